What follows belongs to an exercise in optimizing a design on an open flow for small area, a short achievable clock period and few clock cycles per item; a production flow would make more cautious choices. In this exercise RTL edits were held to simulation tests only and were not proved equivalent to the original. Order is by start time. A run may have started before the one above it ended, and the first run may already hold edits. The series may have gaps, and a smaller design here may also do less where the tests do not look. Power and IR drop assume default switching activity.

File: design/flow/config.mk
export PLATFORM = sky130hd
export DESIGN_NAME = csc_elem
export DESIGN_NICKNAME = csc_elem
export VERILOG_FILES = /design/flow/design.v
export SDC_FILE = /design/flow/constraint.sdc
export NUM_CORES = 4
export LEC_CHECK = 0
export CAP_MARGIN = 20
export CORE_MARGIN = 2
export CORE_UTILIZATION = 30
export PLACE_DENSITY = 0.45
export SLEW_MARGIN = 20
File: design/flow/constraint.sdc
create_clock -name core_clock -period 28.0 [get_ports {clk}]
set_input_delay 5.6000 -clock core_clock [delete_from_list [all_inputs] [get_ports {clk}]]
set_output_delay 5.6000 -clock core_clock [all_outputs]
set_load 0.01 [all_outputs]
File: design/flow/design.v
module csc_fp_add (
    input  wire [31:0] a,
    input  wire [31:0] b,
    input  wire        sub,    
    output reg  [31:0] y
);
    localparam [31:0] QNAN = 32'h7FC00000;
    wire        sa = a[31];
    wire        sb = b[31] ^ sub;
    wire [7:0]  ea = a[30:23];
    wire [7:0]  eb = b[30:23];
    wire        a_nan = (ea == 8'hFF) && (a[22:0] != 0);
    wire        b_nan = (eb == 8'hFF) && (b[22:0] != 0);
    wire        a_inf = (ea == 8'hFF) && (a[22:0] == 0);
    wire        b_inf = (eb == 8'hFF) && (b[22:0] == 0);
    wire [23:0] ma = {ea != 0, a[22:0]};
    wire [23:0] mb = {eb != 0, b[22:0]};
    wire [7:0]  xa = (ea == 0) ? 8'd1 : ea;
    wire [7:0]  xb = (eb == 0) ? 8'd1 : eb;
    wire        swap = {xb, mb} > {xa, ma};
    wire        sl   = swap ? sb : sa;
    wire        ss   = swap ? sa : sb;
    wire [7:0]  el   = swap ? xb : xa;
    wire [7:0]  es   = swap ? xa : xb;
    wire [23:0] ml   = swap ? mb : ma;
    wire [23:0] ms   = swap ? ma : mb;
    wire        eff_sub = sl ^ ss;
    wire [7:0]  d    = el - es;
    wire [4:0]  dd   = (d > 8'd27) ? 5'd27 : d[4:0];
    wire [50:0] wide = {ms, 27'd0} >> dd;
    wire [26:0] al   = {wide[50:25], |wide[24:0]};
    wire [26:0] lw   = {ml, 3'b000};
    wire [27:0] sum  = eff_sub ? ({1'b0, lw} - {1'b0, al}) : ({1'b0, lw} + {1'b0, al});
    reg  [4:0]  lz;
    integer     k;
    always @* begin
        lz = 5'd27;
        for (k = 0; k <= 26; k = k + 1)
            if (sum[k]) lz = 5'd26 - k[4:0];
    end
    reg  [26:0] n;
    reg  [9:0]  e;
    reg  [4:0]  sh;
    reg  [9:0]  lim;
    reg  [7:0]  exp_enc;
    reg         rnd_up;
    always @* begin
        n  = sum[26:0];
        e  = {2'b00, el};
        sh = 5'd0;
        lim = 10'd0;
        if (sum[27]) begin
            n = {sum[27:2], sum[1] | sum[0]};
            e = e + 10'd1;
        end else begin
            lim = e - 10'd1;
            sh  = ({5'd0, lz} < lim) ? lz : lim[4:0];
            n  = sum[26:0] << sh;
            e  = e - {5'd0, sh};
        end
        exp_enc = n[26] ? e[7:0] : 8'd0;
        rnd_up  = n[2] & (n[1] | n[0] | n[3]);
        if (a_nan || b_nan || (a_inf && b_inf && eff_sub))
            y = QNAN;
        else if (a_inf)
            y = {sa, 8'hFF, 23'd0};
        else if (b_inf)
            y = {sb, 8'hFF, 23'd0};
        else if (sum == 28'd0)
            y = {eff_sub ? 1'b0 : sl, 31'd0};
        else if (e >= 10'd255)
            y = {sl, 8'hFF, 23'd0};
        else
            y = {sl, exp_enc, n[25:3]} + {31'd0, rnd_up};
    end
endmodule
module csc_fp_mul (
    input  wire [31:0] a,
    input  wire [31:0] b,
    output reg  [31:0] y
);
    localparam [31:0] QNAN = 32'h7FC00000;
    wire        s  = a[31] ^ b[31];
    wire [7:0]  ea = a[30:23];
    wire [7:0]  eb = b[30:23];
    wire        a_nan  = (ea == 8'hFF) && (a[22:0] != 0);
    wire        b_nan  = (eb == 8'hFF) && (b[22:0] != 0);
    wire        a_inf  = (ea == 8'hFF) && (a[22:0] == 0);
    wire        b_inf  = (eb == 8'hFF) && (b[22:0] == 0);
    wire        a_zero = (a[30:0] == 0);
    wire        b_zero = (b[30:0] == 0);
    wire [23:0] ma = {ea != 0, a[22:0]};
    wire [23:0] mb = {eb != 0, b[22:0]};
    wire [7:0]  xa = (ea == 0) ? 8'd1 : ea;
    wire [7:0]  xb = (eb == 0) ? 8'd1 : eb;
    wire [47:0] p = ma * mb;
    reg  [5:0]  lz;
    integer     k;
    always @* begin
        lz = 6'd48;
        for (k = 0; k <= 47; k = k + 1)
            if (p[k]) lz = 6'd47 - k[5:0];
    end
    wire [47:0]        pn = p << lz;
    wire signed [11:0] ex = $signed({4'd0, xa}) + $signed({4'd0, xb}) - 12'sd126 - $signed({6'd0, lz});
    reg  [11:0] shr;
    reg  [47:0] q;
    reg         st_lost;
    reg  [7:0]  exp_enc;
    reg         g, st, rnd_up;
    always @* begin
        shr = 12'd0;
        if (ex < 12'sd1)
            shr = (12'sd1 - ex > 12'sd48) ? 12'd48 : 12'd1 - ex;
        q       = pn >> shr;
        st_lost = |(pn & ~({48{1'b1}} << shr));
        exp_enc = (ex < 12'sd1) ? 8'd0 : ex[7:0];
        g       = q[23];
        st      = (|q[22:0]) | st_lost;
        rnd_up  = g & (st | q[24]);
        if (a_nan || b_nan || (a_inf && b_zero) || (b_inf && a_zero))
            y = QNAN;
        else if (a_inf || b_inf)
            y = {s, 8'hFF, 23'd0};
        else if (a_zero || b_zero)
            y = {s, 31'd0};
        else if (ex > 12'sd254)
            y = {s, 8'hFF, 23'd0};
        else
            y = {s, exp_enc, q[46:24]} + {31'd0, rnd_up};
    end
endmodule
module csc_fp_round (
    input  wire [31:0] x,
    output reg  [31:0] y
);
    wire [7:0]  e  = x[30:23];
    wire [23:0] m  = {1'b1, x[22:0]};
    wire [7:0]  fbw = 8'd150 - e;                
    wire [4:0]  fb  = fbw[4:0];
    reg  [24:0] keep_mask;
    reg  [24:0] m2;
    reg         half;
    always @* begin
        keep_mask = {25{1'b1}} << fb;
        half      = m[fb - 5'd1];
        m2        = ({1'b0, m} & keep_mask) + (half ? (25'd1 << fb) : 25'd0);
        if (e == 8'hFF && x[22:0] != 0)
            y = 32'h7FC00000;
        else if (e >= 8'd150)
            y = x;
        else if (e < 8'd126)
            y = {x[31], 31'd0};
        else if (m2[24])
            y = {x[31], e + 8'd1, m2[23:1]};
        else
            y = {x[31], e, m2[22:0]};
    end
endmodule
module csc_elem (
    input  wire        clk,
    input  wire        rst,         
    input  wire        in_valid,
    output wire        in_ready,
    input  wire [2:0]  in_op,       
    input  wire [31:0] in_max,      
    input  wire [31:0] in_half,     
    input  wire [31:0] in_kscale,   
    input  wire [31:0] in_x0,
    input  wire [31:0] in_x1,
    input  wire [31:0] in_x2,
    input  wire [31:0] in_x3,
    output wire        out_valid,
    input  wire        out_ready,
    output wire [31:0] out_y0,
    output wire [31:0] out_y1,
    output wire [31:0] out_y2
);
    localparam [4:0] S_X0 = 5'd0,  S_X1 = 5'd1,  S_X2 = 5'd2,  S_X3 = 5'd3;
    localparam [4:0] S_MAX = 5'd4, S_HALF = 5'd5, S_KS = 5'd6;
    localparam [4:0] S_T0 = 5'd8,  S_T1 = 5'd9,  S_T2 = 5'd10, S_T3 = 5'd11;
    localparam [4:0] S_T4 = 5'd12, S_T5 = 5'd13;
    localparam [4:0] S_C1402    = 5'd16, S_C0344136 = 5'd17, S_C0714136 = 5'd18;
    localparam [4:0] S_C1772    = 5'd19, S_C0299    = 5'd20, S_C0587    = 5'd21;
    localparam [4:0] S_C0114    = 5'd22, S_C0168736 = 5'd23, S_C0331264 = 5'd24;
    localparam [4:0] S_C05      = 5'd25, S_C0418688 = 5'd26, S_C0081312 = 5'd27;
    localparam [3:0] D_T0 = 4'd0, D_T1 = 4'd1, D_T2 = 4'd2, D_T3 = 4'd3;
    localparam [3:0] D_T4 = 4'd4, D_T5 = 4'd5;
    localparam [3:0] D_O0 = 4'd8, D_O1 = 4'd9, D_O2 = 4'd10;
    localparam [1:0] U_ADD = 2'd0, U_SUB = 2'd1, U_MUL = 2'd2, U_RND = 2'd3;
    localparam [2:0] OP_RGB2CMY = 3'd1, OP_CMY2RGB = 3'd2, OP_YCCK2RGB = 3'd3, OP_RGB2YCCK = 3'd4;
    localparam [1:0] ST_IDLE = 2'd0, ST_RUN = 2'd1, ST_DONE = 2'd2;
    reg [1:0]  state;
    reg [4:0]  step;
    reg [2:0]  op;
    reg [31:0] x0, x1, x2, x3, smax, shalf, skscale;
    reg [31:0] t0, t1, t2, t3, t4, t5;
    reg [31:0] o0, o1, o2;
    assign in_ready  = (state == ST_IDLE);
    assign out_valid = (state == ST_DONE);
    assign out_y0    = o0;
    assign out_y1    = o1;
    assign out_y2    = o2;
    reg [1:0] u_unit;
    reg [4:0] u_a, u_b;
    reg [3:0] u_dst;
    reg       u_last;
    always @* begin
        u_unit = U_ADD; u_a = S_X0; u_b = S_X0; u_dst = D_T0; u_last = 1'b0;
        case (op)
        OP_RGB2CMY, OP_CMY2RGB:
            case (step)
            5'd0: begin u_unit = U_SUB; u_a = S_MAX; u_b = S_X0; u_dst = D_O0; end
            5'd1: begin u_unit = U_SUB; u_a = S_MAX; u_b = S_X1; u_dst = D_O1; end
            default: begin u_unit = U_SUB; u_a = S_MAX; u_b = S_X2; u_dst = D_O2; u_last = 1'b1; end
            endcase
        OP_YCCK2RGB:
            case (step)
            5'd0:  begin u_unit = U_SUB; u_a = S_X1;       u_b = S_HALF; u_dst = D_T0; end
            5'd1:  begin u_unit = U_SUB; u_a = S_X2;       u_b = S_HALF; u_dst = D_T1; end
            5'd2:  begin u_unit = U_MUL; u_a = S_X3;       u_b = S_KS;   u_dst = D_T2; end
            5'd3:  begin u_unit = U_MUL; u_a = S_C1402;    u_b = S_T1;   u_dst = D_T3; end
            5'd4:  begin u_unit = U_ADD; u_a = S_X0;       u_b = S_T3;   u_dst = D_T3; end
            5'd5:  begin u_unit = U_RND; u_a = S_T3;       u_b = S_T3;   u_dst = D_T3; end
            5'd6:  begin u_unit = U_MUL; u_a = S_C0344136; u_b = S_T0;   u_dst = D_T4; end
            5'd7:  begin u_unit = U_SUB; u_a = S_X0;       u_b = S_T4;   u_dst = D_T4; end
            5'd8:  begin u_unit = U_MUL; u_a = S_C0714136; u_b = S_T1;   u_dst = D_T5; end
            5'd9:  begin u_unit = U_SUB; u_a = S_T4;       u_b = S_T5;   u_dst = D_T4; end
            5'd10: begin u_unit = U_RND; u_a = S_T4;       u_b = S_T4;   u_dst = D_T4; end
            5'd11: begin u_unit = U_MUL; u_a = S_C1772;    u_b = S_T0;   u_dst = D_T5; end
            5'd12: begin u_unit = U_ADD; u_a = S_X0;       u_b = S_T5;   u_dst = D_T5; end
            5'd13: begin u_unit = U_RND; u_a = S_T5;       u_b = S_T5;   u_dst = D_T5; end
            5'd14: begin u_unit = U_SUB; u_a = S_MAX;      u_b = S_T3;   u_dst = D_T3; end
            5'd15: begin u_unit = U_MUL; u_a = S_T3;       u_b = S_T2;   u_dst = D_O0; end
            5'd16: begin u_unit = U_SUB; u_a = S_MAX;      u_b = S_T4;   u_dst = D_T4; end
            5'd17: begin u_unit = U_MUL; u_a = S_T4;       u_b = S_T2;   u_dst = D_O1; end
            5'd18: begin u_unit = U_SUB; u_a = S_MAX;      u_b = S_T5;   u_dst = D_T5; end
            default: begin u_unit = U_MUL; u_a = S_T5;     u_b = S_T2;   u_dst = D_O2; u_last = 1'b1; end
            endcase
        default:  
            case (step)
            5'd0:  begin u_unit = U_SUB; u_a = S_MAX;      u_b = S_X0;   u_dst = D_T0; end
            5'd1:  begin u_unit = U_SUB; u_a = S_MAX;      u_b = S_X1;   u_dst = D_T1; end
            5'd2:  begin u_unit = U_SUB; u_a = S_MAX;      u_b = S_X2;   u_dst = D_T2; end
            5'd3:  begin u_unit = U_SUB; u_a = S_MAX;      u_b = S_T0;   u_dst = D_T0; end
            5'd4:  begin u_unit = U_SUB; u_a = S_MAX;      u_b = S_T1;   u_dst = D_T1; end
            5'd5:  begin u_unit = U_SUB; u_a = S_MAX;      u_b = S_T2;   u_dst = D_T2; end
            5'd6:  begin u_unit = U_MUL; u_a = S_C0299;    u_b = S_T0;   u_dst = D_T3; end
            5'd7:  begin u_unit = U_MUL; u_a = S_C0587;    u_b = S_T1;   u_dst = D_T4; end
            5'd8:  begin u_unit = U_ADD; u_a = S_T3;       u_b = S_T4;   u_dst = D_T3; end
            5'd9:  begin u_unit = U_MUL; u_a = S_C0114;    u_b = S_T2;   u_dst = D_T4; end
            5'd10: begin u_unit = U_ADD; u_a = S_T3;       u_b = S_T4;   u_dst = D_O0; end
            5'd11: begin u_unit = U_MUL; u_a = S_C0168736; u_b = S_T0;   u_dst = D_T3; end
            5'd12: begin u_unit = U_SUB; u_a = S_HALF;     u_b = S_T3;   u_dst = D_T3; end
            5'd13: begin u_unit = U_MUL; u_a = S_C0331264; u_b = S_T1;   u_dst = D_T4; end
            5'd14: begin u_unit = U_SUB; u_a = S_T3;       u_b = S_T4;   u_dst = D_T3; end
            5'd15: begin u_unit = U_MUL; u_a = S_C05;      u_b = S_T2;   u_dst = D_T4; end
            5'd16: begin u_unit = U_ADD; u_a = S_T3;       u_b = S_T4;   u_dst = D_O1; end
            5'd17: begin u_unit = U_MUL; u_a = S_C05;      u_b = S_T0;   u_dst = D_T3; end
            5'd18: begin u_unit = U_ADD; u_a = S_HALF;     u_b = S_T3;   u_dst = D_T3; end
            5'd19: begin u_unit = U_MUL; u_a = S_C0418688; u_b = S_T1;   u_dst = D_T4; end
            5'd20: begin u_unit = U_SUB; u_a = S_T3;       u_b = S_T4;   u_dst = D_T3; end
            5'd21: begin u_unit = U_MUL; u_a = S_C0081312; u_b = S_T2;   u_dst = D_T4; end
            default: begin u_unit = U_SUB; u_a = S_T3;     u_b = S_T4;   u_dst = D_O2; u_last = 1'b1; end
            endcase
        endcase
    end
    function [31:0] src;
        input [4:0] sel;
        begin
            case (sel)
            S_X0:       src = x0;
            S_X1:       src = x1;
            S_X2:       src = x2;
            S_X3:       src = x3;
            S_MAX:      src = smax;
            S_HALF:     src = shalf;
            S_KS:       src = skscale;
            S_T0:       src = t0;
            S_T1:       src = t1;
            S_T2:       src = t2;
            S_T3:       src = t3;
            S_T4:       src = t4;
            S_T5:       src = t5;
            S_C1402:    src = 32'h3FB374BC;
            S_C0344136: src = 32'h3EB03298;
            S_C0714136: src = 32'h3F36D19E;
            S_C1772:    src = 32'h3FE2D0E5;
            S_C0299:    src = 32'h3E991687;
            S_C0587:    src = 32'h3F1645A2;
            S_C0114:    src = 32'h3DE978D5;
            S_C0168736: src = 32'h3E2CC921;
            S_C0331264: src = 32'h3EA99B6F;
            S_C05:      src = 32'h3F000000;
            S_C0418688: src = 32'h3ED65E46;
            S_C0081312: src = 32'h3DA686E8;
            default:    src = 32'd0;
            endcase
        end
    endfunction
    wire [31:0] opa = src(u_a);
    wire [31:0] opb = src(u_b);
    wire [31:0] add_y, mul_y, rnd_y;
    csc_fp_add u_add (.a(opa), .b(opb), .sub(u_unit == U_SUB), .y(add_y));
    csc_fp_mul u_mul (.a(opa), .b(opb), .y(mul_y));
    csc_fp_round u_rnd (.x(opa), .y(rnd_y));
    reg [31:0] res;
    always @* begin
        case (u_unit)
        U_MUL:   res = mul_y;
        U_RND:   res = rnd_y;
        default: res = add_y;
        endcase
    end
    always @(posedge clk) begin
        if (rst) begin
            state <= ST_IDLE;
            step  <= 5'd0;
        end else begin
            case (state)
            ST_IDLE:
                if (in_valid) begin
                    op      <= in_op;
                    x0      <= in_x0;
                    x1      <= in_x1;
                    x2      <= in_x2;
                    x3      <= in_x3;
                    smax    <= in_max;
                    shalf   <= in_half;
                    skscale <= in_kscale;
                    step    <= 5'd0;
                    state   <= ST_RUN;
                end
            ST_RUN: begin
                case (u_dst)
                D_T0: t0 <= res;
                D_T1: t1 <= res;
                D_T2: t2 <= res;
                D_T3: t3 <= res;
                D_T4: t4 <= res;
                D_T5: t5 <= res;
                D_O0: o0 <= res;
                D_O1: o1 <= res;
                default: o2 <= res;
                endcase
                step <= step + 5'd1;
                if (u_last)
                    state <= ST_DONE;
            end
            default:  
                if (out_ready)
                    state <= ST_IDLE;
            endcase
        end
    end
endmodule
File: design/flow/run.sh
#!/bin/bash
# synth_recipe.tcl (not shown) runs the flow's synth.tcl, then flattens the netlist and writes it again
# the make line also repeats each setting of config.mk as NAME=value (left out here)
make -C /OpenROAD-flow-scripts/flow DESIGN_CONFIG=/design/flow/config.mk WORK_HOME=/design/flow/orfs CLKGATE_MAP_FILE= SYNTH_SCRIPT=/design/flow/synth_recipe.tcl finish
==> flow_metrics.env, run 1 <==
export IMPL_status="no timing/DRC/antenna violations"
export IMPL_grt_pass1_vias=65400
export IMPL_initial_utilization=0.301
export IMPL_cts_hold_buf=0
export IMPL_async_reset_ff_frac=0
export IMPL_postRouteAntennaNets=0
export IMPL_synth_avg_cell_area_um2=8.61
export IMPL_syn_area_mm2=0.0659
export IMPL_path_clk_slew_ns=0.08
export IMPL_drtIter0Drc=8086
export IMPL_grt_max_degree=78
export IMPL_crit_type="reg -> reg"
export IMPL_htreeDepth=2
export IMPL_finalSetupViolations=0
export IMPL_final_setup_skew_ns=0.0354
export IMPL_maxSlewHeadroom=0.170
export IMPL_clock_root_buffer="clkbuf_16"
export IMPL_gp_congestion=0.967
export IMPL_post_route_period_util=0.843
export IMPL_drv_cap=0
export IMPL_cpPeakStageDelay_ns=0.75
export IMPL_cts_sinks=552
export IMPL_rsz0062_at_grt="false"
export IMPL_cp_common_cell="a21oi_1"
export IMPL_synth_comb_area_leader="compound AO/OA/AOI/OAI gates"
export IMPL_clock_latency_ns=0.65
export IMPL_ys_flop_type="edfxtp_1"
export IMPL_tns_ns=0
export IMPL_drc=0
export IMPL_met2_usage=0.494
export IMPL_top_usage_layer="met2"
export IMPL_synth_compound_area_frac=0.233
export IMPL_vias=66100
export IMPL_syn_inst=7660
export IMPL_fin_nets=8851
export IMPL_drive_gt1_frac=0.0716
export IMPL_die_area_mm2=0.223
export IMPL_core_area_mm2=0.219
export IMPL_min_path_type="reg -> reg"
export IMPL_yosysSeqAreaShare=0.246
export IMPL_hold_viol=0
export IMPL_synth_distinct_cells=123
export IMPL_cts_tree="built"
export IMPL_area_growth_synth_to_final_pct=13.3
export IMPL_max_slew_worst_pin_slew_ns=1.24
export IMPL_startpoint_type="register"
export IMPL_routed_wl_mm=351
export IMPL_numCtsBuffers=50
export IMPL_cts_setup_buffers=0
export IMPL_detail_route_first_pass_iterations=10
export IMPL_grt_usage=0.304
export IMPL_routed_via_density=6.19
export IMPL_grt_overflow_total=0
export IMPL_portBuffers=328
export IMPL_synth_nets=8741
export IMPL_antenna_found_initial=14
export IMPL_die_h_um=473
export IMPL_critical_path_endpoint_type="register"
export IMPL_slowest_stage="and3b_1"
export IMPL_dieWidth_um=473
export IMPL_clockBufferDepth=3
export IMPL_wl_per_cell_um=32.9
export IMPL_rows=172
export IMPL_cp_arrival_ns=23.76
export IMPL_yosys_warnings=4
export IMPL_place_hpwl_mm=268
export IMPL_cp_required_ns=28.16
export IMPL_fmax_mhz=42.4
export IMPL_synth_edf_count=515
export IMPL_synth_seq_cells=552
export IMPL_synth_adder_area_share=0.217
export IMPL_yosys_area_share_simple=0.189
export IMPL_grt_util_met1=0.404
export IMPL_fin_crit_ns=23.60
export IMPL_synth_mux_area_frac=0.0281
export IMPL_synth_xor_area_share=0.0242
export IMPL_grt_util_met3=0.0470
export IMPL_postCtsResizedCells=0
export IMPL_io_pins=329
export IMPL_critPathMaxFanout=39
export IMPL_maxSlewViolCount=0
export IMPL_grt_pass1_wl_mm=497
## critical path: cells and delay by family, from the launching register on
| family | cells | cell delay [ns] |
|---|---|---|
| compound gates | 43 | 10.03 |
| simple gates | 20 | 7.52 |
| buf+inv | 9 | 2.43 |
| fa+ha+maj | 7 | 2.08 |
| flops | 1 | 0.64 |
| mux | 1 | 0.19 |
| xor+xnor | 1 | 0.10 |
## cells by family (layout without fill, tap and decap cells)
logic type               after synthesis  count (layout)
multiplexers                         167             167
other                                  0               3
XOR/XNOR                             182             182
buffers and inverters               1073            1225
flip-flops                           552             552
adder cells (fa/ha/maj)              850             850
AND/OR/NAND/NOR                     2661            2661
AO/OA/AOI/OAI                       2175            2175
## area by class of cell
class | count | area, µm²
Timing Repair Buffer | 544 | 4900
Inverter | 587 | 2210
Fill cell | 22900 | 144000
Clock buffer | 57 | 1300
Antenna cell | 3 | 7.51
Tap cell | 2871 | 3590
Clock inverter | 37 | 450
Multi-Input combinational cell | 6035 | 46000
Sequential cell | 552 | 16200
## cells in the final DEF (no fill, tap or decap), drive strengths merged, types with 106 or more instances in the layout
cell type / count
a21oi: 442
o22ai: 106
nor2: 666
inv: 582
ha: 363
fa: 487
o21ai: 339
nand3: 250
nor3: 179
mux2i: 110
buf: 216
edfxtp: 515
clkdlybuf4s50: 328
nand2: 955
xnor2: 137
a22oi: 194
## per-layer routing
| layer | up-vias | share of wire |
|---|---|---|
| li1 | 28300 | - |
| met1 | 33300 | 0.41 |
| met2 | 3768 | 0.46 |
| met3 | 722 | 0.081 |
| met4 | 8 | 0.049 |
| met5 | - | 0.00013 |
## final timing paths
kind / startpoint / end / slack, ns / cells past startpoint
setup / recovery: op[0] / o1[11] / 4.40 / 81
hold / removal: state[0] / state[0] / 0.60 / 2
setup reg to reg: op[0] / o1[11] / 4.40 / 81
hold reg to reg: state[0] / state[0] / 0.60 / 2
## sequential cells by signal (all words and copies together), names as in the netlist, named ones only
register	cells
o0	32
o1	32
o2	32
shalf	32
skscale	32
smax	32
t0	32
t1	32
t2	32
t3	32
t4	32
t5	32
x0	32
x1	32
x2	32
x3	32
step	5
op	3
state	2
## synthesized netlist by cell type, types with 109 or more instances
library cell	number	area (µm²)
nor3_1	173	866
a22oi_1	190	1430
inv_1	560	2100
nand3_1	249	1250
nand2_1	951	3570
ha_1	363	4540
edfxtp_1	515	15500
o21ai_0	320	1600
mux2i_1	109	1090
nor2_1	666	2500
clkbuf_1	377	1420
xnor2_1	137	1200
a21oi_1	441	2210
fa_1	487	9750
## through the flow
stage | utilization | setup slack, ns | hold slack [ns] | std cells | instance area (µm²)
finish | 0.341 | 4.40 | 0.596 | 10700 | 74700
global route | 0.341 | 3.05 | 0.640 | 10700 | 74700
CTS | 0.341 | 4.70 | 0.596 | 10700 | 74600
detailed placement | 0.333 | 4.77 | 0.588 | 10600 | 72900
global placement | 0.332 | 4.97 | 0.582 | 10600 | 72800
floorplan | - | 9.46 | 0.509 | 7660 | 65900
Testbench counts, summed over its fixed seeds: cycles 47,749, items 2,400.
Power of run 1 is not shown: default switching activity piles up to over one toggle a cycle in this logic, so the estimate is an artifact.
==> run 2, diff against run 1 <==
==> design/flow/design.v (replaced) <==
module csc_fp_add_s1 (
    input  wire [31:0] a,
    input  wire [31:0] b,
    input  wire        sub,    
    output wire [40:0] mid
);
    wire        sa = a[31];
    wire        sb = b[31] ^ sub;
    wire [7:0]  ea = a[30:23];
    wire [7:0]  eb = b[30:23];
    wire        a_nan = (ea == 8'hFF) && (a[22:0] != 0);
    wire        b_nan = (eb == 8'hFF) && (b[22:0] != 0);
    wire        a_inf = (ea == 8'hFF) && (a[22:0] == 0);
    wire        b_inf = (eb == 8'hFF) && (b[22:0] == 0);
    wire        eff_sub = sa ^ sb;
    wire        is_nan = a_nan || b_nan || (a_inf && b_inf && eff_sub);
    wire        is_inf = a_inf || b_inf;
    wire        inf_s  = a_inf ? sa : sb;
    wire        swap = b[30:0] > a[30:0];
    wire [30:0] l    = swap ? b[30:0] : a[30:0];
    wire [30:0] s    = swap ? a[30:0] : b[30:0];
    wire        sl   = swap ? sb : sa;
    wire [7:0]  el   = (l[30:23] == 0) ? 8'd1 : l[30:23];
    wire [7:0]  es   = (s[30:23] == 0) ? 8'd1 : s[30:23];
    wire [23:0] ml   = {l[30:23] != 0, l[22:0]};
    wire [23:0] ms   = {s[30:23] != 0, s[22:0]};
    wire [7:0]  d    = el - es;
    wire [4:0]  dd   = (d > 8'd27) ? 5'd27 : d[4:0];
    wire [25:0] t    = {ms, 2'b00};
    wire [25:0] ts   = t >> dd;
    wire        lost = |(t & ~({26{1'b1}} << dd));
    wire [26:0] al   = {ts, lost};
    wire [26:0] lw   = {ml, 3'b000};
    wire [27:0] sum  = eff_sub ? ({1'b0, lw} - {1'b0, al}) : ({1'b0, lw} + {1'b0, al});
    assign mid = {is_nan ? 2'd1 : is_inf ? 2'd2 : 2'd0, inf_s, sl, eff_sub, el, sum};
endmodule
module csc_fp_add_s2 (
    input  wire [40:0] mid,
    output reg  [31:0] y
);
    localparam [31:0] QNAN = 32'h7FC00000;
    wire [1:0]  spec    = mid[40:39];
    wire        inf_s   = mid[38];
    wire        sl      = mid[37];
    wire        eff_sub = mid[36];
    wire [7:0]  el      = mid[35:28];
    wire [27:0] sum     = mid[27:0];
    wire [7:0]  lim  = el - 8'd1;
    wire [26:0] mark = (lim > 8'd26) ? 27'd0 : (27'h4000000 >> lim[4:0]);
    wire [26:0] v0   = sum[26:0];
    wire [26:0] z0   = v0 | mark;
    wire        c4 = (z0[26:11] == 0);
    wire [26:0] z1 = c4 ? {z0[10:0], 16'd0} : z0;
    wire [26:0] v1 = c4 ? {v0[10:0], 16'd0} : v0;
    wire        c3 = (z1[26:19] == 0);
    wire [26:0] z2 = c3 ? {z1[18:0], 8'd0} : z1;
    wire [26:0] v2 = c3 ? {v1[18:0], 8'd0} : v1;
    wire        c2 = (z2[26:23] == 0);
    wire [26:0] z3 = c2 ? {z2[22:0], 4'd0} : z2;
    wire [26:0] v3 = c2 ? {v2[22:0], 4'd0} : v2;
    wire        c1 = (z3[26:25] == 0);
    wire [26:0] z4 = c1 ? {z3[24:0], 2'd0} : z3;
    wire [26:0] v4 = c1 ? {v3[24:0], 2'd0} : v3;
    wire        c0 = ~z4[26];
    wire [26:0] v5 = c0 ? {v4[25:0], 1'd0} : v4;
    wire [4:0]  sh = {c4, c3, c2, c1, c0};
    reg  [26:0] n;
    reg  [9:0]  e;
    reg  [7:0]  exp_enc;
    reg         rnd_up;
    always @* begin
        if (sum[27]) begin
            n = {sum[27:2], sum[1] | sum[0]};
            e = {2'b00, el} + 10'd1;
        end else begin
            n = v5;
            e = {2'b00, el} - {5'd0, sh};
        end
        exp_enc = n[26] ? e[7:0] : 8'd0;
        rnd_up  = n[2] & (n[1] | n[0] | n[3]);
        if (spec == 2'd1)
            y = QNAN;
        else if (spec == 2'd2)
            y = {inf_s, 8'hFF, 23'd0};
        else if (sum == 28'd0)
            y = {eff_sub ? 1'b0 : sl, 31'd0};
        else if (e >= 10'd255)
            y = {sl, 8'hFF, 23'd0};
        else
            y = {sl, exp_enc, n[25:3]} + {31'd0, rnd_up};
    end
endmodule
module csc_fp_add (
    input  wire [31:0] a,
    input  wire [31:0] b,
    input  wire        sub,
    output wire [31:0] y
);
    wire [40:0] mid;
    csc_fp_add_s1 u1 (.a(a), .b(b), .sub(sub), .mid(mid));
    csc_fp_add_s2 u2 (.mid(mid), .y(y));
endmodule
module csc_fp_add_p (
    input  wire        clk,
    input  wire        en,
    input  wire [31:0] a,
    input  wire [31:0] b,
    input  wire        sub,
    output wire [31:0] y
);
    wire [40:0] mid;
    reg  [40:0] mid_r;
    csc_fp_add_s1 u1 (.a(a), .b(b), .sub(sub), .mid(mid));
    csc_fp_add_s2 u2 (.mid(mid_r), .y(y));
    always @(posedge clk)
        if (en) mid_r <= mid;
endmodule
module csc_fp_mul_s1 (
    input  wire [31:0] a,
    input  wire [31:0] b,
    output wire [84:0] mid
);
    wire        s  = a[31] ^ b[31];
    wire [7:0]  ea = a[30:23];
    wire [7:0]  eb = b[30:23];
    wire        a_nan  = (ea == 8'hFF) && (a[22:0] != 0);
    wire        b_nan  = (eb == 8'hFF) && (b[22:0] != 0);
    wire        a_inf  = (ea == 8'hFF) && (a[22:0] == 0);
    wire        b_inf  = (eb == 8'hFF) && (b[22:0] == 0);
    wire        a_zero = (a[30:0] == 0);
    wire        b_zero = (b[30:0] == 0);
    wire [1:0]  spec = (a_nan || b_nan || (a_inf && b_zero) || (b_inf && a_zero)) ? 2'd1 :
                       (a_inf || b_inf) ? 2'd2 : (a_zero || b_zero) ? 2'd3 : 2'd0;
    wire [23:0] na, nb;
    wire [4:0]  lza, lzb;
    csc_fp_norm24 u_na (.m({ea != 0, a[22:0]}), .n(na), .lz(lza));
    csc_fp_norm24 u_nb (.m({eb != 0, b[22:0]}), .n(nb), .lz(lzb));
    wire [9:0]  ex = {2'b00, (ea == 0) ? 8'd1 : ea} + {2'b00, (eb == 0) ? 8'd1 : eb}
                   - {5'd0, lza} - {5'd0, lzb} - 10'd127;
    wire [35:0] ph = na * nb[23:12];
    wire [35:0] pl = na * nb[11:0];
    assign mid = {spec, s, ex, ph, pl};
endmodule
module csc_fp_mul_s2 (
    input  wire [84:0] mid,
    output reg  [31:0] y
);
    localparam [31:0] QNAN = 32'h7FC00000;
    wire [1:0]  spec = mid[84:83];
    wire        s    = mid[82];
    wire [9:0]  ex0  = mid[81:72];
    wire [35:0] ph   = mid[71:36];
    wire [35:0] pl   = mid[35:0];
    wire [47:0] p  = {ph, 12'd0} + {12'd0, pl};
    wire signed [9:0] ex = $signed(ex0) + $signed({9'd0, p[47]});
    wire [47:0] m  = p[47] ? p : {p[46:0], 1'b0};
    wire [26:0] mc = {m[47:22], |m[21:0]};
    wire        tiny = (ex < 10'sd1);
    wire signed [9:0] shw = 10'sd1 - ex;
    wire [4:0]  shr = !tiny ? 5'd0 : (shw > 10'sd26) ? 5'd26 : shw[4:0];
    wire [26:0] q    = mc >> shr;
    wire        lost = |(mc & ~({27{1'b1}} << shr));
    wire        g    = q[2];
    wire        st   = q[1] | q[0] | lost;
    wire        rnd_up = g & (st | q[3]);
    wire [7:0]  exp_enc = tiny ? 8'd0 : ex[7:0];
    always @* begin
        if (spec == 2'd1)
            y = QNAN;
        else if (spec == 2'd2)
            y = {s, 8'hFF, 23'd0};
        else if (spec == 2'd3)
            y = {s, 31'd0};
        else if (ex > 10'sd254)
            y = {s, 8'hFF, 23'd0};
        else
            y = {s, exp_enc, q[25:3]} + {31'd0, rnd_up};
    end
endmodule
module csc_fp_mul (
    input  wire [31:0] a,
    input  wire [31:0] b,
    output wire [31:0] y
);
    wire [84:0] mid;
    csc_fp_mul_s1 u1 (.a(a), .b(b), .mid(mid));
    csc_fp_mul_s2 u2 (.mid(mid), .y(y));
endmodule
module csc_fp_mul_p (
    input  wire        clk,
    input  wire        en,
    input  wire [31:0] a,
    input  wire [31:0] b,
    output wire [31:0] y
);
    wire [84:0] mid;
    reg  [84:0] mid_r;
    csc_fp_mul_s1 u1 (.a(a), .b(b), .mid(mid));
    csc_fp_mul_s2 u2 (.mid(mid_r), .y(y));
    always @(posedge clk)
        if (en) mid_r <= mid;
endmodule
module csc_fp_norm24 (
    input  wire [23:0] m,
    output wire [23:0] n,
    output wire [4:0]  lz
);
    wire        c4 = (m[23:8] == 0);
    wire [23:0] m1 = c4 ? {m[7:0], 16'd0} : m;
    wire        c3 = (m1[23:16] == 0);
    wire [23:0] m2 = c3 ? {m1[15:0], 8'd0} : m1;
    wire        c2 = (m2[23:20] == 0);
    wire [23:0] m3 = c2 ? {m2[19:0], 4'd0} : m2;
    wire        c1 = (m3[23:22] == 0);
    wire [23:0] m4 = c1 ? {m3[21:0], 2'd0} : m3;
    wire        c0 = ~m4[23];
    assign n  = c0 ? {m4[22:0], 1'b0} : m4;
    assign lz = {c4, c3, c2, c1, c0};
endmodule
module csc_fp_round (
    input  wire [31:0] x,
    output reg  [31:0] y
);
    wire [7:0]  e  = x[30:23];
    wire [23:0] m  = {1'b1, x[22:0]};
    wire [7:0]  fbw = 8'd150 - e;                
    wire [4:0]  fb  = fbw[4:0];
    reg  [24:0] keep_mask;
    reg  [24:0] m2;
    reg         half;
    always @* begin
        keep_mask = {25{1'b1}} << fb;
        half      = m[fb - 5'd1];
        m2        = ({1'b0, m} & keep_mask) + (half ? (25'd1 << fb) : 25'd0);
        if (e == 8'hFF && x[22:0] != 0)
            y = 32'h7FC00000;
        else if (e >= 8'd150)
            y = x;
        else if (e < 8'd126)
            y = {x[31], 31'd0};
        else if (m2[24])
            y = {x[31], e + 8'd1, m2[23:1]};
        else
            y = {x[31], e, m2[22:0]};
    end
endmodule
module csc_elem (
    input  wire        clk,
    input  wire        rst,         
    input  wire        in_valid,
    output wire        in_ready,
    input  wire [2:0]  in_op,       
    input  wire [31:0] in_max,      
    input  wire [31:0] in_half,     
    input  wire [31:0] in_kscale,   
    input  wire [31:0] in_x0,
    input  wire [31:0] in_x1,
    input  wire [31:0] in_x2,
    input  wire [31:0] in_x3,
    output wire        out_valid,
    input  wire        out_ready,
    output wire [31:0] out_y0,
    output wire [31:0] out_y1,
    output wire [31:0] out_y2
);
    localparam [31:0] F_NZERO = 32'h80000000;    
    localparam [31:0] F_ONE   = 32'h3F800000;    
    localparam [31:0] C_1402 = 32'h3FB374BC, C_0344136 = 32'h3EB03298, C_0714136 = 32'h3F36D19E;
    localparam [31:0] C_1772 = 32'h3FE2D0E5, C_0299 = 32'h3E991687, C_0587 = 32'h3F1645A2;
    localparam [31:0] C_0114 = 32'h3DE978D5, C_0168736 = 32'h3E2CC921, C_0331264 = 32'h3EA99B6F;
    localparam [31:0] C_05 = 32'h3F000000, C_0418688 = 32'h3ED65E46, C_0081312 = 32'h3DA686E8;
    localparam [1:0] K_CMY = 2'd0, K_YCC = 2'd1, K_RGB = 2'd2;
    localparam TW = 7;
    reg        stall;
    wire       adv = ~stall;
    reg [1:0]  ph;
    reg        started;
    reg [1:0]  slot_ctr, cur_slot;
    wire [1:0] in_kind = (in_op == 3'd3) ? K_YCC : (in_op == 3'd4) ? K_RGB :
                         (in_op == 3'd1 || in_op == 3'd2) ? K_CMY : K_RGB;
    wire       issue   = in_valid && (ph == 2'd0 || started);
    wire [1:0] is_slot = (ph == 2'd0) ? slot_ctr : cur_slot;
    assign in_ready = started && (ph == 2'd2) && !stall;
    reg [31:0] ctx_m  [0:3];    
    reg [31:0] ctx_a  [0:3];    
    reg [31:0] ctx_k  [0:3];    
    reg [31:0] ctx_ks [0:3];    
    reg [31:0] ctx_kp [0:3];    
    reg [TW-1:0] tk0;
    reg [31:0]   p0_a, p0_b;
    reg          p0_sub;
    reg [31:0] sel_a, sel_b;
    reg        sel_sub;
    always @* begin
        sel_a = in_max; sel_b = in_x0; sel_sub = 1'b1;
        case (in_kind)
        K_YCC:
            case (ph)
            2'd0:    begin sel_a = in_x1;  sel_b = in_half; sel_sub = 1'b1; end    
            2'd1:    begin sel_a = in_x2;  sel_b = in_half; sel_sub = 1'b1; end    
            default: begin sel_a = in_max; sel_b = F_NZERO; sel_sub = 1'b0; end    
            endcase
        default:    
            case (ph)
            2'd0:    begin sel_a = in_max; sel_b = in_x0; end
            2'd1:    begin sel_a = in_max; sel_b = in_x1; end
            default: begin sel_a = in_max; sel_b = in_x2; end
            endcase
        endcase
    end
    always @(posedge clk) begin
        if (rst) begin
            ph       <= 2'd0;
            started  <= 1'b0;
            slot_ctr <= 2'd0;
            tk0      <= {TW{1'b0}};
        end else if (adv) begin
            ph  <= (ph == 2'd2) ? 2'd0 : ph + 2'd1;
            tk0 <= {issue, in_kind, ph, is_slot};
            if (ph == 2'd0 && in_valid) begin
                started  <= 1'b1;
                cur_slot <= slot_ctr;
                slot_ctr <= slot_ctr + 2'd1;
            end else if (ph == 2'd2) begin
                started  <= 1'b0;
            end
        end
        if (!rst && adv) begin
            p0_a   <= sel_a;
            p0_b   <= sel_b;
            p0_sub <= sel_sub;
            if (ph == 2'd0 && in_valid) begin
                ctx_m[slot_ctr]  <= in_max;
                ctx_a[slot_ctr]  <= (in_kind == K_YCC) ? in_x0 : in_half;
                ctx_k[slot_ctr]  <= in_x3;
                ctx_ks[slot_ctr] <= in_kscale;
            end
        end
    end
    wire [31:0] p1_y;
    csc_fp_add_p u_p1 (.clk(clk), .en(adv), .a(p0_a), .b(p0_b), .sub(p0_sub), .y(p1_y));
    reg [TW-1:0] tk1a, tk1;
    reg [31:0]   p1_r;
    always @(posedge clk) begin
        if (rst) begin tk1a <= {TW{1'b0}}; tk1 <= {TW{1'b0}}; end
        else if (adv) begin tk1a <= tk0; tk1 <= tk1a; end
        if (adv) p1_r <= p1_y;
    end
    wire [1:0]  k1 = tk1[5:4];
    wire [31:0] p2_a = (k1 == K_RGB) ? ctx_m[tk1[1:0]] : p1_r;
    wire [31:0] p2_b = (k1 == K_RGB) ? p1_r : F_NZERO;
    wire [31:0] p2_y;
    csc_fp_add_p u_p2 (.clk(clk), .en(adv), .a(p2_a), .b(p2_b), .sub(k1 == K_RGB), .y(p2_y));
    reg [TW-1:0] tk2a, tk2;
    reg [31:0]   p2_r;
    always @(posedge clk) begin
        if (rst) begin tk2a <= {TW{1'b0}}; tk2 <= {TW{1'b0}}; end
        else if (adv) begin tk2a <= tk1; tk2 <= tk2a; end
        if (adv) p2_r <= p2_y;
    end
    reg [31:0] g0, g1, x0r, x1r, x2r;
    reg [TW-1:0] tkx;           
    reg [1:0]  l2_cnt;          
    wire       l2_start = tk2[6] && tk2[3:2] == 2'd2;
    always @(posedge clk) begin
        if (rst) begin
            l2_cnt <= 2'd0;
        end else if (adv) begin
            if (l2_start)            l2_cnt <= 2'd1;
            else if (l2_cnt == 2'd1) l2_cnt <= 2'd2;
            else                     l2_cnt <= 2'd0;
        end
        if (adv) begin
            if (tk2[3:2] == 2'd0) g0 <= p2_r;
            if (tk2[3:2] == 2'd1) g1 <= p2_r;
            if (l2_start) begin
                x0r <= g0; x1r <= g1; x2r <= p2_r; tkx <= tk2;
            end
        end
    end
    wire [31:0] x0 = l2_start ? g0   : x0r;
    wire [31:0] x1 = l2_start ? g1   : x1r;
    wire [31:0] x2 = l2_start ? p2_r : x2r;
    wire [1:0]  lk = l2_start ? tk2[5:4] : tkx[5:4];
    wire [1:0]  ls = l2_start ? tk2[1:0] : tkx[1:0];
    wire [1:0]  lc = l2_start ? 2'd0 : l2_cnt;
    wire        lv = l2_start || (l2_cnt != 2'd0);
    wire [TW-1:0] tkl2 = {lv, lk, lc, ls};
    reg [31:0] ma_a, ma_b, mb_a, mb_b, mc_a, mc_b;
    always @* begin
        ma_a = x0; ma_b = F_ONE; mb_a = x1; mb_b = F_ONE; mc_a = x2; mc_b = F_ONE;
        case (lk)
        K_RGB:
            case (lc)
            2'd0:    begin ma_b = C_0299;    mb_b = C_0587;    mc_b = C_0114;    end
            2'd1:    begin ma_b = C_0168736; mb_b = C_0331264; mc_b = C_05;      end
            default: begin ma_b = C_05;      mb_b = C_0418688; mc_b = C_0081312; end
            endcase
        K_YCC:
            case (lc)
            2'd0:    begin ma_a = x1; ma_b = C_1402; mb_a = ctx_k[ls]; mb_b = ctx_ks[ls]; end
            2'd1:    begin ma_a = x0; ma_b = C_0344136; mb_a = x1; mb_b = C_0714136; end
            default: begin ma_a = x0; ma_b = C_1772; end
            endcase
        default:    
            case (lc)
            2'd0:    ma_a = x0;
            2'd1:    ma_a = x1;
            default: ma_a = x2;
            endcase
        endcase
    end
    wire [31:0] ma_y, mb_y, mc_y;
    csc_fp_mul_p u_ma (.clk(clk), .en(adv), .a(ma_a), .b(ma_b), .y(ma_y));
    csc_fp_mul_p u_mb (.clk(clk), .en(adv), .a(mb_a), .b(mb_b), .y(mb_y));
    csc_fp_mul_p u_mc (.clk(clk), .en(adv), .a(mc_a), .b(mc_b), .y(mc_y));
    reg [TW-1:0] tk3a, tk3;
    reg [31:0]   pa, pb, pc;
    always @(posedge clk) begin
        if (rst) begin tk3a <= {TW{1'b0}}; tk3 <= {TW{1'b0}}; end
        else if (adv) begin tk3a <= tkl2; tk3 <= tk3a; end
        if (adv) begin pa <= ma_y; pb <= mb_y; pc <= mc_y; end
    end
    wire [1:0]  k3 = tk3[5:4];
    wire [1:0]  c3 = tk3[3:2];
    always @(posedge clk)
        if (adv && tk3[6] && k3 == K_YCC && c3 == 2'd0) ctx_kp[tk3[1:0]] <= pb;
    reg [31:0] l3_a, l3_b;
    reg        l3_sub;
    always @* begin
        l3_a = ctx_a[tk3[1:0]]; l3_b = pa; l3_sub = 1'b0;
        case (k3)
        K_RGB:   begin
                     if (c3 == 2'd0) l3_a = pb;
                     l3_sub = (c3 == 2'd1);
                 end
        K_YCC:   l3_sub = (c3 == 2'd1);
        default: begin l3_a = pa; l3_b = F_NZERO; end
        endcase
    end
    wire [31:0] l3_y;
    csc_fp_add_p u_l3 (.clk(clk), .en(adv), .a(l3_a), .b(l3_b), .sub(l3_sub), .y(l3_y));
    reg [TW-1:0] tk4a, tk4;
    reg [31:0]   s4, pb4a, pc4a, pb4, pc4;
    always @(posedge clk) begin
        if (rst) begin tk4a <= {TW{1'b0}}; tk4 <= {TW{1'b0}}; end
        else if (adv) begin tk4a <= tk3; tk4 <= tk4a; end
        if (adv) begin s4 <= l3_y; pb4a <= pb; pc4a <= pc; pb4 <= pb4a; pc4 <= pc4a; end
    end
    wire [1:0]  k4 = tk4[5:4];
    wire [1:0]  c4 = tk4[3:2];
    reg [31:0] l4_b;
    reg        l4_sub;
    always @* begin
        l4_b = F_NZERO; l4_sub = 1'b0;
        if (k4 == K_RGB) begin
            l4_b = (c4 == 2'd0) ? pc4 : pb4;
            l4_sub = (c4 != 2'd0);
        end else if (k4 == K_YCC && c4 == 2'd1) begin
            l4_b = pb4; l4_sub = 1'b1;
        end
    end
    wire [31:0] l4_y;
    csc_fp_add_p u_l4 (.clk(clk), .en(adv), .a(s4), .b(l4_b), .sub(l4_sub), .y(l4_y));
    wire [31:0] rnd_y;
    csc_fp_round u_rnd (.x(l4_y), .y(rnd_y));
    reg [TW-1:0] tk5a, tk5;
    reg [31:0]   s5, pc5a, pc5;
    always @(posedge clk) begin
        if (rst) begin tk5a <= {TW{1'b0}}; tk5 <= {TW{1'b0}}; end
        else if (adv) begin tk5a <= tk4; tk5 <= tk5a; end
        if (adv) begin s5 <= (tk5a[5:4] == K_YCC) ? rnd_y : l4_y; pc5a <= pc4; pc5 <= pc5a; end
    end
    wire [1:0]  k5 = tk5[5:4];
    wire [1:0]  c5 = tk5[3:2];
    reg [31:0] l5_a, l5_b;
    reg        l5_sub;
    always @* begin
        l5_a = s5; l5_b = F_NZERO; l5_sub = 1'b0;
        if (k5 == K_YCC) begin
            l5_a = pc5; l5_b = s5; l5_sub = 1'b1;
        end else if (k5 == K_RGB && c5 != 2'd0) begin
            l5_b = pc5; l5_sub = (c5 == 2'd2);
        end
    end
    wire [31:0] l5_y;
    csc_fp_add_p u_l5 (.clk(clk), .en(adv), .a(l5_a), .b(l5_b), .sub(l5_sub), .y(l5_y));
    reg [TW-1:0] tk6a, tk6;
    reg [31:0]   d6;
    always @(posedge clk) begin
        if (rst) begin tk6a <= {TW{1'b0}}; tk6 <= {TW{1'b0}}; end
        else if (adv) begin tk6a <= tk5; tk6 <= tk6a; end
        if (adv) d6 <= l5_y;
    end
    wire [31:0] l6_b = (tk6[5:4] == K_YCC) ? ctx_kp[tk6[1:0]] : F_ONE;
    wire [31:0] l6_y;
    csc_fp_mul_p u_l6 (.clk(clk), .en(adv), .a(d6), .b(l6_b), .y(l6_y));
    reg [TW-1:0] tk7a, tk7;
    reg [31:0]   y7;
    always @(posedge clk) begin
        if (rst) begin tk7a <= {TW{1'b0}}; tk7 <= {TW{1'b0}}; end
        else if (adv) begin tk7a <= tk6; tk7 <= tk7a; end
        if (adv) y7 <= l6_y;
    end
    reg [31:0] ya0, ya1, o0, o1, o2;
    reg        ov;
    wire       done    = tk7[6] && tk7[3:2] == 2'd2;
    wire       take    = ov && out_ready;
    wire       load    = adv && done;
    wire       ov_next = load || (ov && !out_ready);
    wire [TW-1:0] tk7_next = adv ? tk7a : tk7;
    always @(posedge clk) begin
        if (rst) begin
            ov    <= 1'b0;
            stall <= 1'b0;
        end else begin
            ov    <= ov_next;
            stall <= ov_next && tk7_next[6] && tk7_next[3:2] == 2'd2;
        end
        if (adv) begin
            if (tk7[6] && tk7[3:2] == 2'd0) ya0 <= y7;
            if (tk7[6] && tk7[3:2] == 2'd1) ya1 <= y7;
            if (done) begin o0 <= ya0; o1 <= ya1; o2 <= y7; end
        end
    end
    assign out_valid = ov;
    assign out_y0 = o0;
    assign out_y1 = o1;
    assign out_y2 = o2;
endmodule
==> run 2 against run 1 <==
Net effect:
- wire length grew 140%
- largest cell class unchanged
- synthesized cell count grew to 3.2 times the previous value
- clock skew increased by 0.048 ns
- register-to-register slack better by 5.9 ns
- utilization decreased by 0.80 points
- first-iteration DRC count grew 97%
- cell count rose to 3.3 times the previous value
- global-route usage down 9.3 points
- worst hold slack got worse by 0.21 ns
- maximum frequency up 33%
- critical endpoint is now u_mb.mid_r[70]
==> flow_metrics.env, run 2 <==
export IMPL_die_area_mm2=0.757
export IMPL_antenna_found_initial=44
export IMPL_clock_root_buffer="clkbuf_16"
export IMPL_startpoint_type="register"
export IMPL_place_hpwl_mm=649
export IMPL_final_setup_skew_ns=0.0838
export IMPL_routed_via_density=5.35
export IMPL_fillers=77500
export IMPL_p_leak_uw=0.102
export IMPL_path_clk_slew_ns=0.06
export IMPL_numCtsBuffers=271
export IMPL_core_area_mm2=0.748
export IMPL_p_per_area_mw_per_mm2=86.6
export IMPL_grt_overflow_total=0
export IMPL_syn_inst=24900
export IMPL_yosys_area_share_simple=0.164
export IMPL_hold_end="pb4[16]"
export IMPL_synth_compound_area_frac=0.158
export IMPL_power_uw=21600
export IMPL_htreeDepth=5
export IMPL_detail_route_first_pass_iterations=8
export IMPL_cp_arrival_ns=18.45
export IMPL_synth_edf_count=2054
export IMPL_dpl_worst_slack_ns=10.30
export IMPL_postRouteAntennaNets=0
export IMPL_drtIter0Drc=15900
export IMPL_dieWidth_um=870
export IMPL_portBuffers=328
export IMPL_drv_cap=0
export IMPL_ys_flop_type="edfxtp_1"
export IMPL_synth_distinct_cells=121
export IMPL_postCtsResizedCells=0
export IMPL_synth_adder_area_share=0.230
export IMPL_min_path_type="reg -> reg"
export IMPL_syn_area_mm2=0.225
export IMPL_grt_max_degree=135
export IMPL_cts_sinks=2166
export IMPL_critPathMaxFanout=42
export IMPL_crit_type="reg -> reg"
export IMPL_cts_setup_buffers=0
export IMPL_final_cell_mix="nand2_1, inv_1, nor2_1"
export IMPL_cts_hold_buf=0
export IMPL_cp_common_cell="o21ai_0"
export IMPL_yosys_top_cells_count="nand2_1, inv_1, nor2_1"
export IMPL_ir_drop_mv=0.134
export IMPL_drive_gt1_frac=0.0683
export IMPL_synth_mux_area_frac=0.0651
export IMPL_initial_utilization=0.300
export IMPL_setup_ws_ns=10.27
export IMPL_synth_seq_cells=2166
export IMPL_grt_usage=0.211
export IMPL_synth_avg_cell_area_um2=9.04
export IMPL_cpPeakStageDelay_ns=0.91
export IMPL_clock_latency_ns=1.00
export IMPL_final_common_cell="nand2_1"
export IMPL_yosys_warnings=6
export IMPL_status="no timing/DRC/antenna violations"
export IMPL_io_pins=329
export IMPL_synth_xor_area_share=0.0311
export IMPL_fin_nets=28000
export IMPL_cts_tree="built"
export IMPL_maxSlewHeadroom=0.212
export IMPL_synth_largest_area_cell="edfxtp_1"
export IMPL_area_growth_synth_to_final_pct=10.8
export IMPL_vias=186000
export IMPL_rsz0062_at_grt="false"
export IMPL_rows=318
export IMPL_fmax_mhz=56.4
export IMPL_routed_wl_mm=829
export IMPL_hold_viol=0
export IMPL_rr_worst_depth=56
export IMPL_post_route_period_util=0.633
export IMPL_hold_start="pb4a[16]"
export IMPL_fin_hold_ws_ns=0.383
export IMPL_synth_top_area_share=0.274
export IMPL_clockBufferDepth=4
export IMPL_finalSetupViolations=0
export IMPL_drc=0
export IMPL_synthMostInstantiatedCell="nand2_1"
export IMPL_gp_congestion=0.919
export IMPL_yosysSeqAreaShare=0.284
export IMPL_rrSetupSlack_ns=10.27
export IMPL_critical_path_endpoint_type="register"
export IMPL_slowest_stage="or4_1"
export IMPL_max_slew_worst_pin_slew_ns=1.18
export IMPL_cp_required_ns=28.72
export IMPL_fin_util=0.333
export IMPL_synth_area_leaders="edfxtp_1, fa_1, ha_1"
export IMPL_grt_pass1_wl_mm=1240
export IMPL_rr_startpoint="tk2[3]"
export IMPL_die_h_um=870
export IMPL_fin_crit_ns=17.73
export IMPL_tns_ns=0
export IMPL_min_path_cells=0
export IMPL_async_reset_ff_frac=0
export IMPL_grt_pass1_vias=185000
export IMPL_synth_comb_area_leader="adder cells"
export IMPL_maxSlewViolCount=0
export IMPL_r2r_end="u_mb.mid_r[70]"
export IMPL_synth_nets=28200
export IMPL_wl_per_cell_um=23.8
==> run 2: changes by cell type after synthesis, moves of 967 or more <==
| cell | change |
|---|---|
| inv_1 | +2158 |
| nand2_1 | +1894 |
| nor2_1 | +1585 |
| edfxtp_1 | +1539 |
| fa_1 | +1228 |
| ha_1 | +1026 |
| o21ai_0 | +1022 |
| a21oi_1 | +967 |
==> run 2: logic make-up after synthesis <==
family	Yosys count
multiplexers	1249
buffers and inverters	4022
flip-flops	2166
AND/OR/NAND/NOR	8061
adder cells (fa/ha/maj)	3108
AO/OA/AOI/OAI	5479
XOR/XNOR	796
==> run 2: per-layer routing <==
metal | global-route usage | up-vias | routed length (µm)
li1 | - | 86700 | -
met1 | 0.290 | 93100 | 372000
met2 | 0.351 | 5503 | 386000
met3 | 0.0221 | 1098 | 40700
met4 | 0.0659 | 4 | 30100
met5 | 0 | - | 21
==> run 2: stage by stage <==
stage	instances	area, µm²
2_1_floorplan	24900	225000
3_3_place_gp	34300	240000
3_5_place_dp	34300	240000
4_1_cts	34800	249000
5_1_grt	34800	249000
6_report	34800	249000
==> run 2: worst max-delay path by stage <==
| stage | to | slack [ns] | from |
|---|---|---|---|
| 3_3_place_gp | u_ma.mid_r[34] | 10.34 | tk2[3] |
| 5_1_grt | u_mb.mid_r[70] | 8.63 | tk2[3] |
| 4_1_cts | u_mb.mid_r[70] | 10.25 | tk2[3] |
| 6_report | u_mb.mid_r[70] | 10.27 | tk2[3] |
| 2_1_floorplan | ctx_kp[1][0] | 8.87 | stall |
| 3_5_place_dp | u_mb.mid_r[70] | 10.30 | tk2[3] |
==> run 2: where the power goes <==
part,total [µW],internal [µW],switching [µW]
Combinational,12600,4350,8200
Clock,3570,2060,1510
Sequential,5460,4480,983
==> run 2: area by class of cell <==
type                    count  area (µm²)  area share
diodes                     10        25.0    0.000100
clock buffers             331        7160      0.0287
clock inverters           155        1760     0.00704
inverters                2750       10300      0.0415
multi-input cells       18700      147000       0.589
flip-flops and latches   2166       63900       0.257
well taps                9920       12400      0.0498
repair buffers            803        6880      0.0276
==> run 2: critical path: cells and delay by family (launching register included) <==
kind | cells | cell delay (ns)
fa+ha+maj | 7 | 3.19
buf+inv | 9 | 2.34
mux | 3 | 1.22
compound gates | 23 | 5.27
flops | 1 | 0.59
simple gates | 13 | 4.58
xor+xnor | 1 | 0.08
Testbench counts for the RTL of run 2, summed over its fixed seeds: cycles 7,360, items 2,400.
==> run 3, diff against run 2 <==
==> design/flow/design.v (replaced) <==
module csc_fp_add_s1 (
    input  wire [31:0] a,
    input  wire [31:0] b,
    input  wire        sub,    
    output wire [65:0] m1
);
    wire        sa = a[31];
    wire        sb = b[31] ^ sub;
    wire [7:0]  ea = a[30:23];
    wire [7:0]  eb = b[30:23];
    wire        a_nan = (ea == 8'hFF) && (a[22:0] != 0);
    wire        b_nan = (eb == 8'hFF) && (b[22:0] != 0);
    wire        a_inf = (ea == 8'hFF) && (a[22:0] == 0);
    wire        b_inf = (eb == 8'hFF) && (b[22:0] == 0);
    wire        eff_sub = sa ^ sb;
    wire        is_nan = a_nan || b_nan || (a_inf && b_inf && eff_sub);
    wire        is_inf = a_inf || b_inf;
    wire        inf_s  = a_inf ? sa : sb;
    wire        swap = b[30:0] > a[30:0];
    wire [7:0]  xa   = (ea == 0) ? 8'd1 : ea;
    wire [7:0]  xb   = (eb == 0) ? 8'd1 : eb;
    wire [7:0]  dab  = xa - xb;
    wire [7:0]  dba  = xb - xa;
    wire [7:0]  d    = swap ? dba : dab;
    wire        sl   = swap ? sb : sa;
    wire [7:0]  el   = swap ? xb : xa;
    wire [23:0] ml   = swap ? {eb != 0, b[22:0]} : {ea != 0, a[22:0]};
    wire [23:0] ms   = swap ? {ea != 0, a[22:0]} : {eb != 0, b[22:0]};
    wire [4:0]  dd   = (d > 8'd27) ? 5'd27 : d[4:0];
    assign m1 = {is_nan ? 2'd1 : is_inf ? 2'd2 : 2'd0, inf_s, sl, eff_sub, el, dd, ml, ms};
endmodule
module csc_fp_add_s2 (
    input  wire [65:0] m1,
    output wire [67:0] m2
);
    wire [4:0]  hi      = m1[65:61];    
    wire        eff_sub = m1[61];
    wire [7:0]  el      = m1[60:53];
    wire [4:0]  dd      = m1[52:48];
    wire [23:0] ml      = m1[47:24];
    wire [23:0] ms      = m1[23:0];
    wire [25:0] t    = {ms, 2'b00};
    wire [25:0] ts   = t >> dd;
    wire        lost = |(t & ~({26{1'b1}} << dd));
    wire [26:0] al   = {ts, lost};
    wire [26:0] lw      = {ml, 3'b000};
    wire [27:0] sum     = eff_sub ? ({1'b0, lw} - {1'b0, al}) : ({1'b0, lw} + {1'b0, al});
    wire [7:0]  lim  = el - 8'd1;
    wire [26:0] mark = (lim > 8'd26) ? 27'd0 : (27'h4000000 >> lim[4:0]);
    assign m2 = {hi, el, mark, sum};
endmodule
module csc_fp_add_s3 (
    input  wire [67:0] m2,
    output reg  [31:0] y
);
    localparam [31:0] QNAN = 32'h7FC00000;
    wire [1:0]  spec    = m2[67:66];
    wire        inf_s   = m2[65];
    wire        sl      = m2[64];
    wire        eff_sub = m2[63];
    wire [7:0]  el      = m2[62:55];
    wire [26:0] mark    = m2[54:28];
    wire [27:0] sum     = m2[27:0];
    wire [26:0] v0   = sum[26:0];
    wire [26:0] z0   = v0 | mark;
    wire        c4 = (z0[26:11] == 0);
    wire [26:0] z1 = c4 ? {z0[10:0], 16'd0} : z0;
    wire [26:0] v1 = c4 ? {v0[10:0], 16'd0} : v0;
    wire        c3 = (z1[26:19] == 0);
    wire [26:0] z2 = c3 ? {z1[18:0], 8'd0} : z1;
    wire [26:0] v2 = c3 ? {v1[18:0], 8'd0} : v1;
    wire        c2 = (z2[26:23] == 0);
    wire [26:0] z3 = c2 ? {z2[22:0], 4'd0} : z2;
    wire [26:0] v3 = c2 ? {v2[22:0], 4'd0} : v2;
    wire        c1 = (z3[26:25] == 0);
    wire [26:0] z4 = c1 ? {z3[24:0], 2'd0} : z3;
    wire [26:0] v4 = c1 ? {v3[24:0], 2'd0} : v3;
    wire        c0 = ~z4[26];
    wire [26:0] v5 = c0 ? {v4[25:0], 1'd0} : v4;
    wire [4:0]  sh = {c4, c3, c2, c1, c0};
    reg  [26:0] n;
    reg  [9:0]  e;
    reg  [7:0]  exp_enc;
    reg         rnd_up;
    always @* begin
        if (sum[27]) begin
            n = {sum[27:2], sum[1] | sum[0]};
            e = {2'b00, el} + 10'd1;
        end else begin
            n = v5;
            e = {2'b00, el} - {5'd0, sh};
        end
        exp_enc = n[26] ? e[7:0] : 8'd0;
        rnd_up  = n[2] & (n[1] | n[0] | n[3]);
        if (spec == 2'd1)
            y = QNAN;
        else if (spec == 2'd2)
            y = {inf_s, 8'hFF, 23'd0};
        else if (sum == 28'd0)
            y = {eff_sub ? 1'b0 : sl, 31'd0};
        else if (e >= 10'd255)
            y = {sl, 8'hFF, 23'd0};
        else
            y = {sl, exp_enc, n[25:3]} + {31'd0, rnd_up};
    end
endmodule
module csc_fp_add (
    input  wire [31:0] a,
    input  wire [31:0] b,
    input  wire        sub,
    output wire [31:0] y
);
    wire [65:0] m1;
    wire [67:0] m2;
    csc_fp_add_s1 u1 (.a(a), .b(b), .sub(sub), .m1(m1));
    csc_fp_add_s2 u2 (.m1(m1), .m2(m2));
    csc_fp_add_s3 u3 (.m2(m2), .y(y));
endmodule
module csc_fp_add3 (
    input  wire        clk,
    input  wire        en,
    input  wire [31:0] a,
    input  wire [31:0] b,
    input  wire        sub,
    output wire [31:0] y
);
    wire [65:0] m1;
    wire [67:0] m2;
    reg  [65:0] m1_r;
    reg  [67:0] m2_r;
    csc_fp_add_s1 u1 (.a(a), .b(b), .sub(sub), .m1(m1));
    csc_fp_add_s2 u2 (.m1(m1_r), .m2(m2));
    csc_fp_add_s3 u3 (.m2(m2_r), .y(y));
    always @(posedge clk)
        if (en) begin
            m1_r <= m1;
            m2_r <= m2;
        end
endmodule
module csc_fp_mul_s1 (
    input  wire [31:0] a,
    input  wire [31:0] b,
    output wire [66:0] m1
);
    wire        s  = a[31] ^ b[31];
    wire [7:0]  ea = a[30:23];
    wire [7:0]  eb = b[30:23];
    wire        a_nan  = (ea == 8'hFF) && (a[22:0] != 0);
    wire        b_nan  = (eb == 8'hFF) && (b[22:0] != 0);
    wire        a_inf  = (ea == 8'hFF) && (a[22:0] == 0);
    wire        b_inf  = (eb == 8'hFF) && (b[22:0] == 0);
    wire        a_zero = (a[30:0] == 0);
    wire        b_zero = (b[30:0] == 0);
    wire [1:0]  spec = (a_nan || b_nan || (a_inf && b_zero) || (b_inf && a_zero)) ? 2'd1 :
                       (a_inf || b_inf) ? 2'd2 : (a_zero || b_zero) ? 2'd3 : 2'd0;
    wire [23:0] na, nb;
    wire [4:0]  lza, lzb;
    csc_fp_norm24 u_na (.m({ea != 0, a[22:0]}), .n(na), .lz(lza));
    csc_fp_norm24 u_nb (.m({eb != 0, b[22:0]}), .n(nb), .lz(lzb));
    wire [9:0]  exs = {2'b00, (ea == 0) ? 8'd1 : ea} + {2'b00, (eb == 0) ? 8'd1 : eb} - 10'd127;
    wire [5:0]  lzs = {1'b0, lza} + {1'b0, lzb};
    assign m1 = {spec, s, exs, lzs, na, nb};
endmodule
module csc_fp_mul_s2 (
    input  wire [66:0] m1,
    output wire [84:0] m2
);
    wire [9:0]  ex = m1[63:54] - {4'd0, m1[53:48]};
    wire [35:0] ph, pl;
    csc_mul2412 u_ph (.a(m1[47:24]), .b(m1[23:12]), .p(ph));
    csc_mul2412 u_pl (.a(m1[47:24]), .b(m1[11:0]),  .p(pl));
    assign m2 = {m1[66:64], ex, ph, pl};
endmodule
module csc_fp_mul_s3 (
    input  wire [84:0] m2,
    output wire [43:0] m3
);
    wire [2:0]  hi   = m2[84:82];       
    wire [9:0]  ex0  = m2[81:72];
    wire [35:0] ph   = m2[71:36];
    wire [35:0] pl   = m2[35:0];
    wire [47:0] p  = {ph, 12'd0} + {12'd0, pl};
    wire signed [9:0] exa = $signed(ex0);
    wire signed [9:0] exb = $signed(ex0) + 10'sd1;
    wire        tiny_a = (exa < 10'sd1);
    wire        tiny_b = (exb < 10'sd1);
    wire signed [9:0] shwa = 10'sd1 - exa;
    wire signed [9:0] shwb = 10'sd1 - exb;
    wire [4:0]  shra = !tiny_a ? 5'd0 : (shwa > 10'sd26) ? 5'd26 : shwa[4:0];
    wire [4:0]  shrb = !tiny_b ? 5'd0 : (shwb > 10'sd26) ? 5'd26 : shwb[4:0];
    wire        ovf  = p[47] ? (exb > 10'sd254) : (exa > 10'sd254);
    wire [7:0]  exp_enc = p[47] ? (tiny_b ? 8'd0 : exb[7:0]) : (tiny_a ? 8'd0 : exa[7:0]);
    wire [4:0]  shr  = p[47] ? shrb : shra;
    wire [47:0] m  = p[47] ? p : {p[46:0], 1'b0};
    wire [26:0] mc = {m[47:22], |m[21:0]};
    assign m3 = {hi, ovf, exp_enc, shr, mc};
endmodule
module csc_fp_mul_s4 (
    input  wire [43:0] m3,
    output reg  [31:0] y
);
    localparam [31:0] QNAN = 32'h7FC00000;
    wire [1:0]  spec    = m3[43:42];
    wire        s       = m3[41];
    wire        ovf     = m3[40];
    wire [7:0]  exp_enc = m3[39:32];
    wire [4:0]  shr     = m3[31:27];
    wire [26:0] mc      = m3[26:0];
    wire [26:0] q    = mc >> shr;
    wire        lost = |(mc & ~({27{1'b1}} << shr));
    wire        g    = q[2];
    wire        st   = q[1] | q[0] | lost;
    wire        rnd_up = g & (st | q[3]);
    always @* begin
        if (spec == 2'd1)
            y = QNAN;
        else if (spec == 2'd2)
            y = {s, 8'hFF, 23'd0};
        else if (spec == 2'd3)
            y = {s, 31'd0};
        else if (ovf)
            y = {s, 8'hFF, 23'd0};
        else
            y = {s, exp_enc, q[25:3]} + {31'd0, rnd_up};
    end
endmodule
module csc_fp_mul (
    input  wire [31:0] a,
    input  wire [31:0] b,
    output wire [31:0] y
);
    wire [66:0] m1;
    wire [84:0] m2;
    wire [43:0] m3;
    csc_fp_mul_s1 u1 (.a(a), .b(b), .m1(m1));
    csc_fp_mul_s2 u2 (.m1(m1), .m2(m2));
    csc_fp_mul_s3 u3 (.m2(m2), .m3(m3));
    csc_fp_mul_s4 u4 (.m3(m3), .y(y));
endmodule
module csc_fp_mul4 (
    input  wire        clk,
    input  wire        en,
    input  wire [31:0] a,
    input  wire [31:0] b,
    output wire [31:0] y
);
    wire [66:0] m1;
    wire [84:0] m2;
    wire [43:0] m3;
    reg  [66:0] m1_r;
    reg  [84:0] m2_r;
    reg  [43:0] m3_r;
    csc_fp_mul_s1 u1 (.a(a), .b(b), .m1(m1));
    csc_fp_mul_s2 u2 (.m1(m1_r), .m2(m2));
    csc_fp_mul_s3 u3 (.m2(m2_r), .m3(m3));
    csc_fp_mul_s4 u4 (.m3(m3_r), .y(y));
    always @(posedge clk)
        if (en) begin
            m1_r <= m1;
            m2_r <= m2;
            m3_r <= m3;
        end
endmodule
module csc_fp_norm24 (
    input  wire [23:0] m,
    output wire [23:0] n,
    output wire [4:0]  lz
);
    wire        c4 = (m[23:8] == 0);
    wire [23:0] m1 = c4 ? {m[7:0], 16'd0} : m;
    wire        c3 = (m1[23:16] == 0);
    wire [23:0] m2 = c3 ? {m1[15:0], 8'd0} : m1;
    wire        c2 = (m2[23:20] == 0);
    wire [23:0] m3 = c2 ? {m2[19:0], 4'd0} : m2;
    wire        c1 = (m3[23:22] == 0);
    wire [23:0] m4 = c1 ? {m3[21:0], 2'd0} : m3;
    wire        c0 = ~m4[23];
    assign n  = c0 ? {m4[22:0], 1'b0} : m4;
    assign lz = {c4, c3, c2, c1, c0};
endmodule
module csc_mul2412 (
    input  wire [23:0] a,
    input  wire [11:0] b,
    output wire [35:0] p
);
    wire s1 = (a[9] & b[0]) ^ (a[8] & b[1]);
    wire c2 = (a[9] & b[0]) & (a[8] & b[1]);
    wire s3 = (a[10] & b[0]) ^ (a[9] & b[1]) ^ (a[8] & b[2]);
    wire c4 = ((a[10] & b[0]) & (a[9] & b[1])) | ((a[10] & b[0]) & (a[8] & b[2])) | ((a[9] & b[1]) & (a[8] & b[2]));
    wire s5 = (a[7] & b[3]) ^ (a[6] & b[4]);
    wire c6 = (a[7] & b[3]) & (a[6] & b[4]);
    wire s7 = (a[11] & b[0]) ^ (a[10] & b[1]) ^ (a[9] & b[2]);
    wire c8 = ((a[11] & b[0]) & (a[10] & b[1])) | ((a[11] & b[0]) & (a[9] & b[2])) | ((a[10] & b[1]) & (a[9] & b[2]));
    wire s9 = (a[8] & b[3]) ^ (a[7] & b[4]) ^ (a[6] & b[5]);
    wire c10 = ((a[8] & b[3]) & (a[7] & b[4])) | ((a[8] & b[3]) & (a[6] & b[5])) | ((a[7] & b[4]) & (a[6] & b[5]));
    wire s11 = (a[5] & b[6]) ^ (a[4] & b[7]);
    wire c12 = (a[5] & b[6]) & (a[4] & b[7]);
    wire s13 = (a[12] & b[0]) ^ (a[11] & b[1]) ^ (a[10] & b[2]);
    wire c14 = ((a[12] & b[0]) & (a[11] & b[1])) | ((a[12] & b[0]) & (a[10] & b[2])) | ((a[11] & b[1]) & (a[10] & b[2]));
    wire s15 = (a[9] & b[3]) ^ (a[8] & b[4]) ^ (a[7] & b[5]);
    wire c16 = ((a[9] & b[3]) & (a[8] & b[4])) | ((a[9] & b[3]) & (a[7] & b[5])) | ((a[8] & b[4]) & (a[7] & b[5]));
    wire s17 = (a[6] & b[6]) ^ (a[5] & b[7]) ^ (a[4] & b[8]);
    wire c18 = ((a[6] & b[6]) & (a[5] & b[7])) | ((a[6] & b[6]) & (a[4] & b[8])) | ((a[5] & b[7]) & (a[4] & b[8]));
    wire s19 = (a[13] & b[0]) ^ (a[12] & b[1]) ^ (a[11] & b[2]);
    wire c20 = ((a[13] & b[0]) & (a[12] & b[1])) | ((a[13] & b[0]) & (a[11] & b[2])) | ((a[12] & b[1]) & (a[11] & b[2]));
    wire s21 = (a[10] & b[3]) ^ (a[9] & b[4]) ^ (a[8] & b[5]);
    wire c22 = ((a[10] & b[3]) & (a[9] & b[4])) | ((a[10] & b[3]) & (a[8] & b[5])) | ((a[9] & b[4]) & (a[8] & b[5]));
    wire s23 = (a[7] & b[6]) ^ (a[6] & b[7]) ^ (a[5] & b[8]);
    wire c24 = ((a[7] & b[6]) & (a[6] & b[7])) | ((a[7] & b[6]) & (a[5] & b[8])) | ((a[6] & b[7]) & (a[5] & b[8]));
    wire s25 = (a[14] & b[0]) ^ (a[13] & b[1]) ^ (a[12] & b[2]);
    wire c26 = ((a[14] & b[0]) & (a[13] & b[1])) | ((a[14] & b[0]) & (a[12] & b[2])) | ((a[13] & b[1]) & (a[12] & b[2]));
    wire s27 = (a[11] & b[3]) ^ (a[10] & b[4]) ^ (a[9] & b[5]);
    wire c28 = ((a[11] & b[3]) & (a[10] & b[4])) | ((a[11] & b[3]) & (a[9] & b[5])) | ((a[10] & b[4]) & (a[9] & b[5]));
    wire s29 = (a[8] & b[6]) ^ (a[7] & b[7]) ^ (a[6] & b[8]);
    wire c30 = ((a[8] & b[6]) & (a[7] & b[7])) | ((a[8] & b[6]) & (a[6] & b[8])) | ((a[7] & b[7]) & (a[6] & b[8]));
    wire s31 = (a[15] & b[0]) ^ (a[14] & b[1]) ^ (a[13] & b[2]);
    wire c32 = ((a[15] & b[0]) & (a[14] & b[1])) | ((a[15] & b[0]) & (a[13] & b[2])) | ((a[14] & b[1]) & (a[13] & b[2]));
    wire s33 = (a[12] & b[3]) ^ (a[11] & b[4]) ^ (a[10] & b[5]);
    wire c34 = ((a[12] & b[3]) & (a[11] & b[4])) | ((a[12] & b[3]) & (a[10] & b[5])) | ((a[11] & b[4]) & (a[10] & b[5]));
    wire s35 = (a[9] & b[6]) ^ (a[8] & b[7]) ^ (a[7] & b[8]);
    wire c36 = ((a[9] & b[6]) & (a[8] & b[7])) | ((a[9] & b[6]) & (a[7] & b[8])) | ((a[8] & b[7]) & (a[7] & b[8]));
    wire s37 = (a[16] & b[0]) ^ (a[15] & b[1]) ^ (a[14] & b[2]);
    wire c38 = ((a[16] & b[0]) & (a[15] & b[1])) | ((a[16] & b[0]) & (a[14] & b[2])) | ((a[15] & b[1]) & (a[14] & b[2]));
    wire s39 = (a[13] & b[3]) ^ (a[12] & b[4]) ^ (a[11] & b[5]);
    wire c40 = ((a[13] & b[3]) & (a[12] & b[4])) | ((a[13] & b[3]) & (a[11] & b[5])) | ((a[12] & b[4]) & (a[11] & b[5]));
    wire s41 = (a[10] & b[6]) ^ (a[9] & b[7]) ^ (a[8] & b[8]);
    wire c42 = ((a[10] & b[6]) & (a[9] & b[7])) | ((a[10] & b[6]) & (a[8] & b[8])) | ((a[9] & b[7]) & (a[8] & b[8]));
    wire s43 = (a[17] & b[0]) ^ (a[16] & b[1]) ^ (a[15] & b[2]);
    wire c44 = ((a[17] & b[0]) & (a[16] & b[1])) | ((a[17] & b[0]) & (a[15] & b[2])) | ((a[16] & b[1]) & (a[15] & b[2]));
    wire s45 = (a[14] & b[3]) ^ (a[13] & b[4]) ^ (a[12] & b[5]);
    wire c46 = ((a[14] & b[3]) & (a[13] & b[4])) | ((a[14] & b[3]) & (a[12] & b[5])) | ((a[13] & b[4]) & (a[12] & b[5]));
    wire s47 = (a[11] & b[6]) ^ (a[10] & b[7]) ^ (a[9] & b[8]);
    wire c48 = ((a[11] & b[6]) & (a[10] & b[7])) | ((a[11] & b[6]) & (a[9] & b[8])) | ((a[10] & b[7]) & (a[9] & b[8]));
    wire s49 = (a[18] & b[0]) ^ (a[17] & b[1]) ^ (a[16] & b[2]);
    wire c50 = ((a[18] & b[0]) & (a[17] & b[1])) | ((a[18] & b[0]) & (a[16] & b[2])) | ((a[17] & b[1]) & (a[16] & b[2]));
    wire s51 = (a[15] & b[3]) ^ (a[14] & b[4]) ^ (a[13] & b[5]);
    wire c52 = ((a[15] & b[3]) & (a[14] & b[4])) | ((a[15] & b[3]) & (a[13] & b[5])) | ((a[14] & b[4]) & (a[13] & b[5]));
    wire s53 = (a[12] & b[6]) ^ (a[11] & b[7]) ^ (a[10] & b[8]);
    wire c54 = ((a[12] & b[6]) & (a[11] & b[7])) | ((a[12] & b[6]) & (a[10] & b[8])) | ((a[11] & b[7]) & (a[10] & b[8]));
    wire s55 = (a[19] & b[0]) ^ (a[18] & b[1]) ^ (a[17] & b[2]);
    wire c56 = ((a[19] & b[0]) & (a[18] & b[1])) | ((a[19] & b[0]) & (a[17] & b[2])) | ((a[18] & b[1]) & (a[17] & b[2]));
    wire s57 = (a[16] & b[3]) ^ (a[15] & b[4]) ^ (a[14] & b[5]);
    wire c58 = ((a[16] & b[3]) & (a[15] & b[4])) | ((a[16] & b[3]) & (a[14] & b[5])) | ((a[15] & b[4]) & (a[14] & b[5]));
    wire s59 = (a[13] & b[6]) ^ (a[12] & b[7]) ^ (a[11] & b[8]);
    wire c60 = ((a[13] & b[6]) & (a[12] & b[7])) | ((a[13] & b[6]) & (a[11] & b[8])) | ((a[12] & b[7]) & (a[11] & b[8]));
    wire s61 = (a[20] & b[0]) ^ (a[19] & b[1]) ^ (a[18] & b[2]);
    wire c62 = ((a[20] & b[0]) & (a[19] & b[1])) | ((a[20] & b[0]) & (a[18] & b[2])) | ((a[19] & b[1]) & (a[18] & b[2]));
    wire s63 = (a[17] & b[3]) ^ (a[16] & b[4]) ^ (a[15] & b[5]);
    wire c64 = ((a[17] & b[3]) & (a[16] & b[4])) | ((a[17] & b[3]) & (a[15] & b[5])) | ((a[16] & b[4]) & (a[15] & b[5]));
    wire s65 = (a[14] & b[6]) ^ (a[13] & b[7]) ^ (a[12] & b[8]);
    wire c66 = ((a[14] & b[6]) & (a[13] & b[7])) | ((a[14] & b[6]) & (a[12] & b[8])) | ((a[13] & b[7]) & (a[12] & b[8]));
    wire s67 = (a[21] & b[0]) ^ (a[20] & b[1]) ^ (a[19] & b[2]);
    wire c68 = ((a[21] & b[0]) & (a[20] & b[1])) | ((a[21] & b[0]) & (a[19] & b[2])) | ((a[20] & b[1]) & (a[19] & b[2]));
    wire s69 = (a[18] & b[3]) ^ (a[17] & b[4]) ^ (a[16] & b[5]);
    wire c70 = ((a[18] & b[3]) & (a[17] & b[4])) | ((a[18] & b[3]) & (a[16] & b[5])) | ((a[17] & b[4]) & (a[16] & b[5]));
    wire s71 = (a[15] & b[6]) ^ (a[14] & b[7]) ^ (a[13] & b[8]);
    wire c72 = ((a[15] & b[6]) & (a[14] & b[7])) | ((a[15] & b[6]) & (a[13] & b[8])) | ((a[14] & b[7]) & (a[13] & b[8]));
    wire s73 = (a[22] & b[0]) ^ (a[21] & b[1]) ^ (a[20] & b[2]);
    wire c74 = ((a[22] & b[0]) & (a[21] & b[1])) | ((a[22] & b[0]) & (a[20] & b[2])) | ((a[21] & b[1]) & (a[20] & b[2]));
    wire s75 = (a[19] & b[3]) ^ (a[18] & b[4]) ^ (a[17] & b[5]);
    wire c76 = ((a[19] & b[3]) & (a[18] & b[4])) | ((a[19] & b[3]) & (a[17] & b[5])) | ((a[18] & b[4]) & (a[17] & b[5]));
    wire s77 = (a[16] & b[6]) ^ (a[15] & b[7]) ^ (a[14] & b[8]);
    wire c78 = ((a[16] & b[6]) & (a[15] & b[7])) | ((a[16] & b[6]) & (a[14] & b[8])) | ((a[15] & b[7]) & (a[14] & b[8]));
    wire s79 = (a[23] & b[0]) ^ (a[22] & b[1]) ^ (a[21] & b[2]);
    wire c80 = ((a[23] & b[0]) & (a[22] & b[1])) | ((a[23] & b[0]) & (a[21] & b[2])) | ((a[22] & b[1]) & (a[21] & b[2]));
    wire s81 = (a[20] & b[3]) ^ (a[19] & b[4]) ^ (a[18] & b[5]);
    wire c82 = ((a[20] & b[3]) & (a[19] & b[4])) | ((a[20] & b[3]) & (a[18] & b[5])) | ((a[19] & b[4]) & (a[18] & b[5]));
    wire s83 = (a[17] & b[6]) ^ (a[16] & b[7]) ^ (a[15] & b[8]);
    wire c84 = ((a[17] & b[6]) & (a[16] & b[7])) | ((a[17] & b[6]) & (a[15] & b[8])) | ((a[16] & b[7]) & (a[15] & b[8]));
    wire s85 = (a[23] & b[1]) ^ (a[22] & b[2]) ^ (a[21] & b[3]);
    wire c86 = ((a[23] & b[1]) & (a[22] & b[2])) | ((a[23] & b[1]) & (a[21] & b[3])) | ((a[22] & b[2]) & (a[21] & b[3]));
    wire s87 = (a[20] & b[4]) ^ (a[19] & b[5]) ^ (a[18] & b[6]);
    wire c88 = ((a[20] & b[4]) & (a[19] & b[5])) | ((a[20] & b[4]) & (a[18] & b[6])) | ((a[19] & b[5]) & (a[18] & b[6]));
    wire s89 = (a[17] & b[7]) ^ (a[16] & b[8]);
    wire c90 = (a[17] & b[7]) & (a[16] & b[8]);
    wire s91 = (a[23] & b[2]) ^ (a[22] & b[3]) ^ (a[21] & b[4]);
    wire c92 = ((a[23] & b[2]) & (a[22] & b[3])) | ((a[23] & b[2]) & (a[21] & b[4])) | ((a[22] & b[3]) & (a[21] & b[4]));
    wire s93 = (a[20] & b[5]) ^ (a[19] & b[6]) ^ (a[18] & b[7]);
    wire c94 = ((a[20] & b[5]) & (a[19] & b[6])) | ((a[20] & b[5]) & (a[18] & b[7])) | ((a[19] & b[6]) & (a[18] & b[7]));
    wire s95 = (a[23] & b[3]) ^ (a[22] & b[4]) ^ (a[21] & b[5]);
    wire c96 = ((a[23] & b[3]) & (a[22] & b[4])) | ((a[23] & b[3]) & (a[21] & b[5])) | ((a[22] & b[4]) & (a[21] & b[5]));
    wire s97 = (a[6] & b[0]) ^ (a[5] & b[1]);
    wire c98 = (a[6] & b[0]) & (a[5] & b[1]);
    wire s99 = (a[7] & b[0]) ^ (a[6] & b[1]) ^ (a[5] & b[2]);
    wire c100 = ((a[7] & b[0]) & (a[6] & b[1])) | ((a[7] & b[0]) & (a[5] & b[2])) | ((a[6] & b[1]) & (a[5] & b[2]));
    wire s101 = (a[4] & b[3]) ^ (a[3] & b[4]);
    wire c102 = (a[4] & b[3]) & (a[3] & b[4]);
    wire s103 = (a[8] & b[0]) ^ (a[7] & b[1]) ^ (a[6] & b[2]);
    wire c104 = ((a[8] & b[0]) & (a[7] & b[1])) | ((a[8] & b[0]) & (a[6] & b[2])) | ((a[7] & b[1]) & (a[6] & b[2]));
    wire s105 = (a[5] & b[3]) ^ (a[4] & b[4]) ^ (a[3] & b[5]);
    wire c106 = ((a[5] & b[3]) & (a[4] & b[4])) | ((a[5] & b[3]) & (a[3] & b[5])) | ((a[4] & b[4]) & (a[3] & b[5]));
    wire s107 = (a[2] & b[6]) ^ (a[1] & b[7]);
    wire c108 = (a[2] & b[6]) & (a[1] & b[7]);
    wire s109 = s1 ^ (a[7] & b[2]) ^ (a[6] & b[3]);
    wire c110 = (s1 & (a[7] & b[2])) | (s1 & (a[6] & b[3])) | ((a[7] & b[2]) & (a[6] & b[3]));
    wire s111 = (a[5] & b[4]) ^ (a[4] & b[5]) ^ (a[3] & b[6]);
    wire c112 = ((a[5] & b[4]) & (a[4] & b[5])) | ((a[5] & b[4]) & (a[3] & b[6])) | ((a[4] & b[5]) & (a[3] & b[6]));
    wire s113 = (a[2] & b[7]) ^ (a[1] & b[8]) ^ (a[0] & b[9]);
    wire c114 = ((a[2] & b[7]) & (a[1] & b[8])) | ((a[2] & b[7]) & (a[0] & b[9])) | ((a[1] & b[8]) & (a[0] & b[9]));
    wire s115 = s3 ^ s5 ^ (a[5] & b[5]);
    wire c116 = (s3 & s5) | (s3 & (a[5] & b[5])) | (s5 & (a[5] & b[5]));
    wire s117 = (a[4] & b[6]) ^ (a[3] & b[7]) ^ (a[2] & b[8]);
    wire c118 = ((a[4] & b[6]) & (a[3] & b[7])) | ((a[4] & b[6]) & (a[2] & b[8])) | ((a[3] & b[7]) & (a[2] & b[8]));
    wire s119 = (a[1] & b[9]) ^ (a[0] & b[10]) ^ c2;
    wire c120 = ((a[1] & b[9]) & (a[0] & b[10])) | ((a[1] & b[9]) & c2) | ((a[0] & b[10]) & c2);
    wire s121 = s7 ^ s9 ^ s11;
    wire c122 = (s7 & s9) | (s7 & s11) | (s9 & s11);
    wire s123 = (a[3] & b[8]) ^ (a[2] & b[9]) ^ (a[1] & b[10]);
    wire c124 = ((a[3] & b[8]) & (a[2] & b[9])) | ((a[3] & b[8]) & (a[1] & b[10])) | ((a[2] & b[9]) & (a[1] & b[10]));
    wire s125 = (a[0] & b[11]) ^ c4 ^ c6;
    wire c126 = ((a[0] & b[11]) & c4) | ((a[0] & b[11]) & c6) | (c4 & c6);
    wire s127 = s13 ^ s15 ^ s17;
    wire c128 = (s13 & s15) | (s13 & s17) | (s15 & s17);
    wire s129 = (a[3] & b[9]) ^ (a[2] & b[10]) ^ (a[1] & b[11]);
    wire c130 = ((a[3] & b[9]) & (a[2] & b[10])) | ((a[3] & b[9]) & (a[1] & b[11])) | ((a[2] & b[10]) & (a[1] & b[11]));
    wire s131 = c8 ^ c10 ^ c12;
    wire c132 = (c8 & c10) | (c8 & c12) | (c10 & c12);
    wire s133 = s19 ^ s21 ^ s23;
    wire c134 = (s19 & s21) | (s19 & s23) | (s21 & s23);
    wire s135 = (a[4] & b[9]) ^ (a[3] & b[10]) ^ (a[2] & b[11]);
    wire c136 = ((a[4] & b[9]) & (a[3] & b[10])) | ((a[4] & b[9]) & (a[2] & b[11])) | ((a[3] & b[10]) & (a[2] & b[11]));
    wire s137 = c14 ^ c16 ^ c18;
    wire c138 = (c14 & c16) | (c14 & c18) | (c16 & c18);
    wire s139 = s25 ^ s27 ^ s29;
    wire c140 = (s25 & s27) | (s25 & s29) | (s27 & s29);
    wire s141 = (a[5] & b[9]) ^ (a[4] & b[10]) ^ (a[3] & b[11]);
    wire c142 = ((a[5] & b[9]) & (a[4] & b[10])) | ((a[5] & b[9]) & (a[3] & b[11])) | ((a[4] & b[10]) & (a[3] & b[11]));
    wire s143 = c20 ^ c22 ^ c24;
    wire c144 = (c20 & c22) | (c20 & c24) | (c22 & c24);
    wire s145 = s31 ^ s33 ^ s35;
    wire c146 = (s31 & s33) | (s31 & s35) | (s33 & s35);
    wire s147 = (a[6] & b[9]) ^ (a[5] & b[10]) ^ (a[4] & b[11]);
    wire c148 = ((a[6] & b[9]) & (a[5] & b[10])) | ((a[6] & b[9]) & (a[4] & b[11])) | ((a[5] & b[10]) & (a[4] & b[11]));
    wire s149 = c26 ^ c28 ^ c30;
    wire c150 = (c26 & c28) | (c26 & c30) | (c28 & c30);
    wire s151 = s37 ^ s39 ^ s41;
    wire c152 = (s37 & s39) | (s37 & s41) | (s39 & s41);
    wire s153 = (a[7] & b[9]) ^ (a[6] & b[10]) ^ (a[5] & b[11]);
    wire c154 = ((a[7] & b[9]) & (a[6] & b[10])) | ((a[7] & b[9]) & (a[5] & b[11])) | ((a[6] & b[10]) & (a[5] & b[11]));
    wire s155 = c32 ^ c34 ^ c36;
    wire c156 = (c32 & c34) | (c32 & c36) | (c34 & c36);
    wire s157 = s43 ^ s45 ^ s47;
    wire c158 = (s43 & s45) | (s43 & s47) | (s45 & s47);
    wire s159 = (a[8] & b[9]) ^ (a[7] & b[10]) ^ (a[6] & b[11]);
    wire c160 = ((a[8] & b[9]) & (a[7] & b[10])) | ((a[8] & b[9]) & (a[6] & b[11])) | ((a[7] & b[10]) & (a[6] & b[11]));
    wire s161 = c38 ^ c40 ^ c42;
    wire c162 = (c38 & c40) | (c38 & c42) | (c40 & c42);
    wire s163 = s49 ^ s51 ^ s53;
    wire c164 = (s49 & s51) | (s49 & s53) | (s51 & s53);
    wire s165 = (a[9] & b[9]) ^ (a[8] & b[10]) ^ (a[7] & b[11]);
    wire c166 = ((a[9] & b[9]) & (a[8] & b[10])) | ((a[9] & b[9]) & (a[7] & b[11])) | ((a[8] & b[10]) & (a[7] & b[11]));
    wire s167 = c44 ^ c46 ^ c48;
    wire c168 = (c44 & c46) | (c44 & c48) | (c46 & c48);
    wire s169 = s55 ^ s57 ^ s59;
    wire c170 = (s55 & s57) | (s55 & s59) | (s57 & s59);
    wire s171 = (a[10] & b[9]) ^ (a[9] & b[10]) ^ (a[8] & b[11]);
    wire c172 = ((a[10] & b[9]) & (a[9] & b[10])) | ((a[10] & b[9]) & (a[8] & b[11])) | ((a[9] & b[10]) & (a[8] & b[11]));
    wire s173 = c50 ^ c52 ^ c54;
    wire c174 = (c50 & c52) | (c50 & c54) | (c52 & c54);
    wire s175 = s61 ^ s63 ^ s65;
    wire c176 = (s61 & s63) | (s61 & s65) | (s63 & s65);
    wire s177 = (a[11] & b[9]) ^ (a[10] & b[10]) ^ (a[9] & b[11]);
    wire c178 = ((a[11] & b[9]) & (a[10] & b[10])) | ((a[11] & b[9]) & (a[9] & b[11])) | ((a[10] & b[10]) & (a[9] & b[11]));
    wire s179 = c56 ^ c58 ^ c60;
    wire c180 = (c56 & c58) | (c56 & c60) | (c58 & c60);
    wire s181 = s67 ^ s69 ^ s71;
    wire c182 = (s67 & s69) | (s67 & s71) | (s69 & s71);
    wire s183 = (a[12] & b[9]) ^ (a[11] & b[10]) ^ (a[10] & b[11]);
    wire c184 = ((a[12] & b[9]) & (a[11] & b[10])) | ((a[12] & b[9]) & (a[10] & b[11])) | ((a[11] & b[10]) & (a[10] & b[11]));
    wire s185 = c62 ^ c64 ^ c66;
    wire c186 = (c62 & c64) | (c62 & c66) | (c64 & c66);
    wire s187 = s73 ^ s75 ^ s77;
    wire c188 = (s73 & s75) | (s73 & s77) | (s75 & s77);
    wire s189 = (a[13] & b[9]) ^ (a[12] & b[10]) ^ (a[11] & b[11]);
    wire c190 = ((a[13] & b[9]) & (a[12] & b[10])) | ((a[13] & b[9]) & (a[11] & b[11])) | ((a[12] & b[10]) & (a[11] & b[11]));
    wire s191 = c68 ^ c70 ^ c72;
    wire c192 = (c68 & c70) | (c68 & c72) | (c70 & c72);
    wire s193 = s79 ^ s81 ^ s83;
    wire c194 = (s79 & s81) | (s79 & s83) | (s81 & s83);
    wire s195 = (a[14] & b[9]) ^ (a[13] & b[10]) ^ (a[12] & b[11]);
    wire c196 = ((a[14] & b[9]) & (a[13] & b[10])) | ((a[14] & b[9]) & (a[12] & b[11])) | ((a[13] & b[10]) & (a[12] & b[11]));
    wire s197 = c74 ^ c76 ^ c78;
    wire c198 = (c74 & c76) | (c74 & c78) | (c76 & c78);
    wire s199 = s85 ^ s87 ^ s89;
    wire c200 = (s85 & s87) | (s85 & s89) | (s87 & s89);
    wire s201 = (a[15] & b[9]) ^ (a[14] & b[10]) ^ (a[13] & b[11]);
    wire c202 = ((a[15] & b[9]) & (a[14] & b[10])) | ((a[15] & b[9]) & (a[13] & b[11])) | ((a[14] & b[10]) & (a[13] & b[11]));
    wire s203 = c80 ^ c82 ^ c84;
    wire c204 = (c80 & c82) | (c80 & c84) | (c82 & c84);
    wire s205 = s91 ^ s93 ^ (a[17] & b[8]);
    wire c206 = (s91 & s93) | (s91 & (a[17] & b[8])) | (s93 & (a[17] & b[8]));
    wire s207 = (a[16] & b[9]) ^ (a[15] & b[10]) ^ (a[14] & b[11]);
    wire c208 = ((a[16] & b[9]) & (a[15] & b[10])) | ((a[16] & b[9]) & (a[14] & b[11])) | ((a[15] & b[10]) & (a[14] & b[11]));
    wire s209 = c86 ^ c88 ^ c90;
    wire c210 = (c86 & c88) | (c86 & c90) | (c88 & c90);
    wire s211 = s95 ^ (a[20] & b[6]) ^ (a[19] & b[7]);
    wire c212 = (s95 & (a[20] & b[6])) | (s95 & (a[19] & b[7])) | ((a[20] & b[6]) & (a[19] & b[7]));
    wire s213 = (a[18] & b[8]) ^ (a[17] & b[9]) ^ (a[16] & b[10]);
    wire c214 = ((a[18] & b[8]) & (a[17] & b[9])) | ((a[18] & b[8]) & (a[16] & b[10])) | ((a[17] & b[9]) & (a[16] & b[10]));
    wire s215 = (a[15] & b[11]) ^ c92 ^ c94;
    wire c216 = ((a[15] & b[11]) & c92) | ((a[15] & b[11]) & c94) | (c92 & c94);
    wire s217 = (a[23] & b[4]) ^ (a[22] & b[5]) ^ (a[21] & b[6]);
    wire c218 = ((a[23] & b[4]) & (a[22] & b[5])) | ((a[23] & b[4]) & (a[21] & b[6])) | ((a[22] & b[5]) & (a[21] & b[6]));
    wire s219 = (a[20] & b[7]) ^ (a[19] & b[8]) ^ (a[18] & b[9]);
    wire c220 = ((a[20] & b[7]) & (a[19] & b[8])) | ((a[20] & b[7]) & (a[18] & b[9])) | ((a[19] & b[8]) & (a[18] & b[9]));
    wire s221 = (a[17] & b[10]) ^ (a[16] & b[11]) ^ c96;
    wire c222 = ((a[17] & b[10]) & (a[16] & b[11])) | ((a[17] & b[10]) & c96) | ((a[16] & b[11]) & c96);
    wire s223 = (a[23] & b[5]) ^ (a[22] & b[6]) ^ (a[21] & b[7]);
    wire c224 = ((a[23] & b[5]) & (a[22] & b[6])) | ((a[23] & b[5]) & (a[21] & b[7])) | ((a[22] & b[6]) & (a[21] & b[7]));
    wire s225 = (a[20] & b[8]) ^ (a[19] & b[9]) ^ (a[18] & b[10]);
    wire c226 = ((a[20] & b[8]) & (a[19] & b[9])) | ((a[20] & b[8]) & (a[18] & b[10])) | ((a[19] & b[9]) & (a[18] & b[10]));
    wire s227 = (a[23] & b[6]) ^ (a[22] & b[7]) ^ (a[21] & b[8]);
    wire c228 = ((a[23] & b[6]) & (a[22] & b[7])) | ((a[23] & b[6]) & (a[21] & b[8])) | ((a[22] & b[7]) & (a[21] & b[8]));
    wire s229 = (a[4] & b[0]) ^ (a[3] & b[1]);
    wire c230 = (a[4] & b[0]) & (a[3] & b[1]);
    wire s231 = (a[5] & b[0]) ^ (a[4] & b[1]) ^ (a[3] & b[2]);
    wire c232 = ((a[5] & b[0]) & (a[4] & b[1])) | ((a[5] & b[0]) & (a[3] & b[2])) | ((a[4] & b[1]) & (a[3] & b[2]));
    wire s233 = (a[2] & b[3]) ^ (a[1] & b[4]);
    wire c234 = (a[2] & b[3]) & (a[1] & b[4]);
    wire s235 = s97 ^ (a[4] & b[2]) ^ (a[3] & b[3]);
    wire c236 = (s97 & (a[4] & b[2])) | (s97 & (a[3] & b[3])) | ((a[4] & b[2]) & (a[3] & b[3]));
    wire s237 = (a[2] & b[4]) ^ (a[1] & b[5]) ^ (a[0] & b[6]);
    wire c238 = ((a[2] & b[4]) & (a[1] & b[5])) | ((a[2] & b[4]) & (a[0] & b[6])) | ((a[1] & b[5]) & (a[0] & b[6]));
    wire s239 = s99 ^ s101 ^ (a[2] & b[5]);
    wire c240 = (s99 & s101) | (s99 & (a[2] & b[5])) | (s101 & (a[2] & b[5]));
    wire s241 = (a[1] & b[6]) ^ (a[0] & b[7]) ^ c98;
    wire c242 = ((a[1] & b[6]) & (a[0] & b[7])) | ((a[1] & b[6]) & c98) | ((a[0] & b[7]) & c98);
    wire s243 = s103 ^ s105 ^ s107;
    wire c244 = (s103 & s105) | (s103 & s107) | (s105 & s107);
    wire s245 = (a[0] & b[8]) ^ c100 ^ c102;
    wire c246 = ((a[0] & b[8]) & c100) | ((a[0] & b[8]) & c102) | (c100 & c102);
    wire s247 = s109 ^ s111 ^ s113;
    wire c248 = (s109 & s111) | (s109 & s113) | (s111 & s113);
    wire s249 = c104 ^ c106 ^ c108;
    wire c250 = (c104 & c106) | (c104 & c108) | (c106 & c108);
    wire s251 = s115 ^ s117 ^ s119;
    wire c252 = (s115 & s117) | (s115 & s119) | (s117 & s119);
    wire s253 = c110 ^ c112 ^ c114;
    wire c254 = (c110 & c112) | (c110 & c114) | (c112 & c114);
    wire s255 = s121 ^ s123 ^ s125;
    wire c256 = (s121 & s123) | (s121 & s125) | (s123 & s125);
    wire s257 = c116 ^ c118 ^ c120;
    wire c258 = (c116 & c118) | (c116 & c120) | (c118 & c120);
    wire s259 = s127 ^ s129 ^ s131;
    wire c260 = (s127 & s129) | (s127 & s131) | (s129 & s131);
    wire s261 = c122 ^ c124 ^ c126;
    wire c262 = (c122 & c124) | (c122 & c126) | (c124 & c126);
    wire s263 = s133 ^ s135 ^ s137;
    wire c264 = (s133 & s135) | (s133 & s137) | (s135 & s137);
    wire s265 = c128 ^ c130 ^ c132;
    wire c266 = (c128 & c130) | (c128 & c132) | (c130 & c132);
    wire s267 = s139 ^ s141 ^ s143;
    wire c268 = (s139 & s141) | (s139 & s143) | (s141 & s143);
    wire s269 = c134 ^ c136 ^ c138;
    wire c270 = (c134 & c136) | (c134 & c138) | (c136 & c138);
    wire s271 = s145 ^ s147 ^ s149;
    wire c272 = (s145 & s147) | (s145 & s149) | (s147 & s149);
    wire s273 = c140 ^ c142 ^ c144;
    wire c274 = (c140 & c142) | (c140 & c144) | (c142 & c144);
    wire s275 = s151 ^ s153 ^ s155;
    wire c276 = (s151 & s153) | (s151 & s155) | (s153 & s155);
    wire s277 = c146 ^ c148 ^ c150;
    wire c278 = (c146 & c148) | (c146 & c150) | (c148 & c150);
    wire s279 = s157 ^ s159 ^ s161;
    wire c280 = (s157 & s159) | (s157 & s161) | (s159 & s161);
    wire s281 = c152 ^ c154 ^ c156;
    wire c282 = (c152 & c154) | (c152 & c156) | (c154 & c156);
    wire s283 = s163 ^ s165 ^ s167;
    wire c284 = (s163 & s165) | (s163 & s167) | (s165 & s167);
    wire s285 = c158 ^ c160 ^ c162;
    wire c286 = (c158 & c160) | (c158 & c162) | (c160 & c162);
    wire s287 = s169 ^ s171 ^ s173;
    wire c288 = (s169 & s171) | (s169 & s173) | (s171 & s173);
    wire s289 = c164 ^ c166 ^ c168;
    wire c290 = (c164 & c166) | (c164 & c168) | (c166 & c168);
    wire s291 = s175 ^ s177 ^ s179;
    wire c292 = (s175 & s177) | (s175 & s179) | (s177 & s179);
    wire s293 = c170 ^ c172 ^ c174;
    wire c294 = (c170 & c172) | (c170 & c174) | (c172 & c174);
    wire s295 = s181 ^ s183 ^ s185;
    wire c296 = (s181 & s183) | (s181 & s185) | (s183 & s185);
    wire s297 = c176 ^ c178 ^ c180;
    wire c298 = (c176 & c178) | (c176 & c180) | (c178 & c180);
    wire s299 = s187 ^ s189 ^ s191;
    wire c300 = (s187 & s189) | (s187 & s191) | (s189 & s191);
    wire s301 = c182 ^ c184 ^ c186;
    wire c302 = (c182 & c184) | (c182 & c186) | (c184 & c186);
    wire s303 = s193 ^ s195 ^ s197;
    wire c304 = (s193 & s195) | (s193 & s197) | (s195 & s197);
    wire s305 = c188 ^ c190 ^ c192;
    wire c306 = (c188 & c190) | (c188 & c192) | (c190 & c192);
    wire s307 = s199 ^ s201 ^ s203;
    wire c308 = (s199 & s201) | (s199 & s203) | (s201 & s203);
    wire s309 = c194 ^ c196 ^ c198;
    wire c310 = (c194 & c196) | (c194 & c198) | (c196 & c198);
    wire s311 = s205 ^ s207 ^ s209;
    wire c312 = (s205 & s207) | (s205 & s209) | (s207 & s209);
    wire s313 = c200 ^ c202 ^ c204;
    wire c314 = (c200 & c202) | (c200 & c204) | (c202 & c204);
    wire s315 = s211 ^ s213 ^ s215;
    wire c316 = (s211 & s213) | (s211 & s215) | (s213 & s215);
    wire s317 = c206 ^ c208 ^ c210;
    wire c318 = (c206 & c208) | (c206 & c210) | (c208 & c210);
    wire s319 = s217 ^ s219 ^ s221;
    wire c320 = (s217 & s219) | (s217 & s221) | (s219 & s221);
    wire s321 = c212 ^ c214 ^ c216;
    wire c322 = (c212 & c214) | (c212 & c216) | (c214 & c216);
    wire s323 = s223 ^ s225 ^ (a[17] & b[11]);
    wire c324 = (s223 & s225) | (s223 & (a[17] & b[11])) | (s225 & (a[17] & b[11]));
    wire s325 = c218 ^ c220 ^ c222;
    wire c326 = (c218 & c220) | (c218 & c222) | (c220 & c222);
    wire s327 = s227 ^ (a[20] & b[9]) ^ (a[19] & b[10]);
    wire c328 = (s227 & (a[20] & b[9])) | (s227 & (a[19] & b[10])) | ((a[20] & b[9]) & (a[19] & b[10]));
    wire s329 = (a[18] & b[11]) ^ c224 ^ c226;
    wire c330 = ((a[18] & b[11]) & c224) | ((a[18] & b[11]) & c226) | (c224 & c226);
    wire s331 = (a[23] & b[7]) ^ (a[22] & b[8]) ^ (a[21] & b[9]);
    wire c332 = ((a[23] & b[7]) & (a[22] & b[8])) | ((a[23] & b[7]) & (a[21] & b[9])) | ((a[22] & b[8]) & (a[21] & b[9]));
    wire s333 = (a[20] & b[10]) ^ (a[19] & b[11]) ^ c228;
    wire c334 = ((a[20] & b[10]) & (a[19] & b[11])) | ((a[20] & b[10]) & c228) | ((a[19] & b[11]) & c228);
    wire s335 = (a[23] & b[8]) ^ (a[22] & b[9]) ^ (a[21] & b[10]);
    wire c336 = ((a[23] & b[8]) & (a[22] & b[9])) | ((a[23] & b[8]) & (a[21] & b[10])) | ((a[22] & b[9]) & (a[21] & b[10]));
    wire s337 = (a[3] & b[0]) ^ (a[2] & b[1]);
    wire c338 = (a[3] & b[0]) & (a[2] & b[1]);
    wire s339 = s229 ^ (a[2] & b[2]) ^ (a[1] & b[3]);
    wire c340 = (s229 & (a[2] & b[2])) | (s229 & (a[1] & b[3])) | ((a[2] & b[2]) & (a[1] & b[3]));
    wire s341 = s231 ^ s233 ^ (a[0] & b[5]);
    wire c342 = (s231 & s233) | (s231 & (a[0] & b[5])) | (s233 & (a[0] & b[5]));
    wire s343 = s235 ^ s237 ^ c232;
    wire c344 = (s235 & s237) | (s235 & c232) | (s237 & c232);
    wire s345 = s239 ^ s241 ^ c236;
    wire c346 = (s239 & s241) | (s239 & c236) | (s241 & c236);
    wire s347 = s243 ^ s245 ^ c240;
    wire c348 = (s243 & s245) | (s243 & c240) | (s245 & c240);
    wire s349 = s247 ^ s249 ^ c244;
    wire c350 = (s247 & s249) | (s247 & c244) | (s249 & c244);
    wire s351 = s251 ^ s253 ^ c248;
    wire c352 = (s251 & s253) | (s251 & c248) | (s253 & c248);
    wire s353 = s255 ^ s257 ^ c252;
    wire c354 = (s255 & s257) | (s255 & c252) | (s257 & c252);
    wire s355 = s259 ^ s261 ^ c256;
    wire c356 = (s259 & s261) | (s259 & c256) | (s261 & c256);
    wire s357 = s263 ^ s265 ^ c260;
    wire c358 = (s263 & s265) | (s263 & c260) | (s265 & c260);
    wire s359 = s267 ^ s269 ^ c264;
    wire c360 = (s267 & s269) | (s267 & c264) | (s269 & c264);
    wire s361 = s271 ^ s273 ^ c268;
    wire c362 = (s271 & s273) | (s271 & c268) | (s273 & c268);
    wire s363 = s275 ^ s277 ^ c272;
    wire c364 = (s275 & s277) | (s275 & c272) | (s277 & c272);
    wire s365 = s279 ^ s281 ^ c276;
    wire c366 = (s279 & s281) | (s279 & c276) | (s281 & c276);
    wire s367 = s283 ^ s285 ^ c280;
    wire c368 = (s283 & s285) | (s283 & c280) | (s285 & c280);
    wire s369 = s287 ^ s289 ^ c284;
    wire c370 = (s287 & s289) | (s287 & c284) | (s289 & c284);
    wire s371 = s291 ^ s293 ^ c288;
    wire c372 = (s291 & s293) | (s291 & c288) | (s293 & c288);
    wire s373 = s295 ^ s297 ^ c292;
    wire c374 = (s295 & s297) | (s295 & c292) | (s297 & c292);
    wire s375 = s299 ^ s301 ^ c296;
    wire c376 = (s299 & s301) | (s299 & c296) | (s301 & c296);
    wire s377 = s303 ^ s305 ^ c300;
    wire c378 = (s303 & s305) | (s303 & c300) | (s305 & c300);
    wire s379 = s307 ^ s309 ^ c304;
    wire c380 = (s307 & s309) | (s307 & c304) | (s309 & c304);
    wire s381 = s311 ^ s313 ^ c308;
    wire c382 = (s311 & s313) | (s311 & c308) | (s313 & c308);
    wire s383 = s315 ^ s317 ^ c312;
    wire c384 = (s315 & s317) | (s315 & c312) | (s317 & c312);
    wire s385 = s319 ^ s321 ^ c316;
    wire c386 = (s319 & s321) | (s319 & c316) | (s321 & c316);
    wire s387 = s323 ^ s325 ^ c320;
    wire c388 = (s323 & s325) | (s323 & c320) | (s325 & c320);
    wire s389 = s327 ^ s329 ^ c324;
    wire c390 = (s327 & s329) | (s327 & c324) | (s329 & c324);
    wire s391 = s331 ^ s333 ^ c328;
    wire c392 = (s331 & s333) | (s331 & c328) | (s333 & c328);
    wire s393 = s335 ^ (a[20] & b[11]) ^ c332;
    wire c394 = (s335 & (a[20] & b[11])) | (s335 & c332) | ((a[20] & b[11]) & c332);
    wire s395 = (a[23] & b[9]) ^ (a[22] & b[10]) ^ (a[21] & b[11]);
    wire c396 = ((a[23] & b[9]) & (a[22] & b[10])) | ((a[23] & b[9]) & (a[21] & b[11])) | ((a[22] & b[10]) & (a[21] & b[11]));
    wire s397 = (a[2] & b[0]) ^ (a[1] & b[1]);
    wire c398 = (a[2] & b[0]) & (a[1] & b[1]);
    wire s399 = s337 ^ (a[1] & b[2]) ^ (a[0] & b[3]);
    wire c400 = (s337 & (a[1] & b[2])) | (s337 & (a[0] & b[3])) | ((a[1] & b[2]) & (a[0] & b[3]));
    wire s401 = s339 ^ (a[0] & b[4]) ^ c338;
    wire c402 = (s339 & (a[0] & b[4])) | (s339 & c338) | ((a[0] & b[4]) & c338);
    wire s403 = s341 ^ c230 ^ c340;
    wire c404 = (s341 & c230) | (s341 & c340) | (c230 & c340);
    wire s405 = s343 ^ c234 ^ c342;
    wire c406 = (s343 & c234) | (s343 & c342) | (c234 & c342);
    wire s407 = s345 ^ c238 ^ c344;
    wire c408 = (s345 & c238) | (s345 & c344) | (c238 & c344);
    wire s409 = s347 ^ c242 ^ c346;
    wire c410 = (s347 & c242) | (s347 & c346) | (c242 & c346);
    wire s411 = s349 ^ c246 ^ c348;
    wire c412 = (s349 & c246) | (s349 & c348) | (c246 & c348);
    wire s413 = s351 ^ c250 ^ c350;
    wire c414 = (s351 & c250) | (s351 & c350) | (c250 & c350);
    wire s415 = s353 ^ c254 ^ c352;
    wire c416 = (s353 & c254) | (s353 & c352) | (c254 & c352);
    wire s417 = s355 ^ c258 ^ c354;
    wire c418 = (s355 & c258) | (s355 & c354) | (c258 & c354);
    wire s419 = s357 ^ c262 ^ c356;
    wire c420 = (s357 & c262) | (s357 & c356) | (c262 & c356);
    wire s421 = s359 ^ c266 ^ c358;
    wire c422 = (s359 & c266) | (s359 & c358) | (c266 & c358);
    wire s423 = s361 ^ c270 ^ c360;
    wire c424 = (s361 & c270) | (s361 & c360) | (c270 & c360);
    wire s425 = s363 ^ c274 ^ c362;
    wire c426 = (s363 & c274) | (s363 & c362) | (c274 & c362);
    wire s427 = s365 ^ c278 ^ c364;
    wire c428 = (s365 & c278) | (s365 & c364) | (c278 & c364);
    wire s429 = s367 ^ c282 ^ c366;
    wire c430 = (s367 & c282) | (s367 & c366) | (c282 & c366);
    wire s431 = s369 ^ c286 ^ c368;
    wire c432 = (s369 & c286) | (s369 & c368) | (c286 & c368);
    wire s433 = s371 ^ c290 ^ c370;
    wire c434 = (s371 & c290) | (s371 & c370) | (c290 & c370);
    wire s435 = s373 ^ c294 ^ c372;
    wire c436 = (s373 & c294) | (s373 & c372) | (c294 & c372);
    wire s437 = s375 ^ c298 ^ c374;
    wire c438 = (s375 & c298) | (s375 & c374) | (c298 & c374);
    wire s439 = s377 ^ c302 ^ c376;
    wire c440 = (s377 & c302) | (s377 & c376) | (c302 & c376);
    wire s441 = s379 ^ c306 ^ c378;
    wire c442 = (s379 & c306) | (s379 & c378) | (c306 & c378);
    wire s443 = s381 ^ c310 ^ c380;
    wire c444 = (s381 & c310) | (s381 & c380) | (c310 & c380);
    wire s445 = s383 ^ c314 ^ c382;
    wire c446 = (s383 & c314) | (s383 & c382) | (c314 & c382);
    wire s447 = s385 ^ c318 ^ c384;
    wire c448 = (s385 & c318) | (s385 & c384) | (c318 & c384);
    wire s449 = s387 ^ c322 ^ c386;
    wire c450 = (s387 & c322) | (s387 & c386) | (c322 & c386);
    wire s451 = s389 ^ c326 ^ c388;
    wire c452 = (s389 & c326) | (s389 & c388) | (c326 & c388);
    wire s453 = s391 ^ c330 ^ c390;
    wire c454 = (s391 & c330) | (s391 & c390) | (c330 & c390);
    wire s455 = s393 ^ c334 ^ c392;
    wire c456 = (s393 & c334) | (s393 & c392) | (c334 & c392);
    wire s457 = s395 ^ c336 ^ c394;
    wire c458 = (s395 & c336) | (s395 & c394) | (c336 & c394);
    wire s459 = (a[23] & b[10]) ^ (a[22] & b[11]) ^ c396;
    wire c460 = ((a[23] & b[10]) & (a[22] & b[11])) | ((a[23] & b[10]) & c396) | ((a[22] & b[11]) & c396);
    wire [35:0] r0 = {1'b0, (a[23] & b[11]), s459, s457, s455, s453, s451, s449, s447, s445, s443, s441, s439, s437, s435, s433, s431, s429, s427, s425, s423, s421, s419, s417, s415, s413, s411, s409, s407, s405, s403, s401, s399, s397, (a[1] & b[0]), (a[0] & b[0])};
    wire [35:0] r1 = {1'b0, c460, c458, c456, c454, c452, c450, c448, c446, c444, c442, c440, c438, c436, c434, c432, c430, c428, c426, c424, c422, c420, c418, c416, c414, c412, c410, c408, c406, c404, c402, c400, c398, (a[0] & b[2]), (a[0] & b[1]), 1'b0};
    assign p = r0 + r1;
endmodule
module csc_fp_round (
    input  wire [31:0] x,
    output reg  [31:0] y
);
    wire [7:0]  e  = x[30:23];
    wire [23:0] m  = {1'b1, x[22:0]};
    wire [7:0]  fbw = 8'd150 - e;                
    wire [4:0]  fb  = fbw[4:0];
    wire [24:0] low  = ~({25{1'b1}} << fb);
    wire [24:0] kept = {1'b0, m} & ~low;
    wire [24:0] up   = ({1'b0, m} | low) + 25'd1;
    wire        half = m[fb - 5'd1];
    wire [24:0] m2   = half ? up : kept;
    always @* begin
        if (e == 8'hFF && x[22:0] != 0)
            y = 32'h7FC00000;
        else if (e >= 8'd150)
            y = x;
        else if (e < 8'd126)
            y = {x[31], 31'd0};
        else if (m2[24])
            y = {x[31], e + 8'd1, m2[23:1]};
        else
            y = {x[31], e, m2[22:0]};
    end
endmodule
module csc_elem (
    input  wire        clk,
    input  wire        rst,         
    input  wire        in_valid,
    output wire        in_ready,
    input  wire [2:0]  in_op,       
    input  wire [31:0] in_max,      
    input  wire [31:0] in_half,     
    input  wire [31:0] in_kscale,   
    input  wire [31:0] in_x0,
    input  wire [31:0] in_x1,
    input  wire [31:0] in_x2,
    input  wire [31:0] in_x3,
    output wire        out_valid,
    input  wire        out_ready,
    output wire [31:0] out_y0,
    output wire [31:0] out_y1,
    output wire [31:0] out_y2
);
    localparam [31:0] F_NZERO = 32'h80000000;    
    localparam [31:0] F_ONE   = 32'h3F800000;    
    localparam [31:0] C_1402 = 32'h3FB374BC, C_0344136 = 32'h3EB03298, C_0714136 = 32'h3F36D19E;
    localparam [31:0] C_1772 = 32'h3FE2D0E5, C_0299 = 32'h3E991687, C_0587 = 32'h3F1645A2;
    localparam [31:0] C_0114 = 32'h3DE978D5, C_0168736 = 32'h3E2CC921, C_0331264 = 32'h3EA99B6F;
    localparam [31:0] C_05 = 32'h3F000000, C_0418688 = 32'h3ED65E46, C_0081312 = 32'h3DA686E8;
    localparam [1:0] K_CMY = 2'd0, K_YCC = 2'd1, K_RGB = 2'd2;
    localparam TW = 12;
    localparam [TW-1:0] T0 = {TW{1'b0}};
    reg        stall;
    wire       adv = ~stall;
    reg [1:0]  ph;
    reg        started;
    reg [2:0]  s5_ctr, cur_s5;
    reg [1:0]  s4_ctr, s3_ctr, cur_s4, cur_s3;
    wire [1:0] in_kind = (in_op == 3'd3) ? K_YCC : (in_op == 3'd4) ? K_RGB :
                         (in_op == 3'd1 || in_op == 3'd2) ? K_CMY : K_RGB;
    wire       issue   = in_valid && (ph == 2'd0 || started);
    wire [6:0] is_slot = (ph == 2'd0) ? {s5_ctr, s4_ctr, s3_ctr} : {cur_s5, cur_s4, cur_s3};
    assign in_ready = started && (ph == 2'd2) && !stall;
    reg [31:0] ctx_m  [0:1];    
    reg [31:0] ctx_a  [0:4];    
    reg [31:0] ctx_k  [0:2];    
    reg [31:0] ctx_ks [0:2];    
    reg [31:0] ctx_kp [0:3];    
    reg [TW-1:0] tk0;
    reg [31:0]   p0_a, p0_b;
    reg          p0_sub;
    reg [31:0] sel_a, sel_b;
    reg        sel_sub;
    always @* begin
        sel_a = in_max; sel_b = in_x0; sel_sub = 1'b1;
        case (in_kind)
        K_YCC:
            case (ph)
            2'd0:    begin sel_a = in_x1;  sel_b = in_half; sel_sub = 1'b1; end    
            2'd1:    begin sel_a = in_x2;  sel_b = in_half; sel_sub = 1'b1; end    
            default: begin sel_a = in_max; sel_b = F_NZERO; sel_sub = 1'b0; end    
            endcase
        default:    
            case (ph)
            2'd0:    begin sel_a = in_max; sel_b = in_x0; end
            2'd1:    begin sel_a = in_max; sel_b = in_x1; end
            default: begin sel_a = in_max; sel_b = in_x2; end
            endcase
        endcase
    end
    always @(posedge clk) begin
        if (rst) begin
            ph       <= 2'd0;
            started  <= 1'b0;
            s5_ctr   <= 3'd0;
            s4_ctr   <= 2'd0;
            s3_ctr   <= 2'd0;
            tk0      <= T0;
        end else if (adv) begin
            ph  <= (ph == 2'd2) ? 2'd0 : ph + 2'd1;
            tk0 <= {issue, in_kind, ph, is_slot};
            if (ph == 2'd0 && in_valid) begin
                started  <= 1'b1;
                cur_s5   <= s5_ctr;
                cur_s4   <= s4_ctr;
                s5_ctr   <= (s5_ctr == 3'd4) ? 3'd0 : s5_ctr + 3'd1;
                cur_s3   <= s3_ctr;
                s4_ctr   <= s4_ctr + 2'd1;
                s3_ctr   <= (s3_ctr == 2'd2) ? 2'd0 : s3_ctr + 2'd1;
            end else if (ph == 2'd2) begin
                started  <= 1'b0;
            end
        end
        if (!rst && adv) begin
            p0_a   <= sel_a;
            p0_b   <= sel_b;
            p0_sub <= sel_sub;
            if (ph == 2'd0 && in_valid) begin
                ctx_m[s4_ctr[0]] <= in_max;
                ctx_a[s5_ctr]    <= (in_kind == K_YCC) ? in_x0 : in_half;
                ctx_k[s3_ctr]    <= in_x3;
                ctx_ks[s3_ctr]   <= in_kscale;
            end
        end
    end
    wire [31:0] p1_y;
    csc_fp_add3 u_p1 (.clk(clk), .en(adv), .a(p0_a), .b(p0_b), .sub(p0_sub), .y(p1_y));
    reg [TW-1:0] tk1a, tk1b, tk1;
    reg [31:0]   p1_r;
    always @(posedge clk) begin
        if (rst) begin tk1a <= T0; tk1b <= T0; tk1 <= T0; end
        else if (adv) begin tk1a <= tk0; tk1b <= tk1a; tk1 <= tk1b; end
        if (adv) p1_r <= p1_y;
    end
    wire [1:0]  k1 = tk1[10:9];
    wire [31:0] p2_a = (k1 == K_RGB) ? ctx_m[tk1[2]] : p1_r;
    wire [31:0] p2_b = (k1 == K_RGB) ? p1_r : F_NZERO;
    wire [31:0] p2_y;
    csc_fp_add3 u_p2 (.clk(clk), .en(adv), .a(p2_a), .b(p2_b), .sub(k1 == K_RGB), .y(p2_y));
    reg [TW-1:0] tk2a, tk2b, tk2;
    reg [31:0]   p2_r;
    always @(posedge clk) begin
        if (rst) begin tk2a <= T0; tk2b <= T0; tk2 <= T0; end
        else if (adv) begin tk2a <= tk1; tk2b <= tk2a; tk2 <= tk2b; end
        if (adv) p2_r <= p2_y;
    end
    reg [31:0] g0, g1, x0, x1, x2, kx, ksx;
    reg [TW-1:0] tkx;           
    reg [1:0]  l2_cnt;          
    reg        l2_v;
    wire       x_load = tk2[11] && tk2[8:7] == 2'd2;
    always @(posedge clk) begin
        if (rst) begin
            l2_cnt <= 2'd0;
            l2_v   <= 1'b0;
        end else if (adv) begin
            if (x_load)              begin l2_cnt <= 2'd0; l2_v <= 1'b1; end
            else if (l2_cnt == 2'd2) begin l2_cnt <= 2'd0; l2_v <= 1'b0; end
            else if (l2_v)           l2_cnt <= l2_cnt + 2'd1;
        end
        if (adv) begin
            if (tk2[8:7] == 2'd0) g0 <= p2_r;
            if (tk2[8:7] == 2'd1) g1 <= p2_r;
            if (x_load) begin
                x0 <= g0; x1 <= g1; x2 <= p2_r; tkx <= tk2;
                kx <= ctx_k[tk2[1:0]]; ksx <= ctx_ks[tk2[1:0]];
            end
        end
    end
    wire [1:0]  lk = tkx[10:9];
    wire [6:0]  ls = tkx[6:0];
    wire [1:0]  lc = l2_cnt;
    wire [TW-1:0] tkl2 = {l2_v, lk, lc, ls};
    reg [31:0] ma_a, ma_b, mb_a, mb_b, mc_a, mc_b;
    always @* begin
        ma_a = x0; ma_b = F_ONE; mb_a = x1; mb_b = F_ONE; mc_a = x2; mc_b = F_ONE;
        case (lk)
        K_RGB:
            case (lc)
            2'd0:    begin ma_b = C_0299;    mb_b = C_0587;    mc_b = C_0114;    end
            2'd1:    begin ma_b = C_0168736; mb_b = C_0331264; mc_b = C_05;      end
            default: begin ma_b = C_05;      mb_b = C_0418688; mc_b = C_0081312; end
            endcase
        K_YCC:
            case (lc)
            2'd0:    begin ma_a = x1; ma_b = C_1402; mb_a = kx; mb_b = ksx; end
            2'd1:    begin ma_a = x0; ma_b = C_0344136; mb_a = x1; mb_b = C_0714136; end
            default: begin ma_a = x0; ma_b = C_1772; end
            endcase
        default:    
            case (lc)
            2'd0:    ma_a = x0;
            2'd1:    ma_a = x1;
            default: ma_a = x2;
            endcase
        endcase
    end
    wire [31:0] ma_y, mb_y, mc_y;
    csc_fp_mul4 u_ma (.clk(clk), .en(adv), .a(ma_a), .b(ma_b), .y(ma_y));
    csc_fp_mul4 u_mb (.clk(clk), .en(adv), .a(mb_a), .b(mb_b), .y(mb_y));
    csc_fp_mul4 u_mc (.clk(clk), .en(adv), .a(mc_a), .b(mc_b), .y(mc_y));
    reg [TW-1:0] tk3a, tk3b, tk3c, tk3;
    reg [31:0]   pa, pb, pc;
    always @(posedge clk) begin
        if (rst) begin tk3a <= T0; tk3b <= T0; tk3c <= T0; tk3 <= T0; end
        else if (adv) begin tk3a <= tkl2; tk3b <= tk3a; tk3c <= tk3b; tk3 <= tk3c; end
        if (adv) begin pa <= ma_y; pb <= mb_y; pc <= mc_y; end
    end
    wire [1:0]  k3 = tk3[10:9];
    wire [1:0]  c3 = tk3[8:7];
    always @(posedge clk)
        if (adv && tk3[11] && k3 == K_YCC && c3 == 2'd0) ctx_kp[tk3[3:2]] <= pb;
    reg [31:0] a3_r;
    wire [31:0] a3 = (c3 == 2'd0) ? ctx_a[tk3[6:4]] : a3_r;
    always @(posedge clk)
        if (adv && c3 == 2'd0) a3_r <= ctx_a[tk3[6:4]];
    reg [31:0] l3_a, l3_b;
    reg        l3_sub;
    always @* begin
        l3_a = a3; l3_b = pa; l3_sub = 1'b0;
        case (k3)
        K_RGB:   begin
                     if (c3 == 2'd0) l3_a = pb;
                     l3_sub = (c3 == 2'd1);
                 end
        K_YCC:   l3_sub = (c3 == 2'd1);
        default: begin l3_a = pa; l3_b = F_NZERO; end
        endcase
    end
    wire [31:0] l3_y;
    csc_fp_add3 u_l3 (.clk(clk), .en(adv), .a(l3_a), .b(l3_b), .sub(l3_sub), .y(l3_y));
    reg [TW-1:0] tk4a, tk4b, tk4;
    reg [31:0]   s4, pb4a, pc4a, pb4b, pc4b, pb4, pc4;
    always @(posedge clk) begin
        if (rst) begin tk4a <= T0; tk4b <= T0; tk4 <= T0; end
        else if (adv) begin tk4a <= tk3; tk4b <= tk4a; tk4 <= tk4b; end
        if (adv) begin
            s4 <= l3_y;
            pb4a <= pb; pb4b <= pb4a; pb4 <= pb4b;
            pc4a <= pc; pc4b <= pc4a; pc4 <= pc4b;
        end
    end
    wire [1:0]  k4 = tk4[10:9];
    wire [1:0]  c4 = tk4[8:7];
    reg [31:0] l4_b;
    reg        l4_sub;
    always @* begin
        l4_b = F_NZERO; l4_sub = 1'b0;
        if (k4 == K_RGB) begin
            l4_b = (c4 == 2'd0) ? pc4 : pb4;
            l4_sub = (c4 != 2'd0);
        end else if (k4 == K_YCC && c4 == 2'd1) begin
            l4_b = pb4; l4_sub = 1'b1;
        end
    end
    wire [31:0] l4_y;
    csc_fp_add3 u_l4 (.clk(clk), .en(adv), .a(s4), .b(l4_b), .sub(l4_sub), .y(l4_y));
    reg [TW-1:0] tk5a, tk5b, tk5, tkr;
    reg [31:0]   s5, pc5a, pc5b, pc5, pcr, sr;
    wire [31:0] rnd_y;
    csc_fp_round u_rnd (.x(s5), .y(rnd_y));
    always @(posedge clk) begin
        if (rst) begin tk5a <= T0; tk5b <= T0; tk5 <= T0; tkr <= T0; end
        else if (adv) begin tk5a <= tk4; tk5b <= tk5a; tk5 <= tk5b; tkr <= tk5; end
        if (adv) begin
            s5 <= l4_y;
            pc5a <= pc4; pc5b <= pc5a; pc5 <= pc5b; pcr <= pc5;
            sr <= (tk5[10:9] == K_YCC) ? rnd_y : s5;
        end
    end
    wire [1:0]  k5 = tkr[10:9];
    wire [1:0]  c5 = tkr[8:7];
    reg [31:0] l5_a, l5_b;
    reg        l5_sub;
    always @* begin
        l5_a = sr; l5_b = F_NZERO; l5_sub = 1'b0;
        if (k5 == K_YCC) begin
            l5_a = pcr; l5_b = sr; l5_sub = 1'b1;
        end else if (k5 == K_RGB && c5 != 2'd0) begin
            l5_b = pcr; l5_sub = (c5 == 2'd2);
        end
    end
    wire [31:0] l5_y;
    csc_fp_add3 u_l5 (.clk(clk), .en(adv), .a(l5_a), .b(l5_b), .sub(l5_sub), .y(l5_y));
    reg [TW-1:0] tk6a, tk6b, tk6;
    reg [31:0]   d6;
    always @(posedge clk) begin
        if (rst) begin tk6a <= T0; tk6b <= T0; tk6 <= T0; end
        else if (adv) begin tk6a <= tkr; tk6b <= tk6a; tk6 <= tk6b; end
        if (adv) d6 <= l5_y;
    end
    reg [31:0] kp6_r;
    wire [31:0] kp6 = (tk6[8:7] == 2'd0) ? ctx_kp[tk6[3:2]] : kp6_r;
    always @(posedge clk)
        if (adv && tk6[8:7] == 2'd0) kp6_r <= ctx_kp[tk6[3:2]];
    wire [31:0] l6_b = (tk6[10:9] == K_YCC) ? kp6 : F_ONE;
    wire [31:0] l6_y;
    csc_fp_mul4 u_l6 (.clk(clk), .en(adv), .a(d6), .b(l6_b), .y(l6_y));
    reg [TW-1:0] tk7a, tk7b, tk7c, tk7;
    reg [31:0]   y7;
    always @(posedge clk) begin
        if (rst) begin tk7a <= T0; tk7b <= T0; tk7c <= T0; tk7 <= T0; end
        else if (adv) begin tk7a <= tk6; tk7b <= tk7a; tk7c <= tk7b; tk7 <= tk7c; end
        if (adv) y7 <= l6_y;
    end
    reg [31:0] ya0, ya1, o0, o1, o2;
    reg        ov;
    wire       done    = tk7[11] && tk7[8:7] == 2'd2;
    wire       load    = adv && done;
    wire       ov_next = load || (ov && !out_ready);
    wire [TW-1:0] tk7_next = adv ? tk7c : tk7;
    always @(posedge clk) begin
        if (rst) begin
            ov    <= 1'b0;
            stall <= 1'b0;
        end else begin
            ov    <= ov_next;
            stall <= ov_next && tk7_next[11] && tk7_next[8:7] == 2'd2;
        end
        if (adv) begin
            if (tk7[11] && tk7[8:7] == 2'd0) ya0 <= y7;
            if (tk7[11] && tk7[8:7] == 2'd1) ya1 <= y7;
            if (done) begin o0 <= ya0; o1 <= ya1; o2 <= y7; end
        end
    end
    assign out_valid = ov;
    assign out_y0 = o0;
    assign out_y1 = o1;
    assign out_y2 = o2;
endmodule
--- a/design/flow/config.mk
+++ b/design/flow/config.mk
@@ -9,4 +9,4 @@
 export CORE_MARGIN = 2
-export CORE_UTILIZATION = 30
-export PLACE_DENSITY = 0.45
+export CORE_UTILIZATION = 45
+export PLACE_DENSITY = 0.6
 export SLEW_MARGIN = 20
==> run 3 against run 2 <==
Net effect:
- critical path depth down 53
- combinational power down 65%
- maximum frequency up 110%
- clock skew down 0.019 ns
- area after synthesis up 14%
- sequential power up 26%
- worst hold slack better by 0.0089 ns
- critical endpoint is now in_ready
- sequential share of layout area up 9.6 points
- die area down 24%
- register-to-register slack better by 9.8 ns
- design area up 12%
- wire length down 12%
==> flow_metrics.env, run 3 <==
export IMPL_place_hpwl_mm=547
export IMPL_grt_usage=0.249
export IMPL_postCtsResizedCells=0
export IMPL_drv_cap=0
export IMPL_ir_drop_mv=0.0597
export IMPL_finalSetupViolations=0
export IMPL_ys_flop_type="edfxtp_1"
export IMPL_cts_setup_buffers=0
export IMPL_setup_ws_ns=19.69
export IMPL_rows=277
export IMPL_maxSlewViolCount=0
export IMPL_grt_max_degree=184
export IMPL_synth_nets=28300
export IMPL_final_common_cell="edfxtp_1"
export IMPL_die_area_mm2=0.576
export IMPL_io_pins=329
export IMPL_startpoint_type="register"
export IMPL_antenna_found_initial=53
export IMPL_routed_wl_mm=730
export IMPL_largest_reg_flops=160
export IMPL_portBuffers=328
export IMPL_area_growth_synth_to_final_pct=9.20
export IMPL_yosysSeqAreaShare=0.385
export IMPL_grt_overflow_total=0
export IMPL_drc=0
export IMPL_numCtsBuffers=373
export IMPL_status="no timing/DRC/antenna violations"
export IMPL_detail_route_first_pass_iterations=8
export IMPL_cts_tree="built"
export IMPL_async_reset_ff_frac=0
export IMPL_routed_via_density=5.72
export IMPL_p_sw_frac=0.342
export IMPL_ff_latch_area_mm2=0.0986
export IMPL_synthMostInstantiatedCell="edfxtp_1"
export IMPL_synth_area_leaders="edfxtp_1, fa_1, ha_1"
export IMPL_p_per_area_mw_per_mm2=58.4
export IMPL_yosys_warnings=6
export IMPL_synth_edf_count=3132
export IMPL_htreeDepth=5
export IMPL_syn_area_mm2=0.256
export IMPL_synth_distinct_cells=126
export IMPL_postRouteAntennaNets=0
export IMPL_dieWidth_um=759
export IMPL_die_h_um=759
export IMPL_clock_root_buffer="clkbuf_16"
export IMPL_syn_inst=25200
export IMPL_hold_viol=0
export IMPL_synth_largest_area_cell="edfxtp_1"
export IMPL_vias=188000
export IMPL_critical_path_endpoint_type="output pin"
export IMPL_wl_per_cell_um=22.2
export IMPL_dpl_worst_slack_ns=19.24
export IMPL_regMostFlops="ctx_a"
export IMPL_synth_top_area_share=0.367
export IMPL_clock_latency_ns=1.00
export IMPL_fillers=52000
export IMPL_initial_utilization=0.451
export IMPL_tns_ns=0
export IMPL_rsz0062_at_grt="false"
export IMPL_maxSlewHeadroom=0.181
export IMPL_cp_required_ns=22.40
export IMPL_core_area_mm2=0.568
export IMPL_crit_type="reg -> out"
export IMPL_placed_cell_area_mm2=0.267
export IMPL_p_int_uw=10700
export IMPL_max_slew_worst_pin_slew_ns=1.23
export IMPL_gp_congestion=0.939
export IMPL_min_path_type="reg -> reg"
export IMPL_pwr_share_comb=0.272
export IMPL_post_route_period_util=0.297
export IMPL_final_cell_mix="edfxtp_1, inv_1, nand2_1"
export IMPL_fin_util=0.492
export IMPL_p_leak_uw=0.117
export IMPL_cp_arrival_ns=2.71
export IMPL_drive_gt1_frac=0.0618
export IMPL_cts_sinks=3359
export IMPL_drtIter0Drc=16700
export IMPL_design_area_mm2=0.280
export IMPL_path_clk_slew_ns=0.07
export IMPL_synth_seq_cells=3359
export IMPL_multiInputGateArea_mm2=0.144
export IMPL_clkPwrFrac=0.308
export IMPL_critPathMaxFanout=32
export IMPL_fin_hold_ws_ns=0.392
export IMPL_grt_pass1_vias=185000
export IMPL_synth_avg_cell_area_um2=10.2
export IMPL_fmax_mhz=120
export IMPL_clockBufferDepth=4
export IMPL_fin_crit_ns=8.31
export IMPL_grt_pass1_wl_mm=1120
export IMPL_p_sw_uw=5590
export IMPL_yosys_top_cells_count="edfxtp_1, inv_1, nand2_1"
export IMPL_cts_hold_buf=0
export IMPL_p_seq_frac=0.420
export IMPL_fin_nets=28100
export IMPL_final_setup_skew_ns=0.0645
-- run 3: cell count changes after synthesis, moves of 154 or more --
cell      change
ha_1        -212
nand2_1     -463
edfxtp_1   +1078
mux2i_1     +154
nor2_1      -175
inv_1       -243
nand3_1     -172
and2_1     +1102
-- run 3: routing by layer --
layer	vias to the layer above	share of wire	global-route usage
met5	-	0.00021	0
met1	93100	0.43	0.342
met4	26	0.036	0.0824
met3	1177	0.063	0.0343
li1	87800	-	-
met2	5876	0.47	0.407
-- run 3: critical path, stage by stage (launching register included) --
cell and delay [ns]:
dfxtp_4 0.52, nor2_1 0.23, and3_1 0.35, clkdlybuf4s50_1 0.60
-- run 3: kinds of logic (layout without fill, tap and decap cells) --
kind of cell	after synthesis	in the layout	synth area share
simple gates	8095	8095	0.152
compound gates	4720	4720	0.118
buf+inv	3736	3856	0.0551
flops	3359	3359	0.385
fa+ha+maj	2890	2890	0.191
mux	1452	1452	0.0673
xor+xnor	928	928	0.0317
other cells	0	17	0
-- run 3: final timing paths --
kind | start | endpoint | slack, ns | cells after the start
max | ph[0] | in_ready | 19.69 | 3
max reg2reg | l2_cnt[0] | u_mb.m1_r[53] | 20.07 | 20
min | pb4b[26] | pb4[26] | 0.39 | 0
min reg2reg | pb4b[26] | pb4[26] | 0.39 | 0
-- run 3: through the flow --
step,total power (µW),cells
5_1_grt,17100,32800
3_5_place_dp,11300,32100
3_3_place_gp,11300,32100
2_1_floorplan,9870,25200
4_1_cts,16400,32800
6_report,16300,32900
-- run 3: layout make-up --
cell class                 instances  area share
antenna                           17    0.000152
clock buffer                     442      0.0350
clock inverter                   243     0.00970
inverter                        2512      0.0337
multi-input combinational      18100       0.514
sequential                      3359       0.352
tap                             7533      0.0337
timing repair buffer             659      0.0212
-- run 3: power groups by stage --
stage          combinational, µW  sequential (µW)  clock [µW]
2_1_floorplan               3390             6480           0
3_3_place_gp                4330             6940           0
3_5_place_dp                4360             6930           0
4_1_cts                     4390             6840        5150
5_1_grt                     4920             6900        5330
6_report                    4450             6860        5030
Testbench counts for the RTL of run 3, summed over its fixed seeds: cycles 7,448, items 2,400.
==> run 4, diff against run 3 <==
--- a/design/flow/design.v
+++ b/design/flow/design.v
@@ -142,3 +142,3 @@
     input  wire [31:0] b,
-    output wire [66:0] m1
+    output wire [70:0] m1
 );
@@ -160,10 +160,9 @@
     wire [9:0]  exs = {2'b00, (ea == 0) ? 8'd1 : ea} + {2'b00, (eb == 0) ? 8'd1 : eb} - 10'd127;
-    wire [5:0]  lzs = {1'b0, lza} + {1'b0, lzb};
-    assign m1 = {spec, s, exs, lzs, na, nb};
+    assign m1 = {spec, s, exs, lza, lzb, na, nb};
 endmodule
 module csc_fp_mul_s2 (
-    input  wire [66:0] m1,
+    input  wire [70:0] m1,
     output wire [84:0] m2
 );
-    wire [9:0]  ex = m1[63:54] - {4'd0, m1[53:48]};
+    wire [9:0]  ex = m1[67:58] - {5'd0, m1[57:53]} - {5'd0, m1[52:48]};
     wire [35:0] ph, pl;
@@ -171,3 +170,3 @@
     csc_mul2412 u_pl (.a(m1[47:24]), .b(m1[11:0]),  .p(pl));
-    assign m2 = {m1[66:64], ex, ph, pl};
+    assign m2 = {m1[70:68], ex, ph, pl};
 endmodule
@@ -231,3 +230,3 @@
 );
-    wire [66:0] m1;
+    wire [70:0] m1;
     wire [84:0] m2;
@@ -246,6 +245,6 @@
 );
-    wire [66:0] m1;
+    wire [70:0] m1;
     wire [84:0] m2;
     wire [43:0] m3;
-    reg  [66:0] m1_r;
+    reg  [70:0] m1_r;
     reg  [84:0] m2_r;
@@ -813,3 +812,8 @@
     wire [6:0] is_slot = (ph == 2'd0) ? {s5_ctr, s4_ctr, s3_ctr} : {cur_s5, cur_s4, cur_s3};
-    assign in_ready = started && (ph == 2'd2) && !stall;
+    reg        in_ready_r;
+    assign in_ready = in_ready_r;
+    wire [1:0] ph_n      = adv ? ((ph == 2'd2) ? 2'd0 : ph + 2'd1) : ph;
+    wire       started_n = !adv ? started : (ph == 2'd0 && in_valid) ? 1'b1 :
+                           (ph == 2'd2) ? 1'b0 : started;
+    wire       stall_n;
     reg [31:0] ctx_m  [0:1];    
@@ -843,2 +847,3 @@
         if (rst) begin
+            in_ready_r <= 1'b0;
             ph       <= 2'd0;
@@ -849,7 +854,10 @@
             tk0      <= T0;
-        end else if (adv) begin
-            ph  <= (ph == 2'd2) ? 2'd0 : ph + 2'd1;
+        end else begin
+            in_ready_r <= started_n && ph_n == 2'd2 && !stall_n;
+        end
+        if (!rst && adv) begin
+            ph  <= ph_n;
+            started <= started_n;
             tk0 <= {issue, in_kind, ph, is_slot};
             if (ph == 2'd0 && in_valid) begin
-                started  <= 1'b1;
                 cur_s5   <= s5_ctr;
@@ -860,4 +868,2 @@
                 s3_ctr   <= (s3_ctr == 2'd2) ? 2'd0 : s3_ctr + 2'd1;
-            end else if (ph == 2'd2) begin
-                started  <= 1'b0;
             end
@@ -901,2 +907,3 @@
     reg        l2_v;
+    reg        l2_kp;           
     wire       x_load = tk2[11] && tk2[8:7] == 2'd2;
@@ -906,3 +913,5 @@
             l2_v   <= 1'b0;
+            l2_kp  <= 1'b0;
         end else if (adv) begin
+            l2_kp <= x_load && tk2[10:9] == K_YCC;
             if (x_load)              begin l2_cnt <= 2'd0; l2_v <= 1'b1; end
@@ -924,5 +933,5 @@
     wire [TW-1:0] tkl2 = {l2_v, lk, lc, ls};
-    reg [31:0] ma_a, ma_b, mb_a, mb_b, mc_a, mc_b;
+    reg [31:0] ma_a, ma_b, mb_a, mb_b;
     always @* begin
-        ma_a = x0; ma_b = F_ONE; mb_a = x1; mb_b = F_ONE; mc_a = x2; mc_b = F_ONE;
+        ma_a = x0; ma_b = F_ONE; mb_a = x1; mb_b = F_ONE;
         case (lk)
@@ -930,5 +939,5 @@
             case (lc)
-            2'd0:    begin ma_b = C_0299;    mb_b = C_0587;    mc_b = C_0114;    end
-            2'd1:    begin ma_b = C_0168736; mb_b = C_0331264; mc_b = C_05;      end
-            default: begin ma_b = C_05;      mb_b = C_0418688; mc_b = C_0081312; end
+            2'd0:    begin ma_b = C_0299;    mb_b = C_0587;    end
+            2'd1:    begin ma_b = C_0168736; mb_b = C_0331264; end
+            default: begin ma_b = C_05;      mb_b = C_0418688; end
             endcase
@@ -936,3 +945,3 @@
             case (lc)
-            2'd0:    begin ma_a = x1; ma_b = C_1402; mb_a = kx; mb_b = ksx; end
+            2'd0:    begin ma_a = x1; ma_b = C_1402; end
             2'd1:    begin ma_a = x0; ma_b = C_0344136; mb_a = x1; mb_b = C_0714136; end
@@ -948,8 +957,9 @@
     end
-    wire [31:0] ma_y, mb_y, mc_y;
+    wire [31:0] mb_a2 = l2_kp ? kx  : mb_a;
+    wire [31:0] mb_b2 = l2_kp ? ksx : mb_b;
+    wire [31:0] ma_y, mb_y;
     csc_fp_mul4 u_ma (.clk(clk), .en(adv), .a(ma_a), .b(ma_b), .y(ma_y));
-    csc_fp_mul4 u_mb (.clk(clk), .en(adv), .a(mb_a), .b(mb_b), .y(mb_y));
-    csc_fp_mul4 u_mc (.clk(clk), .en(adv), .a(mc_a), .b(mc_b), .y(mc_y));
+    csc_fp_mul4 u_mb (.clk(clk), .en(adv), .a(mb_a2), .b(mb_b2), .y(mb_y));
     reg [TW-1:0] tk3a, tk3b, tk3c, tk3;
-    reg [31:0]   pa, pb, pc;
+    reg [31:0]   pa, pb;
     always @(posedge clk) begin
@@ -957,3 +967,3 @@
         else if (adv) begin tk3a <= tkl2; tk3b <= tk3a; tk3c <= tk3b; tk3 <= tk3c; end
-        if (adv) begin pa <= ma_y; pb <= mb_y; pc <= mc_y; end
+        if (adv) begin pa <= ma_y; pb <= mb_y; end
     end
@@ -963,6 +973,5 @@
         if (adv && tk3[11] && k3 == K_YCC && c3 == 2'd0) ctx_kp[tk3[3:2]] <= pb;
-    reg [31:0] a3_r;
-    wire [31:0] a3 = (c3 == 2'd0) ? ctx_a[tk3[6:4]] : a3_r;
+    reg [31:0] a3;
     always @(posedge clk)
-        if (adv && c3 == 2'd0) a3_r <= ctx_a[tk3[6:4]];
+        if (adv && tk3c[8:7] == 2'd0) a3 <= ctx_a[tk3c[6:4]];
     reg [31:0] l3_a, l3_b;
@@ -983,3 +992,3 @@
     reg [TW-1:0] tk4a, tk4b, tk4;
-    reg [31:0]   s4, pb4a, pc4a, pb4b, pc4b, pb4, pc4;
+    reg [31:0]   s4, pb4a, pb4b, pb4;
     always @(posedge clk) begin
@@ -990,5 +999,19 @@
             pb4a <= pb; pb4b <= pb4a; pb4 <= pb4b;
-            pc4a <= pc; pc4b <= pc4a; pc4 <= pc4b;
         end
     end
+    reg [31:0] xc1, xc2, xc3;
+    always @(posedge clk)
+        if (adv) begin
+            if (tkl2[11] && tkl2[8:7] == 2'd2) xc1 <= x2;
+            if (tk3c[11] && tk3c[8:7] == 2'd2) xc2 <= xc1;
+            if (tk3[11]  && tk3[8:7]  == 2'd2) xc3 <= xc2;
+        end
+    reg [31:0] mc_b;
+    always @*
+        if (tk4[10:9] == K_RGB)
+            mc_b = (tk4[8:7] == 2'd0) ? C_0114 : (tk4[8:7] == 2'd1) ? C_05 : C_0081312;
+        else
+            mc_b = F_ONE;
+    wire [31:0] mc_y;
+    csc_fp_mul4 u_mc (.clk(clk), .en(adv), .a(xc3), .b(mc_b), .y(mc_y));
     wire [1:0]  k4 = tk4[10:9];
@@ -999,6 +1022,3 @@
         l4_b = F_NZERO; l4_sub = 1'b0;
-        if (k4 == K_RGB) begin
-            l4_b = (c4 == 2'd0) ? pc4 : pb4;
-            l4_sub = (c4 != 2'd0);
-        end else if (k4 == K_YCC && c4 == 2'd1) begin
+        if ((k4 == K_RGB && c4 != 2'd0) || (k4 == K_YCC && c4 == 2'd1)) begin
             l4_b = pb4; l4_sub = 1'b1;
@@ -1009,3 +1029,3 @@
     reg [TW-1:0] tk5a, tk5b, tk5, tkr;
-    reg [31:0]   s5, pc5a, pc5b, pc5, pcr, sr;
+    reg [31:0]   s5, pcr, sr;
     wire [31:0] rnd_y;
@@ -1017,3 +1037,3 @@
             s5 <= l4_y;
-            pc5a <= pc4; pc5b <= pc5a; pc5 <= pc5b; pcr <= pc5;
+            pcr <= mc_y;
             sr <= (tk5[10:9] == K_YCC) ? rnd_y : s5;
@@ -1029,3 +1049,3 @@
             l5_a = pcr; l5_b = sr; l5_sub = 1'b1;
-        end else if (k5 == K_RGB && c5 != 2'd0) begin
+        end else if (k5 == K_RGB) begin
             l5_b = pcr; l5_sub = (c5 == 2'd2);
@@ -1042,7 +1062,5 @@
     end
-    reg [31:0] kp6_r;
-    wire [31:0] kp6 = (tk6[8:7] == 2'd0) ? ctx_kp[tk6[3:2]] : kp6_r;
+    reg [31:0] l6_b;
     always @(posedge clk)
-        if (adv && tk6[8:7] == 2'd0) kp6_r <= ctx_kp[tk6[3:2]];
-    wire [31:0] l6_b = (tk6[10:9] == K_YCC) ? kp6 : F_ONE;
+        if (adv && tk6b[8:7] == 2'd0) l6_b <= (tk6b[10:9] == K_YCC) ? ctx_kp[tk6b[3:2]] : F_ONE;
     wire [31:0] l6_y;
@@ -1062,2 +1080,3 @@
     wire [TW-1:0] tk7_next = adv ? tk7c : tk7;
+    assign stall_n = ov_next && tk7_next[11] && tk7_next[8:7] == 2'd2;
     always @(posedge clk) begin
@@ -1068,3 +1087,3 @@
             ov    <= ov_next;
-            stall <= ov_next && tk7_next[11] && tk7_next[8:7] == 2'd2;
+            stall <= stall_n;
         end
==> run 4 against run 3 <==
Net effect:
- flip-flop and latch count is 130 lower
- setup slack lost 0.0029 ns
- count of clock-buffer cells in the layout shrank 9
- highest routed layer unchanged
- largest power group unchanged
==> flow_metrics.env, run 4 <==
export IMPL_routed_wl_mm=721
export IMPL_maxSlewViolCount=0
export IMPL_gp_congestion=0.938
export IMPL_antenna_found_initial=36
export IMPL_max_slew_worst_pin_slew_ns=1.20
export IMPL_final_setup_skew_ns=0.0875
export IMPL_startpoint_type="register"
export IMPL_grt_usage=0.247
export IMPL_hold_viol=0
export IMPL_routed_via_density=5.75
export IMPL_status="no timing/DRC/antenna violations"
export IMPL_critical_path_endpoint="s5[8]"
export IMPL_rows=275
export IMPL_synthMostInstantiatedCell="edfxtp_1"
export IMPL_synth_seq_cells=3229
export IMPL_crit_type="reg -> reg"
export IMPL_fin_crit_ns=8.31
export IMPL_p_leak_uw=0.115
export IMPL_synth_avg_cell_area_um2=10.2
export IMPL_drive_gt1_frac=0.0653
export IMPL_clock_root_buffer="clkbuf_16"
export IMPL_ir_drop_mv=0.0558
export IMPL_synth_top_area_share=0.359
export IMPL_dieWidth_um=754
export IMPL_async_reset_ff_frac=0
export IMPL_tns_ns=0
export IMPL_min_path_type="reg -> reg"
export IMPL_fin_nets=27800
export IMPL_synth_edf_count=3027
export IMPL_final_common_cell="edfxtp_1"
export IMPL_critPathLaunch="u_l4.m2_r[23]"
export IMPL_cts_tree="built"
export IMPL_detail_route_first_pass_iterations=10
export IMPL_yosys_top_cells_count="edfxtp_1, inv_1, nand2_1"
export IMPL_fmax_mhz=120
export IMPL_largest_reg_flops=160
export IMPL_area_growth_synth_to_final_pct=9.00
export IMPL_ys_flop_type="edfxtp_1"
export IMPL_final_cell_mix="edfxtp_1, inv_1, nand2_1"
export IMPL_wl_per_cell_um=22.2
export IMPL_postRouteAntennaNets=0
export IMPL_clockBufferDepth=4
export IMPL_vias=187000
export IMPL_maxSlewHeadroom=0.200
export IMPL_numCtsBuffers=361
export IMPL_cpPeakStageDelay_ns=0.84
export IMPL_slowest_stage="nor4_1"
export IMPL_drc=0
export IMPL_critPathMaxFanout=22
export IMPL_core_area_mm2=0.561
export IMPL_place_hpwl_mm=541
export IMPL_yosysSeqAreaShare=0.375
export IMPL_synth_area_leaders="edfxtp_1, fa_1, ha_1"
export IMPL_regMostFlops="ctx_a"
export IMPL_syn_inst=24900
export IMPL_initial_utilization=0.452
export IMPL_cts_sinks=3229
export IMPL_r2r_end="s5[8]"
export IMPL_fillers=51300
export IMPL_cts_setup_buffers=0
export IMPL_die_area_mm2=0.569
export IMPL_cp_common_cell="o21ai_0"
export IMPL_io_pins=329
export IMPL_rr_startpoint="u_l4.m2_r[23]"
export IMPL_cp_arrival_ns=9.02
export IMPL_cp_required_ns=28.71
export IMPL_drv_cap=0
export IMPL_grt_pass1_wl_mm=1110
export IMPL_p_per_area_mw_per_mm2=56.4
export IMPL_critical_path_endpoint_type="register"
export IMPL_rsz0062_at_grt="false"
export IMPL_postCtsResizedCells=0
export IMPL_portBuffers=328
export IMPL_htreeDepth=5
export IMPL_cts_hold_buf=0
export IMPL_drtIter0Drc=16500
export IMPL_synth_nets=28000
export IMPL_grt_overflow_total=0
export IMPL_synth_distinct_cells=126
export IMPL_rrSetupSlack_ns=19.69
export IMPL_die_h_um=754
export IMPL_clock_latency_ns=1.03
export IMPL_grt_pass1_vias=183000
export IMPL_post_route_period_util=0.297
export IMPL_finalSetupViolations=0
export IMPL_yosys_warnings=6
export IMPL_rr_worst_depth=26
export IMPL_syn_area_mm2=0.253
export IMPL_synth_largest_area_cell="edfxtp_1"
export IMPL_grt_max_degree=179
export IMPL_path_clk_slew_ns=0.06
export IMPL_power_uw=15600
-- run 4: changes by cell type after synthesis, sizes merged, moves of 35 or more --
cell    change
clkbuf     +35
edfxtp    -105
inv        -35
mux2       +47
mux2i      -84
nand2     -225
nand3      +45
nor2      -199
nor2b      +98
o21ai      -36
-- run 4: power by group --
| group | switching (µW) | internal (µW) |
|---|---|---|
| sequential | 718 | 5880 |
| clock | 2040 | 2790 |
| combinational | 2580 | 1550 |
-- run 4: worst min path at each step --
stage / startpoint / end / slack [ns] / cells past startpoint
after global placement: pb4a[30] / pb4b[30] / 0.40 / 0
final: u_p2.m1_r[63] / u_p2.m2_r[65] / 0.39 / 0
after CTS: u_p2.m1_r[63] / u_p2.m2_r[65] / 0.39 / 0
after floorplan: ya0[0] / o0[0] / 0.40 / 0
after detailed placement: ya0[16] / o0[16] / 0.40 / 0
after global routing: g0[5] / x0[5] / 0.42 / 0
-- run 4: layout make-up --
class                      instances  area (µm²)  share of cell area
timing repair buffer             636        5750              0.0208
clock inverter                   233        2570             0.00931
clock buffer                     433        9470              0.0343
multi-input combinational      17900      145000               0.524
inverter                        2479        9310              0.0337
sequential                      3229       95000               0.344
tap                             7479        9360              0.0339
antenna                            9        22.5           0.0000816
-- run 4: metal layers --
layer | wire, µm | up-vias | share of wire | GRT usage
li1 | - | 87000 | - | -
met1 | 313000 | 92200 | 0.43 | 0.342
met2 | 333000 | 6291 | 0.46 | 0.400
met3 | 45800 | 1228 | 0.064 | 0.0333
met4 | 28500 | 22 | 0.040 | 0.0875
met5 | 145 | - | 0.00020 | 0
-- run 4: worst max-delay path: cells and delay by family (launching register included) --
| family | cells | cell delay, ns |
|---|---|---|
| AND/OR/NAND/NOR | 12 | 3.64 |
| buffers and inverters | 3 | 1.11 |
| flip-flops | 1 | 0.47 |
| AO/OA/AOI/OAI | 9 | 2.30 |
| XOR/XNOR | 1 | 0.28 |
| adder cells (fa/ha/maj) | 1 | 0.24 |
-- run 4: cells by family after synthesis --
logic type,count (synthesis),synth area share
compound gates,4812,0.122
mux,1434,0.0686
fa+ha+maj,2899,0.194
xor+xnor,895,0.0310
buf+inv,3719,0.0556
simple gates,7906,0.154
flops,3229,0.375
-- run 4: stage by stage --
| stage | instances | setup slack [ns] | hold WS, ns | area [µm²] | util |
|---|---|---|---|---|---|
| CTS | 32400 | 19.85 | 0.392 | 276000 | 0.492 |
| floorplan | 24900 | -1.45 | 0.400 | 253000 | - |
| detailed placement | 31800 | 19.74 | 0.405 | 264000 | 0.470 |
| global route | 32400 | 18.80 | 0.416 | 276000 | 0.492 |
| finish | 32400 | 19.69 | 0.390 | 276000 | 0.492 |
| global placement | 31800 | 19.78 | 0.400 | 264000 | 0.470 |
Testbench counts for the RTL of run 4, summed over its fixed seeds: cycles 7,448, items 2,400.
==> run 5, diff against run 4 <==
==> design/flow/design.v (replaced) <==
module csc_fp_add_s1 (
    input  wire [31:0] a,
    input  wire [31:0] b,
    input  wire        sub,    
    output wire [65:0] m1
);
    wire        sa = a[31];
    wire        sb = b[31] ^ sub;
    wire [7:0]  ea = a[30:23];
    wire [7:0]  eb = b[30:23];
    wire        a_nan = (ea == 8'hFF) && (a[22:0] != 0);
    wire        b_nan = (eb == 8'hFF) && (b[22:0] != 0);
    wire        a_inf = (ea == 8'hFF) && (a[22:0] == 0);
    wire        b_inf = (eb == 8'hFF) && (b[22:0] == 0);
    wire        eff_sub = sa ^ sb;
    wire        is_nan = a_nan || b_nan || (a_inf && b_inf && eff_sub);
    wire        is_inf = a_inf || b_inf;
    wire        inf_s  = a_inf ? sa : sb;
    wire        swap = b[30:0] > a[30:0];
    wire [7:0]  xa   = (ea == 0) ? 8'd1 : ea;
    wire [7:0]  xb   = (eb == 0) ? 8'd1 : eb;
    wire [7:0]  dab  = xa - xb;
    wire [7:0]  dba  = xb - xa;
    wire [7:0]  d    = swap ? dba : dab;
    wire        sl   = swap ? sb : sa;
    wire [7:0]  el   = swap ? xb : xa;
    wire [23:0] ml   = swap ? {eb != 0, b[22:0]} : {ea != 0, a[22:0]};
    wire [23:0] ms   = swap ? {ea != 0, a[22:0]} : {eb != 0, b[22:0]};
    wire [4:0]  dd   = (d > 8'd27) ? 5'd27 : d[4:0];
    assign m1 = {is_nan ? 2'd1 : is_inf ? 2'd2 : 2'd0, inf_s, sl, eff_sub, el, dd, ml, ms};
endmodule
module csc_fp_add_s2 (
    input  wire [65:0] m1,
    output wire [67:0] m2
);
    wire [4:0]  hi      = m1[65:61];    
    wire        eff_sub = m1[61];
    wire [7:0]  el      = m1[60:53];
    wire [4:0]  dd      = m1[52:48];
    wire [23:0] ml      = m1[47:24];
    wire [23:0] ms      = m1[23:0];
    wire [25:0] t    = {ms, 2'b00};
    wire [25:0] ts   = t >> dd;
    wire        lost = |(t & ~({26{1'b1}} << dd));
    wire [26:0] al   = {ts, lost};
    wire [26:0] lw      = {ml, 3'b000};
    wire [27:0] sum     = eff_sub ? ({1'b0, lw} - {1'b0, al}) : ({1'b0, lw} + {1'b0, al});
    wire [7:0]  lim  = el - 8'd1;
    wire [26:0] mark = (lim > 8'd26) ? 27'd0 : (27'h4000000 >> lim[4:0]);
    assign m2 = {hi, el, mark, sum};
endmodule
module csc_fp_add_s3 (
    input  wire [67:0] m2,
    output wire [42:0] m3
);
    wire [4:0]  hi      = m2[67:63];    
    wire [7:0]  el      = m2[62:55];
    wire [26:0] mark    = m2[54:28];
    wire [27:0] sum     = m2[27:0];
    wire [26:0] v0   = sum[26:0];
    wire [26:0] z0   = v0 | mark;
    wire        c4 = (z0[26:11] == 0);
    wire [26:0] z1 = c4 ? {z0[10:0], 16'd0} : z0;
    wire [26:0] v1 = c4 ? {v0[10:0], 16'd0} : v0;
    wire        c3 = (z1[26:19] == 0);
    wire [26:0] z2 = c3 ? {z1[18:0], 8'd0} : z1;
    wire [26:0] v2 = c3 ? {v1[18:0], 8'd0} : v1;
    wire        c2 = (z2[26:23] == 0);
    wire [26:0] z3 = c2 ? {z2[22:0], 4'd0} : z2;
    wire [26:0] v3 = c2 ? {v2[22:0], 4'd0} : v2;
    wire        c1 = (z3[26:25] == 0);
    wire [26:0] z4 = c1 ? {z3[24:0], 2'd0} : z3;
    wire [26:0] v4 = c1 ? {v3[24:0], 2'd0} : v3;
    wire        c0 = ~z4[26];
    wire [26:0] v5 = c0 ? {v4[25:0], 1'd0} : v4;
    wire [4:0]  sh = {c4, c3, c2, c1, c0};
    wire [26:0] n = sum[27] ? {sum[27:2], sum[1] | sum[0]} : v5;
    wire [9:0]  e = sum[27] ? {2'b00, el} + 10'd1 : {2'b00, el} - {5'd0, sh};
    assign m3 = {hi, sum == 28'd0, e, n};
endmodule
module csc_fp_add_s4 (
    input  wire [42:0] m3,
    output reg  [31:0] y
);
    localparam [31:0] QNAN = 32'h7FC00000;
    wire [1:0]  spec    = m3[42:41];
    wire        inf_s   = m3[40];
    wire        sl      = m3[39];
    wire        eff_sub = m3[38];
    wire        zero    = m3[37];
    wire [9:0]  e       = m3[36:27];
    wire [26:0] n       = m3[26:0];
    wire [7:0]  exp_enc = n[26] ? e[7:0] : 8'd0;
    wire        rnd_up  = n[2] & (n[1] | n[0] | n[3]);
    always @* begin
        if (spec == 2'd1)
            y = QNAN;
        else if (spec == 2'd2)
            y = {inf_s, 8'hFF, 23'd0};
        else if (zero)
            y = {eff_sub ? 1'b0 : sl, 31'd0};
        else if (e >= 10'd255)
            y = {sl, 8'hFF, 23'd0};
        else
            y = {sl, exp_enc, n[25:3]} + {31'd0, rnd_up};
    end
endmodule
module csc_fp_add (
    input  wire [31:0] a,
    input  wire [31:0] b,
    input  wire        sub,
    output wire [31:0] y
);
    wire [65:0] m1;
    wire [67:0] m2;
    wire [42:0] m3;
    csc_fp_add_s1 u1 (.a(a), .b(b), .sub(sub), .m1(m1));
    csc_fp_add_s2 u2 (.m1(m1), .m2(m2));
    csc_fp_add_s3 u3 (.m2(m2), .m3(m3));
    csc_fp_add_s4 u4 (.m3(m3), .y(y));
endmodule
module csc_fp_add4 (
    input  wire        clk,
    input  wire        en,
    input  wire [31:0] a,
    input  wire [31:0] b,
    input  wire        sub,
    output wire [31:0] y
);
    wire [65:0] m1;
    wire [67:0] m2;
    wire [42:0] m3;
    reg  [65:0] m1_r;
    reg  [67:0] m2_r;
    reg  [42:0] m3_r;
    csc_fp_add_s1 u1 (.a(a), .b(b), .sub(sub), .m1(m1));
    csc_fp_add_s2 u2 (.m1(m1_r), .m2(m2));
    csc_fp_add_s3 u3 (.m2(m2_r), .m3(m3));
    csc_fp_add_s4 u4 (.m3(m3_r), .y(y));
    always @(posedge clk)
        if (en) begin
            m1_r <= m1;
            m2_r <= m2;
            m3_r <= m3;
        end
endmodule
module csc_fp_mul_s1 (
    input  wire [31:0] a,
    input  wire [31:0] b,
    output wire [70:0] m1
);
    wire        s  = a[31] ^ b[31];
    wire [7:0]  ea = a[30:23];
    wire [7:0]  eb = b[30:23];
    wire        a_nan  = (ea == 8'hFF) && (a[22:0] != 0);
    wire        b_nan  = (eb == 8'hFF) && (b[22:0] != 0);
    wire        a_inf  = (ea == 8'hFF) && (a[22:0] == 0);
    wire        b_inf  = (eb == 8'hFF) && (b[22:0] == 0);
    wire        a_zero = (a[30:0] == 0);
    wire        b_zero = (b[30:0] == 0);
    wire [1:0]  spec = (a_nan || b_nan || (a_inf && b_zero) || (b_inf && a_zero)) ? 2'd1 :
                       (a_inf || b_inf) ? 2'd2 : (a_zero || b_zero) ? 2'd3 : 2'd0;
    wire [23:0] na, nb;
    wire [4:0]  lza, lzb;
    csc_fp_norm24 u_na (.m({ea != 0, a[22:0]}), .n(na), .lz(lza));
    csc_fp_norm24 u_nb (.m({eb != 0, b[22:0]}), .n(nb), .lz(lzb));
    wire [9:0]  exs = {2'b00, (ea == 0) ? 8'd1 : ea} + {2'b00, (eb == 0) ? 8'd1 : eb} - 10'd127;
    assign m1 = {spec, s, exs, lza, lzb, na, nb};
endmodule
module csc_fp_mul_s2 (
    input  wire [70:0] m1,
    output wire [108:0] m2
);
    wire [9:0]  ex = m1[67:58] - {5'd0, m1[57:53]} - {5'd0, m1[52:48]};
    wire [31:0] p2, p1, p0;
    csc_mul248 u_p2 (.a(m1[47:24]), .b(m1[23:16]), .p(p2));
    csc_mul248 u_p1 (.a(m1[47:24]), .b(m1[15:8]),  .p(p1));
    csc_mul248 u_p0 (.a(m1[47:24]), .b(m1[7:0]),   .p(p0));
    assign m2 = {m1[70:68], ex, p2, p1, p0};
endmodule
module csc_fp_mul_s3 (
    input  wire [108:0] m2,
    output wire [43:0] m3
);
    wire [2:0]  hi   = m2[108:106];     
    wire [9:0]  ex0  = m2[105:96];
    wire [47:0] q2   = {m2[95:64], 16'd0};
    wire [47:0] q1   = {8'd0, m2[63:32], 8'd0};
    wire [47:0] q0   = {16'd0, m2[31:0]};
    wire [47:0] cs_s = q2 ^ q1 ^ q0;
    wire [47:0] cs_c = {(q2[46:0] & q1[46:0]) | (q2[46:0] & q0[46:0]) | (q1[46:0] & q0[46:0]), 1'b0};
    wire [47:0] p  = cs_s + cs_c;
    wire signed [9:0] exa = $signed(ex0);
    wire signed [9:0] exb = $signed(ex0) + 10'sd1;
    wire        tiny_a = (exa < 10'sd1);
    wire        tiny_b = (exb < 10'sd1);
    wire signed [9:0] shwa = 10'sd1 - exa;
    wire signed [9:0] shwb = 10'sd1 - exb;
    wire [4:0]  shra = !tiny_a ? 5'd0 : (shwa > 10'sd26) ? 5'd26 : shwa[4:0];
    wire [4:0]  shrb = !tiny_b ? 5'd0 : (shwb > 10'sd26) ? 5'd26 : shwb[4:0];
    wire        ovf  = p[47] ? (exb > 10'sd254) : (exa > 10'sd254);
    wire [7:0]  exp_enc = p[47] ? (tiny_b ? 8'd0 : exb[7:0]) : (tiny_a ? 8'd0 : exa[7:0]);
    wire [4:0]  shr  = p[47] ? shrb : shra;
    wire [47:0] m  = p[47] ? p : {p[46:0], 1'b0};
    wire [26:0] mc = {m[47:22], |m[21:0]};
    assign m3 = {hi, ovf, exp_enc, shr, mc};
endmodule
module csc_fp_mul_s4 (
    input  wire [43:0] m3,
    output reg  [31:0] y
);
    localparam [31:0] QNAN = 32'h7FC00000;
    wire [1:0]  spec    = m3[43:42];
    wire        s       = m3[41];
    wire        ovf     = m3[40];
    wire [7:0]  exp_enc = m3[39:32];
    wire [4:0]  shr     = m3[31:27];
    wire [26:0] mc      = m3[26:0];
    wire [26:0] q    = mc >> shr;
    wire        lost = |(mc & ~({27{1'b1}} << shr));
    wire        g    = q[2];
    wire        st   = q[1] | q[0] | lost;
    wire        rnd_up = g & (st | q[3]);
    always @* begin
        if (spec == 2'd1)
            y = QNAN;
        else if (spec == 2'd2)
            y = {s, 8'hFF, 23'd0};
        else if (spec == 2'd3)
            y = {s, 31'd0};
        else if (ovf)
            y = {s, 8'hFF, 23'd0};
        else
            y = {s, exp_enc, q[25:3]} + {31'd0, rnd_up};
    end
endmodule
module csc_fp_mul (
    input  wire [31:0] a,
    input  wire [31:0] b,
    output wire [31:0] y
);
    wire [70:0] m1;
    wire [108:0] m2;
    wire [43:0] m3;
    csc_fp_mul_s1 u1 (.a(a), .b(b), .m1(m1));
    csc_fp_mul_s2 u2 (.m1(m1), .m2(m2));
    csc_fp_mul_s3 u3 (.m2(m2), .m3(m3));
    csc_fp_mul_s4 u4 (.m3(m3), .y(y));
endmodule
module csc_fp_mul4 (
    input  wire        clk,
    input  wire        en,
    input  wire [31:0] a,
    input  wire [31:0] b,
    output wire [31:0] y
);
    wire [70:0] m1;
    wire [108:0] m2;
    wire [43:0] m3;
    reg  [70:0] m1_r;
    reg  [108:0] m2_r;
    reg  [43:0] m3_r;
    csc_fp_mul_s1 u1 (.a(a), .b(b), .m1(m1));
    csc_fp_mul_s2 u2 (.m1(m1_r), .m2(m2));
    csc_fp_mul_s3 u3 (.m2(m2_r), .m3(m3));
    csc_fp_mul_s4 u4 (.m3(m3_r), .y(y));
    always @(posedge clk)
        if (en) begin
            m1_r <= m1;
            m2_r <= m2;
            m3_r <= m3;
        end
endmodule
module csc_fp_norm24 (
    input  wire [23:0] m,
    output wire [23:0] n,
    output wire [4:0]  lz
);
    wire        c4 = (m[23:8] == 0);
    wire [23:0] m1 = c4 ? {m[7:0], 16'd0} : m;
    wire        c3 = (m1[23:16] == 0);
    wire [23:0] m2 = c3 ? {m1[15:0], 8'd0} : m1;
    wire        c2 = (m2[23:20] == 0);
    wire [23:0] m3 = c2 ? {m2[19:0], 4'd0} : m2;
    wire        c1 = (m3[23:22] == 0);
    wire [23:0] m4 = c1 ? {m3[21:0], 2'd0} : m3;
    wire        c0 = ~m4[23];
    assign n  = c0 ? {m4[22:0], 1'b0} : m4;
    assign lz = {c4, c3, c2, c1, c0};
endmodule
module csc_mul248 (
    input  wire [23:0] a,
    input  wire [7:0] b,
    output wire [31:0] p
);
    wire s1 = (a[6] & b[0]) ^ (a[5] & b[1]);
    wire c2 = (a[6] & b[0]) & (a[5] & b[1]);
    wire s3 = (a[7] & b[0]) ^ (a[6] & b[1]) ^ (a[5] & b[2]);
    wire c4 = ((a[7] & b[0]) & (a[6] & b[1])) | ((a[7] & b[0]) & (a[5] & b[2])) | ((a[6] & b[1]) & (a[5] & b[2]));
    wire s5 = (a[4] & b[3]) ^ (a[3] & b[4]);
    wire c6 = (a[4] & b[3]) & (a[3] & b[4]);
    wire s7 = (a[8] & b[0]) ^ (a[7] & b[1]) ^ (a[6] & b[2]);
    wire c8 = ((a[8] & b[0]) & (a[7] & b[1])) | ((a[8] & b[0]) & (a[6] & b[2])) | ((a[7] & b[1]) & (a[6] & b[2]));
    wire s9 = (a[5] & b[3]) ^ (a[4] & b[4]) ^ (a[3] & b[5]);
    wire c10 = ((a[5] & b[3]) & (a[4] & b[4])) | ((a[5] & b[3]) & (a[3] & b[5])) | ((a[4] & b[4]) & (a[3] & b[5]));
    wire s11 = (a[9] & b[0]) ^ (a[8] & b[1]) ^ (a[7] & b[2]);
    wire c12 = ((a[9] & b[0]) & (a[8] & b[1])) | ((a[9] & b[0]) & (a[7] & b[2])) | ((a[8] & b[1]) & (a[7] & b[2]));
    wire s13 = (a[6] & b[3]) ^ (a[5] & b[4]) ^ (a[4] & b[5]);
    wire c14 = ((a[6] & b[3]) & (a[5] & b[4])) | ((a[6] & b[3]) & (a[4] & b[5])) | ((a[5] & b[4]) & (a[4] & b[5]));
    wire s15 = (a[10] & b[0]) ^ (a[9] & b[1]) ^ (a[8] & b[2]);
    wire c16 = ((a[10] & b[0]) & (a[9] & b[1])) | ((a[10] & b[0]) & (a[8] & b[2])) | ((a[9] & b[1]) & (a[8] & b[2]));
    wire s17 = (a[7] & b[3]) ^ (a[6] & b[4]) ^ (a[5] & b[5]);
    wire c18 = ((a[7] & b[3]) & (a[6] & b[4])) | ((a[7] & b[3]) & (a[5] & b[5])) | ((a[6] & b[4]) & (a[5] & b[5]));
    wire s19 = (a[11] & b[0]) ^ (a[10] & b[1]) ^ (a[9] & b[2]);
    wire c20 = ((a[11] & b[0]) & (a[10] & b[1])) | ((a[11] & b[0]) & (a[9] & b[2])) | ((a[10] & b[1]) & (a[9] & b[2]));
    wire s21 = (a[8] & b[3]) ^ (a[7] & b[4]) ^ (a[6] & b[5]);
    wire c22 = ((a[8] & b[3]) & (a[7] & b[4])) | ((a[8] & b[3]) & (a[6] & b[5])) | ((a[7] & b[4]) & (a[6] & b[5]));
    wire s23 = (a[12] & b[0]) ^ (a[11] & b[1]) ^ (a[10] & b[2]);
    wire c24 = ((a[12] & b[0]) & (a[11] & b[1])) | ((a[12] & b[0]) & (a[10] & b[2])) | ((a[11] & b[1]) & (a[10] & b[2]));
    wire s25 = (a[9] & b[3]) ^ (a[8] & b[4]) ^ (a[7] & b[5]);
    wire c26 = ((a[9] & b[3]) & (a[8] & b[4])) | ((a[9] & b[3]) & (a[7] & b[5])) | ((a[8] & b[4]) & (a[7] & b[5]));
    wire s27 = (a[13] & b[0]) ^ (a[12] & b[1]) ^ (a[11] & b[2]);
    wire c28 = ((a[13] & b[0]) & (a[12] & b[1])) | ((a[13] & b[0]) & (a[11] & b[2])) | ((a[12] & b[1]) & (a[11] & b[2]));
    wire s29 = (a[10] & b[3]) ^ (a[9] & b[4]) ^ (a[8] & b[5]);
    wire c30 = ((a[10] & b[3]) & (a[9] & b[4])) | ((a[10] & b[3]) & (a[8] & b[5])) | ((a[9] & b[4]) & (a[8] & b[5]));
    wire s31 = (a[14] & b[0]) ^ (a[13] & b[1]) ^ (a[12] & b[2]);
    wire c32 = ((a[14] & b[0]) & (a[13] & b[1])) | ((a[14] & b[0]) & (a[12] & b[2])) | ((a[13] & b[1]) & (a[12] & b[2]));
    wire s33 = (a[11] & b[3]) ^ (a[10] & b[4]) ^ (a[9] & b[5]);
    wire c34 = ((a[11] & b[3]) & (a[10] & b[4])) | ((a[11] & b[3]) & (a[9] & b[5])) | ((a[10] & b[4]) & (a[9] & b[5]));
    wire s35 = (a[15] & b[0]) ^ (a[14] & b[1]) ^ (a[13] & b[2]);
    wire c36 = ((a[15] & b[0]) & (a[14] & b[1])) | ((a[15] & b[0]) & (a[13] & b[2])) | ((a[14] & b[1]) & (a[13] & b[2]));
    wire s37 = (a[12] & b[3]) ^ (a[11] & b[4]) ^ (a[10] & b[5]);
    wire c38 = ((a[12] & b[3]) & (a[11] & b[4])) | ((a[12] & b[3]) & (a[10] & b[5])) | ((a[11] & b[4]) & (a[10] & b[5]));
    wire s39 = (a[16] & b[0]) ^ (a[15] & b[1]) ^ (a[14] & b[2]);
    wire c40 = ((a[16] & b[0]) & (a[15] & b[1])) | ((a[16] & b[0]) & (a[14] & b[2])) | ((a[15] & b[1]) & (a[14] & b[2]));
    wire s41 = (a[13] & b[3]) ^ (a[12] & b[4]) ^ (a[11] & b[5]);
    wire c42 = ((a[13] & b[3]) & (a[12] & b[4])) | ((a[13] & b[3]) & (a[11] & b[5])) | ((a[12] & b[4]) & (a[11] & b[5]));
    wire s43 = (a[17] & b[0]) ^ (a[16] & b[1]) ^ (a[15] & b[2]);
    wire c44 = ((a[17] & b[0]) & (a[16] & b[1])) | ((a[17] & b[0]) & (a[15] & b[2])) | ((a[16] & b[1]) & (a[15] & b[2]));
    wire s45 = (a[14] & b[3]) ^ (a[13] & b[4]) ^ (a[12] & b[5]);
    wire c46 = ((a[14] & b[3]) & (a[13] & b[4])) | ((a[14] & b[3]) & (a[12] & b[5])) | ((a[13] & b[4]) & (a[12] & b[5]));
    wire s47 = (a[18] & b[0]) ^ (a[17] & b[1]) ^ (a[16] & b[2]);
    wire c48 = ((a[18] & b[0]) & (a[17] & b[1])) | ((a[18] & b[0]) & (a[16] & b[2])) | ((a[17] & b[1]) & (a[16] & b[2]));
    wire s49 = (a[15] & b[3]) ^ (a[14] & b[4]) ^ (a[13] & b[5]);
    wire c50 = ((a[15] & b[3]) & (a[14] & b[4])) | ((a[15] & b[3]) & (a[13] & b[5])) | ((a[14] & b[4]) & (a[13] & b[5]));
    wire s51 = (a[19] & b[0]) ^ (a[18] & b[1]) ^ (a[17] & b[2]);
    wire c52 = ((a[19] & b[0]) & (a[18] & b[1])) | ((a[19] & b[0]) & (a[17] & b[2])) | ((a[18] & b[1]) & (a[17] & b[2]));
    wire s53 = (a[16] & b[3]) ^ (a[15] & b[4]) ^ (a[14] & b[5]);
    wire c54 = ((a[16] & b[3]) & (a[15] & b[4])) | ((a[16] & b[3]) & (a[14] & b[5])) | ((a[15] & b[4]) & (a[14] & b[5]));
    wire s55 = (a[20] & b[0]) ^ (a[19] & b[1]) ^ (a[18] & b[2]);
    wire c56 = ((a[20] & b[0]) & (a[19] & b[1])) | ((a[20] & b[0]) & (a[18] & b[2])) | ((a[19] & b[1]) & (a[18] & b[2]));
    wire s57 = (a[17] & b[3]) ^ (a[16] & b[4]) ^ (a[15] & b[5]);
    wire c58 = ((a[17] & b[3]) & (a[16] & b[4])) | ((a[17] & b[3]) & (a[15] & b[5])) | ((a[16] & b[4]) & (a[15] & b[5]));
    wire s59 = (a[21] & b[0]) ^ (a[20] & b[1]) ^ (a[19] & b[2]);
    wire c60 = ((a[21] & b[0]) & (a[20] & b[1])) | ((a[21] & b[0]) & (a[19] & b[2])) | ((a[20] & b[1]) & (a[19] & b[2]));
    wire s61 = (a[18] & b[3]) ^ (a[17] & b[4]) ^ (a[16] & b[5]);
    wire c62 = ((a[18] & b[3]) & (a[17] & b[4])) | ((a[18] & b[3]) & (a[16] & b[5])) | ((a[17] & b[4]) & (a[16] & b[5]));
    wire s63 = (a[22] & b[0]) ^ (a[21] & b[1]) ^ (a[20] & b[2]);
    wire c64 = ((a[22] & b[0]) & (a[21] & b[1])) | ((a[22] & b[0]) & (a[20] & b[2])) | ((a[21] & b[1]) & (a[20] & b[2]));
    wire s65 = (a[19] & b[3]) ^ (a[18] & b[4]) ^ (a[17] & b[5]);
    wire c66 = ((a[19] & b[3]) & (a[18] & b[4])) | ((a[19] & b[3]) & (a[17] & b[5])) | ((a[18] & b[4]) & (a[17] & b[5]));
    wire s67 = (a[23] & b[0]) ^ (a[22] & b[1]) ^ (a[21] & b[2]);
    wire c68 = ((a[23] & b[0]) & (a[22] & b[1])) | ((a[23] & b[0]) & (a[21] & b[2])) | ((a[22] & b[1]) & (a[21] & b[2]));
    wire s69 = (a[20] & b[3]) ^ (a[19] & b[4]) ^ (a[18] & b[5]);
    wire c70 = ((a[20] & b[3]) & (a[19] & b[4])) | ((a[20] & b[3]) & (a[18] & b[5])) | ((a[19] & b[4]) & (a[18] & b[5]));
    wire s71 = (a[23] & b[1]) ^ (a[22] & b[2]) ^ (a[21] & b[3]);
    wire c72 = ((a[23] & b[1]) & (a[22] & b[2])) | ((a[23] & b[1]) & (a[21] & b[3])) | ((a[22] & b[2]) & (a[21] & b[3]));
    wire s73 = (a[20] & b[4]) ^ (a[19] & b[5]);
    wire c74 = (a[20] & b[4]) & (a[19] & b[5]);
    wire s75 = (a[23] & b[2]) ^ (a[22] & b[3]) ^ (a[21] & b[4]);
    wire c76 = ((a[23] & b[2]) & (a[22] & b[3])) | ((a[23] & b[2]) & (a[21] & b[4])) | ((a[22] & b[3]) & (a[21] & b[4]));
    wire s77 = (a[4] & b[0]) ^ (a[3] & b[1]);
    wire c78 = (a[4] & b[0]) & (a[3] & b[1]);
    wire s79 = (a[5] & b[0]) ^ (a[4] & b[1]) ^ (a[3] & b[2]);
    wire c80 = ((a[5] & b[0]) & (a[4] & b[1])) | ((a[5] & b[0]) & (a[3] & b[2])) | ((a[4] & b[1]) & (a[3] & b[2]));
    wire s81 = (a[2] & b[3]) ^ (a[1] & b[4]);
    wire c82 = (a[2] & b[3]) & (a[1] & b[4]);
    wire s83 = s1 ^ (a[4] & b[2]) ^ (a[3] & b[3]);
    wire c84 = (s1 & (a[4] & b[2])) | (s1 & (a[3] & b[3])) | ((a[4] & b[2]) & (a[3] & b[3]));
    wire s85 = (a[2] & b[4]) ^ (a[1] & b[5]) ^ (a[0] & b[6]);
    wire c86 = ((a[2] & b[4]) & (a[1] & b[5])) | ((a[2] & b[4]) & (a[0] & b[6])) | ((a[1] & b[5]) & (a[0] & b[6]));
    wire s87 = s3 ^ s5 ^ (a[2] & b[5]);
    wire c88 = (s3 & s5) | (s3 & (a[2] & b[5])) | (s5 & (a[2] & b[5]));
    wire s89 = (a[1] & b[6]) ^ (a[0] & b[7]) ^ c2;
    wire c90 = ((a[1] & b[6]) & (a[0] & b[7])) | ((a[1] & b[6]) & c2) | ((a[0] & b[7]) & c2);
    wire s91 = s7 ^ s9 ^ (a[2] & b[6]);
    wire c92 = (s7 & s9) | (s7 & (a[2] & b[6])) | (s9 & (a[2] & b[6]));
    wire s93 = (a[1] & b[7]) ^ c4 ^ c6;
    wire c94 = ((a[1] & b[7]) & c4) | ((a[1] & b[7]) & c6) | (c4 & c6);
    wire s95 = s11 ^ s13 ^ (a[3] & b[6]);
    wire c96 = (s11 & s13) | (s11 & (a[3] & b[6])) | (s13 & (a[3] & b[6]));
    wire s97 = (a[2] & b[7]) ^ c8 ^ c10;
    wire c98 = ((a[2] & b[7]) & c8) | ((a[2] & b[7]) & c10) | (c8 & c10);
    wire s99 = s15 ^ s17 ^ (a[4] & b[6]);
    wire c100 = (s15 & s17) | (s15 & (a[4] & b[6])) | (s17 & (a[4] & b[6]));
    wire s101 = (a[3] & b[7]) ^ c12 ^ c14;
    wire c102 = ((a[3] & b[7]) & c12) | ((a[3] & b[7]) & c14) | (c12 & c14);
    wire s103 = s19 ^ s21 ^ (a[5] & b[6]);
    wire c104 = (s19 & s21) | (s19 & (a[5] & b[6])) | (s21 & (a[5] & b[6]));
    wire s105 = (a[4] & b[7]) ^ c16 ^ c18;
    wire c106 = ((a[4] & b[7]) & c16) | ((a[4] & b[7]) & c18) | (c16 & c18);
    wire s107 = s23 ^ s25 ^ (a[6] & b[6]);
    wire c108 = (s23 & s25) | (s23 & (a[6] & b[6])) | (s25 & (a[6] & b[6]));
    wire s109 = (a[5] & b[7]) ^ c20 ^ c22;
    wire c110 = ((a[5] & b[7]) & c20) | ((a[5] & b[7]) & c22) | (c20 & c22);
    wire s111 = s27 ^ s29 ^ (a[7] & b[6]);
    wire c112 = (s27 & s29) | (s27 & (a[7] & b[6])) | (s29 & (a[7] & b[6]));
    wire s113 = (a[6] & b[7]) ^ c24 ^ c26;
    wire c114 = ((a[6] & b[7]) & c24) | ((a[6] & b[7]) & c26) | (c24 & c26);
    wire s115 = s31 ^ s33 ^ (a[8] & b[6]);
    wire c116 = (s31 & s33) | (s31 & (a[8] & b[6])) | (s33 & (a[8] & b[6]));
    wire s117 = (a[7] & b[7]) ^ c28 ^ c30;
    wire c118 = ((a[7] & b[7]) & c28) | ((a[7] & b[7]) & c30) | (c28 & c30);
    wire s119 = s35 ^ s37 ^ (a[9] & b[6]);
    wire c120 = (s35 & s37) | (s35 & (a[9] & b[6])) | (s37 & (a[9] & b[6]));
    wire s121 = (a[8] & b[7]) ^ c32 ^ c34;
    wire c122 = ((a[8] & b[7]) & c32) | ((a[8] & b[7]) & c34) | (c32 & c34);
    wire s123 = s39 ^ s41 ^ (a[10] & b[6]);
    wire c124 = (s39 & s41) | (s39 & (a[10] & b[6])) | (s41 & (a[10] & b[6]));
    wire s125 = (a[9] & b[7]) ^ c36 ^ c38;
    wire c126 = ((a[9] & b[7]) & c36) | ((a[9] & b[7]) & c38) | (c36 & c38);
    wire s127 = s43 ^ s45 ^ (a[11] & b[6]);
    wire c128 = (s43 & s45) | (s43 & (a[11] & b[6])) | (s45 & (a[11] & b[6]));
    wire s129 = (a[10] & b[7]) ^ c40 ^ c42;
    wire c130 = ((a[10] & b[7]) & c40) | ((a[10] & b[7]) & c42) | (c40 & c42);
    wire s131 = s47 ^ s49 ^ (a[12] & b[6]);
    wire c132 = (s47 & s49) | (s47 & (a[12] & b[6])) | (s49 & (a[12] & b[6]));
    wire s133 = (a[11] & b[7]) ^ c44 ^ c46;
    wire c134 = ((a[11] & b[7]) & c44) | ((a[11] & b[7]) & c46) | (c44 & c46);
    wire s135 = s51 ^ s53 ^ (a[13] & b[6]);
    wire c136 = (s51 & s53) | (s51 & (a[13] & b[6])) | (s53 & (a[13] & b[6]));
    wire s137 = (a[12] & b[7]) ^ c48 ^ c50;
    wire c138 = ((a[12] & b[7]) & c48) | ((a[12] & b[7]) & c50) | (c48 & c50);
    wire s139 = s55 ^ s57 ^ (a[14] & b[6]);
    wire c140 = (s55 & s57) | (s55 & (a[14] & b[6])) | (s57 & (a[14] & b[6]));
    wire s141 = (a[13] & b[7]) ^ c52 ^ c54;
    wire c142 = ((a[13] & b[7]) & c52) | ((a[13] & b[7]) & c54) | (c52 & c54);
    wire s143 = s59 ^ s61 ^ (a[15] & b[6]);
    wire c144 = (s59 & s61) | (s59 & (a[15] & b[6])) | (s61 & (a[15] & b[6]));
    wire s145 = (a[14] & b[7]) ^ c56 ^ c58;
    wire c146 = ((a[14] & b[7]) & c56) | ((a[14] & b[7]) & c58) | (c56 & c58);
    wire s147 = s63 ^ s65 ^ (a[16] & b[6]);
    wire c148 = (s63 & s65) | (s63 & (a[16] & b[6])) | (s65 & (a[16] & b[6]));
    wire s149 = (a[15] & b[7]) ^ c60 ^ c62;
    wire c150 = ((a[15] & b[7]) & c60) | ((a[15] & b[7]) & c62) | (c60 & c62);
    wire s151 = s67 ^ s69 ^ (a[17] & b[6]);
    wire c152 = (s67 & s69) | (s67 & (a[17] & b[6])) | (s69 & (a[17] & b[6]));
    wire s153 = (a[16] & b[7]) ^ c64 ^ c66;
    wire c154 = ((a[16] & b[7]) & c64) | ((a[16] & b[7]) & c66) | (c64 & c66);
    wire s155 = s71 ^ s73 ^ (a[18] & b[6]);
    wire c156 = (s71 & s73) | (s71 & (a[18] & b[6])) | (s73 & (a[18] & b[6]));
    wire s157 = (a[17] & b[7]) ^ c68 ^ c70;
    wire c158 = ((a[17] & b[7]) & c68) | ((a[17] & b[7]) & c70) | (c68 & c70);
    wire s159 = s75 ^ (a[20] & b[5]) ^ (a[19] & b[6]);
    wire c160 = (s75 & (a[20] & b[5])) | (s75 & (a[19] & b[6])) | ((a[20] & b[5]) & (a[19] & b[6]));
    wire s161 = (a[18] & b[7]) ^ c72 ^ c74;
    wire c162 = ((a[18] & b[7]) & c72) | ((a[18] & b[7]) & c74) | (c72 & c74);
    wire s163 = (a[23] & b[3]) ^ (a[22] & b[4]) ^ (a[21] & b[5]);
    wire c164 = ((a[23] & b[3]) & (a[22] & b[4])) | ((a[23] & b[3]) & (a[21] & b[5])) | ((a[22] & b[4]) & (a[21] & b[5]));
    wire s165 = (a[20] & b[6]) ^ (a[19] & b[7]) ^ c76;
    wire c166 = ((a[20] & b[6]) & (a[19] & b[7])) | ((a[20] & b[6]) & c76) | ((a[19] & b[7]) & c76);
    wire s167 = (a[23] & b[4]) ^ (a[22] & b[5]) ^ (a[21] & b[6]);
    wire c168 = ((a[23] & b[4]) & (a[22] & b[5])) | ((a[23] & b[4]) & (a[21] & b[6])) | ((a[22] & b[5]) & (a[21] & b[6]));
    wire s169 = (a[3] & b[0]) ^ (a[2] & b[1]);
    wire c170 = (a[3] & b[0]) & (a[2] & b[1]);
    wire s171 = s77 ^ (a[2] & b[2]) ^ (a[1] & b[3]);
    wire c172 = (s77 & (a[2] & b[2])) | (s77 & (a[1] & b[3])) | ((a[2] & b[2]) & (a[1] & b[3]));
    wire s173 = s79 ^ s81 ^ (a[0] & b[5]);
    wire c174 = (s79 & s81) | (s79 & (a[0] & b[5])) | (s81 & (a[0] & b[5]));
    wire s175 = s83 ^ s85 ^ c80;
    wire c176 = (s83 & s85) | (s83 & c80) | (s85 & c80);
    wire s177 = s87 ^ s89 ^ c84;
    wire c178 = (s87 & s89) | (s87 & c84) | (s89 & c84);
    wire s179 = s91 ^ s93 ^ c88;
    wire c180 = (s91 & s93) | (s91 & c88) | (s93 & c88);
    wire s181 = s95 ^ s97 ^ c92;
    wire c182 = (s95 & s97) | (s95 & c92) | (s97 & c92);
    wire s183 = s99 ^ s101 ^ c96;
    wire c184 = (s99 & s101) | (s99 & c96) | (s101 & c96);
    wire s185 = s103 ^ s105 ^ c100;
    wire c186 = (s103 & s105) | (s103 & c100) | (s105 & c100);
    wire s187 = s107 ^ s109 ^ c104;
    wire c188 = (s107 & s109) | (s107 & c104) | (s109 & c104);
    wire s189 = s111 ^ s113 ^ c108;
    wire c190 = (s111 & s113) | (s111 & c108) | (s113 & c108);
    wire s191 = s115 ^ s117 ^ c112;
    wire c192 = (s115 & s117) | (s115 & c112) | (s117 & c112);
    wire s193 = s119 ^ s121 ^ c116;
    wire c194 = (s119 & s121) | (s119 & c116) | (s121 & c116);
    wire s195 = s123 ^ s125 ^ c120;
    wire c196 = (s123 & s125) | (s123 & c120) | (s125 & c120);
    wire s197 = s127 ^ s129 ^ c124;
    wire c198 = (s127 & s129) | (s127 & c124) | (s129 & c124);
    wire s199 = s131 ^ s133 ^ c128;
    wire c200 = (s131 & s133) | (s131 & c128) | (s133 & c128);
    wire s201 = s135 ^ s137 ^ c132;
    wire c202 = (s135 & s137) | (s135 & c132) | (s137 & c132);
    wire s203 = s139 ^ s141 ^ c136;
    wire c204 = (s139 & s141) | (s139 & c136) | (s141 & c136);
    wire s205 = s143 ^ s145 ^ c140;
    wire c206 = (s143 & s145) | (s143 & c140) | (s145 & c140);
    wire s207 = s147 ^ s149 ^ c144;
    wire c208 = (s147 & s149) | (s147 & c144) | (s149 & c144);
    wire s209 = s151 ^ s153 ^ c148;
    wire c210 = (s151 & s153) | (s151 & c148) | (s153 & c148);
    wire s211 = s155 ^ s157 ^ c152;
    wire c212 = (s155 & s157) | (s155 & c152) | (s157 & c152);
    wire s213 = s159 ^ s161 ^ c156;
    wire c214 = (s159 & s161) | (s159 & c156) | (s161 & c156);
    wire s215 = s163 ^ s165 ^ c160;
    wire c216 = (s163 & s165) | (s163 & c160) | (s165 & c160);
    wire s217 = s167 ^ (a[20] & b[7]) ^ c164;
    wire c218 = (s167 & (a[20] & b[7])) | (s167 & c164) | ((a[20] & b[7]) & c164);
    wire s219 = (a[23] & b[5]) ^ (a[22] & b[6]) ^ (a[21] & b[7]);
    wire c220 = ((a[23] & b[5]) & (a[22] & b[6])) | ((a[23] & b[5]) & (a[21] & b[7])) | ((a[22] & b[6]) & (a[21] & b[7]));
    wire s221 = (a[2] & b[0]) ^ (a[1] & b[1]);
    wire c222 = (a[2] & b[0]) & (a[1] & b[1]);
    wire s223 = s169 ^ (a[1] & b[2]) ^ (a[0] & b[3]);
    wire c224 = (s169 & (a[1] & b[2])) | (s169 & (a[0] & b[3])) | ((a[1] & b[2]) & (a[0] & b[3]));
    wire s225 = s171 ^ (a[0] & b[4]) ^ c170;
    wire c226 = (s171 & (a[0] & b[4])) | (s171 & c170) | ((a[0] & b[4]) & c170);
    wire s227 = s173 ^ c78 ^ c172;
    wire c228 = (s173 & c78) | (s173 & c172) | (c78 & c172);
    wire s229 = s175 ^ c82 ^ c174;
    wire c230 = (s175 & c82) | (s175 & c174) | (c82 & c174);
    wire s231 = s177 ^ c86 ^ c176;
    wire c232 = (s177 & c86) | (s177 & c176) | (c86 & c176);
    wire s233 = s179 ^ c90 ^ c178;
    wire c234 = (s179 & c90) | (s179 & c178) | (c90 & c178);
    wire s235 = s181 ^ c94 ^ c180;
    wire c236 = (s181 & c94) | (s181 & c180) | (c94 & c180);
    wire s237 = s183 ^ c98 ^ c182;
    wire c238 = (s183 & c98) | (s183 & c182) | (c98 & c182);
    wire s239 = s185 ^ c102 ^ c184;
    wire c240 = (s185 & c102) | (s185 & c184) | (c102 & c184);
    wire s241 = s187 ^ c106 ^ c186;
    wire c242 = (s187 & c106) | (s187 & c186) | (c106 & c186);
    wire s243 = s189 ^ c110 ^ c188;
    wire c244 = (s189 & c110) | (s189 & c188) | (c110 & c188);
    wire s245 = s191 ^ c114 ^ c190;
    wire c246 = (s191 & c114) | (s191 & c190) | (c114 & c190);
    wire s247 = s193 ^ c118 ^ c192;
    wire c248 = (s193 & c118) | (s193 & c192) | (c118 & c192);
    wire s249 = s195 ^ c122 ^ c194;
    wire c250 = (s195 & c122) | (s195 & c194) | (c122 & c194);
    wire s251 = s197 ^ c126 ^ c196;
    wire c252 = (s197 & c126) | (s197 & c196) | (c126 & c196);
    wire s253 = s199 ^ c130 ^ c198;
    wire c254 = (s199 & c130) | (s199 & c198) | (c130 & c198);
    wire s255 = s201 ^ c134 ^ c200;
    wire c256 = (s201 & c134) | (s201 & c200) | (c134 & c200);
    wire s257 = s203 ^ c138 ^ c202;
    wire c258 = (s203 & c138) | (s203 & c202) | (c138 & c202);
    wire s259 = s205 ^ c142 ^ c204;
    wire c260 = (s205 & c142) | (s205 & c204) | (c142 & c204);
    wire s261 = s207 ^ c146 ^ c206;
    wire c262 = (s207 & c146) | (s207 & c206) | (c146 & c206);
    wire s263 = s209 ^ c150 ^ c208;
    wire c264 = (s209 & c150) | (s209 & c208) | (c150 & c208);
    wire s265 = s211 ^ c154 ^ c210;
    wire c266 = (s211 & c154) | (s211 & c210) | (c154 & c210);
    wire s267 = s213 ^ c158 ^ c212;
    wire c268 = (s213 & c158) | (s213 & c212) | (c158 & c212);
    wire s269 = s215 ^ c162 ^ c214;
    wire c270 = (s215 & c162) | (s215 & c214) | (c162 & c214);
    wire s271 = s217 ^ c166 ^ c216;
    wire c272 = (s217 & c166) | (s217 & c216) | (c166 & c216);
    wire s273 = s219 ^ c168 ^ c218;
    wire c274 = (s219 & c168) | (s219 & c218) | (c168 & c218);
    wire s275 = (a[23] & b[6]) ^ (a[22] & b[7]) ^ c220;
    wire c276 = ((a[23] & b[6]) & (a[22] & b[7])) | ((a[23] & b[6]) & c220) | ((a[22] & b[7]) & c220);
    wire [31:0] r0 = {1'b0, (a[23] & b[7]), s275, s273, s271, s269, s267, s265, s263, s261, s259, s257, s255, s253, s251, s249, s247, s245, s243, s241, s239, s237, s235, s233, s231, s229, s227, s225, s223, s221, (a[1] & b[0]), (a[0] & b[0])};
    wire [31:0] r1 = {1'b0, c276, c274, c272, c270, c268, c266, c264, c262, c260, c258, c256, c254, c252, c250, c248, c246, c244, c242, c240, c238, c236, c234, c232, c230, c228, c226, c224, c222, (a[0] & b[2]), (a[0] & b[1]), 1'b0};
    assign p = r0 + r1;
endmodule
module csc_fp_round (
    input  wire [31:0] x,
    output reg  [31:0] y
);
    wire [7:0]  e  = x[30:23];
    wire [23:0] m  = {1'b1, x[22:0]};
    wire [7:0]  fbw = 8'd150 - e;                
    wire [4:0]  fb  = fbw[4:0];
    wire [24:0] low  = ~({25{1'b1}} << fb);
    wire [24:0] kept = {1'b0, m} & ~low;
    wire [24:0] up   = ({1'b0, m} | low) + 25'd1;
    wire        half = m[fb - 5'd1];
    wire [24:0] m2   = half ? up : kept;
    always @* begin
        if (e == 8'hFF && x[22:0] != 0)
            y = 32'h7FC00000;
        else if (e >= 8'd150)
            y = x;
        else if (e < 8'd126)
            y = {x[31], 31'd0};
        else if (m2[24])
            y = {x[31], e + 8'd1, m2[23:1]};
        else
            y = {x[31], e, m2[22:0]};
    end
endmodule
module csc_elem (
    input  wire        clk,
    input  wire        rst,         
    input  wire        in_valid,
    output wire        in_ready,
    input  wire [2:0]  in_op,       
    input  wire [31:0] in_max,      
    input  wire [31:0] in_half,     
    input  wire [31:0] in_kscale,   
    input  wire [31:0] in_x0,
    input  wire [31:0] in_x1,
    input  wire [31:0] in_x2,
    input  wire [31:0] in_x3,
    output wire        out_valid,
    input  wire        out_ready,
    output wire [31:0] out_y0,
    output wire [31:0] out_y1,
    output wire [31:0] out_y2
);
    localparam [31:0] F_NZERO = 32'h80000000;    
    localparam [31:0] F_ONE   = 32'h3F800000;    
    localparam [31:0] C_1402 = 32'h3FB374BC, C_0344136 = 32'h3EB03298, C_0714136 = 32'h3F36D19E;
    localparam [31:0] C_1772 = 32'h3FE2D0E5, C_0299 = 32'h3E991687, C_0587 = 32'h3F1645A2;
    localparam [31:0] C_0114 = 32'h3DE978D5, C_0168736 = 32'h3E2CC921, C_0331264 = 32'h3EA99B6F;
    localparam [31:0] C_05 = 32'h3F000000, C_0418688 = 32'h3ED65E46, C_0081312 = 32'h3DA686E8;
    localparam [1:0] K_CMY = 2'd0, K_YCC = 2'd1, K_RGB = 2'd2;
    localparam TW = 12;
    localparam [TW-1:0] T0 = {TW{1'b0}};
    reg        stall;
    wire       adv = ~stall;
    reg [1:0]  ph;
    reg        started;
    reg [2:0]  s5_ctr, cur_s5;
    reg [1:0]  s4_ctr, s3_ctr, cur_s4, cur_s3;
    wire [1:0] in_kind = (in_op == 3'd3) ? K_YCC : (in_op == 3'd4) ? K_RGB :
                         (in_op == 3'd1 || in_op == 3'd2) ? K_CMY : K_RGB;
    wire       issue   = in_valid && (ph == 2'd0 || started);
    wire [6:0] is_slot = (ph == 2'd0) ? {s5_ctr, s4_ctr, s3_ctr} : {cur_s5, cur_s4, cur_s3};
    reg        in_ready_r;
    assign in_ready = in_ready_r;
    wire [1:0] ph_n      = adv ? ((ph == 2'd2) ? 2'd0 : ph + 2'd1) : ph;
    wire       started_n = !adv ? started : (ph == 2'd0 && in_valid) ? 1'b1 :
                           (ph == 2'd2) ? 1'b0 : started;
    wire       stall_n;
    reg [31:0] ctx_m  [0:2];    
    reg [31:0] ctx_a  [0:4];    
    reg [31:0] ctx_k  [0:3];    
    reg [31:0] ctx_ks [0:3];    
    reg [31:0] ctx_kp [0:3];    
    reg [TW-1:0] tk0;
    reg [31:0]   p0_a, p0_b;
    reg          p0_sub;
    reg [31:0] sel_a, sel_b;
    reg        sel_sub;
    always @* begin
        sel_a = in_max; sel_b = in_x0; sel_sub = 1'b1;
        case (in_kind)
        K_YCC:
            case (ph)
            2'd0:    begin sel_a = in_x1;  sel_b = in_half; sel_sub = 1'b1; end    
            2'd1:    begin sel_a = in_x2;  sel_b = in_half; sel_sub = 1'b1; end    
            default: begin sel_a = in_max; sel_b = F_NZERO; sel_sub = 1'b0; end    
            endcase
        default:    
            case (ph)
            2'd0:    begin sel_a = in_max; sel_b = in_x0; end
            2'd1:    begin sel_a = in_max; sel_b = in_x1; end
            default: begin sel_a = in_max; sel_b = in_x2; end
            endcase
        endcase
    end
    always @(posedge clk) begin
        if (rst) begin
            in_ready_r <= 1'b0;
            ph       <= 2'd0;
            started  <= 1'b0;
            s5_ctr   <= 3'd0;
            s4_ctr   <= 2'd0;
            s3_ctr   <= 2'd0;
            tk0      <= T0;
        end else begin
            in_ready_r <= started_n && ph_n == 2'd2 && !stall_n;
        end
        if (!rst && adv) begin
            ph  <= ph_n;
            started <= started_n;
            tk0 <= {issue, in_kind, ph, is_slot};
            if (ph == 2'd0 && in_valid) begin
                cur_s5   <= s5_ctr;
                cur_s4   <= s4_ctr;
                s5_ctr   <= (s5_ctr == 3'd4) ? 3'd0 : s5_ctr + 3'd1;
                cur_s3   <= s3_ctr;
                s4_ctr   <= s4_ctr + 2'd1;
                s3_ctr   <= (s3_ctr == 2'd2) ? 2'd0 : s3_ctr + 2'd1;
            end
        end
        if (adv) begin
            p0_a   <= sel_a;
            p0_b   <= sel_b;
            p0_sub <= sel_sub;
            if (ph == 2'd0 && in_valid) begin
                ctx_m[s3_ctr]    <= in_max;
                ctx_a[s5_ctr]    <= (in_kind == K_YCC) ? in_x0 : in_half;
                ctx_k[s4_ctr]    <= in_x3;
                ctx_ks[s4_ctr]   <= in_kscale;
            end
        end
    end
    wire [31:0] p1_y;
    csc_fp_add4 u_p1 (.clk(clk), .en(adv), .a(p0_a), .b(p0_b), .sub(p0_sub), .y(p1_y));
    reg [TW-1:0] tk1a, tk1b, tk1c, tk1;
    reg [31:0]   p1_r;
    always @(posedge clk) begin
        if (adv) begin tk1a <= tk0; tk1b <= tk1a; tk1c <= tk1b; tk1 <= tk1c; end
        if (rst) begin tk1a[TW-1] <= 1'b0; tk1b[TW-1] <= 1'b0; tk1c[TW-1] <= 1'b0; tk1[TW-1] <= 1'b0; end
        if (adv) p1_r <= p1_y;
    end
    wire [1:0]  k1 = tk1[10:9];
    wire [31:0] p2_a = (k1 == K_RGB) ? ctx_m[tk1[1:0]] : p1_r;
    wire [31:0] p2_b = (k1 == K_RGB) ? p1_r : F_NZERO;
    wire [31:0] p2_y;
    csc_fp_add4 u_p2 (.clk(clk), .en(adv), .a(p2_a), .b(p2_b), .sub(k1 == K_RGB), .y(p2_y));
    reg [TW-1:0] tk2a, tk2b, tk2c, tk2;
    reg [31:0]   p2_r;
    always @(posedge clk) begin
        if (adv) begin tk2a <= tk1; tk2b <= tk2a; tk2c <= tk2b; tk2 <= tk2c; end
        if (rst) begin tk2a[TW-1] <= 1'b0; tk2b[TW-1] <= 1'b0; tk2c[TW-1] <= 1'b0; tk2[TW-1] <= 1'b0; end
        if (adv) p2_r <= p2_y;
    end
    reg [31:0] g0, g1, x0, x1, x2, kx, ksx;
    reg [TW-1:0] tkx;           
    reg [1:0]  l2_cnt;          
    reg        l2_v;
    reg        l2_kp;           
    wire       x_load = tk2[11] && tk2[8:7] == 2'd2;
    always @(posedge clk) begin
        if (rst) begin
            l2_cnt <= 2'd0;
            l2_v   <= 1'b0;
            l2_kp  <= 1'b0;
        end else if (adv) begin
            l2_kp <= x_load && tk2[10:9] == K_YCC;
            if (x_load)              begin l2_cnt <= 2'd0; l2_v <= 1'b1; end
            else if (l2_cnt == 2'd2) begin l2_cnt <= 2'd0; l2_v <= 1'b0; end
            else if (l2_v)           l2_cnt <= l2_cnt + 2'd1;
        end
        if (adv) begin
            if (tk2[8:7] == 2'd0) g0 <= p2_r;
            if (tk2[8:7] == 2'd1) g1 <= p2_r;
            if (x_load) begin
                x0 <= g0; x1 <= g1; x2 <= p2_r; tkx <= tk2;
                kx <= ctx_k[tk2[3:2]]; ksx <= ctx_ks[tk2[3:2]];
            end
        end
    end
    wire [1:0]  lk = tkx[10:9];
    wire [6:0]  ls = tkx[6:0];
    wire [1:0]  lc = l2_cnt;
    wire [TW-1:0] tkl2 = {l2_v, lk, lc, ls};
    reg [31:0] ma_a, ma_b, mb_a, mb_b;
    always @* begin
        ma_a = x0; ma_b = F_ONE; mb_a = x1; mb_b = F_ONE;
        case (lk)
        K_RGB:
            case (lc)
            2'd0:    begin ma_b = C_0299;    mb_b = C_0587;    end
            2'd1:    begin ma_b = C_0168736; mb_b = C_0331264; end
            default: begin ma_b = C_05;      mb_b = C_0418688; end
            endcase
        K_YCC:
            case (lc)
            2'd0:    begin ma_a = x1; ma_b = C_1402; end
            2'd1:    begin ma_a = x0; ma_b = C_0344136; mb_a = x1; mb_b = C_0714136; end
            default: begin ma_a = x0; ma_b = C_1772; end
            endcase
        default:    
            case (lc)
            2'd0:    ma_a = x0;
            2'd1:    ma_a = x1;
            default: ma_a = x2;
            endcase
        endcase
    end
    wire [31:0] mb_a2 = l2_kp ? kx  : mb_a;
    wire [31:0] mb_b2 = l2_kp ? ksx : mb_b;
    wire [31:0] ma_y, mb_y;
    csc_fp_mul4 u_ma (.clk(clk), .en(adv), .a(ma_a), .b(ma_b), .y(ma_y));
    csc_fp_mul4 u_mb (.clk(clk), .en(adv), .a(mb_a2), .b(mb_b2), .y(mb_y));
    reg [TW-1:0] tk3a, tk3b, tk3c, tk3;
    reg [31:0]   pa, pb;
    always @(posedge clk) begin
        if (adv) begin tk3a <= tkl2; tk3b <= tk3a; tk3c <= tk3b; tk3 <= tk3c; end
        if (rst) begin tk3a[TW-1] <= 1'b0; tk3b[TW-1] <= 1'b0; tk3c[TW-1] <= 1'b0; tk3[TW-1] <= 1'b0; end
        if (adv) begin pa <= ma_y; pb <= mb_y; end
    end
    wire [1:0]  k3 = tk3[10:9];
    wire [1:0]  c3 = tk3[8:7];
    always @(posedge clk)
        if (adv && tk3[11] && k3 == K_YCC && c3 == 2'd0) ctx_kp[tk3[3:2]] <= pb;
    reg [31:0] a3;
    always @(posedge clk)
        if (adv && tk3c[8:7] == 2'd0) a3 <= ctx_a[tk3c[6:4]];
    reg [31:0] l3_a, l3_b;
    reg        l3_sub;
    always @* begin
        l3_a = a3; l3_b = pa; l3_sub = 1'b0;
        case (k3)
        K_RGB:   begin
                     if (c3 == 2'd0) l3_a = pb;
                     l3_sub = (c3 == 2'd1);
                 end
        K_YCC:   l3_sub = (c3 == 2'd1);
        default: begin l3_a = pa; l3_b = F_NZERO; end
        endcase
    end
    wire [31:0] l3_y;
    csc_fp_add4 u_l3 (.clk(clk), .en(adv), .a(l3_a), .b(l3_b), .sub(l3_sub), .y(l3_y));
    reg [TW-1:0] tk4a, tk4b, tk4c, tk4;
    reg [31:0]   s4, pb4a, pb4b, pb4c, pb4;
    always @(posedge clk) begin
        if (adv) begin tk4a <= tk3; tk4b <= tk4a; tk4c <= tk4b; tk4 <= tk4c; end
        if (rst) begin tk4a[TW-1] <= 1'b0; tk4b[TW-1] <= 1'b0; tk4c[TW-1] <= 1'b0; tk4[TW-1] <= 1'b0; end
        if (adv) begin
            s4 <= l3_y;
            pb4a <= pb; pb4b <= pb4a; pb4c <= pb4b; pb4 <= pb4c;
        end
    end
    wire [1:0]  k4 = tk4[10:9];
    wire [1:0]  c4 = tk4[8:7];
    reg [31:0] l4_b;
    reg        l4_sub;
    always @* begin
        l4_b = F_NZERO; l4_sub = 1'b0;
        if ((k4 == K_RGB && c4 != 2'd0) || (k4 == K_YCC && c4 == 2'd1)) begin
            l4_b = pb4; l4_sub = 1'b1;
        end
    end
    wire [31:0] l4_y;
    csc_fp_add4 u_l4 (.clk(clk), .en(adv), .a(s4), .b(l4_b), .sub(l4_sub), .y(l4_y));
    reg [TW-1:0] tk5a, tk5b, tk5c, tk5, tkr;
    wire [31:0]  mc_y;         
    reg [31:0]   s5, pcr, sr;
    wire [31:0] rnd_y;
    csc_fp_round u_rnd (.x(s5), .y(rnd_y));
    always @(posedge clk) begin
        if (adv) begin tk5a <= tk4; tk5b <= tk5a; tk5c <= tk5b; tk5 <= tk5c; tkr <= tk5; end
        if (rst) begin tk5a[TW-1] <= 1'b0; tk5b[TW-1] <= 1'b0; tk5c[TW-1] <= 1'b0; tk5[TW-1] <= 1'b0; tkr[TW-1] <= 1'b0; end
        if (adv) begin
            s5 <= l4_y;
            pcr <= mc_y;
            sr <= (tk5[10:9] == K_YCC) ? rnd_y : s5;
        end
    end
    reg [31:0] xc1, xc2, xc3;
    always @(posedge clk)
        if (adv) begin
            if (tkl2[11] && tkl2[8:7] == 2'd2) xc1 <= x2;
            if (tk3c[11] && tk3c[8:7] == 2'd2) xc2 <= xc1;
            if (tk4b[11] && tk4b[8:7] == 2'd2) xc3 <= xc2;
        end
    reg [31:0] mc_b;
    always @*
        if (tk5a[10:9] == K_RGB)
            mc_b = (tk5a[8:7] == 2'd0) ? C_0114 : (tk5a[8:7] == 2'd1) ? C_05 : C_0081312;
        else
            mc_b = F_ONE;
    csc_fp_mul4 u_mc (.clk(clk), .en(adv), .a(xc3), .b(mc_b), .y(mc_y));
    wire [1:0]  k5 = tkr[10:9];
    wire [1:0]  c5 = tkr[8:7];
    reg [31:0] l5_a, l5_b;
    reg        l5_sub;
    always @* begin
        l5_a = sr; l5_b = F_NZERO; l5_sub = 1'b0;
        if (k5 == K_YCC) begin
            l5_a = pcr; l5_b = sr; l5_sub = 1'b1;
        end else if (k5 == K_RGB) begin
            l5_b = pcr; l5_sub = (c5 == 2'd2);
        end
    end
    wire [31:0] l5_y;
    csc_fp_add4 u_l5 (.clk(clk), .en(adv), .a(l5_a), .b(l5_b), .sub(l5_sub), .y(l5_y));
    reg [TW-1:0] tk6a, tk6b, tk6c, tk6;
    reg [31:0]   d6;
    always @(posedge clk) begin
        if (adv) begin tk6a <= tkr; tk6b <= tk6a; tk6c <= tk6b; tk6 <= tk6c; end
        if (rst) begin tk6a[TW-1] <= 1'b0; tk6b[TW-1] <= 1'b0; tk6c[TW-1] <= 1'b0; tk6[TW-1] <= 1'b0; end
        if (adv) d6 <= l5_y;
    end
    reg [31:0] l6_b;
    always @(posedge clk)
        if (adv && tk6c[8:7] == 2'd0) l6_b <= (tk6c[10:9] == K_YCC) ? ctx_kp[tk6c[3:2]] : F_ONE;
    wire [31:0] l6_y;
    csc_fp_mul4 u_l6 (.clk(clk), .en(adv), .a(d6), .b(l6_b), .y(l6_y));
    reg [TW-1:0] tk7a, tk7b, tk7c, tk7;
    reg [31:0]   y7;
    always @(posedge clk) begin
        if (adv) begin tk7a <= tk6; tk7b <= tk7a; tk7c <= tk7b; tk7 <= tk7c; end
        if (rst) begin tk7a[TW-1] <= 1'b0; tk7b[TW-1] <= 1'b0; tk7c[TW-1] <= 1'b0; tk7[TW-1] <= 1'b0; end
        if (adv) y7 <= l6_y;
    end
    reg [31:0] ya0, ya1, o0, o1, o2;
    reg        ov;
    wire       done    = tk7[11] && tk7[8:7] == 2'd2;
    wire       load    = adv && done;
    wire       ov_next = load || (ov && !out_ready);
    wire [TW-1:0] tk7_next = adv ? tk7c : tk7;
    assign stall_n = ov_next && tk7_next[11] && tk7_next[8:7] == 2'd2;
    always @(posedge clk) begin
        if (rst) begin
            ov    <= 1'b0;
            stall <= 1'b0;
        end else begin
            ov    <= ov_next;
            stall <= stall_n;
        end
        if (adv) begin
            if (tk7[11] && tk7[8:7] == 2'd0) ya0 <= y7;
            if (tk7[11] && tk7[8:7] == 2'd1) ya1 <= y7;
            if (done) begin o0 <= ya0; o1 <= ya1; o2 <= y7; end
        end
    end
    assign out_valid = ov;
    assign out_y0 = o0;
    assign out_y1 = o1;
    assign out_y2 = o2;
endmodule
==> design/flow/flow/run.sh (new file) <==
#!/bin/bash
# The standard layout (standard.sh: standard synthesis, floorplan,
# placement, CTS, routing, finish), with one change: the buffers that the
# placement step puts on every input and output port are buf_4 cells
# instead of the slow delay buffer buffer_ports picks by default.
set -euo pipefail
export BUFFER_PORTS_ARGS="-buffer_cell sky130_fd_sc_hd__buf_4"
bash standard.sh > standard_flow.log 2>&1
==> design/flow/standard.sh (new file) <==
#!/bin/bash
# synth_recipe.tcl (not shown) runs the flow's synth.tcl, then flattens the netlist and writes it again
# the make line also repeats each setting of config.mk as NAME=value (left out here)
make -C /OpenROAD-flow-scripts/flow DESIGN_CONFIG=/design/flow/config.mk WORK_HOME=/design/flow/orfs CLKGATE_MAP_FILE= SYNTH_SCRIPT=/design/flow/synth_recipe.tcl "${@:-finish}"
removed: design/flow/run.sh
==> run 5 against run 4 <==
Net effect:
- critical path type unchanged
- critical path depth shrank 1
- flip-flop and latch count grew 476
- global-route usage shrank 0.79 points
- sequential power grew 8.3%
- via count grew 3.4%
- setup slack gained 0.60 ns
- still clean
==> flow_metrics.env, run 5 <==
export IMPL_status="no timing/DRC/antenna violations"
export IMPL_synth_seq_cells=3705
export IMPL_critical_path_endpoint_type="register"
export IMPL_cts_sinks=3705
export IMPL_initial_utilization=0.452
export IMPL_placed_cell_area_mm2=0.279
export IMPL_drc=0
export IMPL_yosysSeqAreaShare=0.412
export IMPL_design_area_mm2=0.293
export IMPL_final_setup_skew_ns=0.120
export IMPL_clock_root_buffer="clkbuf_16"
export IMPL_route_met2_wl_mm=347
export IMPL_yosys_warnings=6
export IMPL_clockBufferDepth=4
export IMPL_drv_cap=0
export IMPL_postRouteAntennaNets=0
export IMPL_min_path_type="reg -> reg"
export IMPL_core_area_mm2=0.595
export IMPL_die_area_mm2=0.604
export IMPL_htreeDepth=5
export IMPL_path_clk_slew_ns=0.07
export IMPL_fillers=53700
export IMPL_synth_nets=28900
export IMPL_drive_gt1_frac=0.0814
export IMPL_io_pins=329
export IMPL_clock_latency_ns=1.03
export IMPL_p_per_area_mw_per_mm2=52.0
export IMPL_synth_top_area_share=0.409
export IMPL_top_layer_used="met5"
export IMPL_wl_met1_mm=320
export IMPL_finalSetupViolations=0
export IMPL_setup_ws_ns=20.29
export IMPL_max_slew_worst_pin_slew_ns=1.16
export IMPL_r2r_end="u_mc.m2_r[31]"
export IMPL_critPathMaxFanout=40
export IMPL_detail_route_first_pass_iterations=6
export IMPL_synth_distinct_cells=123
export IMPL_dpl_worst_slack_ns=20.05
export IMPL_critical_path_endpoint="u_mc.m2_r[31]"
export IMPL_routed_via_density=5.69
export IMPL_antenna_found_initial=47
export IMPL_cts_setup_buffers=0
export IMPL_critPathLaunch="u_mc.m1_r[19]"
export IMPL_grt_pass1_vias=188000
export IMPL_gp_congestion=0.931
export IMPL_yosys_top_cells_count="edfxtp_1, nand2_1, inv_1"
export IMPL_largest_reg_flops=160
export IMPL_post_route_period_util=0.275
export IMPL_p_leak_uw=0.124
export IMPL_area_growth_synth_to_final_pct=8.96
export IMPL_cp_required_ns=28.67
export IMPL_synth_avg_cell_area_um2=10.4
export IMPL_wl_met3_mm=42.3
export IMPL_fmax_mhz=130
export IMPL_routed_wl_mm=740
export IMPL_place_hpwl_mm=557
export IMPL_rr_startpoint="u_mc.m1_r[19]"
export IMPL_vias=193000
export IMPL_final_cell_mix="edfxtp_1, nand2_1, inv_1"
export IMPL_ir_drop_mv=0.0586
export IMPL_crit_type="reg -> reg"
export IMPL_postCtsResizedCells=0
export IMPL_synth_area_leaders="edfxtp_1, fa_1, ha_1"
export IMPL_syn_inst=25900
export IMPL_fin_crit_ns=7.71
export IMPL_portBuffers=328
export IMPL_maxSlewViolCount=0
export IMPL_grt_usage=0.240
export IMPL_grt_max_degree=165
export IMPL_cp_arrival_ns=8.38
export IMPL_synth_largest_area_cell="edfxtp_1"
export IMPL_maxSlewHeadroom=0.226
export IMPL_tns_ns=0
export IMPL_numCtsBuffers=407
export IMPL_syn_area_mm2=0.269
export IMPL_rr_worst_depth=25
export IMPL_grt_pass1_wl_mm=1140
export IMPL_synth_edf_count=3660
export IMPL_rrSetupSlack_ns=20.29
export IMPL_grt_overflow_total=0
export IMPL_cts_hold_buf=0
export IMPL_dieWidth_um=777
export IMPL_synthMostInstantiatedCell="edfxtp_1"
export IMPL_startpoint_type="register"
export IMPL_hold_viol=0
export IMPL_rows=283
export IMPL_async_reset_ff_frac=0
export IMPL_wl_per_cell_um=21.8
export IMPL_fin_nets=28800
export IMPL_ys_flop_type="edfxtp_1"
export IMPL_rsz0062_at_grt="false"
export IMPL_final_common_cell="edfxtp_1"
export IMPL_fin_util=0.493
export IMPL_cts_tree="built"
export IMPL_drtIter0Drc=16800
export IMPL_die_h_um=777
export IMPL_regMostFlops="ctx_a"
[run 5: worst min-delay path by stage]
stage | start | end | slack (ns) | cells after the start
3_3_place_gp | tk1c[8] | tk1[8] | 0.40 | 0
6_report | ya1[17] | o1[17] | 0.33 | 0
2_1_floorplan | ya0[0] | o0[0] | 0.40 | 0
5_1_grt | u_l5.m2_r[63] | u_l5.m3_r[38] | 0.34 | 0
3_5_place_dp | ya0[10] | o0[10] | 0.40 | 0
4_1_cts | ya1[17] | o1[17] | 0.33 | 0
[run 5: report_power, final]
part,internal (µW),switching (µW)
Clock,3230,2310
Combinational,1030,1520
Sequential,6630,521
Total,10900,4350
[run 5: per-layer routing]
layer | up-vias | global-route usage
li1 | 90500 | -
met1 | 95300 | 0.326
met2 | 5950 | 0.397
met3 | 1221 | 0.0287
met4 | 8 | 0.0845
met5 | - | 0
[run 5: layout make-up]
type | count | area [µm²] | area share
Antenna cell | 7 | 17.5 | 0.0000598
Clock buffer | 487 | 10700 | 0.0366
Clock inverter | 262 | 3150 | 0.0108
Inverter | 2677 | 10100 | 0.0343
Multi-Input combinational cell | 18300 | 143000 | 0.489
Sequential cell | 3705 | 111000 | 0.378
Tap cell | 7837 | 9810 | 0.0335
Timing Repair Buffer | 658 | 5060 | 0.0173
[run 5: logic make-up (layout without fill, tap and decap cells)]
family / count (synthesis) / after routing / share of synthesized area
multiplexers: 1378 / 1378 / 0.0650
adder cells (fa/ha/maj): 2869 / 2869 / 0.174
AO/OA/AOI/OAI: 4893 / 4893 / 0.116
AND/OR/NAND/NOR: 7877 / 7877 / 0.136
other: 0 / 7 / 0
buffers and inverters: 3929 / 4084 / 0.0561
flip-flops: 3705 / 3705 / 0.412
XOR/XNOR: 1254 / 1254 / 0.0408
[run 5: stage by stage]
| step | std cells | power (µW) | hold slack [ns] |
|---|---|---|---|
| 2_1_floorplan | 25900 | 8880 | 0.400 |
| 3_3_place_gp | 33100 | 9760 | 0.400 |
| 3_5_place_dp | 33100 | 9780 | 0.405 |
| 4_1_cts | 33900 | 15300 | 0.333 |
| 5_1_grt | 33900 | 15900 | 0.337 |
| 6_report | 33900 | 15200 | 0.329 |
[run 5: critical path: stages, from the launching register on]
cell,delay [ns]
edfxtp_1,0.33
buf_4,0.33
buf_4,0.46
nand2_1,0.33
inv_1,0.26
maj3_1,0.21
nand2_1,0.08
fa_1,0.54
fa_1,0.51
inv_1,0.05
fa_1,0.47
ha_1,0.36
a21o_1,0.21
a21o_1,0.18
a21oi_1,0.36
o31a_1,0.30
o21ai_0,0.15
o41ai_1,0.62
o211ai_1,0.23
o21a_1,0.21
nor2_1,0.22
o21ai_0,0.24
a41o_1,0.32
o21a_1,0.18
o21ai_0,0.15
a21oi_1,0.08
Testbench counts for the RTL of run 5, summed over its fixed seeds: cycles 7,488, items 2,400.
==> run 6, diff against run 5 <==
--- a/design/flow/config.mk
+++ b/design/flow/config.mk
@@ -9,4 +9,4 @@
 export CORE_MARGIN = 2
-export CORE_UTILIZATION = 45
-export PLACE_DENSITY = 0.6
+export CORE_UTILIZATION = 60
+export PLACE_DENSITY = 0.72
 export SLEW_MARGIN = 20
==> run 6 against run 5 <==
Net effect:
- utilization grew 16 points
- via count grew 1.5%
- cell count fell by 5.8%
- clock skew down 0.014 ns
- synthesized cell count unchanged
- sequential power about the same
- power is 1.4% lower
- die area is 25% lower
- setup slack improved by 0.036 ns
- combinational power hardly changed
- still clean
- wire length down 2.4%
- flip-flop and latch count is the same
==> flow_metrics.env, run 6 <==
export IMPL_syn_inst=25900
export IMPL_maxSlewHeadroom=0.202
export IMPL_cts_sinks=3705
export IMPL_htreeDepth=5
export IMPL_yosysSeqAreaShare=0.412
export IMPL_min_path_type="reg -> reg"
export IMPL_fillers=35000
export IMPL_clkPwrFrac=0.353
export IMPL_synth_nets=28900
export IMPL_grt_usage=0.315
export IMPL_synth_seq_cells=3705
export IMPL_yosys_warnings=6
export IMPL_final_instance_count_excl_fill=32000
export IMPL_met2_usage=0.514
export IMPL_area_growth_synth_to_final_pct=7.72
export IMPL_finalSetupViolations=0
export IMPL_place_hpwl_mm=540
export IMPL_status="no timing/DRC/antenna violations"
export IMPL_top_usage_layer="met2"
export IMPL_drc=0
export IMPL_ir_drop_mv=0.0630
export IMPL_hold_viol=0
export IMPL_cp_arrival_ns=8.35
export IMPL_max_slew_worst_pin_slew_ns=1.20
export IMPL_p_sw_frac=0.289
export IMPL_fin_nets=28700
export IMPL_p_int_uw=10700
export IMPL_postCtsResizedCells=0
export IMPL_final_cell_mix="edfxtp_1, nand2_1, inv_1"
export IMPL_path_clk_slew_ns=0.06
export IMPL_cts_setup_buffers=0
export IMPL_grt_util_met1=0.423
export IMPL_postRouteAntennaNets=0
export IMPL_synth_top_area_share=0.409
export IMPL_routed_wl_mm=722
export IMPL_grt_overflow_total=0
export IMPL_regMostFlops="ctx_a"
export IMPL_die_area_mm2=0.454
export IMPL_antenna_found_initial=50
export IMPL_numCtsBuffers=391
export IMPL_rows=245
export IMPL_clock_latency_ns=1.03
export IMPL_portBuffers=328
export IMPL_drv_cap=0
export IMPL_rsz0062_at_grt="false"
export IMPL_p_leak_uw=0.123
export IMPL_gp_congestion=0.967
export IMPL_clock_root_buffer="clkbuf_16"
export IMPL_grt_max_degree=188
export IMPL_drive_gt1_frac=0.0791
export IMPL_wl_per_cell_um=22.6
export IMPL_grt_util_met3=0.0464
export IMPL_cpPeakStageDelay_ns=0.62
export IMPL_clockBufferDepth=4
export IMPL_largest_reg_flops=160
export IMPL_yosys_top_cells_count="edfxtp_1, nand2_1, inv_1"
export IMPL_syn_area_mm2=0.269
export IMPL_drtIter0Drc=19900
export IMPL_p_per_area_mw_per_mm2=51.8
export IMPL_slowest_stage="o41ai_1"
export IMPL_p_seq_frac=0.477
export IMPL_cp_required_ns=28.68
export IMPL_path_delay_family="compound AO/OA/AOI/OAI gates"
export IMPL_async_reset_ff_frac=0
export IMPL_synth_distinct_cells=123
export IMPL_final_common_cell="edfxtp_1"
export IMPL_startpoint_type="register"
export IMPL_grt_pass1_wl_mm=1120
export IMPL_critical_path_endpoint_type="register"
export IMPL_vias=196000
export IMPL_post_route_period_util=0.274
export IMPL_tns_ns=0
export IMPL_synth_edf_count=3660
export IMPL_synth_avg_cell_area_um2=10.4
export IMPL_io_pins=329
export IMPL_fmax_mhz=130
export IMPL_initial_utilization=0.603
export IMPL_synth_area_leaders="edfxtp_1, fa_1, ha_1"
export IMPL_fin_crit_ns=7.68
export IMPL_synthMostInstantiatedCell="edfxtp_1"
export IMPL_cts_tree="built"
export IMPL_critPathBufInv=4
export IMPL_p_sw_uw=4330
export IMPL_ys_flop_type="edfxtp_1"
export IMPL_placedCellCount=31200
export IMPL_grt_pass1_vias=191000
export IMPL_cts_hold_buf=0
export IMPL_pwr_share_comb=0.170
export IMPL_detail_route_first_pass_iterations=7
export IMPL_fin_util=0.650
export IMPL_routed_via_density=6.13
export IMPL_synth_largest_area_cell="edfxtp_1"
export IMPL_final_setup_skew_ns=0.105
export IMPL_dieWidth_um=673
export IMPL_core_area_mm2=0.446
export IMPL_critPathMaxFanout=36
export IMPL_maxSlewViolCount=0
export IMPL_crit_type="reg -> reg"
export IMPL_die_h_um=673
run 6: cell families after synthesis:
group / synth area share
flops: 0.412
mux: 0.0650
fa+ha+maj: 0.174
buf+inv: 0.0561
simple gates: 0.136
xor+xnor: 0.0408
compound gates: 0.116
run 6: path summary, 6_finish.rpt:
path                 start             to  slack (ns)  cells past startpoint
max          u_mc.m1_r[19]  u_mc.m2_r[31]       20.32                     25
max reg2reg  u_mc.m1_r[19]  u_mc.m2_r[31]       20.32                     25
min               pb4a[26]       pb4b[26]        0.37                      0
min reg2reg       pb4a[26]       pb4b[26]        0.37                      0
run 6: metrics by stage:
| step | total power [µW] | area, µm² | hold slack [ns] | worst slack, ns |
|---|---|---|---|---|
| global route | 15600 | 290000 | 0.384 | 19.91 |
| finish | 15000 | 290000 | 0.367 | 20.32 |
| global placement | 9720 | 276000 | 0.400 | 20.15 |
| floorplan | 8880 | 269000 | 0.400 | -13.93 |
| detailed placement | 9760 | 276000 | 0.405 | 20.10 |
| CTS | 15100 | 290000 | 0.357 | 20.37 |
run 6: final cells by class:
| cell class | count | area (µm²) | share of cell area |
|---|---|---|---|
| clock buffer | 453 | 10100 | 0.0347 |
| inverter | 2677 | 10100 | 0.0347 |
| tap | 5928 | 7420 | 0.0256 |
| sequential | 3705 | 111000 | 0.383 |
| timing repair buffer | 637 | 4870 | 0.0168 |
| multi-input combinational | 18300 | 143000 | 0.495 |
| antenna | 14 | 35.0 | 0.000121 |
| clock inverter | 265 | 3050 | 0.0105 |
run 6: power groups by stage:
stage          clock network (µW)  registers [µW]  logic, µW
2_1_floorplan                   0            6940       1950
3_3_place_gp                    0            7240       2480
3_5_place_dp                    0            7260       2510
4_1_cts                      5380            7150       2530
5_1_grt                      5590            7190       2830
6_report                     5300            7160       2550
run 6: routing by layer:
metal | vias to the layer above | routed length, µm
li1 | 90500 | -
met1 | 95900 | 292000
met2 | 8002 | 338000
met3 | 1541 | 56300
met4 | 14 | 35700
met5 | - | 90

[what the ideal ports hide]
No port has a modelled driver above. Below, the same layouts with a new extraction and two added sets of constraints. Step 1 (the two cells are an assumption about what drives the block):
set clk [get_ports {clk}]
set_driving_cell -lib_cell sky130_fd_sc_hd__clkbuf_16 $clk
set_driving_cell -lib_cell sky130_fd_sc_hd__buf_2 [delete_from_list [all_inputs] $clk]
Step 2 moves the port delays by t, midway between the first and last clock arrival at a register: inputs arrive t later, outputs are due t later. That takes back most of the time a late clock gives input paths. a / b / c = no drivers / after step 1 / after step 2; a / b = the first two.
run | t (ns) | setup slack, ns | worst data-port slew with drivers (ns)
run 1 | 0.679 | 4.395 / 4.395 / 4.395 | 0.20
run 2 | 1.090 | 10.272 / 10.272 / 10.272 | 0.22
run 3 | 1.126 | 19.691 / 19.557 / 19.136 | 0.32
run 4 | 1.107 | 19.689 / 19.689 / 19.689 | 0.25
run 5 | 1.111 | 20.288 / 20.288 / 20.288 | 0.21
run 6 | 1.115 | 20.324 / 20.324 / 20.324 | 0.13
After both steps every run listed still meets setup and hold. For run 3, which loses most, drivers alone change the setup slack by -0.134 ns; drivers and shift together by -0.555 ns.
